Background: an optimization exercise with open tools, aiming at a short achievable clock period and few clock cycles. Do not read the settings as production practice. RTL that was checked went through simulation tests only; none was proved equivalent to the original. The runs stand in the order in which they began. Some may have run side by side, so a run need not build on the results above it, and the first need not be the original design. The series may have gaps, and a smaller design here may also do less where the tests do not look. Function not checked in runs 2 and 4 to 10: the RTL went through the layout flow alone. Power and IR drop assume default switching activity.

<file path="design/flow/run.sh">
#!/bin/bash
# synth_recipe.tcl (not shown) runs the flow's synth.tcl, then flattens the netlist and writes it again
# the make line also repeats each setting of config.mk as NAME=value (left out here)
make -C /OpenROAD-flow-scripts/flow DESIGN_CONFIG=/design/flow/config.mk WORK_HOME=/design/flow/orfs CLKGATE_MAP_FILE= SYNTH_SCRIPT=/design/flow/synth_recipe.tcl finish
</file>
<file path="design/flow/config.mk">
export PLATFORM = sky130hd
export DESIGN_NAME = wbt_lz_decoder
export DESIGN_NICKNAME = wbt_lz_decoder
export VERILOG_FILES = /design/flow/design.v
export SDC_FILE = /design/flow/constraint.sdc
export NUM_CORES = 4
export LEC_CHECK = 0
export CAP_MARGIN = 20
export CORE_MARGIN = 2
export CORE_UTILIZATION = 40
export SLEW_MARGIN = 20
</file>
<file path="design/flow/constraint.sdc">
create_clock -name core_clock -period 6.0 [get_ports {clk}]
set_input_delay 1.2000 -clock core_clock [delete_from_list [all_inputs] [get_ports {clk}]]
set_output_delay 1.2000 -clock core_clock [all_outputs]
set_load 0.01 [all_outputs]
</file>
<file path="design/flow/design.v">
module wbt_lz_decoder (
    input  wire        clk,
    input  wire        rst,
    input  wire        start,
    input  wire        clear,
    /*verilator lint_off UNUSEDSIGNAL*/
    input  wire [3:0]  cfg_format,    
    /*verilator lint_on UNUSEDSIGNAL*/
    input  wire        cfg_image,
    input  wire [15:0] cfg_base_len,
    input  wire [15:0] cfg_stride,
    input  wire [15:0] cfg_in_len,
    input  wire [15:0] cfg_out_len,
    output reg         in_rd_en,
    output reg  [15:0] in_addr,
    input  wire [7:0]  in_rdata,
    output reg         out_we,
    output reg  [15:0] out_waddr,
    output reg  [7:0]  out_wdata,
    output reg         out_rd_en,
    output reg  [15:0] out_raddr,
    input  wire [7:0]  out_rdata,
    output wire [1:0]  state,
    output wire [1:0]  err_kind,
    output wire [3:0]  err_cause,
    output wire [16:0] in_pos,
    output wire [15:0] out_pos,
    output wire [7:0]  bit_buf,
    output wire [3:0]  bit_cnt
);
    localparam [1:0] ST_IDLE = 2'd0, ST_BUSY = 2'd1, ST_DONE = 2'd2, ST_ERROR = 2'd3;
    localparam [1:0] K_TRUNC = 2'd1, K_CORRUPT = 2'd2;
    localparam [3:0] C_PREFIX      = 4'd1,
                     C_REFILL      = 4'd4,
                     C_RAW         = 4'd5,
                     C_BAD_PARAM   = 4'd8,
                     C_OFF_ZERO    = 4'd10,
                     C_OFF_BEFORE  = 4'd11,
                     C_LEN_OVERRUN = 4'd12,
                     C_GAMMA_OVF   = 4'd13;
    localparam [4:0] P_IDLE     = 5'd0,
                     P_DONE     = 5'd1,
                     P_ERROR    = 5'd2,
                     P_INIT     = 5'd3,
                     P_PREFIX   = 5'd4,
                     P_PREFIX_W = 5'd5,
                     P_TOKEN    = 5'd6,
                     P_LIT      = 5'd7,
                     P_MATCH    = 5'd8,
                     P_FORM     = 5'd9,
                     P_SEL      = 5'd10,
                     P_OFF_LO   = 5'd11,
                     P_OFF_HI   = 5'd12,
                     P_EXT      = 5'd13,
                     P_GZERO    = 5'd14,
                     P_GVAL     = 5'd15,
                     P_CHECK    = 5'd16,
                     P_COPY_RD  = 5'd17,
                     P_COPY_WR  = 5'd18,
                     P_FILL     = 5'd19,
                     P_RAW_W    = 5'd20,
                     P_OFF8     = 5'd21,
                     P_CTXOFF   = 5'd22,
                     P_WAIT     = 5'd23;
    reg [4:0]  phase;
    reg [4:0]  ret_phase;       
    reg [4:0]  wait_next;       
    reg        one_byte;        
    reg        use_ctx;         
    reg [15:0] blen;            
    reg [15:0] stride;          
    reg [15:0] in_len;
    reg [15:0] out_len;
    reg [16:0] ip;
    reg [15:0] cur;
    reg [7:0]  buf_r;
    reg [3:0]  cnt;
    reg [1:0]  ekind;
    reg [3:0]  ecause;
    reg [7:0]  raw_byte;        
    reg [2:0]  sel;
    reg [1:0]  sel_n;           
    reg [18:0] offset;
    reg [1:0]  base;
    reg [5:0]  gz;              
    reg [5:0]  gi;              
    reg [30:0] gval;
    reg [32:0] length;
    assign state     = (phase == P_IDLE)  ? ST_IDLE  :
                       (phase == P_DONE)  ? ST_DONE  :
                       (phase == P_ERROR) ? ST_ERROR : ST_BUSY;
    assign err_kind  = ekind;
    assign err_cause = ecause;
    assign in_pos    = ip;
    assign out_pos   = cur;
    assign bit_buf   = buf_r;
    assign bit_cnt   = cnt;
    wire busy = (state == ST_BUSY);
    wire       bit_now = buf_r[7];
    wire       have_bit = (cnt != 4'd0);
    wire       in_avail = (ip < {1'b0, in_len});
    wire [15:0] prefix_len = (blen < out_len) ? blen : out_len;
    wire [18:0] b19 = {3'b0, blen};
    wire [18:0] s19 = {3'b0, stride};
    wire        stride_branch = ({b19[16:0], 2'b0} + b19) < s19;    
    reg  [18:0] oct_entry;
    always @(*) begin
        case (sel)
            3'd0: oct_entry = b19;
            3'd1: oct_entry = b19 << 1;
            3'd2: oct_entry = b19 * 3;
            3'd3: oct_entry = stride_branch ? (s19 - b19)        : (b19 << 2);
            3'd4: oct_entry = stride_branch ? s19                : (b19 * 5);
            3'd5: oct_entry = stride_branch ? (s19 + b19)        : (b19 * 6);
            3'd6: oct_entry = stride_branch ? (s19 + (b19 << 1)) : (b19 * 7);
            default: oct_entry = stride_branch ? (s19 << 1)      : (b19 << 3);
        endcase
    end
    wire [15:0] remaining = out_len - cur;
    task automatic fail(input [1:0] k, input [3:0] c);
        begin
            ekind  <= k;
            ecause <= c;
            phase  <= P_ERROR;
        end
    endtask
    task automatic take_bit;
        begin
            buf_r <= {buf_r[6:0], 1'b0};
            cnt   <= cnt - 4'd1;
        end
    endtask
    task automatic refill(input [4:0] p);
        begin
            if (!in_avail) begin
                fail(K_TRUNC, C_REFILL);
            end else begin
                in_rd_en  <= 1'b1;
                in_addr   <= ip[15:0];
                ret_phase <= p;
                wait_next <= P_FILL;
                phase     <= P_WAIT;
            end
        end
    endtask
    task automatic raw_read(input [4:0] p);
        begin
            if (!in_avail) begin
                fail(K_TRUNC, C_RAW);
            end else begin
                in_rd_en  <= 1'b1;
                in_addr   <= ip[15:0];
                ret_phase <= p;
                wait_next <= P_RAW_W;
                phase     <= P_WAIT;
            end
        end
    endtask
    always @(posedge clk) begin
        in_rd_en  <= 1'b0;
        out_we    <= 1'b0;
        out_rd_en <= 1'b0;
        if (rst) begin
            phase     <= P_IDLE;
            ret_phase <= P_IDLE;
            wait_next <= P_IDLE;
            ip        <= 17'd0;
            cur       <= 16'd0;
            buf_r     <= 8'd0;
            cnt       <= 4'd0;
            ekind     <= 2'd0;
            ecause    <= 4'd0;
            in_addr   <= 16'd0;
            out_waddr <= 16'd0;
            out_wdata <= 8'd0;
            out_raddr <= 16'd0;
        end else if (start && !busy) begin
            one_byte <= cfg_format[3];
            use_ctx  <= cfg_format[0] & cfg_image;
            blen     <= cfg_image ? cfg_base_len : 16'd1;
            stride   <= cfg_stride;
            in_len   <= cfg_in_len;
            out_len  <= cfg_out_len;
            ip       <= 17'd0;
            cur      <= 16'd0;
            buf_r    <= 8'd0;
            cnt      <= 4'd0;
            ekind    <= 2'd0;
            ecause   <= 4'd0;
            phase    <= ((cfg_image && cfg_base_len == 16'd0) || cfg_format[1]) ? P_ERROR : P_INIT;
            if ((cfg_image && cfg_base_len == 16'd0) || cfg_format[1]) begin
                ekind  <= K_CORRUPT;
                ecause <= C_BAD_PARAM;
            end
        end else if (clear && !busy) begin
            if (phase == P_DONE || phase == P_ERROR) begin
                phase  <= P_IDLE;
                ekind  <= 2'd0;
                ecause <= 4'd0;
            end
        end else begin
            case (phase)
                P_INIT: phase <= P_PREFIX;
                P_PREFIX: begin
                    if (cur < prefix_len) begin
                        if (!in_avail) begin
                            fail(K_TRUNC, C_PREFIX);
                        end else begin
                            in_rd_en <= 1'b1;
                            in_addr  <= ip[15:0];
                            wait_next <= P_PREFIX_W;
                            phase    <= P_WAIT;
                        end
                    end else if (cur == out_len) begin
                        phase <= P_DONE;
                    end else begin
                        ip    <= (ip + 17'd3) & ~17'd3;
                        phase <= P_TOKEN;
                    end
                end
                P_PREFIX_W: begin
                    out_we    <= 1'b1;
                    out_waddr <= cur;
                    out_wdata <= in_rdata;
                    cur       <= cur + 16'd1;
                    ip        <= ip + 17'd1;
                    phase     <= P_PREFIX;
                end
                P_TOKEN: begin
                    if (cur == out_len) begin
                        phase <= P_DONE;
                    end else if (!have_bit) begin
                        refill(P_TOKEN);
                    end else begin
                        take_bit;
                        if (bit_now) raw_read(P_LIT);
                        else         phase <= P_MATCH;
                    end
                end
                P_LIT: begin
                    out_we    <= 1'b1;
                    out_waddr <= cur;
                    out_wdata <= raw_byte;
                    cur       <= cur + 16'd1;
                    phase     <= P_TOKEN;
                end
                P_MATCH: begin
                    if (use_ctx) begin
                        if (!have_bit) begin
                            refill(P_MATCH);
                        end else begin
                            take_bit;
                            if (bit_now) begin
                                sel_n <= 2'd0;
                                phase <= P_SEL;
                            end else begin
                                phase <= P_FORM;
                            end
                        end
                    end else begin
                        phase <= P_FORM;
                    end
                end
                P_FORM: begin
                    if (one_byte) begin
                        base <= 2'd2;
                        raw_read(P_OFF8);
                    end else if (!have_bit) begin
                        refill(P_FORM);
                    end else begin
                        take_bit;
                        if (bit_now) begin
                            base <= 2'd2;
                            raw_read(P_OFF8);
                        end else begin
                            base <= 2'd3;
                            raw_read(P_OFF_LO);
                        end
                    end
                end
                P_OFF8: begin
                    offset <= {11'd0, raw_byte};
                    phase  <= P_EXT;
                end
                P_OFF_LO: begin
                    offset <= {11'd0, raw_byte};
                    raw_read(P_OFF_HI);
                end
                P_OFF_HI: begin
                    offset <= {3'd0, raw_byte, offset[7:0]};
                    phase  <= P_EXT;
                end
                P_SEL: begin
                    if (!have_bit) begin
                        refill(P_SEL);
                    end else begin
                        take_bit;
                        sel   <= {sel[1:0], bit_now};
                        sel_n <= sel_n + 2'd1;
                        if (sel_n == 2'd2) phase <= P_CTXOFF;
                    end
                end
                P_CTXOFF: begin
                    offset <= oct_entry;
                    base   <= (blen != 16'd1) ? 2'd1 : 2'd2;
                    phase  <= P_EXT;
                end
                P_EXT: begin
                    if (!have_bit) begin
                        refill(P_EXT);
                    end else begin
                        take_bit;
                        if (bit_now) begin
                            length <= {31'd0, base};
                            phase  <= P_CHECK;
                        end else begin
                            gz    <= 6'd0;
                            phase <= P_GZERO;
                        end
                    end
                end
                P_GZERO: begin
                    if (!have_bit) begin
                        refill(P_GZERO);
                    end else begin
                        take_bit;
                        if (bit_now) begin
                            gval <= 31'd1;
                            gi   <= gz;
                            if (gz == 6'd0) begin
                                length <= {31'd0, base};
                                phase  <= P_CHECK;
                            end else begin
                                phase <= P_GVAL;
                            end
                        end else if (gz == 6'd31) begin
                            fail(K_CORRUPT, C_GAMMA_OVF);
                        end else begin
                            gz <= gz + 6'd1;
                        end
                    end
                end
                P_GVAL: begin
                    if (!have_bit) begin
                        refill(P_GVAL);
                    end else begin
                        take_bit;
                        gval <= {gval[29:0], bit_now};
                        gi   <= gi - 6'd1;
                        if (gi == 6'd1) begin
                            length <= {1'b0, gval, bit_now} - 33'd1 + {31'd0, base};
                            phase  <= P_CHECK;
                        end
                    end
                end
                P_CHECK: begin
                    if (offset == 19'd0)
                        fail(K_CORRUPT, C_OFF_ZERO);
                    else if (offset > {3'd0, cur})
                        fail(K_CORRUPT, C_OFF_BEFORE);
                    else if (length > {17'd0, remaining})
                        fail(K_CORRUPT, C_LEN_OVERRUN);
                    else
                        phase <= P_COPY_RD;
                end
                P_COPY_RD: begin
                    out_rd_en <= 1'b1;
                    out_raddr <= cur - offset[15:0];
                    wait_next <= P_COPY_WR;
                    phase     <= P_WAIT;
                end
                P_COPY_WR: begin
                    out_we    <= 1'b1;
                    out_waddr <= cur;
                    out_wdata <= out_rdata;
                    cur       <= cur + 16'd1;
                    length    <= length - 33'd1;
                    phase     <= (length == 33'd1) ? P_TOKEN : P_COPY_RD;
                end
                P_WAIT: phase <= wait_next;
                P_FILL: begin
                    buf_r <= in_rdata;
                    cnt   <= 4'd8;
                    ip    <= ip + 17'd1;
                    phase <= ret_phase;
                end
                P_RAW_W: begin
                    raw_byte <= in_rdata;
                    ip       <= ip + 17'd1;
                    phase    <= ret_phase;
                end
                default: ;
            endcase
        end
    end
endmodule
</file>
==> flow_summary.toml, run 1 <==
[status]
status = "complete, no violations"

[clock_tree]
cts_root_buf = "clkbuf_16"
cts_buffer_depth = 3
numCtsBuffers = 38
clkTransAtPathRegs_ns = 0.06
htree_num_levels = 2
clk_latency_ns = 0.57
holdBufCountCts = 0
cts.sinks = 301
cts_tree = "done"

[placement]
finalWeightedCongestion = 0.9715
port_buffers = 199
dp_hpwl_mm = 73.82

[logic_synthesis]
synthFlopType = "edfxtp_1"
synthesis.nets = 3499
synth_top_cell_by_area = "edfxtp_1"
ys_top_cells_by_area = "edfxtp_1 (20%), ha_1 (14%), dfxtp_1 (9.6%), a21oi_1 (5.4%), nor2_1 (4.3%)"
syn_area_per_cell_um2 = 8.395
synth_cell_types = 89
synth_edf_count = 176
synth_area_um2 = 25950
syn_inst = 3091
async_flop_share_pct = 0
ys_warn_count = 1
ys_seq_area_share_pct = 30.01
ys_ff_latch = 301
netlist.area_leader.share_pct = 20.37

[setup_path]
ff2ff_setup_slack_ns = 0.35
path_cells = "ha_1 > fa_1 > a211oi_1 > nor2_1 > o31ai_1 > nor2_1 > nor2_1 > o21bai_1 > a31oi_1 > xnor2_1 > ha_1 > nand3_1 > or2_2 > o2111ai_1 > a2111o_1 > or3_2 > buf_4 > nand2_2 > a21oi_1 > o41ai_2 > o211ai_1"
critPathCapture = "offset[10]"
r2r_end = "offset[10]"
startpoint = "blen[3]"
startpoint_type = "flip-flop"
cp.arrival_ns = 5.92
slowest_stage = "or3_2"
worstReg2RegStart = "blen[3]"
crit_top_cell = "nor2_1"
worstPathRequired_ns = 6.27
critPathMaxFanout = 25
worst-path-buf-inv = 1
end_kind = "flip-flop"
cp_num_cells = 21
critical_path.top_delay_family = "compound AO/OA/AOI/OAI gates"
r2r_cells = 21
path_class = "flip-flop to flip-flop"
cp_slowest_stage_delay_ns = 0.76

[route]
drt-total-wl_mm = 95.03
vias = 24763
wl_per_cell_um = 22.85
drc = 0
routed_via_density = 5.956
postRouteAntennaNets = 0
first_pass_iters = 8
drt_iter0_markers = 2284

[pwr]
power_density_nw_per_um2 = 257.6
leakage_nw = 11.92
ir_drop_uv = 236.5
p_sw_mw = 3.005
combPwrFrac_pct = 39.6
p_int_mw = 4.810
finalPower_mw = 7.815
clockPowerShare_pct = 29.6
sequentialPowerShare_pct = 30.8
p_sw_share_pct = 38.45

[sta]
tightestPinTransition_ns = 1.284
setup_viol = 0
post-route-min-period_ns = 5.648
min_period_over_period_pct = 94.14
fin_skew_ns = 0.01997
slew_viol_final = 0
relSlewSlack_pct = 13.60
fmax_mhz = 177.1
setup_tns_ns = 0
grt_setup_unrepaired = "no"
hold_violations = 0

[floorplanning]
row_count = 93
die_area_um2 = 66930
ios = 201
die_y_um = 258.7
die_w_um = 258.7
initial_core_util_pct = 40.33
core-area_um2 = 64350

[hold_path]
min_from = "out_waddr[8]"
hold_path_class = "flip-flop to flip-flop"

[grt]
grt_pass1_vias = 24476
track_usage_pct = 27.71
overflow = 0
grt_max_degree = 76
grt_pass1_wl_mm = 144.4
antenna_found_initial = 0

[final_layout]
n_antenna_cell = 0
areaGrowthSynthToFinish_pct = 16.89
drive_gt1_share_pct = 5.026
num-fill-cells = 6216
nets = 3681

[flow_run]
drv_cap = 0
-- sequential cells by signal, summed over array words and instances, names as in the netlist, 8 cells and up --
name       count
ip            17
out_waddr     16
offset        19
raw_byte       8
buf_r          8
in_addr       16
blen          16
cur           16
length        33
gval          31
out_len       16
stride        16
out_raddr     16
in_len        16
out_wdata      8
-- power groups by stage --
stage,clock network (mW),registers (mW),logic [mW]
2_1_floorplan,0,2.45,2.04
3_3_place_gp,0,2.45,2.98
3_5_place_dp,0,2.45,3.03
4_1_cts,2.36,2.41,3.05
5_1_grt,2.43,2.42,3.38
6_report,2.31,2.41,3.09
-- synth_stat cells (all sizes together) (29+ instances only) --
master and instances:
a211oi 48, a21o 52, a21oi 279, a31oi 44, and2 29, clkbuf 104, dfxtp 125, edfxtp 176
fa 37, ha 282, inv 212, mux2i 42, nand2 287, nand3 79, nand4 34, nor2 295
nor2b 31, nor3 89, nor4 29, o21ai 145, o22ai 57, or3 32, xnor2 111, xor2 67
-- worst reg2reg max path, cell delays in order (launching register included) --
cell	delay (ns)
edfxtp_1	0.47
ha_1	0.27
fa_1	0.42
a211oi_1	0.30
nor2_1	0.09
o31ai_1	0.15
nor2_1	0.11
nor2_1	0.18
o21bai_1	0.14
a31oi_1	0.22
xnor2_1	0.14
ha_1	0.27
nand3_1	0.07
or2_2	0.11
o2111ai_1	0.12
a2111o_1	0.46
or3_2	0.76
buf_4	0.34
nand2_2	0.11
a21oi_1	0.07
o41ai_2	0.36
o211ai_1	0.20
-- repair_timing --
item                                    4_1_cts  5_1_grt
endpoints found under the setup margin        0        1
hold endpoints to repair                      0        0
setup buffers                                 0        0
resized for setup                             0        1
-- layer usage --
layer  vias to the layer above  wire length, um  GRT usage (%)
met1                     12049            41200          36.00
met4                         0             3467          10.13
met2                       862            45160          47.53
li1                      11683                -              -
met3                       169             5191          2.983
met5                         -                0              0
-- stage by stage --
step | std cells | setup slack, ns | hold WS [ns] | cell area [um^2] | util, %
finish | 4158 | 0.3519 | 0.4548 | 30330 | 47.13
global route | 4158 | 0.008357 | 0.4755 | 30330 | 47.13
CTS | 4157 | 0.3255 | 0.4532 | 30300 | 47.09
detailed placement | 4087 | 0.3581 | 0.4444 | 29060 | 45.16
global placement | 4087 | 0.3908 | 0.4413 | 29060 | 45.16
floorplan | 3091 | 0.9704 | 0.4215 | 25950 | -
-- layout make-up --
type	count	area, um^2	share of cell area (%)
multi-input combinational	2447	16900	55.71
tap	855	1070	3.527
clock inverter	16	148.9	0.4909
clock buffer	54	1092	3.601
inverter	213	799.5	2.636
sequential	301	7787	25.68
timing repair buffer	272	2535	8.358
-- worst min-delay path by stage --
stage          slack (ns)       endpoint  cells past startpoint
2_1_floorplan        0.42   wait_next[4]                      2
6_report             0.45   out_waddr[8]                      2
4_1_cts              0.45   wait_next[4]                      2
3_5_place_dp         0.44   wait_next[4]                      2
3_3_place_gp         0.44   wait_next[4]                      2
5_1_grt              0.48  out_waddr[13]                      2
-- kinds of logic (layout without fill, tap and decap cells) --
kind of cell	count (synthesis)	count (layout)	synth area share, %
simple gates	1010	1010	18.27
compound gates	896	896	22.41
buf+inv	343	555	5.140
fa+ha+maj	319	319	16.45
flops	301	301	30.01
xor+xnor	178	178	6.008
mux	44	44	1.707
-- cells in the final DEF, fill, tap and decap left out, types with 78 or more instances in the layout --
cell | netlist | layout
nand3_1 | 78 | 78
clkdlybuf4s50_1 | 0 | 198
nor2_1 | 295 | 293
nor3_1 | 88 | 86
inv_1 | 212 | 212
dfxtp_1 | 125 | 125
a21oi_1 | 279 | 278
ha_1 | 282 | 282
xnor2_1 | 111 | 111
o21ai_0 | 128 | 128
nand2_1 | 286 | 286
edfxtp_1 | 176 | 176
Testbench counts, summed over its fixed seeds: cycles 431,628.
==> run 2, diff against run 1 <==
==> design/flow/design.v (replaced) <==
module wbt_lz_decoder (
    input  wire        clk,
    input  wire        rst,
    input  wire        start,
    input  wire        clear,
    /*verilator lint_off UNUSEDSIGNAL*/
    input  wire [3:0]  cfg_format,    
    /*verilator lint_on UNUSEDSIGNAL*/
    input  wire        cfg_image,
    input  wire [15:0] cfg_base_len,
    input  wire [15:0] cfg_stride,
    input  wire [15:0] cfg_in_len,
    input  wire [15:0] cfg_out_len,
    output reg         in_rd_en,
    output reg  [15:0] in_addr,
    input  wire [7:0]  in_rdata,
    output reg         out_we,
    output reg  [15:0] out_waddr,
    output reg  [7:0]  out_wdata,
    output reg         out_rd_en,
    output reg  [15:0] out_raddr,
    input  wire [7:0]  out_rdata,
    output wire [1:0]  state,
    output wire [1:0]  err_kind,
    output wire [3:0]  err_cause,
    output wire [16:0] in_pos,
    output wire [15:0] out_pos,
    output wire [7:0]  bit_buf,
    output wire [3:0]  bit_cnt
);
    localparam [1:0] ST_IDLE = 2'd0, ST_BUSY = 2'd1, ST_DONE = 2'd2, ST_ERROR = 2'd3;
    localparam [1:0] K_TRUNC = 2'd1, K_CORRUPT = 2'd2;
    localparam [3:0] C_PREFIX      = 4'd1,
                     C_REFILL      = 4'd4,
                     C_RAW         = 4'd5,
                     C_BAD_PARAM   = 4'd8,
                     C_OFF_ZERO    = 4'd10,
                     C_OFF_BEFORE  = 4'd11,
                     C_LEN_OVERRUN = 4'd12,
                     C_GAMMA_OVF   = 4'd13;
    localparam I_INIT = 0, I_PRE = 1, I_TOK = 2, I_K = 3, I_SEL = 4, I_F = 5,
               I_HI = 6, I_E = 7, I_GZ = 8, I_GV = 9, I_CHK = 10, I_END = 11;
    localparam NPS = 12;
    reg [1:0]  st;
    reg [1:0]  ekind;
    reg [3:0]  ecause;
    reg [16:0] ip;
    reg [15:0] pcur;
    reg [7:0]  bbuf;
    reg [3:0]  bcnt;
    assign state     = st;
    assign err_kind  = ekind;
    assign err_cause = ecause;
    assign in_pos    = ip;
    assign out_pos   = pcur;
    assign bit_buf   = bbuf;
    assign bit_cnt   = bcnt;
    wire busy = (st == ST_BUSY);
    reg        one_byte;
    reg        use_ctx;
    reg [15:0] blen;
    reg [15:0] stride;
    reg [15:0] ulen;
    reg [15:0] in_len;
    reg [1:0]  ctx_base;        
    reg [16:0] plen;            
    reg [16:0] alignp;          
    wire [18:0] b19 = {3'b0, blen};
    wire [18:0] s19 = {3'b0, stride};
    reg  [18:0] b3_r, b5_r, b7_r, smb_r, spb_r, sp2b_r;
    reg  [18:0] oct0, oct1, oct2, oct3, oct4, oct5, oct6, oct7;
    always @(posedge clk) begin
        b3_r   <= b19 + (b19 << 1);
        b5_r   <= b19 + (b19 << 2);
        b7_r   <= (b19 << 3) - b19;
        smb_r  <= s19 - b19;
        spb_r  <= s19 + b19;
        sp2b_r <= s19 + (b19 << 1);
        oct0 <= b19;
        oct1 <= b19 << 1;
        oct2 <= b3_r;
        if (b5_r < s19) begin
            oct3 <= smb_r;
            oct4 <= s19;
            oct5 <= spb_r;
            oct6 <= sp2b_r;
            oct7 <= s19 << 1;
        end else begin
            oct3 <= b19 << 2;
            oct4 <= b5_r;
            oct5 <= b3_r << 1;
            oct6 <= b7_r;
            oct7 <= b19 << 3;
        end
    end
    reg [7:0]  f0, f1, f2, f3;
    reg [3:0]  fv;              
    reg [3:0]  ft;
    reg        rd_pend;         
    reg        rd_tag;
    reg [16:0] fptr;
    reg [16:0] in_addr17;
    reg [NPS-1:0] ps;
    reg        bz;              
    reg        bc1;             
    reg [15:0] pre_rem;
    reg        pz;              
    reg [15:0] rem;             
    reg        rz;              
    reg        r1;              
    reg [1:0]  sel;
    reg [1:0]  sel_n;
    reg [18:0] offset;
    reg [1:0]  base;
    reg [7:0]  lo;
    reg [4:0]  gz;
    reg        gbig;
    reg [4:0]  gi;
    reg [15:0] gval;
    reg [16:0] len;
    reg        pdone;
    reg        err_pend;
    reg [1:0]  ek_r;
    reg [3:0]  ec_r;
    wire       bitv      = bz ? f0[7] : bbuf[7];
    wire [7:0] nbuf      = bz ? {f0[6:0], 1'b0} : {bbuf[6:0], 1'b0};
    wire [3:0] ncnt      = bz ? 4'd7 : (bcnt - 4'd1);
    wire       bit_avail = !bz || fv[0];
    wire       bit_bad   = bz && !ft[0];
    wire [7:0] rb        = bz ? f1 : f0;
    wire       rb_avail  = bz ? fv[1] : fv[0];
    wire       rb_bad    = bz ? !ft[1] : !ft[0];
    localparam QW = 44;         
    reg          sg_valid;
    reg [QW-1:0] sg;
    reg [QW-1:0] qm [0:7];
    reg [2:0]    qwp, qrp;
    reg [3:0]    qcnt;
    wire         q_empty = (qcnt == 4'd0);
    wire         q_full  = qcnt[3];
    reg        e_valid, e_lit, e_fwd1, e_fwd2, e_last;
    reg [7:0]  e_byte;
    reg [15:0] e_src, e_len, e_dst;
    reg        s1_valid, s1_lit, s1_fwd1, s1_fwd2;
    reg [7:0]  s1_byte;
    reg [15:0] s1_dst;
    reg        s2_valid, s2_lit, s2_fwd1, s2_fwd2;
    reg [7:0]  s2_byte;
    reg [15:0] s2_dst;
    reg [7:0]  hist2;
    wire e_load   = !e_valid || e_last;
    wire q_pop    = e_load && !q_empty;
    wire sg_to_e  = e_load && q_empty && sg_valid;
    wire sg_to_q  = sg_valid && !sg_to_e && (!q_full || q_pop);
    wire sg_free  = !sg_valid || sg_to_e || sg_to_q;
    wire [QW-1:0] q_head = qm[qrp];
    wire [QW-1:0] e_in   = q_empty ? sg : q_head;
    wire pipe_empty = !sg_valid && q_empty && !e_valid && !s1_valid && !s2_valid;
    reg        take_bit;        
    reg        take_raw;        
    reg        take_hi;         
    reg        err;
    reg [1:0]  ek;
    reg [3:0]  ec;
    reg        push;
    reg        push_lit;
    reg [NPS-1:0] ps_n;
    reg        do_align;
    reg        fin;
    wire off_zero   = (offset == 19'd0);
    wire off_before = (offset > {3'd0, pcur});
    wire len_over   = gbig || (len > {1'b0, rem});
    task automatic bit_step(input want_raw, input [NPS-1:0] nxt);
        begin
            if (bit_avail) begin
                if (bit_bad) begin
                    err = 1'b1; ek = K_TRUNC; ec = C_REFILL;
                end else if (!want_raw) begin
                    take_bit = 1'b1;
                    ps_n = nxt;
                end else if (rb_avail) begin
                    take_bit = 1'b1;
                    if (rb_bad) begin
                        err = 1'b1; ek = K_TRUNC; ec = C_RAW;
                    end else begin
                        take_raw = 1'b1;
                        ps_n = nxt;
                    end
                end
            end
        end
    endtask
    always @(*) begin
        take_bit = 1'b0;
        take_raw = 1'b0;
        take_hi  = 1'b0;
        err      = 1'b0;
        ek       = K_TRUNC;
        ec       = C_REFILL;
        push     = 1'b0;
        push_lit = 1'b0;
        ps_n     = ps;
        do_align = 1'b0;
        fin      = 1'b0;
        if (ps[I_PRE]) begin
            if (!pz) begin
                if (fv[0]) begin
                    if (!ft[0]) begin
                        err = 1'b1; ek = K_TRUNC; ec = C_PREFIX;
                    end else if (sg_free) begin
                        take_hi  = 1'b1;
                        push     = 1'b1;
                        push_lit = 1'b1;
                    end
                end
            end else if (rz) begin
                fin = 1'b1;
            end else begin
                do_align = 1'b1;
                ps_n = (1 << I_TOK);
            end
        end
        if (ps[I_TOK]) begin
            if (rz) begin
                fin = 1'b1;
            end else if (bit_avail && !bit_bad && bitv) begin
                if (rb_avail) begin
                    if (rb_bad) begin
                        take_bit = 1'b1;
                        err = 1'b1; ek = K_TRUNC; ec = C_RAW;
                    end else if (sg_free) begin
                        take_bit = 1'b1;
                        take_raw = 1'b1;
                        push     = 1'b1;
                        push_lit = 1'b1;
                    end
                end
            end else if (use_ctx) begin
                bit_step(1'b0, (1 << I_K));
            end else if (one_byte) begin
                bit_step(1'b1, (1 << I_E));
            end else begin
                bit_step(1'b0, (1 << I_F));
            end
        end
        if (ps[I_K]) begin
            if (bitv)          bit_step(1'b0, (1 << I_SEL));
            else if (one_byte) bit_step(1'b1, (1 << I_E));
            else               bit_step(1'b0, (1 << I_F));
        end
        if (ps[I_SEL]) begin
            bit_step(1'b0, (sel_n == 2'd2) ? (1 << I_E) : (1 << I_SEL));
        end
        if (ps[I_F]) begin
            bit_step(1'b1, bitv ? (1 << I_E) : (1 << I_HI));
        end
        if (ps[I_HI]) begin
            if (fv[0]) begin
                if (!ft[0]) begin
                    err = 1'b1; ek = K_TRUNC; ec = C_RAW;
                end else begin
                    take_hi = 1'b1;
                    ps_n = (1 << I_E);
                end
            end
        end
        if (ps[I_E]) begin
            bit_step(1'b0, bitv ? (1 << I_CHK) : (1 << I_GZ));
        end
        if (ps[I_GZ]) begin
            if (!bitv && gz == 5'd31) begin
                if (bit_avail) begin
                    if (bit_bad) begin
                        err = 1'b1; ek = K_TRUNC; ec = C_REFILL;
                    end else begin
                        take_bit = 1'b1;
                        err = 1'b1; ek = K_CORRUPT; ec = C_GAMMA_OVF;
                    end
                end
            end else begin
                bit_step(1'b0, !bitv ? (1 << I_GZ) : (gz == 5'd0) ? (1 << I_CHK) : (1 << I_GV));
            end
        end
        if (ps[I_GV]) begin
            bit_step(1'b0, (gi == 5'd1) ? (1 << I_CHK) : (1 << I_GV));
        end
        if (ps[I_CHK]) begin
            if (off_zero) begin
                err = 1'b1; ek = K_CORRUPT; ec = C_OFF_ZERO;
            end else if (off_before) begin
                err = 1'b1; ek = K_CORRUPT; ec = C_OFF_BEFORE;
            end else if (len_over) begin
                err = 1'b1; ek = K_CORRUPT; ec = C_LEN_OVERRUN;
            end else if (sg_free) begin
                push = 1'b1;
                ps_n = (1 << I_TOK);
            end
        end
        if (err || fin) ps_n = (1 << I_END);
    end
    wire pop1 = (take_bit && bz) ^ (take_raw | take_hi);
    wire pop2 = take_bit && bz && take_raw;
    wire [15:0]   src_c = pcur - offset[15:0];
    wire [QW-1:0] cmd_lit = {1'b1, 1'b1, ps[I_PRE] ? f0 : rb, 16'd0, 16'd1, 2'b00};
    wire [QW-1:0] cmd_cpy = {len == 17'd1, 1'b0, 8'd0, src_c, len[15:0],
                             offset == 19'd1, offset == 19'd2};
    wire [15:0]   padd = ps[I_CHK] ? len[15:0] : 16'd1;
    wire [16:0] len_a = {gval, 1'b0} + {15'd0, base} - 17'd1;
    wire [16:0] len_b = {gval, 1'b1} + {15'd0, base} - 17'd1;
    reg [7:0] g0, g1, g2, g3;
    reg [3:0] gv, gt;
    always @(*) begin
        if (pop2) begin
            g0 = f2; g1 = f3; g2 = f3; g3 = f3;
            gv = {2'b00, fv[3:2]};
            gt = {2'b00, ft[3:2]};
        end else if (pop1) begin
            g0 = f1; g1 = f2; g2 = f3; g3 = f3;
            gv = {1'b0, fv[3:1]};
            gt = {1'b0, ft[3:1]};
        end else begin
            g0 = f0; g1 = f1; g2 = f2; g3 = f3;
            gv = fv;
            gt = ft;
        end
        if (rd_pend) begin
            if (!gv[0]) begin
                g0 = in_rdata; gt[0] = rd_tag;
            end else if (!gv[1]) begin
                g1 = in_rdata; gt[1] = rd_tag;
            end else if (!gv[2]) begin
                g2 = in_rdata; gt[2] = rd_tag;
            end else begin
                g3 = in_rdata; gt[3] = rd_tag;
            end
            gv = {gv[2:0], 1'b1};
        end
    end
    wire pf_room = !fv[3] && !(fv[2] && (rd_pend || in_rd_en)) &&
                   !(fv[1] && rd_pend && in_rd_en);
    wire pf_issue = busy && !ps[I_INIT] && !ps[I_END] && pf_room;
    wire [16:0] pf_addr = (fptr == plen) ? alignp : fptr;
    wire bad_param = (cfg_image && cfg_base_len == 16'd0) || cfg_format[1];
    wire pgt1 = (blen[15:1] != 15'd0) && (ulen[15:1] != 15'd0);
    wire b_lt_u = (blen < ulen);
    wire [16:0] ip_p1 = ip + 17'd1;
    wire [16:0] ip_p2 = ip + 17'd2;
    always @(posedge clk) begin
        in_rd_en  <= 1'b0;
        out_rd_en <= 1'b0;
        out_we    <= 1'b0;
        rd_pend   <= in_rd_en;
        rd_tag    <= (in_addr17 < {1'b0, in_len});
        if (rst) begin
            st       <= ST_IDLE;
            ekind    <= 2'd0;
            ecause   <= 4'd0;
            ip       <= 17'd0;
            pcur     <= 16'd0;
            bbuf     <= 8'd0;
            bcnt     <= 4'd0;
            ps       <= (1 << I_END);
            pdone    <= 1'b0;
            err_pend <= 1'b0;
            fv       <= 4'd0;
            rd_pend  <= 1'b0;
            sg_valid <= 1'b0;
            qcnt     <= 4'd0;
            qwp      <= 3'd0;
            qrp      <= 3'd0;
            e_valid  <= 1'b0;
            e_last   <= 1'b0;
            s1_valid <= 1'b0;
            s2_valid <= 1'b0;
        end else if (busy) begin
            if (ps[I_INIT]) begin
                plen     <= b_lt_u ? {1'b0, blen} : {1'b0, ulen};
                pre_rem  <= b_lt_u ? blen : ulen;
                pz       <= (blen == 16'd0) || (ulen == 16'd0);
                alignp   <= b_lt_u ? (({1'b0, blen} + 17'd3) & ~17'd3)
                                   : (({1'b0, ulen} + 17'd3) & ~17'd3);
                in_rd_en  <= 1'b1;
                in_addr   <= pgt1 ? 16'd1 : 16'd4;
                in_addr17 <= pgt1 ? 17'd1 : 17'd4;
                fptr      <= pgt1 ? 17'd2 : 17'd5;
                ps        <= (1 << I_PRE);
            end else if (pf_issue) begin
                in_rd_en  <= 1'b1;
                in_addr   <= pf_addr[15:0];
                in_addr17 <= pf_addr;
                fptr      <= pf_addr + 17'd1;
            end
            f0 <= g0; f1 <= g1; f2 <= g2; f3 <= g3;
            fv <= gv; ft <= gt;
            if (!ps[I_INIT]) ps <= ps_n;
            if (take_bit) begin
                bbuf <= nbuf;
                bcnt <= ncnt;
                bz   <= !bz && bc1;
                bc1  <= bz ? 1'b0 : (bcnt == 4'd2);
            end
            if (do_align)  ip <= alignp;
            else if (pop2) ip <= ip_p2;
            else if (pop1) ip <= ip_p1;
            if (push) begin
                pcur <= pcur + padd;
                rem  <= rem - padd;
                rz   <= ps[I_CHK] ? (len[15:0] == rem) : r1;
                r1   <= ps[I_CHK] ? (len[15:0] + 16'd1 == rem) : (rem == 16'd2);
            end
            if (ps[I_PRE] && take_hi) begin
                pre_rem <= pre_rem - 16'd1;
                pz      <= (pre_rem == 16'd1);
            end
            if (fin) pdone <= 1'b1;
            if (err) begin
                err_pend <= 1'b1;
                ek_r     <= ek;
                ec_r     <= ec;
            end
            if (take_bit) begin
                if (ps[I_K]) sel_n <= 2'd0;
                if (ps[I_SEL]) begin
                    sel   <= {sel[0], bitv};
                    sel_n <= sel_n + 2'd1;
                    base  <= ctx_base;
                    case ({sel, bitv})
                        3'd0: offset <= oct0;
                        3'd1: offset <= oct1;
                        3'd2: offset <= oct2;
                        3'd3: offset <= oct3;
                        3'd4: offset <= oct4;
                        3'd5: offset <= oct5;
                        3'd6: offset <= oct6;
                        default: offset <= oct7;
                    endcase
                end
                if (ps[I_E]) begin
                    gz   <= 5'd0;
                    gbig <= 1'b0;
                    len  <= {15'd0, base};
                end
                if (ps[I_GZ]) begin
                    if (bitv) begin
                        gi   <= gz;
                        gval <= 16'd1;
                        gbig <= gz[4];
                    end else begin
                        gz <= gz + 5'd1;
                    end
                end
                if (ps[I_GV]) begin
                    gval <= {gval[14:0], bitv};
                    gi   <= gi - 5'd1;
                    len  <= bitv ? len_b : len_a;
                end
            end
            if (take_raw) begin
                offset <= {11'd0, rb};
                lo     <= rb;
                base   <= (ps[I_F] && !bitv) ? 2'd3 : 2'd2;
            end
            if (take_hi && ps[I_HI]) offset <= {3'd0, f0, lo};
            if (push) begin
                sg_valid <= 1'b1;
                sg       <= ps[I_CHK] ? cmd_cpy : cmd_lit;
            end else if (sg_to_e || sg_to_q) begin
                sg_valid <= 1'b0;
            end
            if (sg_to_q) begin
                qm[qwp] <= sg;
                qwp <= qwp + 3'd1;
            end
            if (q_pop) qrp <= qrp + 3'd1;
            qcnt <= qcnt + {3'd0, sg_to_q} - {3'd0, q_pop};
            s2_valid  <= s1_valid;
            s2_lit    <= s1_lit;
            s2_byte   <= s1_byte;
            s2_fwd1   <= s1_fwd1;
            s2_fwd2   <= s1_fwd2;
            s2_dst    <= s1_dst;
            s1_valid  <= e_valid;
            s1_lit    <= e_lit;
            s1_byte   <= e_byte;
            s1_fwd1   <= e_fwd1;
            s1_fwd2   <= e_fwd2;
            s1_dst    <= e_dst;
            out_rd_en <= e_valid && !e_lit;
            out_raddr <= e_src;
            if (e_valid) e_dst <= e_dst + 16'd1;
            if (e_load) begin
                e_valid <= !q_empty || sg_valid;
                {e_last, e_lit, e_byte, e_src, e_len, e_fwd1, e_fwd2} <= e_in;
            end else begin
                e_last <= (e_len == 16'd2);
                e_len  <= e_len - 16'd1;
                e_src  <= e_src + 16'd1;
            end
            if (err_pend) begin
                st     <= ST_ERROR;
                ekind  <= ek_r;
                ecause <= ec_r;
            end else if (pdone && pipe_empty) begin
                st <= ST_DONE;
            end
        end else if (start) begin
            one_byte <= cfg_format[3];
            use_ctx  <= cfg_format[0] & cfg_image;
            blen     <= cfg_image ? cfg_base_len : 16'd1;
            ctx_base <= (cfg_base_len != 16'd1) ? 2'd1 : 2'd2;
            stride   <= cfg_stride;
            ulen     <= cfg_out_len;
            in_len   <= cfg_in_len;
            rem      <= cfg_out_len;
            rz       <= (cfg_out_len == 16'd0);
            r1       <= (cfg_out_len == 16'd1);
            ip       <= 17'd0;
            pcur     <= 16'd0;
            bbuf     <= 8'd0;
            bcnt     <= 4'd0;
            bz       <= 1'b1;
            bc1      <= 1'b0;
            fv       <= 4'd0;
            rd_pend  <= 1'b0;
            sg_valid <= 1'b0;
            qcnt     <= 4'd0;
            qwp      <= 3'd0;
            qrp      <= 3'd0;
            e_valid  <= 1'b0;
            e_last   <= 1'b0;
            s1_valid <= 1'b0;
            s2_valid <= 1'b0;
            e_dst    <= 16'd0;
            pdone    <= 1'b0;
            err_pend <= 1'b0;
            if (bad_param) begin
                st     <= ST_ERROR;
                ekind  <= K_CORRUPT;
                ecause <= C_BAD_PARAM;
                ps     <= (1 << I_END);
            end else begin
                st        <= ST_BUSY;
                ekind     <= 2'd0;
                ecause    <= 4'd0;
                ps        <= (1 << I_INIT);
                in_rd_en  <= 1'b1;
                in_addr   <= 16'd0;
                in_addr17 <= 17'd0;
            end
        end else if (clear) begin
            if (st == ST_DONE || st == ST_ERROR) begin
                st     <= ST_IDLE;
                ekind  <= 2'd0;
                ecause <= 4'd0;
            end
        end
        if (!rst && s2_valid && busy && !err_pend) begin
            out_we    <= 1'b1;
            out_waddr <= s2_dst;
            out_wdata <= s2_lit  ? s2_byte :
                         s2_fwd1 ? out_wdata :
                         s2_fwd2 ? hist2 : out_rdata;
            hist2     <= out_wdata;
        end
    end
endmodule
--- a/design/flow/config.mk
+++ b/design/flow/config.mk
@@ -6,6 +6,9 @@
 export NUM_CORES = 4
 export LEC_CHECK = 0
+export ABC_CLOCK_PERIOD_IN_PS = 2500
 export CAP_MARGIN = 20
 export CORE_MARGIN = 2
 export CORE_UTILIZATION = 40
+export SETUP_SLACK_MARGIN = 3.0
 export SLEW_MARGIN = 20
+export TNS_END_PERCENT = 20
==> run 2 against run 1 <==
Power rose by 140%; final cell count grew 70%; clock-buffer cell count up 115; area after synthesis increased by 120%; non-clock buffer count rose by 236; clock power grew to 3.5 times the previous value; maximum frequency rose by 73%; combinational power fell by 48%; sequential power rose to 3.8 times the previous value; largest power group is now sequential cells; highest routed layer is now met5.
==> flow_summary.toml, run 2 <==
[logic_synthesis]
synthFlopType = "edfxtp_1"
synth_most_common_cell = "edfxtp_1"
synth_common_cells = "edfxtp_1 (845), nand2_1 (346), nor2_1 (341)"
ys_seq_area_share_pct = 56.53
synth_top_cell_by_area = "edfxtp_1"
async_flop_share_pct = 0
synth_edf_count = 845
netlist.area_leader.share_pct = 45.10
ys_top_cells_by_area = "edfxtp_1 (45%), dfxtp_1 (11%), ha_1 (6.3%), mux4_2 (4.2%), xnor2_1 (2.9%)"
synthesis.nets = 5042
synth_area_um2 = 56260
syn_area_per_cell_um2 = 12.08
synth_cell_types = 87
ys_warn_count = 1
syn_inst = 4659
ys_ff_latch = 1166

[hold_path]
hold_path_class = "flip-flop to flip-flop"

[grt]
grtUsageMet3_pct = 3.566
grt_pass1_wl_mm = 233.4
use_met1_pct = 28.48
track_usage_pct = 21.46
overflow = 0
antenna_found_initial = 8
grt_max_degree = 69
grt_pass1_vias = 37825
grt-busiest-layer = "met2"
grt_use_met2_pct = 35.41

[final_layout]
reg_top3 = "qm (352), sg (44)"
areaGrowthSynthToFinish_pct = 22.59
n_antenna_cell = 0
final_cell_mix = "edfxtp_1 (845), nand2_1 (336), nor2_1 (324)"
instances_no_fill = 7083
largest_reg_flops = 352
multiInputGateArea_um2 = 24170
layout_commonest_cell = "edfxtp_1"
num-fill-cells = 12313
regMostFlops = "qm"
nets = 5482
drive_gt1_share_pct = 19.38
regArea_um2 = 31810

[setup_path]
path_cells = "clkdlybuf4s50_1"
slowest_stage = "clkdlybuf4s50_1"
cp.arrival_ns = 2.07
worstPathRequired_ns = 4.80
critPathMaxFanout = 7
ff2ff_setup_slack_ns = 2.74
critical_path.top_delay_family = "buffers and inverters"
end_kind = "output port"
cp_slowest_stage_delay_ns = 0.72
worst-path-buf-inv = 1
path_class = "flip-flop to output port"
startpoint_type = "flip-flop"

[placement]
dp.cells = 6600
port_buffers = 198
dp_hpwl_mm = 104.5
finalWeightedCongestion = 0.9037

[sta]
setup_viol = 0
post-route-min-period_ns = 3.270
tightestPinTransition_ns = 0.9775
slew_viol_final = 0
hold_violations = 0
whs_ns = 0.3492
relSlewSlack_pct = 34.77
fin_skew_ns = 0.03342
fmax_mhz = 305.8
grt_setup_unrepaired = "yes"
setup_tns_ns = 0
min_period_over_period_pct = 54.50

[pwr]
finalPower_mw = 18.76
leakage_nw = 25.50
power_density_nw_per_um2 = 272.0
ir_drop_uv = 212.1

[status]
status = "complete, no violations"

[route]
drc = 0
drt_iter0_markers = 3142
drt-total-wl_mm = 157.1
postRouteAntennaNets = 0
wl_per_cell_um = 22.19
vias = 38586
first_pass_iters = 5
routed_via_density = 5.448

[clock_tree]
cts_tree = "done"
numCtsBuffers = 131
cts.sinks = 1166
clk_latency_ns = 0.77
htree_num_levels = 4
clkTransAtPathRegs_ns = 0.06
cts_root_buf = "clkbuf_16"
cts_buffer_depth = 3

[floorplanning]
die_area_um2 = 143700
die_w_um = 379.0
row_count = 137
ios = 201
initial_core_util_pct = 40.32
core-area_um2 = 139500
die_y_um = 379.0

[flow_run]
drv_cap = 0
run 2: cell count changes in the layout (fill, tap and decap cells not counted), sizes merged, moves of 37 or more:
cell	previous run	this run
xnor2	111	186
mux2i	42	152
clkbuf	54	172
o22ai	57	20
mux4	0	105
inv	212	286
nand2	287	347
mux2	2	114
buf	74	305
edfxtp	176	845
dfxtp	125	321
a21oi	279	214
o21ai	145	216
nor2	295	345
run 2: layout make-up:
cell class	count	share of cell area (%)
multi-input cells	3014	35.05
repair buffers	508	7.589
flip-flops and latches	1166	46.13
clock buffers	169	5.169
well taps	1876	3.403
clock inverters	72	1.105
inverters	278	1.562
run 2: timing repair:
item,CTS,global route
cloned,23,2
hold buffers,0,0
gates resized for setup,246,184
pin swaps,65,94
setup buffers,138,78
endpoints found under the setup margin,919,855
run 2: per-layer routing:
| metal | vias up | share of wire (%) |
|---|---|---|
| met5 | - | 0.048 |
| met4 | 14 | 3.4 |
| met3 | 283 | 5.2 |
| met2 | 1101 | 48 |
| met1 | 19113 | 44 |
| li1 | 18075 | - |
run 2: worst register-to-register path, delay by kind of cell (launching register included):
family	cells	cell delay, ns
AOI/OAI and AO/OA	5	0.83
and+or+nand+nor	1	0.24
muxes	2	0.41
DFF	1	0.47
buffers and inverters	6	0.89
xor gates and xnor gates	1	0.16
run 2: stage by stage:
step	instance area (um^2)	utilization (%)	setup slack [ns]
3_3_place_gp	60510	43.37	1.462
6_report	68970	49.43	2.730
5_1_grt	68970	49.43	2.638
2_1_floorplan	56410	-	2.442
4_1_cts	67550	48.41	2.737
3_5_place_dp	60510	43.37	1.377
run 2: worst paths after layout:
kind | end | cells past startpoint | start
min | oct4[17] | 0 | b5_r[17]
max | state[1] | 1 | st[1]
min reg2reg | oct4[17] | 0 | b5_r[17]
max reg2reg | f2[7] | 15 | bz
run 2: cells by family (layout without fill, tap and decap cells):
group / count (synthesis) / in the layout / synth area share [%]
fa+ha+maj: 294 / 294 / 6.672
buf+inv: 485 / 1027 / 3.427
simple gates: 1248 / 1254 / 10.58
xor+xnor: 256 / 256 / 4.032
mux: 371 / 371 / 9.190
flops: 1166 / 1166 / 56.53
other cells: 1 / 1 / 0.006666
compound gates: 838 / 838 / 9.570
run 2: power by group:
part | leakage (nW) | total, mW | internal, mW | switching, mW
clock network | 2.12 | 8.02 | 4.62 | 3.40
logic | 13.0 | 1.62 | 0.741 | 0.875
registers | 10.4 | 9.12 | 8.94 | 0.181
total | 25.5 | 18.8 | 14.3 | 4.46
==> run 3, diff against run 2 <==
==> design/flow/design.v (replaced) <==
module wbt_lz_decoder (
    input  wire        clk,
    input  wire        rst,
    input  wire        start,
    input  wire        clear,
    /*verilator lint_off UNUSEDSIGNAL*/
    input  wire [3:0]  cfg_format,    
    /*verilator lint_on UNUSEDSIGNAL*/
    input  wire        cfg_image,
    input  wire [15:0] cfg_base_len,
    input  wire [15:0] cfg_stride,
    input  wire [15:0] cfg_in_len,
    input  wire [15:0] cfg_out_len,
    output reg         in_rd_en,
    output reg  [15:0] in_addr,
    input  wire [7:0]  in_rdata,
    output reg         out_we,
    output reg  [15:0] out_waddr,
    output reg  [7:0]  out_wdata,
    output reg         out_rd_en,
    output reg  [15:0] out_raddr,
    input  wire [7:0]  out_rdata,
    output wire [1:0]  state,
    output wire [1:0]  err_kind,
    output wire [3:0]  err_cause,
    output wire [16:0] in_pos,
    output wire [15:0] out_pos,
    output wire [7:0]  bit_buf,
    output wire [3:0]  bit_cnt
);
    localparam [1:0] ST_IDLE = 2'd0, ST_BUSY = 2'd1, ST_DONE = 2'd2, ST_ERROR = 2'd3;
    localparam [1:0] K_TRUNC = 2'd1, K_CORRUPT = 2'd2;
    localparam [3:0] C_PREFIX      = 4'd1,
                     C_REFILL      = 4'd4,
                     C_RAW         = 4'd5,
                     C_BAD_PARAM   = 4'd8,
                     C_OFF_ZERO    = 4'd10,
                     C_OFF_BEFORE  = 4'd11,
                     C_LEN_OVERRUN = 4'd12,
                     C_GAMMA_OVF   = 4'd13;
    localparam [3:0] S_INIT = 4'd0,
                     S_PRE  = 4'd1,
                     S_TOK  = 4'd2,
                     S_K    = 4'd3,
                     S_SEL  = 4'd4,
                     S_F    = 4'd5,
                     S_HI   = 4'd6,
                     S_E    = 4'd7,
                     S_GZ   = 4'd8,
                     S_GV   = 4'd9,
                     S_CHK  = 4'd10,
                     S_END  = 4'd11;
    reg [1:0]  st;
    reg [1:0]  ekind;
    reg [3:0]  ecause;
    reg [16:0] ip;
    reg [15:0] pcur;
    reg [7:0]  bbuf;
    reg [3:0]  bcnt;
    assign state     = st;
    assign err_kind  = ekind;
    assign err_cause = ecause;
    assign in_pos    = ip;
    assign out_pos   = pcur;
    assign bit_buf   = bbuf;
    assign bit_cnt   = bcnt;
    wire busy = (st == ST_BUSY);
    reg        one_byte;
    reg        use_ctx;
    reg [15:0] blen;
    reg [15:0] stride;
    reg [15:0] ulen;
    reg [1:0]  ctx_base;        
    reg [15:0] plen;            
    reg [16:0] alignp;          
    wire [18:0] b19 = {3'b0, blen};
    wire [18:0] s19 = {3'b0, stride};
    reg  [18:0] b3_r, b5_r, b7_r, smb_r, spb_r, sp2b_r;
    reg  [18:0] oct0, oct1, oct2, oct3, oct4, oct5, oct6, oct7;
    always @(posedge clk) begin
        b3_r   <= b19 + (b19 << 1);
        b5_r   <= b19 + (b19 << 2);
        b7_r   <= (b19 << 3) - b19;
        smb_r  <= s19 - b19;
        spb_r  <= s19 + b19;
        sp2b_r <= s19 + (b19 << 1);
        oct0 <= b19;
        oct1 <= b19 << 1;
        oct2 <= b3_r;
        if (b5_r < s19) begin
            oct3 <= smb_r;
            oct4 <= s19;
            oct5 <= spb_r;
            oct6 <= sp2b_r;
            oct7 <= s19 << 1;
        end else begin
            oct3 <= b19 << 2;
            oct4 <= b5_r;
            oct5 <= b3_r << 1;
            oct6 <= b7_r;
            oct7 <= b19 << 3;
        end
    end
    reg [7:0]  f0, f1, f2, f3;
    reg [2:0]  fcnt;
    reg        rd_pend;         
    reg [15:0] fptr;
    reg signed [17:0] left;     
    wire have_f0 = (fcnt != 3'd0);
    wire have_f1 = (fcnt[2] | fcnt[1]);
    wire leg0 = !left[17] && (left[16:0] != 17'd0);
    wire leg1 = !left[17] && (left[16:1] != 16'd0);
    localparam QW = 43;
    reg [QW-1:0] qm [0:7];
    reg [2:0]  qwp, qrp;
    reg [3:0]  qcnt;
    wire q_full  = qcnt[3];
    wire q_empty = (qcnt == 4'd0);
    reg [3:0]  ps;
    reg [15:0] pre_rem;
    reg [15:0] rem;             
    reg [2:0]  sel;
    reg [1:0]  sel_n;
    reg [18:0] offset;
    reg [1:0]  base;
    reg [7:0]  lo;
    reg [4:0]  gz;
    reg        gbig;
    reg [4:0]  gi;
    reg [15:0] gval;
    reg [16:0] len;
    reg        pdone;
    wire       need_refill = (bcnt == 4'd0);
    wire [7:0] eb          = need_refill ? f0 : bbuf;
    wire       bitv        = eb[7];
    wire [7:0] nbuf        = {eb[6:0], 1'b0};
    wire [3:0] ncnt        = need_refill ? 4'd7 : (bcnt - 4'd1);
    wire       bit_present = !need_refill || have_f0;
    wire       bit_legal   = !need_refill || leg0;
    wire [7:0] rb          = need_refill ? f1 : f0;
    wire       rb_present  = need_refill ? have_f1 : have_f0;
    wire       rb_legal    = need_refill ? leg1 : leg0;
    reg        take_bit;        
    reg        take_raw;        
    reg        take_hi;         
    reg        err;
    reg [1:0]  ek;
    reg [3:0]  ec;
    reg        push;
    reg        push_lit;
    reg [7:0]  push_byte;
    reg [3:0]  ps_n;
    reg        do_align;
    wire       rem_zero = (rem == 16'd0);
    wire       big_or_over = gbig || (len > {1'b0, rem});
    always @(*) begin
        take_bit  = 1'b0;
        take_raw  = 1'b0;
        take_hi   = 1'b0;
        err       = 1'b0;
        ek        = K_TRUNC;
        ec        = C_REFILL;
        push      = 1'b0;
        push_lit  = 1'b0;
        push_byte = rb;
        ps_n      = ps;
        do_align  = 1'b0;
        case (ps)
            S_PRE: begin
                if (pre_rem != 16'd0) begin
                    if (!leg0) begin
                        err = 1'b1; ek = K_TRUNC; ec = C_PREFIX;
                    end else if (have_f0 && !q_full) begin
                        take_hi   = 1'b1;
                        push      = 1'b1;
                        push_lit  = 1'b1;
                        push_byte = f0;
                    end
                end else if (rem_zero) begin
                    ps_n = S_END;
                end else begin
                    do_align = 1'b1;
                    ps_n = S_TOK;
                end
            end
            S_TOK: begin
                if (rem_zero) begin
                    ps_n = S_END;
                end else if (!bit_legal) begin
                    err = 1'b1; ek = K_TRUNC; ec = C_REFILL;
                end else if (bit_present) begin
                    if (bitv) begin
                        if (!rb_legal) begin
                            take_bit = 1'b1;
                            err = 1'b1; ek = K_TRUNC; ec = C_RAW;
                        end else if (rb_present && !q_full) begin
                            take_bit = 1'b1;
                            take_raw = 1'b1;
                            push     = 1'b1;
                            push_lit = 1'b1;
                        end
                    end else if (use_ctx) begin
                        take_bit = 1'b1;
                        ps_n = S_K;
                    end else if (one_byte) begin
                        if (!rb_legal) begin
                            take_bit = 1'b1;
                            err = 1'b1; ek = K_TRUNC; ec = C_RAW;
                        end else if (rb_present) begin
                            take_bit = 1'b1;
                            take_raw = 1'b1;
                            ps_n = S_E;
                        end
                    end else begin
                        take_bit = 1'b1;
                        ps_n = S_F;
                    end
                end
            end
            S_K: begin
                if (!bit_legal) begin
                    err = 1'b1; ek = K_TRUNC; ec = C_REFILL;
                end else if (bit_present) begin
                    if (bitv) begin
                        take_bit = 1'b1;
                        ps_n = S_SEL;
                    end else if (one_byte) begin
                        if (!rb_legal) begin
                            take_bit = 1'b1;
                            err = 1'b1; ek = K_TRUNC; ec = C_RAW;
                        end else if (rb_present) begin
                            take_bit = 1'b1;
                            take_raw = 1'b1;
                            ps_n = S_E;
                        end
                    end else begin
                        take_bit = 1'b1;
                        ps_n = S_F;
                    end
                end
            end
            S_SEL: begin
                if (!bit_legal) begin
                    err = 1'b1; ek = K_TRUNC; ec = C_REFILL;
                end else if (bit_present) begin
                    take_bit = 1'b1;
                    if (sel_n == 2'd2) ps_n = S_E;
                end
            end
            S_F: begin
                if (!bit_legal) begin
                    err = 1'b1; ek = K_TRUNC; ec = C_REFILL;
                end else if (bit_present) begin
                    if (!rb_legal) begin
                        take_bit = 1'b1;
                        err = 1'b1; ek = K_TRUNC; ec = C_RAW;
                    end else if (rb_present) begin
                        take_bit = 1'b1;
                        take_raw = 1'b1;
                        ps_n = bitv ? S_E : S_HI;
                    end
                end
            end
            S_HI: begin
                if (!leg0) begin
                    err = 1'b1; ek = K_TRUNC; ec = C_RAW;
                end else if (have_f0) begin
                    take_hi = 1'b1;
                    ps_n = S_E;
                end
            end
            S_E: begin
                if (!bit_legal) begin
                    err = 1'b1; ek = K_TRUNC; ec = C_REFILL;
                end else if (bit_present) begin
                    take_bit = 1'b1;
                    ps_n = bitv ? S_CHK : S_GZ;
                end
            end
            S_GZ: begin
                if (!bit_legal) begin
                    err = 1'b1; ek = K_TRUNC; ec = C_REFILL;
                end else if (bit_present) begin
                    take_bit = 1'b1;
                    if (bitv) begin
                        ps_n = (gz == 5'd0) ? S_CHK : S_GV;
                    end else if (gz == 5'd31) begin
                        err = 1'b1; ek = K_CORRUPT; ec = C_GAMMA_OVF;
                    end
                end
            end
            S_GV: begin
                if (!bit_legal) begin
                    err = 1'b1; ek = K_TRUNC; ec = C_REFILL;
                end else if (bit_present) begin
                    take_bit = 1'b1;
                    if (gi == 5'd1) ps_n = S_CHK;
                end
            end
            S_CHK: begin
                if (offset == 19'd0) begin
                    err = 1'b1; ek = K_CORRUPT; ec = C_OFF_ZERO;
                end else if (offset > {3'd0, pcur}) begin
                    err = 1'b1; ek = K_CORRUPT; ec = C_OFF_BEFORE;
                end else if (big_or_over) begin
                    err = 1'b1; ek = K_CORRUPT; ec = C_LEN_OVERRUN;
                end else if (!q_full) begin
                    push = 1'b1;
                    ps_n = S_TOK;
                end
            end
            default: ;
        endcase
    end
    wire       pop_refill = take_bit && need_refill;
    wire [1:0] pop = {1'b0, pop_refill} + {1'b0, take_raw | take_hi};
    wire [1:0] skip = (~plen[1:0] + 2'd1);
    wire [15:0] src_c = pcur - offset[15:0];
    wire [QW-1:0] q_in = push_lit ? {1'b1, push_byte, 16'd0, 16'd1, 2'b00}
                                  : {1'b0, 8'd0, src_c, len[15:0],
                                     offset == 19'd1, offset == 19'd2};
    wire [15:0] padd = push_lit ? 16'd1 : len[15:0];
    reg        e_valid, e_lit, e_fwd1, e_fwd2;
    reg [7:0]  e_byte;
    reg [15:0] e_src, e_len, e_dst;
    reg        s1_valid, s1_lit, s1_fwd1, s1_fwd2;
    reg [7:0]  s1_byte;
    reg [15:0] s1_dst;
    reg        s2_valid, s2_lit, s2_fwd1, s2_fwd2;
    reg [7:0]  s2_byte;
    reg [15:0] s2_dst;
    reg [7:0]  hist2;
    wire          e_last = (e_len == 16'd1);
    wire          e_load = !e_valid || e_last;
    wire          q_pop  = e_load && !q_empty;
    wire [QW-1:0] q_head = qm[qrp];
    wire pipe_empty = q_empty && !e_valid && !s1_valid && !s2_valid;
    wire bad_param = (cfg_image && cfg_base_len == 16'd0) || cfg_format[1];
    wire pgt1 = (blen[15:1] != 15'd0) && (ulen[15:1] != 15'd0);
    reg [7:0] g0, g1, g2, g3;
    reg [2:0] fc_after;
    always @(*) begin
        case (pop)
            2'd0: begin g0 = f0; g1 = f1; g2 = f2; g3 = f3; end
            2'd1: begin g0 = f1; g1 = f2; g2 = f3; g3 = f3; end
            default: begin g0 = f2; g1 = f3; g2 = f3; g3 = f3; end
        endcase
        fc_after = fcnt - {1'b0, pop};
        if (rd_pend) begin
            case (fc_after[1:0])
                2'd0: g0 = in_rdata;
                2'd1: g1 = in_rdata;
                2'd2: g2 = in_rdata;
                default: g3 = in_rdata;
            endcase
        end
    end
    wire pf_issue = busy && (ps != S_INIT) && (ps != S_END) &&
                    ({1'b0, fcnt} + {3'd0, rd_pend} + {3'd0, in_rd_en} <= 4'd3);
    wire [15:0] pf_addr = (fptr == plen) ? alignp[15:0] : fptr;
    always @(posedge clk) begin
        in_rd_en  <= 1'b0;
        out_rd_en <= 1'b0;
        out_we    <= 1'b0;
        rd_pend   <= in_rd_en;
        if (rst) begin
            st       <= ST_IDLE;
            ekind    <= 2'd0;
            ecause   <= 4'd0;
            ip       <= 17'd0;
            pcur     <= 16'd0;
            bbuf     <= 8'd0;
            bcnt     <= 4'd0;
            ps       <= S_END;
            pdone    <= 1'b0;
            fcnt     <= 3'd0;
            rd_pend  <= 1'b0;
            qcnt     <= 4'd0;
            qwp      <= 3'd0;
            qrp      <= 3'd0;
            e_valid  <= 1'b0;
            s1_valid <= 1'b0;
            s2_valid <= 1'b0;
        end else if (start && !busy) begin
            one_byte <= cfg_format[3];
            use_ctx  <= cfg_format[0] & cfg_image;
            blen     <= cfg_image ? cfg_base_len : 16'd1;
            ctx_base <= (cfg_base_len != 16'd1) ? 2'd1 : 2'd2;
            stride   <= cfg_stride;
            ulen     <= cfg_out_len;
            rem      <= cfg_out_len;
            left     <= {2'b00, cfg_in_len};
            ip       <= 17'd0;
            pcur     <= 16'd0;
            bbuf     <= 8'd0;
            bcnt     <= 4'd0;
            fcnt     <= 3'd0;
            rd_pend  <= 1'b0;
            qcnt     <= 4'd0;
            qwp      <= 3'd0;
            qrp      <= 3'd0;
            e_valid  <= 1'b0;
            s1_valid <= 1'b0;
            s2_valid <= 1'b0;
            e_dst    <= 16'd0;
            pdone    <= 1'b0;
            if (bad_param) begin
                st     <= ST_ERROR;
                ekind  <= K_CORRUPT;
                ecause <= C_BAD_PARAM;
                ps     <= S_END;
            end else begin
                st       <= ST_BUSY;
                ekind    <= 2'd0;
                ecause   <= 4'd0;
                ps       <= S_INIT;
                in_rd_en <= 1'b1;
                in_addr  <= 16'd0;
            end
        end else if (clear && !busy) begin
            if (st == ST_DONE || st == ST_ERROR) begin
                st     <= ST_IDLE;
                ekind  <= 2'd0;
                ecause <= 4'd0;
            end
        end else if (busy) begin
            if (ps == S_INIT) begin
                plen     <= (blen < ulen) ? blen : ulen;
                pre_rem  <= (blen < ulen) ? blen : ulen;
                alignp   <= (blen < ulen) ? (({1'b0, blen} + 17'd3) & ~17'd3)
                                          : (({1'b0, ulen} + 17'd3) & ~17'd3);
                in_rd_en <= 1'b1;
                in_addr  <= pgt1 ? 16'd1 : 16'd4;
                fptr     <= pgt1 ? 16'd2 : 16'd5;
                ps       <= S_PRE;
            end else if (pf_issue) begin
                in_rd_en <= 1'b1;
                in_addr  <= pf_addr;
                fptr     <= pf_addr + 16'd1;
            end
            f0 <= g0; f1 <= g1; f2 <= g2; f3 <= g3;
            fcnt <= fc_after + {2'b00, rd_pend};
            if (ps != S_INIT) ps <= ps_n;
            if (take_bit) begin
                bbuf <= nbuf;
                bcnt <= ncnt;
            end
            if (do_align) begin
                ip   <= alignp;
                left <= left - {16'd0, skip};
            end else begin
                ip   <= ip + {15'd0, pop};
                left <= left - {16'd0, pop};
            end
            if (push) begin
                pcur <= pcur + padd;
                rem  <= rem - padd;
            end
            if (ps == S_PRE && take_hi) pre_rem <= pre_rem - 16'd1;
            if (ps_n == S_END && ps != S_END && !err) pdone <= 1'b1;
            if (take_bit) begin
                case (ps)
                    S_K:   begin sel_n <= 2'd0; end
                    S_SEL: begin
                        sel   <= {sel[1:0], bitv};
                        sel_n <= sel_n + 2'd1;
                        if (sel_n == 2'd2) begin
                            base <= ctx_base;
                            case ({sel[1:0], bitv})
                                3'd0: offset <= oct0;
                                3'd1: offset <= oct1;
                                3'd2: offset <= oct2;
                                3'd3: offset <= oct3;
                                3'd4: offset <= oct4;
                                3'd5: offset <= oct5;
                                3'd6: offset <= oct6;
                                default: offset <= oct7;
                            endcase
                        end
                    end
                    S_E: begin
                        gz   <= 5'd0;
                        gbig <= 1'b0;
                        len  <= {15'd0, base};
                    end
                    S_GZ: begin
                        if (bitv) begin
                            gi   <= gz;
                            gval <= 16'd1;
                            gbig <= gz[4];
                        end else begin
                            gz <= gz + 5'd1;
                        end
                    end
                    S_GV: begin
                        gval <= {gval[14:0], bitv};
                        gi   <= gi - 5'd1;
                        len  <= {1'b0, gval[14:0], bitv} + {15'd0, base} - 17'd1;
                    end
                    default: ;
                endcase
            end
            if (take_raw) begin
                case (ps)
                    S_F: begin
                        lo     <= rb;
                        offset <= {11'd0, rb};
                        base   <= bitv ? 2'd2 : 2'd3;
                    end
                    default: begin   
                        offset <= {11'd0, rb};
                        base   <= 2'd2;
                    end
                endcase
            end
            if (take_hi && ps == S_HI) offset <= {3'd0, f0, lo};
            if (push) begin
                qm[qwp] <= q_in;
                qwp <= qwp + 3'd1;
            end
            if (q_pop) qrp <= qrp + 3'd1;
            qcnt <= qcnt + {3'd0, push} - {3'd0, q_pop};
            s2_valid  <= s1_valid;
            s2_lit    <= s1_lit;
            s2_byte   <= s1_byte;
            s2_fwd1   <= s1_fwd1;
            s2_fwd2   <= s1_fwd2;
            s2_dst    <= s1_dst;
            s1_valid  <= e_valid;
            s1_lit    <= e_lit;
            s1_byte   <= e_byte;
            s1_fwd1   <= e_fwd1;
            s1_fwd2   <= e_fwd2;
            s1_dst    <= e_dst;
            out_rd_en <= e_valid && !e_lit;
            out_raddr <= e_src;
            if (e_valid) e_dst <= e_dst + 16'd1;
            if (e_load) begin
                e_valid <= !q_empty;
                {e_lit, e_byte, e_src, e_len, e_fwd1, e_fwd2} <= q_head;
            end else begin
                e_len <= e_len - 16'd1;
                e_src <= e_src + 16'd1;
            end
            if (err) begin
                st       <= ST_ERROR;
                ekind    <= ek;
                ecause   <= ec;
                ps       <= S_END;
                in_rd_en <= 1'b0;
                out_rd_en <= 1'b0;
                s1_valid <= 1'b0;
                s2_valid <= 1'b0;
                e_valid  <= 1'b0;
                qcnt     <= 4'd0;
            end else if (pdone && pipe_empty) begin
                st <= ST_DONE;
            end
        end
        if (!rst && s2_valid && busy && !err) begin
            out_we    <= 1'b1;
            out_waddr <= s2_dst;
            out_wdata <= s2_lit  ? s2_byte :
                         s2_fwd1 ? out_wdata :
                         s2_fwd2 ? hist2 : out_rdata;
            hist2     <= out_wdata;
        end
    end
endmodule
--- a/design/flow/config.mk
+++ b/design/flow/config.mk
@@ -10,5 +10,4 @@
 export CORE_MARGIN = 2
 export CORE_UTILIZATION = 40
-export SETUP_SLACK_MARGIN = 3.0
+export SETUP_SLACK_MARGIN = 3.5
 export SLEW_MARGIN = 20
-export TNS_END_PERCENT = 20
==> run 3 against run 2 <==
Still clean; via count increased by 1.4%; non-clock buffer count increased by 487; power decreased by 2.1%; sequential power decreased by 5.3%; area after synthesis decreased by 8.5%; flip-flop and latch count decreased by 79; sequential share of layout area decreased by 5.8 points; largest power group unchanged.
==> flow_summary.toml, run 3 <==
[status]
status = "complete, no violations"

[route]
postRouteAntennaNets = 0
wl_per_cell_um = 24.38
vias = 39108
routed_via_density = 5.581
drt_iter0_markers = 3517
first_pass_iters = 6
drc = 0
drt-total-wl_mm = 170.8

[logic_synthesis]
ys_seq_area_share_pct = 57.43
synth_cell_types = 86
ys_warn_count = 1
syn_area_per_cell_um2 = 12.00
synthesis.nets = 4645
synth_area_um2 = 51450
async_flop_share_pct = 0
netlist.area_leader.share_pct = 45.41
synthFlopType = "edfxtp_1"
synth_edf_count = 778
ys_ff_latch = 1087
syn_inst = 4289
ys_top_cells_by_area = "edfxtp_1 (45%), dfxtp_1 (12%), ha_1 (6.2%), mux4_2 (4.4%), nor2_1 (2.9%)"
synth_top_cell_by_area = "edfxtp_1"
synth_common_cells = "edfxtp_1 (778), nor2_1 (393), nand2_1 (344)"
synth_most_common_cell = "edfxtp_1"

[clock_tree]
cts.sinks = 1087
clkTransAtPathRegs_ns = 0.07
clk_latency_ns = 0.77
numCtsBuffers = 116
cts_tree = "done"
cts_root_buf = "clkbuf_16"
cts_buffer_depth = 3
htree_num_levels = 3

[sta]
min_period_over_period_pct = 73.84
setup_tns_ns = 0
tightestPinTransition_ns = 1.103
fmax_mhz = 225.7
relSlewSlack_pct = 26.45
setup_viol = 0
whs_ns = 0.3199
grt_setup_unrepaired = "yes"
fin_skew_ns = 0.06676
hold_violations = 0
setup_slack_ns = 1.570
slew_viol_final = 0
post-route-min-period_ns = 4.430

[final_layout]
areaGrowthSynthToFinish_pct = 43.15
layout_commonest_cell = "edfxtp_1"
instances_no_fill = 7007
regMostFlops = "qm"
drive_gt1_share_pct = 39.84
nets = 5602
fin_area_um2 = 73650
final_cell_mix = "edfxtp_1 (778), buf_4 (351), nor2_1 (328)"
largest_reg_flops = 344

[grt]
overflow = 0
grt_pass1_wl_mm = 240.6
track_usage_pct = 24.29
grt_max_degree = 58
grt_pass1_vias = 37972
antenna_found_initial = 7

[setup_path]
end_kind = "flip-flop"
r2r_cells = 21
cp_slowest_stage_delay_ns = 0.48
startpoint = "bcnt[0]"
worstPathRequired_ns = 6.51
path_class = "flip-flop to flip-flop"
crit_top_cell = "a21oi_2"
startpoint_type = "flip-flop"
ff2ff_setup_slack_ns = 1.57
worstReg2RegStart = "bcnt[0]"
r2r_end = "rem[14]"
cp.arrival_ns = 4.94
slowest_stage = "or3b_4"
critPathMaxFanout = 6
path_cells = "inv_4 > ha_4 > or3b_4 > a211oi_4 > buf_4 > buf_6 > a211o_4 > o2bb2a_4 > buf_12 > nand2_8 > ha_4 > fa_2 > nor2b_4 > o21ai_2 > a21oi_2 > o21ai_2 > a21oi_2 > a41oi_2 > a21oi_2 > mux2i_1 > nand3_1"

[placement]
dp_hpwl_mm = 95.88
place_area_um2 = 56080
finalWeightedCongestion = 0.8982
port_buffers = 198
dp.cells = 6043
pre_cts_slack_ns = 1.122

[hold_path]
min_to = "oct2[17]"
hold_path_class = "flip-flop to flip-flop"
worstHoldPathCells = 0
min_from = "b3_r[17]"

[floorplanning]
die_w_um = 362.6
die_y_um = 362.6
initial_core_util_pct = 40.35
core-area_um2 = 127500
die_area_um2 = 131500
row_count = 131
ios = 201

[flow_run]
drv_cap = 0

[pwr]
ir_drop_uv = 261.5
leakage_nw = 27.78
power_density_nw_per_um2 = 249.4
run 3: through the flow:
| step | util (%) | total power [mW] |
|---|---|---|
| finish | 57.76 | 18.37 |
| global route | 57.76 | 18.93 |
| CTS | 54.58 | 18.08 |
| detailed placement | 43.98 | 10.26 |
| global placement | 43.98 | 10.24 |
| floorplan | - | 9.708 |
run 3: kinds of logic after synthesis:
logic type,count (synthesis),share of synthesized area (%)
other,1,0.007289
xor gates and xnor gates,236,4.018
DFF,1087,57.43
adders and majority gates,267,6.683
AOI/OAI and AO/OA,752,9.030
muxes,293,8.434
buffers and inverters,416,3.120
and+or+nand+nor,1237,11.27
run 3: final cells by class:
cell class / instances / area [um^2]
multi-input combinational: 2801 / 25640
timing repair inverter: 2 / 12.51
sequential: 1087 / 29730
inverter: 243 / 1042
clock buffer: 151 / 3249
fill: 9796 / 53870
tap: 1662 / 2079
antenna: 1 / 2.502
clock inverter: 65 / 609.3
timing repair buffer: 995 / 11280
run 3: how the worst max path moves through the flow:
| stage | endpoint | cells after the start |
|---|---|---|
| 2_1_floorplan | left[16] | 22 |
| 5_1_grt | left[17] | 19 |
| 3_5_place_dp | left[17] | 20 |
| 4_1_cts | left[17] | 19 |
| 3_3_place_gp | rem[15] | 16 |
| 6_report | rem[14] | 21 |
run 3: what timing repair did:
action                                  4_1_cts  5_1_grt
hold buffers                                  0        0
gates resized for setup                    1674      503
cloned                                       75       15
pin swaps                                   327      301
setup buffers                               454      203
endpoints found under the setup margin     1605     1364
run 3: routing by layer:
layer | global-route usage (%) | routed length [um] | share of wire (%) | vias up
li1 | - | - | - | 17680
met1 | 32.19 | 69780 | 41 | 19455
met2 | 38.87 | 79120 | 46 | 1531
met3 | 4.670 | 12600 | 7.4 | 438
met4 | 10.51 | 9284 | 5.4 | 4
met5 | 0 | 28 | 0.016 | -
run 3: power breakdown:
| group | switching [mW] | total (mW) | internal, mW |
|---|---|---|---|
| sequential | 0.235 | 8.64 | 8.40 |
| combinational | 1.26 | 2.46 | 1.20 |
| clock | 3.14 | 7.27 | 4.13 |
| total | 4.63 | 18.4 | 13.7 |
run 3: critical path: cells and delay by family, from the launching register on:
family / cells / cell delay [ns]
adder cells (fa/ha/maj): 3 / 0.69
AND/OR/NAND/NOR: 4 / 0.76
AO/OA/AOI/OAI: 9 / 1.71
flip-flops: 1 / 0.35
multiplexers: 1 / 0.21
buffers and inverters: 4 / 0.45
Testbench counts for the RTL of run 3, summed over its fixed seeds: cycles 118,249.
==> run 4, diff against run 3 <==
==> design/flow/design.v (replaced) <==
module wbt_lz_decoder (
    input  wire        clk,
    input  wire        rst,
    input  wire        start,
    input  wire        clear,
    /*verilator lint_off UNUSEDSIGNAL*/
    input  wire [3:0]  cfg_format,    
    /*verilator lint_on UNUSEDSIGNAL*/
    input  wire        cfg_image,
    input  wire [15:0] cfg_base_len,
    input  wire [15:0] cfg_stride,
    input  wire [15:0] cfg_in_len,
    input  wire [15:0] cfg_out_len,
    output reg         in_rd_en,
    output reg  [15:0] in_addr,
    input  wire [7:0]  in_rdata,
    output reg         out_we,
    output reg  [15:0] out_waddr,
    output reg  [7:0]  out_wdata,
    output reg         out_rd_en,
    output reg  [15:0] out_raddr,
    input  wire [7:0]  out_rdata,
    output wire [1:0]  state,
    output wire [1:0]  err_kind,
    output wire [3:0]  err_cause,
    output wire [16:0] in_pos,
    output wire [15:0] out_pos,
    output wire [7:0]  bit_buf,
    output wire [3:0]  bit_cnt
);
    localparam [1:0] ST_IDLE = 2'd0, ST_BUSY = 2'd1, ST_DONE = 2'd2, ST_ERROR = 2'd3;
    localparam [1:0] K_TRUNC = 2'd1, K_CORRUPT = 2'd2;
    localparam [3:0] C_PREFIX      = 4'd1,
                     C_REFILL      = 4'd4,
                     C_RAW         = 4'd5,
                     C_BAD_PARAM   = 4'd8,
                     C_OFF_ZERO    = 4'd10,
                     C_OFF_BEFORE  = 4'd11,
                     C_LEN_OVERRUN = 4'd12,
                     C_GAMMA_OVF   = 4'd13;
    localparam I_INIT = 0, I_PRE = 1, I_TOK = 2, I_K = 3, I_SEL = 4, I_F = 5,
               I_HI = 6, I_E = 7, I_GZ = 8, I_GV = 9, I_CHK = 10, I_END = 11;
    localparam NPS = 12;
    reg [1:0]  st;
    reg [1:0]  ekind;
    reg [3:0]  ecause;
    reg [16:0] ip;
    reg [15:0] pcur;
    reg [7:0]  bbuf;
    reg [3:0]  bcnt;
    assign state     = st;
    assign err_kind  = ekind;
    assign err_cause = ecause;
    assign in_pos    = ip;
    assign out_pos   = pcur;
    assign bit_buf   = bbuf;
    assign bit_cnt   = bcnt;
    wire busy = (st == ST_BUSY);
    reg        one_byte;
    reg        use_ctx;
    reg [15:0] blen;
    reg [15:0] stride;
    reg [15:0] ulen;
    reg [15:0] in_len;
    reg [1:0]  ctx_base;        
    reg [16:0] plen;            
    reg [16:0] alignp;          
    wire [18:0] b19 = {3'b0, blen};
    wire [18:0] s19 = {3'b0, stride};
    reg  [18:0] b3_r, b5_r, b7_r, smb_r, spb_r, sp2b_r;
    reg  [18:0] oct0, oct1, oct2, oct3, oct4, oct5, oct6, oct7;
    always @(posedge clk) begin
        b3_r   <= b19 + (b19 << 1);
        b5_r   <= b19 + (b19 << 2);
        b7_r   <= (b19 << 3) - b19;
        smb_r  <= s19 - b19;
        spb_r  <= s19 + b19;
        sp2b_r <= s19 + (b19 << 1);
        oct0 <= b19;
        oct1 <= b19 << 1;
        oct2 <= b3_r;
        if (b5_r < s19) begin
            oct3 <= smb_r;
            oct4 <= s19;
            oct5 <= spb_r;
            oct6 <= sp2b_r;
            oct7 <= s19 << 1;
        end else begin
            oct3 <= b19 << 2;
            oct4 <= b5_r;
            oct5 <= b3_r << 1;
            oct6 <= b7_r;
            oct7 <= b19 << 3;
        end
    end
    reg [7:0]  fm0, fm1, fm2, fm3;
    reg [3:0]  ftg;             
    reg [1:0]  wp;
    reg [3:0]  rp;
    reg [3:0]  fv;              
    wire [3:0] rp1 = {rp[2:0], rp[3]};
    wire [3:0] rp2 = {rp[1:0], rp[3:2]};
    wire [3:0] rp3 = {rp[0], rp[3:1]};
    function [7:0] fsel(input [3:0] oh, input [7:0] a, input [7:0] b,
                        input [7:0] c, input [7:0] d);
        fsel = ({8{oh[0]}} & a) | ({8{oh[1]}} & b) | ({8{oh[2]}} & c) | ({8{oh[3]}} & d);
    endfunction
    wire [7:0] f0 = fsel(rp,  fm0, fm1, fm2, fm3);
    wire [7:0] f1 = fsel(rp1, fm0, fm1, fm2, fm3);
    wire [7:0] f2 = fsel(rp2, fm0, fm1, fm2, fm3);
    wire [7:0] f3 = fsel(rp3, fm0, fm1, fm2, fm3);
    wire [3:0] ft = {|(rp3 & ftg), |(rp2 & ftg), |(rp1 & ftg), |(rp & ftg)};
    wire [7:0] e0 = fv[0] ? f0 : in_rdata;
    wire [7:0] e1 = fv[1] ? f1 : in_rdata;
    wire [7:0] e2 = fv[2] ? f2 : in_rdata;
    wire [7:0] e3 = fv[3] ? f3 : in_rdata;
    wire [3:0] eav = fv | (rd_pend ? {fv[2:0], 1'b1} : 4'd0);
    wire [3:0] etg = (fv & ft) | (~fv & {4{rd_tag}});
    reg        rd_pend;         
    reg        rd_tag;
    reg [1:0]  pop_r;           
    reg        align_r;
    reg [16:0] fptr;
    reg [16:0] in_addr17;
    reg [NPS-1:0] ps;
    reg        bz;              
    reg        bc1;             
    reg [15:0] pre_rem;
    reg        pz;              
    reg [15:0] rem;             
    reg        rz;              
    reg        r1;              
    reg [1:0]  sel;
    reg [1:0]  sel_n;
    reg [18:0] offset;
    reg [1:0]  base;
    reg [7:0]  lo;
    reg [4:0]  gz;
    reg        gbig;
    reg [4:0]  gi;
    reg [15:0] gval;
    reg [16:0] len;
    reg        pdone;
    reg        err_pend;
    reg [1:0]  ek_r;
    reg [3:0]  ec_r;
    reg        bitv, bit_avail, bit_bad;
    reg [7:0]  rb;
    reg        rb_avail, rb_bad;
    reg [7:0]  hb;
    reg        hb_avail, hb_bad;
    wire [7:0] nbuf      = bz ? {f0[6:0], 1'b0} : {bbuf[6:0], 1'b0};
    wire [3:0] ncnt      = bz ? 4'd7 : (bcnt - 4'd1);
    localparam VW = 27;
    function [VW-1:0] view(input [1:0] hd, input z, input [7:0] bb,
                           input [7:0] x0, input [7:0] x1, input [7:0] x2, input [7:0] x3,
                           input [3:0] av, input [3:0] tg);
        reg [7:0] h, n;
        reg       hav, htg, nav, ntg;
        begin
            case (hd)
                2'd0: begin h = x0; hav = av[0]; htg = tg[0]; n = x1; nav = av[1]; ntg = tg[1]; end
                2'd1: begin h = x1; hav = av[1]; htg = tg[1]; n = x2; nav = av[2]; ntg = tg[2]; end
                default: begin h = x2; hav = av[2]; htg = tg[2]; n = x3; nav = av[3]; ntg = tg[3]; end
            endcase
            view = {z ? h[7] : bb[7],
                    !z || hav,
                    z && hav && !htg,
                    z ? n : h,
                    z ? nav : hav,
                    z ? (nav && !ntg) : (hav && !htg),
                    h, hav, hav && !htg};
        end
    endfunction
    wire [7:0] bb_sh = {bbuf[6:0], 1'b0};
    wire [7:0] f0_sh = {f0[6:0], 1'b0};
    wire [VW-1:0] v_n = view(2'd0, bz, bbuf, e0, e1, e2, e3, eav, etg);
    wire [VW-1:0] v_b = bz ? view(2'd1, 1'b0, f0_sh, e0, e1, e2, e3, eav, etg)
                           : view(2'd0, bc1, bb_sh, e0, e1, e2, e3, eav, etg);
    wire [VW-1:0] v_r = bz ? view(2'd2, 1'b0, f0_sh, e0, e1, e2, e3, eav, etg)
                           : view(2'd1, bc1, bb_sh, e0, e1, e2, e3, eav, etg);
    wire [VW-1:0] v_h = view(2'd1, bz, bbuf, e0, e1, e2, e3, eav, etg);
    localparam QW = 44;         
    reg          sg_valid;
    reg [QW-1:0] sg;
    reg [QW-1:0] qm [0:7];
    reg [2:0]    qwp, qrp;
    reg [3:0]    qcnt;
    wire         q_empty = (qcnt == 4'd0);
    wire         q_full  = qcnt[3];
    reg        e_valid, e_lit, e_fwd1, e_fwd2, e_last;
    reg [7:0]  e_byte;
    reg [15:0] e_src, e_len, e_dst;
    reg        s1_valid, s1_lit, s1_fwd1, s1_fwd2;
    reg [7:0]  s1_byte;
    reg [15:0] s1_dst;
    reg        s2_valid, s2_lit, s2_fwd1, s2_fwd2;
    reg [7:0]  s2_byte;
    reg [15:0] s2_dst;
    reg [7:0]  hist2;
    wire e_load   = !e_valid || e_last;
    wire q_pop    = e_load && !q_empty;
    wire sg_to_e  = e_load && q_empty && sg_valid;
    wire sg_to_q  = sg_valid && !sg_to_e && (!q_full || q_pop);
    wire sg_free  = !sg_valid || sg_to_e || sg_to_q;
    wire [QW-1:0] q_head = qm[qrp];
    wire [QW-1:0] e_in   = q_empty ? sg : q_head;
    wire pipe_empty = !sg_valid && q_empty && !e_valid && !s1_valid && !s2_valid;
    reg        take_bit;        
    reg        take_raw;        
    reg        take_hi;         
    reg        err;
    reg [1:0]  ek;
    reg [3:0]  ec;
    reg        push;
    reg        push_lit;
    reg [NPS-1:0] ps_n;
    reg        do_align;
    reg        fin;
    reg  off_zero, off_before;
    always @(posedge clk) begin
        off_zero   <= (offset == 19'd0);
        off_before <= (offset > {3'd0, pcur});
    end
    wire len_over   = gbig || (len > {1'b0, rem});
    task automatic bit_step(input want_raw, input [NPS-1:0] nxt);
        begin
            if (bit_avail) begin
                if (bit_bad) begin
                    err = 1'b1; ek = K_TRUNC; ec = C_REFILL;
                end else if (!want_raw) begin
                    take_bit = 1'b1;
                    ps_n = nxt;
                end else if (rb_avail) begin
                    take_bit = 1'b1;
                    if (rb_bad) begin
                        err = 1'b1; ek = K_TRUNC; ec = C_RAW;
                    end else begin
                        take_raw = 1'b1;
                        ps_n = nxt;
                    end
                end
            end
        end
    endtask
    always @(*) begin
        take_bit = 1'b0;
        take_raw = 1'b0;
        take_hi  = 1'b0;
        err      = 1'b0;
        ek       = K_TRUNC;
        ec       = C_REFILL;
        push     = 1'b0;
        push_lit = 1'b0;
        ps_n     = ps;
        do_align = 1'b0;
        fin      = 1'b0;
        if (ps[I_PRE]) begin
            if (!pz) begin
                if (hb_avail) begin
                    if (hb_bad) begin
                        err = 1'b1; ek = K_TRUNC; ec = C_PREFIX;
                    end else if (sg_free) begin
                        take_hi  = 1'b1;
                        push     = 1'b1;
                        push_lit = 1'b1;
                    end
                end
            end else if (rz) begin
                fin = 1'b1;
            end else begin
                do_align = 1'b1;
                ps_n = (1 << I_TOK);
            end
        end
        if (ps[I_TOK]) begin
            if (rz) begin
                fin = 1'b1;
            end else if (bit_avail && !bit_bad && bitv) begin
                if (rb_avail) begin
                    if (rb_bad) begin
                        take_bit = 1'b1;
                        err = 1'b1; ek = K_TRUNC; ec = C_RAW;
                    end else if (sg_free) begin
                        take_bit = 1'b1;
                        take_raw = 1'b1;
                        push     = 1'b1;
                        push_lit = 1'b1;
                    end
                end
            end else if (use_ctx) begin
                bit_step(1'b0, (1 << I_K));
            end else if (one_byte) begin
                bit_step(1'b1, (1 << I_E));
            end else begin
                bit_step(1'b0, (1 << I_F));
            end
        end
        if (ps[I_K]) begin
            if (bitv)          bit_step(1'b0, (1 << I_SEL));
            else if (one_byte) bit_step(1'b1, (1 << I_E));
            else               bit_step(1'b0, (1 << I_F));
        end
        if (ps[I_SEL]) begin
            bit_step(1'b0, (sel_n == 2'd2) ? (1 << I_E) : (1 << I_SEL));
        end
        if (ps[I_F]) begin
            bit_step(1'b1, bitv ? (1 << I_E) : (1 << I_HI));
        end
        if (ps[I_HI]) begin
            if (hb_avail) begin
                if (hb_bad) begin
                    err = 1'b1; ek = K_TRUNC; ec = C_RAW;
                end else begin
                    take_hi = 1'b1;
                    ps_n = (1 << I_E);
                end
            end
        end
        if (ps[I_E]) begin
            bit_step(1'b0, bitv ? (1 << I_CHK) : (1 << I_GZ));
        end
        if (ps[I_GZ]) begin
            if (!bitv && gz == 5'd31) begin
                if (bit_avail) begin
                    if (bit_bad) begin
                        err = 1'b1; ek = K_TRUNC; ec = C_REFILL;
                    end else begin
                        take_bit = 1'b1;
                        err = 1'b1; ek = K_CORRUPT; ec = C_GAMMA_OVF;
                    end
                end
            end else begin
                bit_step(1'b0, !bitv ? (1 << I_GZ) : (gz == 5'd0) ? (1 << I_CHK) : (1 << I_GV));
            end
        end
        if (ps[I_GV]) begin
            bit_step(1'b0, (gi == 5'd1) ? (1 << I_CHK) : (1 << I_GV));
        end
        if (ps[I_CHK]) begin
            if (off_zero) begin
                err = 1'b1; ek = K_CORRUPT; ec = C_OFF_ZERO;
            end else if (off_before) begin
                err = 1'b1; ek = K_CORRUPT; ec = C_OFF_BEFORE;
            end else if (len_over) begin
                err = 1'b1; ek = K_CORRUPT; ec = C_LEN_OVERRUN;
            end else if (sg_free) begin
                push = 1'b1;
                ps_n = (1 << I_TOK);
            end
        end
        if (err || fin) ps_n = (1 << I_END);
    end
    wire pop1 = (take_bit && bz) ^ (take_raw | take_hi);
    wire pop2 = take_bit && bz && take_raw;
    wire [15:0]   src_c = pcur - offset[15:0];
    wire [QW-1:0] cmd_lit = {1'b1, 1'b1, ps[I_PRE] ? hb : rb, 16'd0, 16'd1, 2'b00};
    wire [QW-1:0] cmd_cpy = {len == 17'd1, 1'b0, 8'd0, src_c, len[15:0],
                             offset == 19'd1, offset == 19'd2};
    wire [15:0]   padd = ps[I_CHK] ? len[15:0] : 16'd1;
    wire [16:0] len_a = {gval, 1'b0} + {15'd0, base} - 17'd1;
    wire [16:0] len_b = {gval, 1'b1} + {15'd0, base} - 17'd1;
    wire [3:0] fv_pop = pop2 ? {2'b00, fv[3:2]} : pop1 ? {1'b0, fv[3:1]} : fv;
    wire [3:0] fv_n   = rd_pend ? {fv_pop[2:0], 1'b1} : fv_pop;
    wire [3:0] rp_n   = pop2 ? {rp[1:0], rp[3:2]} : pop1 ? rp1 : rp;
    wire pf_room = !fv[3] && !(fv[2] && (rd_pend || in_rd_en)) &&
                   !(fv[1] && rd_pend && in_rd_en);
    wire pf_issue = busy && !ps[I_INIT] && !ps[I_END] && pf_room;
    wire [16:0] pf_addr = (fptr == plen) ? alignp : fptr;
    wire bad_param = (cfg_image && cfg_base_len == 16'd0) || cfg_format[1];
    wire pgt1 = (blen[15:1] != 15'd0) && (ulen[15:1] != 15'd0);
    wire b_lt_u = (blen < ulen);
    wire [16:0] ip_p1 = ip + 17'd1;
    wire [16:0] ip_p2 = ip + 17'd2;
    always @(posedge clk) begin
        in_rd_en  <= 1'b0;
        out_rd_en <= 1'b0;
        out_we    <= 1'b0;
        rd_pend   <= in_rd_en;
        rd_tag    <= (in_addr17 < {1'b0, in_len});
        if (rst) begin
            st       <= ST_IDLE;
            ekind    <= 2'd0;
            ecause   <= 4'd0;
            ip       <= 17'd0;
            pcur     <= 16'd0;
            bbuf     <= 8'd0;
            bcnt     <= 4'd0;
            ps       <= (1 << I_END);
            pdone    <= 1'b0;
            err_pend <= 1'b0;
            fv       <= 4'd0;
            rp       <= 4'b0001;
            wp       <= 2'd0;
            pop_r    <= 2'd0;
            align_r  <= 1'b0;
            rd_pend  <= 1'b0;
            sg_valid <= 1'b0;
            qcnt     <= 4'd0;
            qwp      <= 3'd0;
            qrp      <= 3'd0;
            e_valid  <= 1'b0;
            e_last   <= 1'b0;
            s1_valid <= 1'b0;
            s2_valid <= 1'b0;
        end else if (busy) begin
            if (ps[I_INIT]) begin
                plen     <= b_lt_u ? {1'b0, blen} : {1'b0, ulen};
                pre_rem  <= b_lt_u ? blen : ulen;
                pz       <= (blen == 16'd0) || (ulen == 16'd0);
                alignp   <= b_lt_u ? (({1'b0, blen} + 17'd3) & ~17'd3)
                                   : (({1'b0, ulen} + 17'd3) & ~17'd3);
                in_rd_en  <= 1'b1;
                in_addr   <= pgt1 ? 16'd1 : 16'd4;
                in_addr17 <= pgt1 ? 17'd1 : 17'd4;
                fptr      <= pgt1 ? 17'd2 : 17'd5;
                ps        <= (1 << I_PRE);
            end else if (pf_issue) begin
                in_rd_en  <= 1'b1;
                in_addr   <= pf_addr[15:0];
                in_addr17 <= pf_addr;
                fptr      <= pf_addr + 17'd1;
            end
            if (rd_pend) begin
                case (wp)
                    2'd0: fm0 <= in_rdata;
                    2'd1: fm1 <= in_rdata;
                    2'd2: fm2 <= in_rdata;
                    default: fm3 <= in_rdata;
                endcase
                ftg[wp] <= rd_tag;
                wp <= wp + 2'd1;
            end
            rp <= rp_n;
            fv <= fv_n;
            {bitv, bit_avail, bit_bad, rb, rb_avail, rb_bad, hb, hb_avail, hb_bad} <=
                (take_bit && take_raw) ? v_r :
                take_bit               ? v_b :
                take_hi                ? v_h : v_n;
            if (!ps[I_INIT]) ps <= ps_n;
            if (take_bit) begin
                bbuf <= nbuf;
                bcnt <= ncnt;
                bz   <= !bz && bc1;
                bc1  <= bz ? 1'b0 : (bcnt == 4'd2);
            end
            pop_r   <= {pop2, pop1};
            align_r <= do_align;
            if (align_r)       ip <= alignp;
            else if (pop_r[1]) ip <= ip_p2;
            else if (pop_r[0]) ip <= ip_p1;
            if (push) begin
                pcur <= pcur + padd;
                rem  <= rem - padd;
                rz   <= ps[I_CHK] ? (len[15:0] == rem) : r1;
                r1   <= ps[I_CHK] ? (len[15:0] + 16'd1 == rem) : (rem == 16'd2);
            end
            if (ps[I_PRE] && take_hi) begin
                pre_rem <= pre_rem - 16'd1;
                pz      <= (pre_rem == 16'd1);
            end
            if (fin) pdone <= 1'b1;
            if (err) begin
                err_pend <= 1'b1;
                ek_r     <= ek;
                ec_r     <= ec;
            end
            if (take_bit) begin
                if (ps[I_K]) sel_n <= 2'd0;
                if (ps[I_SEL]) begin
                    sel   <= {sel[0], bitv};
                    sel_n <= sel_n + 2'd1;
                    base  <= ctx_base;
                    case ({sel, bitv})
                        3'd0: offset <= oct0;
                        3'd1: offset <= oct1;
                        3'd2: offset <= oct2;
                        3'd3: offset <= oct3;
                        3'd4: offset <= oct4;
                        3'd5: offset <= oct5;
                        3'd6: offset <= oct6;
                        default: offset <= oct7;
                    endcase
                end
                if (ps[I_E]) begin
                    gz   <= 5'd0;
                    gbig <= 1'b0;
                    len  <= {15'd0, base};
                end
                if (ps[I_GZ]) begin
                    if (bitv) begin
                        gi   <= gz;
                        gval <= 16'd1;
                        gbig <= gz[4];
                    end else begin
                        gz <= gz + 5'd1;
                    end
                end
                if (ps[I_GV]) begin
                    gval <= {gval[14:0], bitv};
                    gi   <= gi - 5'd1;
                    len  <= bitv ? len_b : len_a;
                end
            end
            if (ps[I_TOK] || ps[I_K] || ps[I_F]) begin
                offset <= {11'd0, rb};
                lo     <= rb;
                base   <= (ps[I_F] && !bitv) ? 2'd3 : 2'd2;
            end
            if (ps[I_HI]) offset <= {3'd0, hb, lo};
            if (sg_free) begin
                sg_valid <= push;
                sg       <= ps[I_CHK] ? cmd_cpy : cmd_lit;
            end
            if (sg_to_q) begin
                qm[qwp] <= sg;
                qwp <= qwp + 3'd1;
            end
            if (q_pop) qrp <= qrp + 3'd1;
            qcnt <= qcnt + {3'd0, sg_to_q} - {3'd0, q_pop};
            s2_valid  <= s1_valid;
            s2_lit    <= s1_lit;
            s2_byte   <= s1_byte;
            s2_fwd1   <= s1_fwd1;
            s2_fwd2   <= s1_fwd2;
            s2_dst    <= s1_dst;
            s1_valid  <= e_valid;
            s1_lit    <= e_lit;
            s1_byte   <= e_byte;
            s1_fwd1   <= e_fwd1;
            s1_fwd2   <= e_fwd2;
            s1_dst    <= e_dst;
            out_rd_en <= e_valid && !e_lit;
            out_raddr <= e_src;
            if (e_valid) e_dst <= e_dst + 16'd1;
            if (e_load) begin
                e_valid <= !q_empty || sg_valid;
                {e_last, e_lit, e_byte, e_src, e_len, e_fwd1, e_fwd2} <= e_in;
            end else begin
                e_last <= (e_len == 16'd2);
                e_len  <= e_len - 16'd1;
                e_src  <= e_src + 16'd1;
            end
            if (err_pend) begin
                st     <= ST_ERROR;
                ekind  <= ek_r;
                ecause <= ec_r;
            end else if (pdone && pipe_empty) begin
                st <= ST_DONE;
            end
        end else if (start) begin
            one_byte <= cfg_format[3];
            use_ctx  <= cfg_format[0] & cfg_image;
            blen     <= cfg_image ? cfg_base_len : 16'd1;
            ctx_base <= (cfg_base_len != 16'd1) ? 2'd1 : 2'd2;
            stride   <= cfg_stride;
            ulen     <= cfg_out_len;
            in_len   <= cfg_in_len;
            rem      <= cfg_out_len;
            rz       <= (cfg_out_len == 16'd0);
            r1       <= (cfg_out_len == 16'd1);
            ip       <= 17'd0;
            pcur     <= 16'd0;
            bbuf     <= 8'd0;
            bcnt     <= 4'd0;
            bz       <= 1'b1;
            bc1      <= 1'b0;
            bit_avail <= 1'b0;
            rb_avail  <= 1'b0;
            hb_avail  <= 1'b0;
            fv       <= 4'd0;
            rp       <= 4'b0001;
            wp       <= 2'd0;
            pop_r    <= 2'd0;
            align_r  <= 1'b0;
            rd_pend  <= 1'b0;
            sg_valid <= 1'b0;
            qcnt     <= 4'd0;
            qwp      <= 3'd0;
            qrp      <= 3'd0;
            e_valid  <= 1'b0;
            e_last   <= 1'b0;
            s1_valid <= 1'b0;
            s2_valid <= 1'b0;
            e_dst    <= 16'd0;
            pdone    <= 1'b0;
            err_pend <= 1'b0;
            ps        <= (1 << I_INIT);
            in_rd_en  <= 1'b1;
            in_addr   <= 16'd0;
            in_addr17 <= 17'd0;
            st        <= bad_param ? ST_ERROR : ST_BUSY;
            ekind     <= bad_param ? K_CORRUPT : 2'd0;
            ecause    <= bad_param ? C_BAD_PARAM : 4'd0;
        end else if (clear) begin
            if (st == ST_DONE || st == ST_ERROR) begin
                st     <= ST_IDLE;
                ekind  <= 2'd0;
                ecause <= 4'd0;
            end
        end
        if (!rst && s2_valid && busy && !err_pend) begin
            out_we    <= 1'b1;
            out_waddr <= s2_dst;
            out_wdata <= s2_lit  ? s2_byte :
                         s2_fwd1 ? out_wdata :
                         s2_fwd2 ? hist2 : out_rdata;
            hist2     <= out_wdata;
        end
    end
endmodule
--- a/design/flow/config.mk
+++ b/design/flow/config.mk
@@ -10,4 +10,5 @@
 export CORE_MARGIN = 2
 export CORE_UTILIZATION = 40
-export SETUP_SLACK_MARGIN = 3.5
+export SETUP_SLACK_MARGIN = 3.0
 export SLEW_MARGIN = 20
+export TNS_END_PERCENT = 20
==> run 4 against run 3 <==
Still clean on timing, DRC and antenna; register-to-register slack better by 1.2 ns; final cell count is 4.2% higher; power is 8.1% higher; clock power is 17% higher; routed wire length is 3.9% lower; area after synthesis is 13% higher; via count is 3.4% higher; flip-flop and latch count is 113 higher; non-clock buffer count is 557 lower; utilization is 9.3 points lower; hold slack better by 0.027 ns; critical endpoint is now fptr[8]; largest cell class unchanged; highest routed layer unchanged.
==> flow_summary.toml, run 4 <==
[status]
status = "complete, no violations"

[floorplanning]
die_w_um = 385.5
die_y_um = 385.5
core-area_um2 = 144000
ios = 201
row_count = 139
initial_core_util_pct = 40.42
die_area_um2 = 148600

[setup_path]
cp_slowest_stage_delay_ns = 0.53
path_cells = "xor2_1 > nor4_1 > nand3_1 > or4_4 > buf_12 > buf_2 > buf_4 > mux2i_1 > nand3_1 > xnor2_1 > mux2i_1 > nor2_1"
r2r_cells = 12
worst-path-buf-inv = 3
worstReg2RegStart = "fptr[7]"
ff2ff_setup_slack_ns = 2.81
end_kind = "flip-flop"
startpoint_type = "flip-flop"
critical_path.top_delay_family = "simple AND/OR/NAND/NOR gates"
cp.arrival_ns = 3.71
critPathMaxFanout = 6
path_class = "flip-flop to flip-flop"
cp_num_cells = 12
startpoint = "fptr[7]"
r2r_end = "fptr[8]"
slowest_stage = "or4_4"
worstPathRequired_ns = 6.52
critPathCapture = "fptr[8]"

[logic_synthesis]
synthFlopType = "edfxtp_1"
syn_area_per_cell_um2 = 11.78
ys_seq_area_share_pct = 56.20
synth_cell_types = 82
netlist.area_leader.share_pct = 44.78
synth_top_cell_by_area = "edfxtp_1"
ys_ff_latch = 1200
synth_most_common_cell = "edfxtp_1"
synth_edf_count = 868
ys_warn_count = 1
ys_top_cells_by_area = "edfxtp_1 (45%), dfxtp_1 (11%), ha_1 (6.3%), mux4_2 (3.7%), nor2_1 (2.8%)"
synth_area_um2 = 58210
async_flop_share_pct = 0
synth_common_cells = "edfxtp_1 (868), nor2_1 (441), nand2_1 (334)"
syn_inst = 4942
synthesis.nets = 5333

[placement]
finalWeightedCongestion = 0.9229
dp_hpwl_mm = 111.6
place_area_um2 = 62490
port_buffers = 198

[route]
first_pass_iters = 6
postRouteAntennaNets = 0
drt-total-wl_mm = 164.2
drt_iter0_markers = 3473
drc = 0
vias = 40450
routed_via_density = 5.540
wl_per_cell_um = 22.49

[grt]
grt_pass1_vias = 38559
track_usage_pct = 21.40
antenna_found_initial = 6
grt_max_degree = 90
grt_pass1_wl_mm = 240.5
overflow = 0

[final_layout]
largest_reg_flops = 352
layout_commonest_cell = "edfxtp_1"
regMostFlops = "qm"
final_cell_mix = "edfxtp_1 (868), nor2_1 (427), nand2_1 (325)"
drive_gt1_share_pct = 15.11
nets = 5674
reg_top3 = "qm (352), sg (44)"
areaGrowthSynthToFinish_pct = 19.84
fin_area_um2 = 69750

[sta]
relSlewSlack_pct = 21.14
min_period_over_period_pct = 53.17
tightestPinTransition_ns = 1.174
setup_tns_ns = 0
hold_violations = 0
fin_skew_ns = 0.04738
slew_viol_final = 0
grt_setup_unrepaired = "yes"
setup_viol = 0
post-route-min-period_ns = 3.190
fmax_mhz = 313.5

[clock_tree]
cts_buffer_depth = 3
clkTransAtPathRegs_ns = 0.06
cts_root_buf = "clkbuf_16"
holdBufCountCts = 0
clk_latency_ns = 0.80
cts_tree = "done"
cts.sinks = 1200
htree_num_levels = 4
numCtsBuffers = 134

[hold_path]
hold_path_class = "flip-flop to flip-flop"

[pwr]
ir_drop_uv = 230.9
leakage_nw = 25.20
sequentialPowerShare_pct = 48.1
finalPower_mw = 19.86
p_sw_mw = 4.842
combPwrFrac_pct = 9.2
p_int_mw = 15.02
p_sw_share_pct = 24.38
power_density_nw_per_um2 = 284.7
clockPowerShare_pct = 42.7

[flow_run]
drv_cap = 0
==> run 4: layout make-up <==
type                    instances  area (um^2)
multi-input cells            3224        24610
well taps                    1903         2381
clock inverters                69        855.8
fillers                     12758        74250
clock buffers                 178         3766
inverters                     285         1116
flip-flops and latches       1200        32730
diodes                          4        10.01
repair buffers                438         4280
==> run 4: worst reg2reg max path, cell delays in order (launching register included) <==
cell and delay [ns]:
edfxtp_1 0.47, xor2_1 0.19, nor4_1 0.31, nand3_1 0.13, or4_4 0.53, buf_12 0.16, buf_2 0.16, buf_4 0.15
mux2i_1 0.32, nand3_1 0.16, xnor2_1 0.15, mux2i_1 0.13, nor2_1 0.05
==> run 4: power groups by stage <==
stage | logic, mW | clock network, mW | registers (mW)
4_1_cts | 1.72 | 8.64 | 9.54
3_3_place_gp | 1.61 | 0 | 9.71
3_5_place_dp | 1.64 | 0 | 9.71
6_report | 1.83 | 8.48 | 9.54
5_1_grt | 2.01 | 8.96 | 9.58
2_1_floorplan | 1.12 | 0 | 9.61
==> run 4: how the worst min path moves through the flow <==
stage | from | to | slack, ns | cells after the start
3_3_place_gp | b5_r[16] | oct4[16] | 0.33 | 0
6_report | b5_r[16] | oct4[16] | 0.35 | 0
2_1_floorplan | b3_r[16] | oct2[16] | 0.32 | 0
5_1_grt | b5_r[16] | oct4[16] | 0.35 | 0
4_1_cts | b3_r[14] | oct2[14] | 0.34 | 0
3_5_place_dp | b5_r[16] | oct4[16] | 0.33 | 0
==> run 4: cells by family after synthesis <==
group	after synthesis	synth area share, %
mux	340	8.089
compound gates	1002	11.08
flops	1200	56.20
other cells	1	0.006443
buf+inv	520	3.515
simple gates	1316	10.56
xor+xnor	261	3.927
fa+ha+maj	302	6.621
==> run 4: repair_timing <==
item | CTS | global route
pin swaps | 9 | 88
resized for setup | 79 | 212
endpoints found under the setup margin | 740 | 684
setup buffers | 23 | 121
hold endpoints to repair | 0 | 0
cloned | 3 | 10
==> run 4: through the flow <==
step,util [%],worst slack (ns),instances,hold slack (ns)
after detailed placement,43.39,1.860,6893,0.3327
after CTS,47.01,2.737,7166,0.3392
after global placement,43.39,1.885,6893,0.3272
after floorplan,-,2.287,4942,0.3235
final,48.44,2.810,7301,0.3465
after global routing,48.43,2.654,7297,0.3510
==> run 4: metal layers <==
metal | wire length, um | share of wire, % | vias up | GRT usage (%)
met3 | 10610 | 6.5 | 250 | 3.280
li1 | - | - | 18993 | -
met4 | 5449 | 3.3 | 4 | 7.595
met1 | 73570 | 45 | 19926 | 30.24
met5 | 23 | 0.014 | - | 0
met2 | 74590 | 45 | 1277 | 33.38
==> run 5, diff against run 4 <==
--- a/design/flow/design.v
+++ b/design/flow/design.v
@@ -69,4 +69,5 @@
     wire [18:0] s19 = {3'b0, stride};
     reg  [18:0] b3_r, b5_r, b7_r, smb_r, spb_r, sp2b_r;
+    reg         wide;       
     reg  [18:0] oct0, oct1, oct2, oct3, oct4, oct5, oct6, oct7;
     always @(posedge clk) begin
@@ -80,5 +81,6 @@
         oct1 <= b19 << 1;
         oct2 <= b3_r;
-        if (b5_r < s19) begin
+        wide <= (b5_r < s19);
+        if (wide) begin
             oct3 <= smb_r;
             oct4 <= s19;
@@ -206,4 +208,24 @@
     wire [QW-1:0] q_head = qm[qrp];
     wire [QW-1:0] e_in   = q_empty ? sg : q_head;
+    always @(posedge clk) begin
+        s2_lit    <= s1_lit;
+        s2_byte   <= s1_byte;
+        s2_fwd1   <= s1_fwd1;
+        s2_fwd2   <= s1_fwd2;
+        s2_dst    <= s1_dst;
+        s1_lit    <= e_lit;
+        s1_byte   <= e_byte;
+        s1_fwd1   <= e_fwd1;
+        s1_fwd2   <= e_fwd2;
+        s1_dst    <= e_dst;
+        out_raddr <= e_src;
+        if (e_load) begin
+            {e_last, e_lit, e_byte, e_src, e_len, e_fwd1, e_fwd2} <= e_in;
+        end else begin
+            e_last <= (e_len == 16'd2);
+            e_len  <= e_len - 16'd1;
+            e_src  <= e_src + 16'd1;
+        end
+    end
     wire pipe_empty = !sg_valid && q_empty && !e_valid && !s1_valid && !s2_valid;
     reg        take_bit;        
@@ -376,33 +398,51 @@
         in_rd_en  <= 1'b0;
         out_rd_en <= 1'b0;
-        out_we    <= 1'b0;
         rd_pend   <= in_rd_en;
         rd_tag    <= (in_addr17 < {1'b0, in_len});
-        if (rst) begin
-            st       <= ST_IDLE;
-            ekind    <= 2'd0;
-            ecause   <= 4'd0;
-            ip       <= 17'd0;
-            pcur     <= 16'd0;
-            bbuf     <= 8'd0;
-            bcnt     <= 4'd0;
-            ps       <= (1 << I_END);
-            pdone    <= 1'b0;
-            err_pend <= 1'b0;
-            fv       <= 4'd0;
-            rp       <= 4'b0001;
-            wp       <= 2'd0;
-            pop_r    <= 2'd0;
-            align_r  <= 1'b0;
-            rd_pend  <= 1'b0;
-            sg_valid <= 1'b0;
-            qcnt     <= 4'd0;
-            qwp      <= 3'd0;
-            qrp      <= 3'd0;
-            e_valid  <= 1'b0;
-            e_last   <= 1'b0;
-            s1_valid <= 1'b0;
-            s2_valid <= 1'b0;
-        end else if (busy) begin
+        out_we <= s2_valid && busy && !err_pend && !rst;
+        if (s2_valid) begin
+            out_waddr <= s2_dst;
+            out_wdata <= s2_lit  ? s2_byte :
+                         s2_fwd1 ? out_wdata :
+                         s2_fwd2 ? hist2 : out_rdata;
+            hist2     <= out_wdata;
+        end
+        if (!busy) begin
+            one_byte  <= cfg_format[3];
+            use_ctx   <= cfg_format[0] & cfg_image;
+            blen      <= cfg_image ? cfg_base_len : 16'd1;
+            ctx_base  <= (cfg_base_len != 16'd1) ? 2'd1 : 2'd2;
+            stride    <= cfg_stride;
+            ulen      <= cfg_out_len;
+            in_len    <= cfg_in_len;
+            rem       <= cfg_out_len;
+            rz        <= (cfg_out_len == 16'd0);
+            r1        <= (cfg_out_len == 16'd1);
+            bz        <= 1'b1;
+            bc1       <= 1'b0;
+            bit_avail <= 1'b0;
+            rb_avail  <= 1'b0;
+            hb_avail  <= 1'b0;
+            fv        <= 4'd0;
+            rp        <= 4'b0001;
+            wp        <= 2'd0;
+            pop_r     <= 2'd0;
+            align_r   <= 1'b0;
+            rd_pend   <= 1'b0;
+            sg_valid  <= 1'b0;
+            qcnt      <= 4'd0;
+            qwp       <= 3'd0;
+            qrp       <= 3'd0;
+            e_valid   <= 1'b0;
+            s1_valid  <= 1'b0;
+            s2_valid  <= 1'b0;
+            e_dst     <= 16'd0;
+            pdone     <= 1'b0;
+            err_pend  <= 1'b0;
+            ps        <= (1 << I_INIT);
+            in_addr   <= 16'd0;
+            in_addr17 <= 17'd0;
+        end
+        if (busy) begin
             if (ps[I_INIT]) begin
                 plen     <= b_lt_u ? {1'b0, blen} : {1'b0, ulen};
@@ -520,26 +560,8 @@
             qcnt <= qcnt + {3'd0, sg_to_q} - {3'd0, q_pop};
             s2_valid  <= s1_valid;
-            s2_lit    <= s1_lit;
-            s2_byte   <= s1_byte;
-            s2_fwd1   <= s1_fwd1;
-            s2_fwd2   <= s1_fwd2;
-            s2_dst    <= s1_dst;
             s1_valid  <= e_valid;
-            s1_lit    <= e_lit;
-            s1_byte   <= e_byte;
-            s1_fwd1   <= e_fwd1;
-            s1_fwd2   <= e_fwd2;
-            s1_dst    <= e_dst;
             out_rd_en <= e_valid && !e_lit;
-            out_raddr <= e_src;
             if (e_valid) e_dst <= e_dst + 16'd1;
-            if (e_load) begin
-                e_valid <= !q_empty || sg_valid;
-                {e_last, e_lit, e_byte, e_src, e_len, e_fwd1, e_fwd2} <= e_in;
-            end else begin
-                e_last <= (e_len == 16'd2);
-                e_len  <= e_len - 16'd1;
-                e_src  <= e_src + 16'd1;
-            end
+            if (e_load) e_valid <= !q_empty || sg_valid;
             if (err_pend) begin
                 st     <= ST_ERROR;
@@ -550,47 +572,12 @@
             end
         end else if (start) begin
-            one_byte <= cfg_format[3];
-            use_ctx  <= cfg_format[0] & cfg_image;
-            blen     <= cfg_image ? cfg_base_len : 16'd1;
-            ctx_base <= (cfg_base_len != 16'd1) ? 2'd1 : 2'd2;
-            stride   <= cfg_stride;
-            ulen     <= cfg_out_len;
-            in_len   <= cfg_in_len;
-            rem      <= cfg_out_len;
-            rz       <= (cfg_out_len == 16'd0);
-            r1       <= (cfg_out_len == 16'd1);
             ip       <= 17'd0;
             pcur     <= 16'd0;
             bbuf     <= 8'd0;
             bcnt     <= 4'd0;
-            bz       <= 1'b1;
-            bc1      <= 1'b0;
-            bit_avail <= 1'b0;
-            rb_avail  <= 1'b0;
-            hb_avail  <= 1'b0;
-            fv       <= 4'd0;
-            rp       <= 4'b0001;
-            wp       <= 2'd0;
-            pop_r    <= 2'd0;
-            align_r  <= 1'b0;
-            rd_pend  <= 1'b0;
-            sg_valid <= 1'b0;
-            qcnt     <= 4'd0;
-            qwp      <= 3'd0;
-            qrp      <= 3'd0;
-            e_valid  <= 1'b0;
-            e_last   <= 1'b0;
-            s1_valid <= 1'b0;
-            s2_valid <= 1'b0;
-            e_dst    <= 16'd0;
-            pdone    <= 1'b0;
-            err_pend <= 1'b0;
-            ps        <= (1 << I_INIT);
-            in_rd_en  <= 1'b1;
-            in_addr   <= 16'd0;
-            in_addr17 <= 17'd0;
-            st        <= bad_param ? ST_ERROR : ST_BUSY;
-            ekind     <= bad_param ? K_CORRUPT : 2'd0;
-            ecause    <= bad_param ? C_BAD_PARAM : 4'd0;
+            in_rd_en <= 1'b1;
+            st       <= bad_param ? ST_ERROR : ST_BUSY;
+            ekind    <= bad_param ? K_CORRUPT : 2'd0;
+            ecause   <= bad_param ? C_BAD_PARAM : 4'd0;
         end else if (clear) begin
             if (st == ST_DONE || st == ST_ERROR) begin
@@ -600,11 +587,13 @@
             end
         end
-        if (!rst && s2_valid && busy && !err_pend) begin
-            out_we    <= 1'b1;
-            out_waddr <= s2_dst;
-            out_wdata <= s2_lit  ? s2_byte :
-                         s2_fwd1 ? out_wdata :
-                         s2_fwd2 ? hist2 : out_rdata;
-            hist2     <= out_wdata;
+        if (rst) begin
+            st       <= ST_IDLE;
+            ekind    <= 2'd0;
+            ecause   <= 4'd0;
+            ip       <= 17'd0;
+            pcur     <= 16'd0;
+            bbuf     <= 8'd0;
+            bcnt     <= 4'd0;
+            in_rd_en <= 1'b0;
         end
     end
==> design/flow/flow/run.sh (new file) <==
#!/bin/bash
# The standard layout (standard.sh, unchanged synthesis), with two
# settings changed: port buffers are buf_4 cells instead of the smallest
# buffer, and timing repair may resize cells to any footprint.
export BUFFER_PORTS_ARGS="-buffer_cell sky130_fd_sc_hd__buf_4"
bash standard.sh MATCH_CELL_FOOTPRINT=0 finish > standard_run.log 2>&1
==> design/flow/standard.sh (new file) <==
#!/bin/bash
# synth_recipe.tcl (not shown) runs the flow's synth.tcl, then flattens the netlist and writes it again
# the make line also repeats each setting of config.mk as NAME=value (left out here)
make -C /OpenROAD-flow-scripts/flow DESIGN_CONFIG=/design/flow/config.mk WORK_HOME=/design/flow/orfs CLKGATE_MAP_FILE= SYNTH_SCRIPT=/design/flow/synth_recipe.tcl "${@:-finish}"
--- a/design/flow/config.mk
+++ b/design/flow/config.mk
@@ -6,9 +6,9 @@
 export NUM_CORES = 4
 export LEC_CHECK = 0
-export ABC_CLOCK_PERIOD_IN_PS = 2500
+export ABC_CLOCK_PERIOD_IN_PS = 2200
 export CAP_MARGIN = 20
 export CORE_MARGIN = 2
 export CORE_UTILIZATION = 40
-export SETUP_SLACK_MARGIN = 3.0
+export SETUP_SLACK_MARGIN = 3.5
 export SLEW_MARGIN = 20
 export TNS_END_PERCENT = 20
removed: design/flow/run.sh
==> run 5 against run 4 <==
Flip-flop and latch count up 14; final cell count up 3.5%; synthesized cell count up 1.8%; maximum frequency up 5.8%; clock-buffer cell count up 10; non-clock buffer count up 162; largest power group unchanged.
==> flow_summary.toml, run 5 <==
[logic_synthesis]
synth_top_cell_by_area = "edfxtp_1"
netlist.area_leader.share_pct = 37.49
async_flop_share_pct = 0
ys_warn_count = 1
synth_cell_types = 97
syn_area_per_cell_um2 = 11.30
yosys.area_share.simple_pct = 11.59
ys_top_cells_by_area = "edfxtp_1 (37%), dfxtp_1 (18%), ha_1 (6.3%), mux4_2 (4.0%), nor2_1 (3.0%)"
synthMuxAreaShare_pct = 7.035
syn_inst = 5032
synth_comb_area_leader = "compound AO/OA/AOI/OAI gates"
synth-compound-area-share_pct = 11.73
ys_ff_latch = 1214
synth_area_um2 = 56860
synth_adder_area_share_pct = 6.689
synth_edf_count = 710
synthXorXnorAreaFrac_pct = 4.192
synthFlopType = "edfxtp_1"
synth_most_common_cell = "edfxtp_1"
synthesis.nets = 5419
ys_seq_area_share_pct = 55.24
synth_common_cells = "edfxtp_1 (710), dfxtp_1 (504), nor2_1 (455)"

[pwr]
leakage_nw = 26.94
ir_drop_uv = 294.9
finalPower_mw = 24.07
power_density_nw_per_um2 = 338.1

[setup_path]
worstReg2RegStart = "blen[0]"
critical_path.top_delay_family = "compound AO/OA/AOI/OAI gates"
cp_slowest_stage_delay_ns = 0.42
path_cells = "buf_6 > buf_12 > ha_4 > fa_2 > nor2b_2 > o21ai_2 > a21boi_2 > o211ai_1 > a21oi_2 > a2111oi_4 > nor3_2 > a221o_1 > a31oi_1"
worstPathRequired_ns = 6.63
cp.arrival_ns = 3.64
ff2ff_setup_slack_ns = 2.98
r2r_cells = 13
worst-path-buf-inv = 2
end_kind = "flip-flop"
startpoint_type = "flip-flop"
slowest_stage = "edfxtp_1"
r2r_end = "smb_r[16]"
critPathMaxFanout = 7
path_class = "flip-flop to flip-flop"

[hold_path]
worstHoldPathCells = 0
hold_path_class = "flip-flop to flip-flop"
min_from = "s1_dst[15]"
min_to = "s2_dst[15]"

[sta]
fin_skew_ns = 0.03182
setup_tns_ns = 0
grt_setup_unrepaired = "yes"
slew_viol_final = 0
tightestPinTransition_ns = 0.9502
post-route-min-period_ns = 3.016
setup_viol = 0
hold_violations = 0
min_period_over_period_pct = 50.26
fmax_mhz = 331.6
relSlewSlack_pct = 35.76

[final_layout]
drive_gt1_share_pct = 25.18
reg_top3 = "qm (352), sg (44)"
areaGrowthSynthToFinish_pct = 25.22
final_cell_mix = "edfxtp_1 (710), buf_4 (485), dfxtp_1 (470)"
regArea_um2 = 31490
nets = 5936
num-fill-cells = 12285
regMostFlops = "qm"
largest_reg_flops = 352
multiInputGateArea_um2 = 26050
layout_commonest_cell = "edfxtp_1"
fin_util_pct = 50.35

[clock_tree]
cts_tree = "done"
clkTransAtPathRegs_ns = 0.06
cts_buffer_depth = 3
htree_num_levels = 4
clk_latency_ns = 0.78
cts.sinks = 1214
cts_root_buf = "clkbuf_16"
numCtsBuffers = 136
holdBufCountCts = 0

[route]
wl_per_cell_um = 22.06
routed_via_density = 5.481
drc = 0
drt_iter0_markers = 3571
postRouteAntennaNets = 0
vias = 41416
first_pass_iters = 6
drt-total-wl_mm = 166.7

[floorplanning]
row_count = 138
die_w_um = 381.0
initial_core_util_pct = 40.21
die_y_um = 381.0
ios = 201
core-area_um2 = 141400
die_area_um2 = 145200

[grt]
antenna_found_initial = 7
grt_pass1_vias = 39046
grt_pass1_wl_mm = 240.9
grt_max_degree = 91
overflow = 0
track_usage_pct = 21.68

[placement]
dp_hpwl_mm = 107.3
port_buffers = 198
finalWeightedCongestion = 0.9147

[status]
status = "complete, no violations"

[flow_run]
drv_cap = 0
[run 5: cell count changes after synthesis, moves of 23 or more]
| cell | change |
|---|---|
| dfxtp_1 | +172 |
| edfxtp_1 | -158 |
| nand2_1 | +67 |
| mux2_1 | -66 |
| a21oi_1 | +57 |
| mux2i_1 | -36 |
| o221ai_1 | -27 |
| mux2_2 | +24 |
| o21a_1 | +23 |
[run 5: area by class of cell]
class	instances	area share, %
timing repair buffer	600	7.744
antenna	3	0.01054
clock buffer	188	5.503
sequential	1214	44.22
clock inverter	64	1.012
multi-input combinational	3304	36.58
inverter	293	1.608
tap	1890	3.321
[run 5: layer usage]
metal / vias to the layer above / track usage [%] / routed length, um
li1: 19397 / - / -
met1: 20212 / 30.33 / 72470
met2: 1497 / 33.26 / 75040
met3: 304 / 4.706 / 13490
met4: 6 / 7.356 / 5621
met5: - / 0 / 40
[run 5: power by group]
group | total (mW) | leakage [nW] | switching [mW] | internal [mW]
Sequential | 10.7 | 10.7 | 0.681 | 9.98
Combinational | 4.83 | 14.0 | 2.57 | 2.26
Clock | 8.58 | 2.26 | 3.56 | 5.02
[run 5: logic make-up (layout without fill, tap and decap cells)]
kind of cell,after synthesis,after routing
AOI/OAI and AO/OA,1046,1048
xor gates and xnor gates,270,270
adders and majority gates,298,298
and+or+nand+nor,1412,1419
other,1,4
DFF,1214,1214
muxes,268,268
buffers and inverters,523,1145
[run 5: how the worst max path moves through the flow]
stage                     startpoint    endpoint  depth (start not counted)
final                        blen[0]   smb_r[16]                         13
after global routing         blen[0]   smb_r[16]                         13
after detailed placement   bit_avail   offset[5]                          7
after floorplan              e_valid    qm[0][0]                          8
after global placement     bit_avail  offset[11]                          7
after CTS                  offset[1]      sg[33]                         11
[run 5: what timing repair did]
| item | CTS | global route |
|---|---|---|
| pin swaps | 115 | 221 |
| gates cloned | 13 | 11 |
| gates resized for setup | 282 | 413 |
| setup endpoints to repair | 957 | 869 |
| setup buffers | 158 | 163 |
[run 5: through the flow]
step / worst slack (ns) / cells / hold slack (ns) / cell area (um^2)
floorplan: 2.747 / 5032 / 0.3096 / 56970
global placement: 2.123 / 6955 / 0.3120 / 60470
detailed placement: 2.138 / 6956 / 0.3121 / 60480
CTS: 2.792 / 7379 / 0.3257 / 67800
global route: 2.904 / 7553 / 0.3290 / 71200
finish: 2.984 / 7556 / 0.3249 / 71210
==> run 6, diff against run 5 <==
--- a/design/flow/design.v
+++ b/design/flow/design.v
@@ -70,12 +70,29 @@
     reg  [18:0] b3_r, b5_r, b7_r, smb_r, spb_r, sp2b_r;
     reg         wide;       
+    reg  [10:0] lo3, lo5, lo7, lomb, lopb, lop2b;
+    reg  [8:0]  xh3, yh3, xh5, yh5, xh7, yh7, xhmb, yhmb, xhpb, yhpb, xhp2b, yhp2b;
+    wire [18:0] b2 = b19 << 1, b4 = b19 << 2, b8 = b19 << 3, nb = ~b19;
+    always @(posedge clk) begin
+        lo3   <= {1'b0, b19[9:0]} + {1'b0, b2[9:0]};
+        lo5   <= {1'b0, b19[9:0]} + {1'b0, b4[9:0]};
+        lo7   <= {1'b0, b8[9:0]}  + {1'b0, nb[9:0]} + 11'd1;
+        lomb  <= {1'b0, s19[9:0]} + {1'b0, nb[9:0]} + 11'd1;
+        lopb  <= {1'b0, s19[9:0]} + {1'b0, b19[9:0]};
+        lop2b <= {1'b0, s19[9:0]} + {1'b0, b2[9:0]};
+        xh3  <= b19[18:10]; yh3  <= b2[18:10];
+        xh5  <= b19[18:10]; yh5  <= b4[18:10];
+        xh7  <= b8[18:10];  yh7  <= nb[18:10];
+        xhmb <= s19[18:10]; yhmb <= nb[18:10];
+        xhpb <= s19[18:10]; yhpb <= b19[18:10];
+        xhp2b <= s19[18:10]; yhp2b <= b2[18:10];
+    end
     reg  [18:0] oct0, oct1, oct2, oct3, oct4, oct5, oct6, oct7;
     always @(posedge clk) begin
-        b3_r   <= b19 + (b19 << 1);
-        b5_r   <= b19 + (b19 << 2);
-        b7_r   <= (b19 << 3) - b19;
-        smb_r  <= s19 - b19;
-        spb_r  <= s19 + b19;
-        sp2b_r <= s19 + (b19 << 1);
+        b3_r   <= {xh3 + yh3 + {8'd0, lo3[10]}, lo3[9:0]};
+        b5_r   <= {xh5 + yh5 + {8'd0, lo5[10]}, lo5[9:0]};
+        b7_r   <= {xh7 + yh7 + {8'd0, lo7[10]}, lo7[9:0]};
+        smb_r  <= {xhmb + yhmb + {8'd0, lomb[10]}, lomb[9:0]};
+        spb_r  <= {xhpb + yhpb + {8'd0, lopb[10]}, lopb[9:0]};
+        sp2b_r <= {xhp2b + yhp2b + {8'd0, lop2b[10]}, lop2b[9:0]};
         oct0 <= b19;
         oct1 <= b19 << 1;
@@ -130,4 +147,5 @@
     reg [15:0] pre_rem;
     reg        pz;              
+    reg        p1;              
     reg [15:0] rem;             
     reg        rz;              
@@ -204,9 +222,10 @@
     wire q_pop    = e_load && !q_empty;
     wire sg_to_e  = e_load && q_empty && sg_valid;
-    wire sg_to_q  = sg_valid && !sg_to_e && (!q_full || q_pop);
+    wire sg_to_q  = sg_valid && !sg_to_e && !q_full;
     wire sg_free  = !sg_valid || sg_to_e || sg_to_q;
     wire [QW-1:0] q_head = qm[qrp];
     wire [QW-1:0] e_in   = q_empty ? sg : q_head;
     always @(posedge clk) begin
+        if (!q_full) qm[qwp] <= sg;
         s2_lit    <= s1_lit;
         s2_byte   <= s1_byte;
@@ -287,4 +306,12 @@
                         push     = 1'b1;
                         push_lit = 1'b1;
+                        if (p1) begin
+                            if (r1) begin
+                                fin = 1'b1;
+                            end else begin
+                                do_align = 1'b1;
+                                ps_n = (1 << I_TOK);
+                            end
+                        end
                     end
                 end
@@ -389,5 +416,7 @@
                    !(fv[1] && rd_pend && in_rd_en);
     wire pf_issue = busy && !ps[I_INIT] && !ps[I_END] && pf_room;
-    wire [16:0] pf_addr = (fptr == plen) ? alignp : fptr;
+    wire        pf_eq   = (fptr == plen);
+    wire [16:0] pf_addr = pf_eq ? alignp : fptr;
+    wire [16:0] fptr_p1 = fptr + 17'd1;
     wire bad_param = (cfg_image && cfg_base_len == 16'd0) || cfg_format[1];
     wire pgt1 = (blen[15:1] != 15'd0) && (ulen[15:1] != 15'd0);
@@ -449,4 +478,6 @@
                 pre_rem  <= b_lt_u ? blen : ulen;
                 pz       <= (blen == 16'd0) || (ulen == 16'd0);
+                p1       <= ((blen == 16'd1) && (ulen != 16'd0)) ||
+                            ((ulen == 16'd1) && (blen != 16'd0));
                 alignp   <= b_lt_u ? (({1'b0, blen} + 17'd3) & ~17'd3)
                                    : (({1'b0, ulen} + 17'd3) & ~17'd3);
@@ -460,5 +491,5 @@
                 in_addr   <= pf_addr[15:0];
                 in_addr17 <= pf_addr;
-                fptr      <= pf_addr + 17'd1;
+                fptr      <= pf_eq ? {alignp[16:1], 1'b1} : fptr_p1;
             end
             if (rd_pend) begin
@@ -498,5 +529,6 @@
             if (ps[I_PRE] && take_hi) begin
                 pre_rem <= pre_rem - 16'd1;
-                pz      <= (pre_rem == 16'd1);
+                pz      <= p1;
+                p1      <= (pre_rem == 16'd2);
             end
             if (fin) pdone <= 1'b1;
@@ -553,8 +585,5 @@
                 sg       <= ps[I_CHK] ? cmd_cpy : cmd_lit;
             end
-            if (sg_to_q) begin
-                qm[qwp] <= sg;
-                qwp <= qwp + 3'd1;
-            end
+            if (sg_to_q) qwp <= qwp + 3'd1;
             if (q_pop) qrp <= qrp + 3'd1;
             qcnt <= qcnt + {3'd0, sg_to_q} - {3'd0, q_pop};
==> run 6 against run 5 <==
Non-clock buffer count shrank 105; final cell count shrank 2.2%; routed wire length shrank 2.2%.
==> flow_summary.toml, run 6 <==
[final_layout]
reg_top3 = "qm (352), sg (44)"
fin_util_pct = 49.29
areaGrowthSynthToFinish_pct = 22.34
regMostFlops = "qm"
drive_gt1_share_pct = 22.46
layout_commonest_cell = "edfxtp_1"
final_cell_mix = "edfxtp_1 (711), dfxtp_1 (554), buf_4 (410)"
largest_reg_flops = 352
fin_area_um2 = 70730
nets = 5756

[clock_tree]
holdBufCountCts = 0
clk_latency_ns = 0.79
cts_buffer_depth = 3
cts_root_buf = "clkbuf_16"
cts_tree = "done"
numCtsBuffers = 140
clkTransAtPathRegs_ns = 0.06
cts.sinks = 1291
htree_num_levels = 4

[sta]
hold_violations = 0
setup_viol = 0
min_period_over_period_pct = 49.70
relSlewSlack_pct = 27.42
slew_viol_final = 0
fmax_mhz = 335.3
post-route-min-period_ns = 2.982
tightestPinTransition_ns = 1.088
grt_setup_unrepaired = "yes"
setup_tns_ns = 0
fin_skew_ns = 0.03143

[setup_path]
cp_slowest_stage_delay_ns = 0.51
critPathMaxFanout = 5
startpoint = "ps[10]"
critPathCapture = "rem[15]"
path_cells = "buf_8 > nand2_4 > ha_4 > or4_4 > or2_1 > o311a_4 > a31o_2 > o41ai_2 > xnor2_1 > or3_1 > a31oi_1"
path_class = "flip-flop to flip-flop"
worstPathRequired_ns = 6.71
worst-path-buf-inv = 1
worstReg2RegStart = "ps[10]"
cp_num_cells = 11
r2r_end = "rem[15]"
r2r_cells = 11
slowest_stage = "or4_4"
ff2ff_setup_slack_ns = 3.02
critical_path.top_delay_family = "simple AND/OR/NAND/NOR gates"
end_kind = "flip-flop"
cp.arrival_ns = 3.69
startpoint_type = "flip-flop"

[logic_synthesis]
synth_edf_count = 711
synthesis.nets = 5329
syn_area_per_cell_um2 = 11.70
async_flop_share_pct = 0
ys_top_cells_by_area = "edfxtp_1 (37%), dfxtp_1 (20%), ha_1 (6.0%), mux4_2 (3.7%), nor2_1 (2.6%)"
ys_ff_latch = 1291
synth_most_common_cell = "edfxtp_1"
synth_top_cell_by_area = "edfxtp_1"
ys_seq_area_share_pct = 57.02
synth_common_cells = "edfxtp_1 (711), dfxtp_1 (580), nor2_1 (399)"
netlist.area_leader.share_pct = 36.93
synth_area_um2 = 57810
syn_inst = 4940
ys_warn_count = 1
synth_cell_types = 89
synthFlopType = "edfxtp_1"

[pwr]
power_density_nw_per_um2 = 345.3
leakage_nw = 27.39
finalPower_mw = 24.42
ir_drop_uv = 358.8

[floorplanning]
core-area_um2 = 143500
die_y_um = 384.2
ios = 201
row_count = 139
die_area_um2 = 147600
initial_core_util_pct = 40.29
die_w_um = 384.2

[route]
vias = 40014
routed_via_density = 5.416
route.met3.wl_mm = 11.20
drt-met1-wl_mm = 71.36
first_pass_iters = 6
top_layer = "met5"
routed-wl-met2_mm = 74.78
wl_per_cell_um = 22.07
drt_iter0_markers = 3225
postRouteAntennaNets = 0
drc = 0
drt-total-wl_mm = 163.1

[grt]
grt_max_degree = 131
grt_pass1_vias = 38698
antenna_found_initial = 12
overflow = 0
grt_pass1_wl_mm = 238.4
track_usage_pct = 21.26

[placement]
dp_hpwl_mm = 106.1
place_area_um2 = 61500
port_buffers = 198
finalWeightedCongestion = 0.9305

[status]
status = "complete, no violations"

[flow_run]
drv_cap = 0

[hold_path]
hold_path_class = "flip-flop to flip-flop"
[run 6: what timing repair did]
item | in CTS | in global routing
pin swaps | 102 | 134
setup buffers | 125 | 92
cloned | 13 | 12
gates resized for setup | 307 | 250
setup endpoints to repair | 674 | 640
[run 6: layout make-up]
type                    instances  area, um^2
diodes                          3       7.507
well taps                    1903        2381
fillers                     12451       72750
flip-flops and latches       1291       33010
clock buffers                 199        4138
clock inverters                58       664.4
inverters                     316        1230
multi-input cells            3123       24810
repair buffers                495        4487
[run 6: cells by family after synthesis]
kind of cell             after synthesis  share of synthesized area (%)
multiplexers                         294                          7.276
buffers and inverters                533                          3.508
flip-flops                          1291                          57.02
adder cells (fa/ha/maj)              300                          6.778
AND/OR/NAND/NOR                     1226                          9.886
AO/OA/AOI/OAI                       1037                          11.59
other                                  1                       0.006487
XOR/XNOR                             258                          3.941
[run 6: how the worst min path moves through the flow]
stage / from / to / slack, ns / cells past startpoint
2_1_floorplan: lo3[2] / b3_r[2] / 0.31 / 0
4_1_cts: s1_dst[1] / s2_dst[1] / 0.31 / 0
3_5_place_dp: lo3[7] / b3_r[7] / 0.31 / 0
5_1_grt: s1_byte[6] / s2_byte[6] / 0.31 / 0
3_3_place_gp: lop2b[4] / sp2b_r[4] / 0.31 / 0
6_report: s1_dst[1] / s2_dst[1] / 0.31 / 0
[run 6: per-layer routing]
metal  GRT usage (%)  vias up
met5               0        -
met4           7.262       18
met3           4.060      312
met2           33.87     1223
met1           28.98    19632
li1                -    18829
[run 6: stage by stage]
stage	cells	hold WS (ns)	worst slack [ns]
finish	7388	0.3142	3.018
global route	7385	0.3142	2.968
CTS	7281	0.3120	3.078
detailed placement	6886	0.3121	1.753
global placement	6886	0.3102	1.753
floorplan	4940	0.3096	2.956
[run 6: power breakdown]
part | internal [mW] | switching, mW
Sequential | 10.7 | 0.751
Combinational | 1.96 | 2.25
Clock | 5.13 | 3.68
==> run 7, diff against run 6 <==
--- a/design/flow/design.v
+++ b/design/flow/design.v
@@ -160,4 +160,5 @@
     reg [4:0]  gi;
     reg [15:0] gval;
+    reg [15:0] gp1;             
     reg [16:0] len;
     reg        pdone;
@@ -259,10 +260,27 @@
     reg        do_align;
     reg        fin;
-    reg  off_zero, off_before;
+    reg  off_zero, off_before, fwd1_r, fwd2_r;
+    reg  [15:0] src_r;
     always @(posedge clk) begin
         off_zero   <= (offset == 19'd0);
         off_before <= (offset > {3'd0, pcur});
+        src_r      <= pcur - offset[15:0];
+        fwd1_r     <= (offset == 19'd1);
+        fwd2_r     <= (offset == 19'd2);
+    end
+    reg  len_over;
+    wire base_over = (rem[15:2] == 14'd0) && (rem[1:0] < base);
+    wire ov00 = {gval, 1'b0} > {1'b0, rem};
+    wire ov01 = {gval, 1'b1} > {1'b0, rem};
+    wire ov10 = {gp1, 1'b0}  > {1'b0, rem};
+    wire ov11 = {gp1, 1'b1}  > {1'b0, rem};
+    reg  ov_g;
+    always @(*) begin
+        case (base)
+            2'd1:    ov_g = bitv ? ov01 : ov00;
+            2'd2:    ov_g = bitv ? ov10 : ov01;
+            default: ov_g = bitv ? ov11 : ov10;
+        endcase
     end
-    wire len_over   = gbig || (len > {1'b0, rem});
     task automatic bit_step(input want_raw, input [NPS-1:0] nxt);
         begin
@@ -405,9 +423,18 @@
     wire [15:0]   src_c = pcur - offset[15:0];
     wire [QW-1:0] cmd_lit = {1'b1, 1'b1, ps[I_PRE] ? hb : rb, 16'd0, 16'd1, 2'b00};
-    wire [QW-1:0] cmd_cpy = {len == 17'd1, 1'b0, 8'd0, src_c, len[15:0],
-                             offset == 19'd1, offset == 19'd2};
-    wire [15:0]   padd = ps[I_CHK] ? len[15:0] : 16'd1;
-    wire [16:0] len_a = {gval, 1'b0} + {15'd0, base} - 17'd1;
-    wire [16:0] len_b = {gval, 1'b1} + {15'd0, base} - 17'd1;
+    wire [QW-1:0] cmd_cpy = {len == 17'd1, 1'b0, 8'd0, src_r, len[15:0],
+                             fwd1_r, fwd2_r};
+    wire [15:0]   pcur_lit = pcur + 16'd1;
+    wire [15:0]   pcur_cpy = pcur + len[15:0];
+    wire [15:0]   rem_lit  = rem - 16'd1;
+    wire [15:0]   rem_cpy  = rem - len[15:0];
+    reg [16:0] len_g;
+    always @(*) begin
+        case (base)
+            2'd1:    len_g = {gval, bitv};
+            2'd2:    len_g = bitv ? {gp1, 1'b0} : {gval, 1'b1};
+            default: len_g = {gp1, bitv};
+        endcase
+    end
     wire [3:0] fv_pop = pop2 ? {2'b00, fv[3:2]} : pop1 ? {1'b0, fv[3:1]} : fv;
     wire [3:0] fv_n   = rd_pend ? {fv_pop[2:0], 1'b1} : fv_pop;
@@ -480,6 +507,5 @@
                 p1       <= ((blen == 16'd1) && (ulen != 16'd0)) ||
                             ((ulen == 16'd1) && (blen != 16'd0));
-                alignp   <= b_lt_u ? (({1'b0, blen} + 17'd3) & ~17'd3)
-                                   : (({1'b0, ulen} + 17'd3) & ~17'd3);
+                alignp   <= 17'd4;
                 in_rd_en  <= 1'b1;
                 in_addr   <= pgt1 ? 16'd1 : 16'd4;
@@ -487,5 +513,8 @@
                 fptr      <= pgt1 ? 17'd2 : 17'd5;
                 ps        <= (1 << I_PRE);
-            end else if (pf_issue) begin
+            end else begin
+                alignp <= {plen[16:2] + {14'd0, |plen[1:0]}, 2'b00};
+            end
+            if (!ps[I_INIT] && pf_issue) begin
                 in_rd_en  <= 1'b1;
                 in_addr   <= pf_addr[15:0];
@@ -522,6 +551,6 @@
             else if (pop_r[0]) ip <= ip_p1;
             if (push) begin
-                pcur <= pcur + padd;
-                rem  <= rem - padd;
+                pcur <= ps[I_CHK] ? pcur_cpy : pcur_lit;
+                rem  <= ps[I_CHK] ? rem_cpy : rem_lit;
                 rz   <= ps[I_CHK] ? (len[15:0] == rem) : r1;
                 r1   <= ps[I_CHK] ? (len[15:0] + 16'd1 == rem) : (rem == 16'd2);
@@ -556,7 +585,8 @@
                 end
                 if (ps[I_E]) begin
-                    gz   <= 5'd0;
-                    gbig <= 1'b0;
-                    len  <= {15'd0, base};
+                    gz       <= 5'd0;
+                    gbig     <= 1'b0;
+                    len      <= {15'd0, base};
+                    len_over <= base_over;
                 end
                 if (ps[I_GZ]) begin
@@ -564,4 +594,5 @@
                         gi   <= gz;
                         gval <= 16'd1;
+                        gp1  <= 16'd2;
                         gbig <= gz[4];
                     end else begin
@@ -571,6 +602,8 @@
                 if (ps[I_GV]) begin
                     gval <= {gval[14:0], bitv};
+                    gp1  <= bitv ? {gp1[14:0], 1'b0} : {gval[14:0], 1'b1};
                     gi   <= gi - 5'd1;
-                    len  <= bitv ? len_b : len_a;
+                    len  <= len_g;
+                    len_over <= gbig || ov_g;
                 end
             end
==> run 7 against run 6 <==
Combinational power up 11%; final cell count up 2.5%; cell area up 0.88%; sequential share of layout area up 0.85 points; critical endpoint is now len_over; critical path depth down 1.
==> flow_summary.toml, run 7 <==
[setup_path]
crit_top_cell = "nand2_1"
end_kind = "flip-flop"
cp.arrival_ns = 3.42
startpoint = "rem[12]"
worstPathRequired_ns = 6.49
path_class = "flip-flop to flip-flop"
cp_slowest_stage_delay_ns = 0.53
slowest_stage = "or4b_4"
path_cells = "inv_2 > ha_1 > nand2_1 > or4b_4 > or4_4 > o211a_1 > a21oi_2 > o31ai_4 > a32oi_1 > nand2_1"
startpoint_type = "flip-flop"
worstReg2RegStart = "rem[12]"
critPathMaxFanout = 5

[pwr]
sequentialPowerShare_pct = 46.4
combPwrFrac_pct = 18.3
p_int_mw = 18.31
leakage_nw = 27.27
clockPowerShare_pct = 35.2
ir_drop_uv = 337.2
power_density_nw_per_um2 = 356.2
p_sw_mw = 7.103
p_sw_share_pct = 27.95

[grt]
grt_pass1_wl_mm = 245.1
grt_pass1_vias = 40088
antenna_found_initial = 12
track_usage_pct = 21.09
overflow = 0
grt_max_degree = 71

[clock_tree]
htree_num_levels = 4
clkTransAtPathRegs_ns = 0.06
cts_tree = "done"
clk_latency_ns = 0.77
cts_root_buf = "clkbuf_16"
numCtsBuffers = 144
cts.sinks = 1326
cts_buffer_depth = 3

[route]
postRouteAntennaNets = 0
routed_via_density = 5.535
vias = 41924
first_pass_iters = 6
drc = 0
wl_per_cell_um = 22.19
drt_iter0_markers = 3766
drt-total-wl_mm = 168.1

[logic_synthesis]
synth_edf_count = 728
synth_top_cell_by_area = "edfxtp_1"
synthFlopType = "edfxtp_1"
synth_common_cells = "edfxtp_1 (728), dfxtp_1 (598), nor2_1 (419)"
ys_warn_count = 1
syn_area_per_cell_um2 = 11.55
syn_inst = 5151
synthesis.nets = 5530
synth_area_um2 = 59490
ys_seq_area_share_pct = 56.87
netlist.area_leader.share_pct = 36.75
async_flop_share_pct = 0
ys_ff_latch = 1326
ys_top_cells_by_area = "edfxtp_1 (37%), dfxtp_1 (20%), ha_1 (5.7%), mux4_2 (3.6%), nor2_1 (2.6%)"
synth_cell_types = 94
synth_most_common_cell = "edfxtp_1"

[sta]
tightestPinTransition_ns = 1.139
setup_slack_ns = 3.072
setup_viol = 0
setup_tns_ns = 0
post-route-min-period_ns = 2.928
relSlewSlack_pct = 23.00
min_period_over_period_pct = 48.81
grt_setup_unrepaired = "yes"
slew_viol_final = 0
hold_violations = 0
fmax_mhz = 341.5
fin_skew_ns = 0.03870

[final_layout]
nets = 5890
largest_reg_flops = 352
final_cell_mix = "edfxtp_1 (728), dfxtp_1 (565), nor2_1 (400)"
layout_commonest_cell = "edfxtp_1"
areaGrowthSynthToFinish_pct = 19.93
reg_top3 = "qm (352), sg (44)"
regMostFlops = "qm"
drive_gt1_share_pct = 19.34

[floorplanning]
ios = 201
die_area_um2 = 151800
core-area_um2 = 147700
row_count = 141
initial_core_util_pct = 40.29
die_w_um = 389.6
die_y_um = 389.6

[placement]
port_buffers = 198
finalWeightedCongestion = 0.8981
pre_cts_slack_ns = 1.564
dp_hpwl_mm = 106.2

[hold_path]
hold_path_class = "flip-flop to flip-flop"
min_from = "lopb[9]"

[flow_run]
drv_cap = 0

[status]
status = "complete, no violations"
[run 7: changes by cell type after synthesis, moves of 17 or more]
cell      before  now
nor4_1        35   54
and2_1        40   69
o21ai_0      211  235
nor2_1       399  419
edfxtp_1     711  728
dfxtp_1      580  598
and3_1        53   35
a21o_1        55   89
o21a_1        53   33
inv_1        316  286
a22oi_1       82  100
nand2_1      354  384
nor2b_1       54   84
[run 7: path summary, 6_finish.rpt]
kind / slack, ns / endpoint / cells after the start
min reg2reg: 0.32 / spb_r[9] / 0
min: 0.32 / spb_r[9] / 0
max reg2reg: 3.07 / len_over / 10
max: 3.07 / len_over / 10
[run 7: critical path, delay by kind of cell (launching register included)]
family          cells  cell delay [ns]
flops               1             0.40
fa+ha+maj           1             0.29
simple gates        4             1.16
buf+inv             1             0.09
compound gates      4             0.70
[run 7: layout make-up]
cell class | instances | area (um^2)
multi-input cells | 3299 | 24850
repair buffers | 451 | 4203
diodes | 12 | 30.03
flip-flops and latches | 1326 | 33910
clock buffers | 206 | 4163
clock inverters | 61 | 640.6
fillers | 13068 | 76310
well taps | 1930 | 2415
inverters | 289 | 1135
[run 7: power by group through the flow]
stage                     sequential (mW)  combinational (mW)  clock [mW]
after floorplan                      11.6                3.01           0
after global placement               12.1                4.02           0
after detailed placement             12.1                4.06           0
after CTS                            11.8                4.48        9.14
after global routing                 11.9                5.13        9.48
final                                11.8                4.66        8.95
[run 7: per-layer routing]
metal / up-vias / GRT usage, % / part of all wire [%]
li1: 19586 / - / -
met2: 1438 / 34.09 / 47
met4: 0 / 6.920 / 2.5
met3: 262 / 3.730 / 6.9
met1: 20638 / 28.67 / 43
met5: - / 0 / 0
[run 7: what timing repair did]
item                                   in CTS  in global routing
cloned                                     16                 12
setup endpoints to repair                 595                443
endpoints found under the hold margin       0                  0
gates resized for setup                   197                181
hold buffers                                0                  0
setup buffers                             107                 73
pin swaps                                  52                 71
[run 7: cell families after synthesis]
family	Yosys count	share of synthesized area (%)
buf+inv	533	3.411
flops	1326	56.87
other cells	1	0.006304
mux	273	6.684
simple gates	1394	11.15
xor+xnor	233	3.462
fa+ha+maj	290	6.364
compound gates	1101	12.05
[run 7: through the flow]
step                      power, mW  area [um^2]  hold slack (ns)  util, %  std cells
after floorplan               14.61        59540           0.3096        -       5151
after global placement        16.07        62950           0.3099    42.63       7085
after global routing          26.55        71350           0.3276    48.32       7573
after detailed placement      16.14        62980           0.3121    42.65       7086
after CTS                     25.43        69660           0.3196    47.17       7476
final                         25.42        71350           0.3199    48.32       7574
==> run 8, diff against run 7 <==
--- a/design/flow/config.mk
+++ b/design/flow/config.mk
@@ -9,6 +9,6 @@
 export CAP_MARGIN = 20
 export CORE_MARGIN = 2
-export CORE_UTILIZATION = 40
+export CORE_UTILIZATION = 55
 export SETUP_SLACK_MARGIN = 3.5
 export SLEW_MARGIN = 20
-export TNS_END_PERCENT = 20
+export TNS_END_PERCENT = 100
==> run 8 against run 7 <==
Global-route usage is 7.9 points higher; final cell count is 5.8% lower; critical path type unchanged; routed wire length is 1.6% lower; critical endpoint unchanged; utilization is 19 points higher; largest power group unchanged.
==> flow_summary.toml, run 8 <==
[clock_tree]
clkTransAtPathRegs_ns = 0.06
cts.sinks = 1326
cts_tree = "done"
cts_root_buf = "clkbuf_16"
htree_num_levels = 4
numCtsBuffers = 140
clk_latency_ns = 0.76
cts_buffer_depth = 3
holdBufCountCts = 0

[logic_synthesis]
ys_seq_area_share_pct = 56.87
syn_inst = 5151
async_flop_share_pct = 0
synth_most_common_cell = "edfxtp_1"
ys_ff_latch = 1326
ys_top_cells_by_area = "edfxtp_1 (37%), dfxtp_1 (20%), ha_1 (5.7%), mux4_2 (3.6%), nor2_1 (2.6%)"
synthesis.nets = 5530
synthFlopType = "edfxtp_1"
synth_top_cell_by_area = "edfxtp_1"
syn_area_per_cell_um2 = 11.55
synth_edf_count = 728
synth_common_cells = "edfxtp_1 (728), dfxtp_1 (598), nor2_1 (419)"
netlist.area_leader.share_pct = 36.75
ys_warn_count = 1
synth_cell_types = 94
synth_area_um2 = 59490

[sta]
relSlewSlack_pct = 30.76
whs_ns = 0.3211
fin_skew_ns = 0.02414
hold_violations = 0
post-route-min-period_ns = 2.879
fmax_mhz = 347.3
min_period_over_period_pct = 47.98
grt_setup_unrepaired = "yes"
slew_viol_final = 0
setup_tns_ns = 0
tightestPinTransition_ns = 1.035
setup_viol = 0

[final_layout]
layout_commonest_cell = "edfxtp_1"
nets = 5990
regMostFlops = "qm"
largest_reg_flops = 352
drive_gt1_share_pct = 23.37
final_cell_mix = "edfxtp_1 (728), dfxtp_1 (519), buf_4 (423)"
reg_top3 = "qm (352), sg (44)"
areaGrowthSynthToFinish_pct = 21.65
fin_area_um2 = 72370
instances_no_fill = 7135

[placement]
port_buffers = 198
finalWeightedCongestion = 0.9264
place_area_um2 = 62550
dp.cells = 6561
dp_hpwl_mm = 105.7

[grt]
overflow = 0
antenna_found_initial = 3
grt_pass1_wl_mm = 245.1
grt_max_degree = 83
track_usage_pct = 29.01
grt_pass1_vias = 40017

[setup_path]
end_kind = "flip-flop"
critPathCapture = "len_over"
startpoint = "rem[11]"
ff2ff_setup_slack_ns = 3.12
r2r_cells = 10
worstPathRequired_ns = 6.49
critPathMaxFanout = 6
cp.arrival_ns = 3.37
path_class = "flip-flop to flip-flop"
startpoint_type = "flip-flop"
r2r_end = "len_over"
worstReg2RegStart = "rem[11]"

[pwr]
leakage_nw = 28.05
power_density_nw_per_um2 = 351.1
ir_drop_uv = 380.1

[route]
vias = 41881
drc = 0
postRouteAntennaNets = 0
drt-total-wl_mm = 165.5
routed_via_density = 5.870
wl_per_cell_um = 23.19
drt_iter0_markers = 3724
first_pass_iters = 8

[hold_path]
hold_path_class = "flip-flop to flip-flop"
min_from = "lop2b[6]"
worstHoldPathCells = 0

[floorplanning]
row_count = 120
core-area_um2 = 107200
ios = 201
die_y_um = 332.9
die_w_um = 332.9
die_area_um2 = 110800
initial_core_util_pct = 55.49

[status]
status = "complete, no violations"

[flow_run]
drv_cap = 0
run 8: timing repair:
action | in CTS | in global routing
gates resized for setup | 365 | 268
cloned | 17 | 6
endpoints found under the hold margin | 0 | 0
pin swaps | 66 | 132
setup buffers | 172 | 116
setup endpoints to repair | 742 | 316
run 8: per-layer routing:
metal | up-vias | share of wire [%] | global-route usage (%)
li1 | 19747 | - | -
met1 | 20459 | 43 | 39.39
met2 | 1352 | 47 | 46.86
met3 | 321 | 6.1 | 4.600
met4 | 2 | 4.0 | 11.31
met5 | - | 0.0079 | 0
run 8: report_power, final:
group	switching, mW	internal, mW	total, mW	leakage [nW]
clock	3.67	5.32	8.99	2.40
combinational	2.63	2.07	4.69	13.8
sequential	0.748	11.0	11.7	11.8
total	7.05	18.4	25.4	28.0
run 8: metrics by stage:
step | power (mW) | setup slack [ns] | utilization [%]
after CTS | 25.37 | 3.139 | 65.51
after detailed placement | 16.13 | 2.040 | 58.35
after global routing | 26.51 | 3.060 | 67.50
final | 25.41 | 3.121 | 67.51
after floorplan | 14.67 | 2.997 | -
after global placement | 16.05 | 2.107 | 58.35
run 8: critical path, stage by stage, from the launching register on:
cell and delay [ns]:
dfxtp_4 0.39, inv_2 0.08, ha_1 0.29, nand4_1 0.11, or4b_4 0.52, or4_4 0.43
or2_4 0.26, a31oi_4 0.16, o31ai_1 0.11, a32oi_1 0.16, nand2_1 0.11
run 8: cell families after synthesis:
logic type                 count (synthesis)  share of synthesized area (%)
and+or+nand+nor                         1394                          11.15
DFF                                     1326                          56.87
AOI/OAI and AO/OA                       1101                          12.05
buffers and inverters                    533                          3.411
adders and majority gates                290                          6.364
muxes                                    273                          6.684
xor gates and xnor gates                 233                          3.462
other                                      1                       0.006304
run 8: worst min-delay path by stage:
stage | slack, ns | end
final | 0.32 | sp2b_r[6]
after global routing | 0.32 | sp2b_r[6]
after CTS | 0.32 | sp2b_r[6]
after detailed placement | 0.31 | b3_r[2]
after global placement | 0.31 | smb_r[1]
after floorplan | 0.31 | b3_r[2]
run 8: layout make-up:
type | instances | area (um^2)
fillers | 8145 | 34830
flip-flops and latches | 1326 | 34040
well taps | 1403 | 1755
repair buffers | 551 | 5005
repair inverters | 2 | 17.52
diodes | 3 | 7.507
clock buffers | 196 | 4118
inverters | 289 | 1182
clock inverters | 64 | 726.9
multi-input cells | 3301 | 25520
==> run 9, diff against run 8 <==
--- a/design/flow/design.v
+++ b/design/flow/design.v
@@ -226,5 +226,7 @@
     wire sg_free  = !sg_valid || sg_to_e || sg_to_q;
     wire [QW-1:0] q_head = qm[qrp];
-    wire [QW-1:0] e_in   = q_empty ? sg : q_head;
+    wire          e_byp  = e_load && q_empty && !sg_valid;
+    wire [QW-1:0] cand;
+    wire [QW-1:0] e_in   = !q_empty ? q_head : sg_valid ? sg : cand;
     always @(posedge clk) begin
         if (!q_full) qm[qwp] <= sg;
@@ -271,14 +273,21 @@
     reg  len_over;
     wire base_over = (rem[15:2] == 14'd0) && (rem[1:0] < base);
-    wire ov00 = {gval, 1'b0} > {1'b0, rem};
-    wire ov01 = {gval, 1'b1} > {1'b0, rem};
-    wire ov10 = {gp1, 1'b0}  > {1'b0, rem};
-    wire ov11 = {gp1, 1'b1}  > {1'b0, rem};
+    reg  gt_v, eq_v, gt_p, eq_p;
+    wire bprev = gval[0];       
+    function ovf(input gt, input eq, input [1:0] y, input [1:0] r);
+        ovf = gt || (eq && (y > r));
+    endfunction
     reg  ov_g;
     always @(*) begin
         case (base)
-            2'd1:    ov_g = bitv ? ov01 : ov00;
-            2'd2:    ov_g = bitv ? ov10 : ov01;
-            default: ov_g = bitv ? ov11 : ov10;
+            2'd1:     
+                ov_g = ovf(gt_v, eq_v, {bprev, bitv}, rem[1:0]);
+            2'd2:     
+                ov_g = bitv ? (bprev ? ovf(gt_p, eq_p, 2'b00, rem[1:0])
+                                     : ovf(gt_v, eq_v, 2'b10, rem[1:0]))
+                            : ovf(gt_v, eq_v, {bprev, 1'b1}, rem[1:0]);
+            default:  
+                ov_g = bprev ? ovf(gt_p, eq_p, {1'b0, bitv}, rem[1:0])
+                             : ovf(gt_v, eq_v, {1'b1, bitv}, rem[1:0]);
         endcase
     end
@@ -423,4 +432,5 @@
     wire [15:0]   src_c = pcur - offset[15:0];
     wire [QW-1:0] cmd_lit = {1'b1, 1'b1, ps[I_PRE] ? hb : rb, 16'd0, 16'd1, 2'b00};
+    assign cand = ps[I_CHK] ? cmd_cpy : cmd_lit;
     wire [QW-1:0] cmd_cpy = {len == 17'd1, 1'b0, 8'd0, src_r, len[15:0],
                              fwd1_r, fwd2_r};
@@ -591,4 +601,8 @@
                 end
                 if (ps[I_GZ]) begin
+                    gt_v <= 1'b0;
+                    eq_v <= (rem[15:2] == 14'd0);
+                    gt_p <= (rem[15:2] == 14'd0);
+                    eq_p <= (rem[15:2] == 14'd1);
                     if (bitv) begin
                         gi   <= gz;
@@ -601,4 +615,8 @@
                 end
                 if (ps[I_GV]) begin
+                    gt_v <= (gval > {2'b00, rem[15:2]});
+                    eq_v <= (gval == {2'b00, rem[15:2]});
+                    gt_p <= (gp1 > {2'b00, rem[15:2]});
+                    eq_p <= (gp1 == {2'b00, rem[15:2]});
                     gval <= {gval[14:0], bitv};
                     gp1  <= bitv ? {gp1[14:0], 1'b0} : {gval[14:0], 1'b1};
@@ -615,6 +633,6 @@
             if (ps[I_HI]) offset <= {3'd0, hb, lo};
             if (sg_free) begin
-                sg_valid <= push;
-                sg       <= ps[I_CHK] ? cmd_cpy : cmd_lit;
+                sg_valid <= push && !e_byp;
+                sg       <= cand;
             end
             if (sg_to_q) qwp <= qwp + 3'd1;
@@ -625,5 +643,5 @@
             out_rd_en <= e_valid && !e_lit;
             if (e_valid) e_dst <= e_dst + 16'd1;
-            if (e_load) e_valid <= !q_empty || sg_valid;
+            if (e_load) e_valid <= !q_empty || sg_valid || push;
             if (err_pend) begin
                 st     <= ST_ERROR;
==> run 9 against run 8 <==
Highest routed layer unchanged; critical endpoint is now pcur[14]; still clean; clock power down 4.0%; worst setup slack better by 0.051 ns; register-to-register slack better by 0.05 ns.
==> flow_summary.toml, run 9 <==
[floorplanning]
initial_core_util_pct = 55.61
die_area_um2 = 111200
die_w_um = 333.5
row_count = 120
ios = 201
die_y_um = 333.5
core-area_um2 = 107400

[clock_tree]
cts.sinks = 1330
numCtsBuffers = 142
clk_latency_ns = 0.76
clkTransAtPathRegs_ns = 0.06
cts_root_buf = "clkbuf_16"
cts_buffer_depth = 3
htree_num_levels = 4
cts_tree = "done"
holdBufCountCts = 0

[logic_synthesis]
synth_area_um2 = 59700
syn_inst = 5195
synth_edf_count = 732
ys_seq_area_share_pct = 56.88
synth_common_cells = "edfxtp_1 (732), dfxtp_1 (598), nand2_1 (430)"
syn_area_per_cell_um2 = 11.49
synthesis.nets = 5573
synth_cell_types = 94
ys_warn_count = 1
netlist.area_leader.share_pct = 36.82
synthFlopType = "edfxtp_1"
synth_most_common_cell = "edfxtp_1"
ys_ff_latch = 1330
synth_top_cell_by_area = "edfxtp_1"
async_flop_share_pct = 0
ys_top_cells_by_area = "edfxtp_1 (37%), dfxtp_1 (20%), ha_1 (5.6%), mux4_2 (3.6%), nand2_1 (2.7%)"

[placement]
port_buffers = 198
dp_hpwl_mm = 110.0
pre_cts_slack_ns = 1.926
finalWeightedCongestion = 0.9311
dp.cells = 6610

[hold_path]
hold_path_class = "flip-flop to flip-flop"

[pwr]
leakage_nw = 28.38
power_density_nw_per_um2 = 336.6
ir_drop_uv = 264.3

[final_layout]
areaGrowthSynthToFinish_pct = 23.20
multiInputGateArea_um2 = 26200
regMostFlops = "qm"
regArea_um2 = 34140
largest_reg_flops = 352
drive_gt1_share_pct = 25.02
final_cell_mix = "edfxtp_1 (732), dfxtp_1 (527), buf_4 (418)"
instances_no_fill = 7202
nets = 6061
layout_commonest_cell = "edfxtp_1"
num-fill-cells = 7981
reg_top3 = "qm (352), sg (44)"

[route]
drt_iter0_markers = 3747
wl_per_cell_um = 24.24
routed_via_density = 5.983
postRouteAntennaNets = 0
first_pass_iters = 5
vias = 43089
drt-total-wl_mm = 174.6
drc = 0

[sta]
setup_tns_ns = 0
whs_ns = 0.3183
grt_setup_unrepaired = "yes"
fin_skew_ns = 0.02957
hold_violations = 0
min_period_over_period_pct = 47.14
fmax_mhz = 353.5
tightestPinTransition_ns = 1.062
setup_slack_ns = 3.171
post-route-min-period_ns = 2.829
slew_viol_final = 0
setup_viol = 0
relSlewSlack_pct = 29.21

[setup_path]
cp.arrival_ns = 3.47
startpoint_type = "flip-flop"
end_kind = "flip-flop"
worstPathRequired_ns = 6.64
path_class = "flip-flop to flip-flop"
critPathMaxFanout = 3

[grt]
overflow = 0
grt_max_degree = 96
track_usage_pct = 30.31
antenna_found_initial = 7
grt_pass1_wl_mm = 254.7
grt_pass1_vias = 41176

[flow_run]
drv_cap = 0

[status]
status = "complete, no violations"
==> run 9: cell count changes in the layout (fill, tap and decap cells not counted), sizes merged, moves of 30 or more <==
| cell | delta |
|---|---|
| a211oi | -37 |
| buf | +30 |
| nand2 | +46 |
| nand3 | +42 |
| nor2 | -56 |
| o21ai | +50 |
==> run 9: timing repair <==
item | CTS | global route
pin swaps | 151 | 198
resized for setup | 484 | 335
setup buffers | 204 | 94
cloned | 23 | 10
endpoints found under the setup margin | 524 | 311
endpoints found under the hold margin | 0 | 0
==> run 9: path summary, 6_finish.rpt <==
path,from,to,slack [ns],depth (start not counted)
min,lo7[6],b7_r[6],0.32,0
max,len[0],pcur[14],3.17,13
max reg2reg,len[0],pcur[14],3.17,13
min reg2reg,lo7[6],b7_r[6],0.32,0
==> run 9: power by group <==
part | switching, mW | internal [mW] | leakage, nW
Sequential | 0.700 | 10.8 | 11.8
Combinational | 2.48 | 2.17 | 14.3
Clock | 3.56 | 5.07 | 2.28
==> run 9: logic make-up (layout without fill, tap and decap cells) <==
group | Yosys count | in the layout | share of synthesized area [%]
AO/OA/AOI/OAI | 1163 | 1166 | 12.66
XOR/XNOR | 229 | 229 | 3.372
buffers and inverters | 555 | 1146 | 3.540
adder cells (fa/ha/maj) | 289 | 289 | 6.321
flip-flops | 1330 | 1330 | 56.88
other | 1 | 4 | 0.006282
AND/OR/NAND/NOR | 1364 | 1371 | 10.72
multiplexers | 264 | 264 | 6.510
==> run 9: layer usage <==
| layer | vias to the layer above | track usage [%] | routed length, um |
|---|---|---|---|
| met5 | - | 0 | 10 |
| met4 | 2 | 12.07 | 7370 |
| met3 | 362 | 4.931 | 13500 |
| met2 | 1652 | 48.34 | 80440 |
| met1 | 21047 | 41.55 | 73230 |
| li1 | 20026 | - | - |
==> run 9: per-stage QoR <==
stage | util, % | cell area, um^2 | total power, mW
5_1_grt | 68.50 | 73540 | 25.74
3_3_place_gp | 58.54 | 62850 | 15.48
3_5_place_dp | 58.54 | 62850 | 15.54
2_1_floorplan | - | 60130 | 14.19
4_1_cts | 66.35 | 71220 | 24.61
6_report | 68.51 | 73550 | 24.75
==> run 9: layout make-up <==
| class | instances | share of cell area, % |
|---|---|---|
| Timing Repair inverter | 3 | 0.03743 |
| Multi-Input combinational cell | 3320 | 35.63 |
| Timing Repair Buffer | 586 | 7.535 |
| Tap cell | 1403 | 2.387 |
| Inverter | 300 | 1.686 |
| Sequential cell | 1330 | 46.42 |
| Clock buffer | 211 | 5.767 |
| Antenna cell | 3 | 0.01021 |
| Clock inverter | 46 | 0.5308 |
==> run 9: critical path: stages (launching register included) <==
cell        delay, ns
edfxtp_1         0.44
clkinvlp_4       0.16
nand2_4          0.09
ha_4             0.17
fa_2             0.36
a21o_1           0.19
a21oi_2          0.18
o21bai_1         0.11
a21oi_2          0.18
o21ai_2          0.09
a311oi_2         0.26
buf_4            0.18
o31ai_4          0.06
o311ai_1         0.23
==> run 10, diff against run 9 <==
--- a/design/flow/config.mk
+++ b/design/flow/config.mk
@@ -9,5 +9,5 @@
 export CAP_MARGIN = 20
 export CORE_MARGIN = 2
-export CORE_UTILIZATION = 55
+export CORE_UTILIZATION = 65
 export SETUP_SLACK_MARGIN = 3.5
 export SLEW_MARGIN = 20
==> run 10 against run 9 <==
Clock power is 2% lower; register-to-register slack got worse by 0.06 ns; worst setup slack worse by 0.061 ns; critical path type unchanged; still clean on timing, DRC and antenna.
==> flow_summary.toml, run 10 <==
[status]
status = "complete, no violations"

[logic_synthesis]
synth_area_um2 = 59700
synth_common_cells = "edfxtp_1 (732), dfxtp_1 (598), nand2_1 (430)"
ys_seq_area_share_pct = 56.88
synthFlopType = "edfxtp_1"
ys_ff_latch = 1330
synthesis.nets = 5573
synth_top_cell_by_area = "edfxtp_1"
async_flop_share_pct = 0
netlist.area_leader.share_pct = 36.82
synth_cell_types = 94
syn_inst = 5195
synth_most_common_cell = "edfxtp_1"
synth_edf_count = 732
syn_area_per_cell_um2 = 11.49
ys_top_cells_by_area = "edfxtp_1 (37%), dfxtp_1 (20%), ha_1 (5.6%), mux4_2 (3.6%), nand2_1 (2.7%)"
ys_warn_count = 1

[floorplanning]
core-area_um2 = 91390
initial_core_util_pct = 65.32
die_w_um = 307.1
die_y_um = 307.1
die_area_um2 = 94280
ios = 201
row_count = 111

[final_layout]
final_cell_mix = "edfxtp_1 (732), dfxtp_1 (528), nand2_1 (410)"
layout_commonest_cell = "edfxtp_1"
drive_gt1_share_pct = 24.47
largest_reg_flops = 352
nets = 6069
reg_top3 = "qm (352), sg (44)"
areaGrowthSynthToFinish_pct = 22.42
regMostFlops = "qm"
fin_area_um2 = 73080
num-fill-cells = 5442
instances_no_fill = 6995

[clock_tree]
numCtsBuffers = 136
cts_root_buf = "clkbuf_16"
htree_num_levels = 4
clk_latency_ns = 0.76
cts.sinks = 1330
cts_buffer_depth = 3
cts_tree = "done"
clkTransAtPathRegs_ns = 0.06

[route]
first_pass_iters = 7
drt_iter0_markers = 5290
postRouteAntennaNets = 0
routed_via_density = 6.402
wl_per_cell_um = 25.10
drt-total-wl_mm = 175.6
drc = 0
vias = 44779

[grt]
antenna_found_initial = 5
grt_max_degree = 64
grt_pass1_vias = 42235
track_usage_pct = 35.44
overflow = 0
grt_pass1_wl_mm = 253.0

[setup_path]
critPathMaxFanout = 7
cp_slowest_stage_delay_ns = 0.42
startpoint_type = "flip-flop"
crit_top_cell = "buf_12"
worstPathRequired_ns = 6.57
slowest_stage = "or3b_4"
end_kind = "flip-flop"
path_class = "flip-flop to flip-flop"
worst-path-buf-inv = 4
cp.arrival_ns = 3.46
critical_path.top_delay_family = "compound AO/OA/AOI/OAI gates"
path_cells = "inv_4 > ha_4 > or3b_4 > buf_6 > o211a_4 > o21ai_4 > buf_12 > buf_12 > nand2_1 > o211ai_1 > o21ai_0 > a221oi_2"
ff2ff_setup_slack_ns = 3.11

[sta]
post-route-min-period_ns = 2.889
relSlewSlack_pct = 29.11
hold_violations = 0
setup_viol = 0
grt_setup_unrepaired = "yes"
setup_tns_ns = 0
whs_ns = 0.3211
tightestPinTransition_ns = 1.052
fmax_mhz = 346.1
min_period_over_period_pct = 48.16
slew_viol_final = 0
fin_skew_ns = 0.02520

[placement]
finalWeightedCongestion = 0.9808
place_area_um2 = 62530
dp_hpwl_mm = 105.6
dp.cells = 6387
port_buffers = 198

[pwr]
power_density_nw_per_um2 = 338.1
leakage_nw = 28.38
ir_drop_uv = 291.1

[hold_path]
hold_path_class = "flip-flop to flip-flop"

[flow_run]
drv_cap = 0
-- run 10: cell counts after synthesis --
No cell type changed its count.
-- run 10: final timing paths --
check,from,endpoint,depth (start not counted)
max,qcnt[3],rb[0],12
min,lo3[2],b3_r[2],0
max reg2reg,qcnt[3],rb[0],12
min reg2reg,lo3[2],b3_r[2],0
-- run 10: cells by family (layout without fill, tap and decap cells) --
group	count (synthesis)	count (layout)	synth area share, %
and+or+nand+nor	1364	1372	10.72
DFF	1330	1330	56.88
AOI/OAI and AO/OA	1163	1168	12.66
buffers and inverters	555	1154	3.540
adders and majority gates	289	289	6.321
muxes	264	264	6.510
xor gates and xnor gates	229	229	3.372
other	1	3	0.006282
-- run 10: routing by layer --
metal  wire [um]  track usage [%]  vias up
met5          39                0        -
met4        9406            16.61        6
met3       16660            7.326      588
met2       81550            56.47     2473
met1       67900            46.86    21687
li1            -                -    20025
-- run 10: repair_timing --
action	4_1_cts	5_1_grt
pin swaps	121	148
gates cloned	24	12
setup buffers	191	125
gates resized for setup	456	340
hold buffers	0	0
setup endpoints to repair	659	397
-- run 10: layout make-up --
class / instances / area, um^2 / area share, %
Inverter: 300 / 1227 / 1.680
Timing Repair inverter: 2 / 18.77 / 0.02568
Sequential cell: 1330 / 34140 / 46.71
Tap cell: 1186 / 1484 / 2.031
Clock buffer: 192 / 3916 / 5.359
Timing Repair Buffer: 598 / 5786 / 7.917
Antenna cell: 2 / 5.005 / 0.006848
Clock inverter: 62 / 591.8 / 0.8098
Multi-Input combinational cell: 3323 / 25910 / 35.46
-- run 10: per-stage QoR --
stage / util [%] / power, mW / worst slack, ns
after CTS: 77.12 / 24.36 / 3.215
final: 79.97 / 24.71 / 3.111
after detailed placement: 68.42 / 15.49 / 2.017
after floorplan: - / 14.19 / 2.870
after global placement: 68.42 / 15.40 / 2.068
after global routing: 79.96 / 25.56 / 3.039
-- run 10: power breakdown --
group / switching, mW / total [mW] / internal (mW)
Combinational: 2.48 / 4.70 / 2.22
Sequential: 0.737 / 11.5 / 10.8
Clock: 3.66 / 8.49 / 4.84
Total: 6.87 / 24.7 / 17.8
==> run 11, diff against run 10 <==
--- a/design/flow/design.v
+++ b/design/flow/design.v
@@ -435,6 +435,5 @@
     wire [QW-1:0] cmd_cpy = {len == 17'd1, 1'b0, 8'd0, src_r, len[15:0],
                              fwd1_r, fwd2_r};
-    wire [15:0]   pcur_lit = pcur + 16'd1;
-    wire [15:0]   pcur_cpy = pcur + len[15:0];
+    reg  [15:0]   padd_r;
     wire [15:0]   rem_lit  = rem - 16'd1;
     wire [15:0]   rem_cpy  = rem - len[15:0];
@@ -494,4 +493,5 @@
             wp        <= 2'd0;
             pop_r     <= 2'd0;
+            padd_r    <= 16'd0;
             align_r   <= 1'b0;
             rd_pend   <= 1'b0;
@@ -560,6 +560,7 @@
             else if (pop_r[1]) ip <= ip_p2;
             else if (pop_r[0]) ip <= ip_p1;
+            padd_r <= !push ? 16'd0 : ps[I_CHK] ? len[15:0] : 16'd1;
+            pcur   <= pcur + padd_r;
             if (push) begin
-                pcur <= ps[I_CHK] ? pcur_cpy : pcur_lit;
                 rem  <= ps[I_CHK] ? rem_cpy : rem_lit;
                 rz   <= ps[I_CHK] ? (len[15:0] == rem) : r1;
--- a/design/flow/config.mk
+++ b/design/flow/config.mk
@@ -9,5 +9,5 @@
 export CAP_MARGIN = 20
 export CORE_MARGIN = 2
-export CORE_UTILIZATION = 65
+export CORE_UTILIZATION = 55
 export SETUP_SLACK_MARGIN = 3.5
 export SLEW_MARGIN = 20
==> run 11 against run 10 <==
Worst setup slack better by 0.29 ns; critical path type unchanged; die area is 19% higher; power is 0.59% higher; largest power group unchanged; highest routed layer is now met4.
==> flow_summary.toml, run 11 <==
[sta]
tightestPinTransition_ns = 0.9127
grt_setup_unrepaired = "yes"
hold_violations = 0
fin_skew_ns = 0.02419
fmax_mhz = 384.8
setup_viol = 0
setup_slack_ns = 3.401
min_period_over_period_pct = 43.31
slew_viol_final = 0
setup_tns_ns = 0
relSlewSlack_pct = 37.41
post-route-min-period_ns = 2.599

[logic_synthesis]
synth_most_common_cell = "edfxtp_1"
synth_common_cells = "edfxtp_1 (732), dfxtp_1 (614), nand2_1 (397)"
synth_edf_count = 732
syn_inst = 5196
ys_seq_area_share_pct = 56.79
synth_area_um2 = 60360
netlist.area_leader.share_pct = 36.42
ys_top_cells_by_area = "edfxtp_1 (36%), dfxtp_1 (20%), ha_1 (5.6%), mux4_2 (3.7%), mux2i_1 (2.8%)"
synth_top_cell_by_area = "edfxtp_1"
ys_ff_latch = 1346
syn_area_per_cell_um2 = 11.62
synthesis.nets = 5574
synthFlopType = "edfxtp_1"
ys_warn_count = 1
synth_cell_types = 95
async_flop_share_pct = 0

[final_layout]
regArea_um2 = 34470
reg_top3 = "qm (352), sg (44)"
n_antenna_cell = 0
num-fill-cells = 8404
layout_commonest_cell = "edfxtp_1"
largest_reg_flops = 352
multiInputGateArea_um2 = 25290
drive_gt1_share_pct = 21.16
areaGrowthSynthToFinish_pct = 19.32
final_cell_mix = "edfxtp_1 (732), dfxtp_1 (534), nand2_1 (387)"
regMostFlops = "qm"
fin_util_pct = 66.16
nets = 5965

[pwr]
power_density_nw_per_um2 = 345.1
leakage_nw = 28.18
ir_drop_uv = 278.3

[floorplanning]
die_w_um = 335.3
initial_core_util_pct = 55.45
die_area_um2 = 112400
die_y_um = 335.3
core-area_um2 = 108900
row_count = 121
ios = 201

[hold_path]
min_from = "s1_byte[3]"
hold_path_class = "flip-flop to flip-flop"

[status]
status = "complete, no violations"

[route]
drt-total-wl_mm = 168.2
drc = 0
routed_via_density = 5.902
drt_iter0_markers = 3466
postRouteAntennaNets = 0
wl_per_cell_um = 23.63
first_pass_iters = 6
vias = 42017

[grt]
overflow = 0
grt_pass1_vias = 39862
track_usage_pct = 29.15
grt_max_degree = 74
grt_pass1_wl_mm = 247.2
antenna_found_initial = 2

[clock_tree]
clk_latency_ns = 0.76
cts_buffer_depth = 3
cts_root_buf = "clkbuf_16"
numCtsBuffers = 142
clkTransAtPathRegs_ns = 0.06
cts.sinks = 1346
holdBufCountCts = 0
htree_num_levels = 4
cts_tree = "done"

[placement]
finalWeightedCongestion = 0.9019
pre_cts_slack_ns = 2.213
port_buffers = 198
dp_hpwl_mm = 109.9

[setup_path]
worstPathRequired_ns = 6.48
ff2ff_setup_slack_ns = 3.40
startpoint_type = "flip-flop"
worstReg2RegStart = "bitv"
critPathMaxFanout = 6
cp.arrival_ns = 3.07
end_kind = "flip-flop"
path_class = "flip-flop to flip-flop"
startpoint = "bitv"

[flow_run]
drv_cap = 0
## run 11: worst paths after layout
check               end  depth (start not counted)
max reg2reg       hb[5]                         11
min reg2reg  s2_byte[3]                          0
min          s2_byte[3]                          0
max               hb[5]                         11
## run 11: metrics by stage
stage	cell area [um^2]	cells	hold slack [ns]	total power [mW]
2_1_floorplan	60500	5196	0.3096	14.37
3_3_place_gp	63230	6607	0.3103	15.65
3_5_place_dp	63240	6608	0.3121	15.72
4_1_cts	70310	7028	0.3250	24.77
5_1_grt	72020	7119	0.3242	25.85
6_report	72020	7119	0.3209	24.85
## run 11: cell type report
cell class              count  share of cell area, %
flip-flops and latches   1346                  47.86
multi-input cells        3300                  35.12
repair buffers            493                  6.303
clock buffers             201                  5.688
well taps                1414                  2.457
inverters                 304                  1.689
clock inverters            61                 0.8808
## run 11: logic make-up after synthesis
logic type	after synthesis	synth area share [%]
flip-flops	1346	56.79
AND/OR/NAND/NOR	1343	10.52
AO/OA/AOI/OAI	1097	11.79
buffers and inverters	558	3.601
multiplexers	334	7.728
adder cells (fa/ha/maj)	289	6.252
XOR/XNOR	228	3.321
other	1	0.006213
## run 11: what timing repair did
item | in CTS | in global routing
gates cloned | 13 | 7
setup buffers | 145 | 84
pin swaps | 63 | 77
endpoints found under the setup margin | 726 | 381
gates resized for setup | 337 | 237
## run 11: report_power, final
group | switching, mW | total [mW] | internal, mW
Sequential | 0.708 | 11.6 | 10.9
Clock | 3.69 | 8.84 | 5.15
Combinational | 2.38 | 4.41 | 2.03
Total | 6.78 | 24.9 | 18.1
## run 11: metal layers
metal	vias up	track usage [%]	share of wire, %
li1	19741	-	-
met3	313	3.927	6.1
met4	0	10.67	3.7
met1	20586	40.89	44
met5	-	0	0
met2	1377	46.45	47
## run 11: critical path, stage by stage (launching register included)
cell and delay, ns:
edfxtp_1 0.39, clkbuf_16 0.17, nand3b_1 0.11, buf_6 0.15
a2111oi_4 0.40, o32ai_4 0.14, buf_12 0.16, nand2_8 0.07
a21boi_4 0.21, buf_6 0.17, mux2i_2 0.24, a21oi_2 0.10
Testbench counts for the RTL of run 11, summed over its fixed seeds: cycles 117,520.
==> run 12, diff against run 11 <==
--- a/design/flow/design.v
+++ b/design/flow/design.v
@@ -205,9 +205,9 @@
     reg          sg_valid;
     reg [QW-1:0] sg;
-    reg [QW-1:0] qm [0:7];
-    reg [2:0]    qwp, qrp;
-    reg [3:0]    qcnt;
-    wire         q_empty = (qcnt == 4'd0);
-    wire         q_full  = qcnt[3];
+    reg [QW-1:0] qm [0:15];
+    reg [3:0]    qwp, qrp;
+    reg [4:0]    qcnt;
+    wire         q_empty = (qcnt == 5'd0);
+    wire         q_full  = qcnt[4];
     reg        e_valid, e_lit, e_fwd1, e_fwd2, e_last;
     reg [7:0]  e_byte;
@@ -436,6 +436,5 @@
                              fwd1_r, fwd2_r};
     reg  [15:0]   padd_r;
-    wire [15:0]   rem_lit  = rem - 16'd1;
-    wire [15:0]   rem_cpy  = rem - len[15:0];
+    wire          r1_lit   = (rem == padd_r + 16'd2);
     reg [16:0] len_g;
     always @(*) begin
@@ -497,7 +496,7 @@
             rd_pend   <= 1'b0;
             sg_valid  <= 1'b0;
-            qcnt      <= 4'd0;
-            qwp       <= 3'd0;
-            qrp       <= 3'd0;
+            qcnt      <= 5'd0;
+            qwp       <= 4'd0;
+            qrp       <= 4'd0;
             e_valid   <= 1'b0;
             s1_valid  <= 1'b0;
@@ -562,8 +561,8 @@
             padd_r <= !push ? 16'd0 : ps[I_CHK] ? len[15:0] : 16'd1;
             pcur   <= pcur + padd_r;
+            rem    <= rem - padd_r;
             if (push) begin
-                rem  <= ps[I_CHK] ? rem_cpy : rem_lit;
                 rz   <= ps[I_CHK] ? (len[15:0] == rem) : r1;
-                r1   <= ps[I_CHK] ? (len[15:0] + 16'd1 == rem) : (rem == 16'd2);
+                r1   <= ps[I_CHK] ? (len[15:0] + 16'd1 == rem) : r1_lit;
             end
             if (ps[I_PRE] && take_hi) begin
@@ -637,7 +636,7 @@
                 sg       <= cand;
             end
-            if (sg_to_q) qwp <= qwp + 3'd1;
-            if (q_pop) qrp <= qrp + 3'd1;
-            qcnt <= qcnt + {3'd0, sg_to_q} - {3'd0, q_pop};
+            if (sg_to_q) qwp <= qwp + 4'd1;
+            if (q_pop) qrp <= qrp + 4'd1;
+            qcnt <= qcnt + {4'd0, sg_to_q} - {4'd0, q_pop};
             s2_valid  <= s1_valid;
             s1_valid  <= e_valid;
==> run 12 against run 11 <==
Still clean; sequential share of layout area grew 3.1 points; die area grew 22%; clock-buffer cell count grew 43; combinational power grew 37%; largest power group unchanged; highest routed layer unchanged.
==> flow_summary.toml, run 12 <==
[logic_synthesis]
ys_warn_count = 1
synth_edf_count = 1084
syn_inst = 5724
synth_common_cells = "edfxtp_1 (1,084), dfxtp_1 (617), nand2_1 (394)"
netlist.area_leader.share_pct = 44.09
synthesis.nets = 6106
ys_ff_latch = 1701
ys_seq_area_share_pct = 60.82
ys_top_cells_by_area = "edfxtp_1 (44%), dfxtp_1 (17%), mux4_2 (7.2%), ha_1 (4.6%), nand2_1 (2.0%)"
syn_area_per_cell_um2 = 12.90
synth_cell_types = 88
synth_most_common_cell = "edfxtp_1"
synthFlopType = "edfxtp_1"
async_flop_share_pct = 0
synth_area_um2 = 73830
synth_top_cell_by_area = "edfxtp_1"

[grt]
grt_max_degree = 78
grt_pass1_wl_mm = 304.0
antenna_found_initial = 5
track_usage_pct = 30.04
overflow = 0
grt_pass1_vias = 47286

[setup_path]
worst-path-buf-inv = 3
r2r_cells = 8
cp_num_cells = 8
slowest_stage = "nor3_1"
critPathCapture = "plen[0]"
crit_top_cell = "buf_6"
end_kind = "flip-flop"
worstReg2RegStart = "ulen[6]"
critPathMaxFanout = 6
r2r_end = "plen[0]"
worstPathRequired_ns = 6.55
path_cells = "inv_1 > ha_1 > nor3_1 > a211oi_4 > buf_6 > a21oi_4 > buf_6 > mux2_4"
cp_slowest_stage_delay_ns = 0.63
critical_path.top_delay_family = "simple AND/OR/NAND/NOR gates"
cp.arrival_ns = 3.36
ff2ff_setup_slack_ns = 3.19
path_class = "flip-flop to flip-flop"
startpoint = "ulen[6]"
startpoint_type = "flip-flop"

[final_layout]
layout_commonest_cell = "edfxtp_1"
final_cell_mix = "edfxtp_1 (1,084), dfxtp_1 (503), buf_4 (393)"
reg_top3 = "qm (704), sg (44)"
regMostFlops = "qm"
areaGrowthSynthToFinish_pct = 20.03
largest_reg_flops = 704
instances_no_fill = 8117
nets = 6583
drive_gt1_share_pct = 25.16
fin_util_pct = 66.49

[clock_tree]
cts.sinks = 1701
clkTransAtPathRegs_ns = 0.06
htree_num_levels = 4
numCtsBuffers = 174
cts_root_buf = "clkbuf_16"
cts_tree = "done"
cts_buffer_depth = 3
clk_latency_ns = 0.80
holdBufCountCts = 0

[sta]
whs_ns = 0.3101
tightestPinTransition_ns = 1.083
post-route-min-period_ns = 2.807
fin_skew_ns = 0.02219
relSlewSlack_pct = 27.57
grt_setup_unrepaired = "yes"
hold_violations = 0
slew_viol_final = 0
fmax_mhz = 356.2
setup_tns_ns = 0
min_period_over_period_pct = 46.79
setup_viol = 0

[route]
vias = 48666
postRouteAntennaNets = 0
routed_via_density = 5.996
top_layer = "met4"
drt-met1-wl_mm = 87.20
route.met3.wl_mm = 14.61
drt-total-wl_mm = 208.0
routed-wl-met2_mm = 98.18
first_pass_iters = 6
drt_iter0_markers = 4556
wl_per_cell_um = 25.62
drc = 0

[floorplanning]
core-area_um2 = 133300
die_area_um2 = 137200
die_w_um = 370.4
row_count = 134
die_y_um = 370.4
initial_core_util_pct = 55.39
ios = 201

[placement]
dp_hpwl_mm = 129.0
port_buffers = 198
dp.cells = 7477
finalWeightedCongestion = 0.8889

[pwr]
finalPower_mw = 31.43
leakage_nw = 33.08
ir_drop_uv = 284.2
power_density_nw_per_um2 = 354.6

[status]
status = "complete, no violations"

[flow_run]
drv_cap = 0

[hold_path]
hold_path_class = "flip-flop to flip-flop"
## run 12: cell type report
type / count / area (um^2)
Multi-Input combinational cell: 3409 / 28570
Timing Repair inverter: 1 / 7.507
Inverter: 335 / 1324
Antenna cell: 2 / 5.005
Fill cell: 9861 / 44670
Clock buffer: 244 / 5011
Tap cell: 1768 / 2212
Timing Repair Buffer: 579 / 5570
Sequential cell: 1701 / 45150
Clock inverter: 78 / 772.0
## run 12: what timing repair did
action / in CTS / in global routing
setup buffers: 188 / 111
cloned: 14 / 3
gates resized for setup: 479 / 318
endpoints found under the setup margin: 848 / 395
pin swaps: 92 / 159
## run 12: where the power goes
group | leakage [nW] | total [mW] | internal [mW] | switching [mW]
Clock | 2.83 | 10.9 | 6.28 | 4.58
Sequential | 15.2 | 14.5 | 13.7 | 0.785
Combinational | 15.1 | 6.05 | 2.98 | 3.06
## run 12: worst min path at each step
| stage | from | endpoint | slack [ns] | cells after the start |
|---|---|---|---|---|
| after global routing | lomb[2] | smb_r[2] | 0.32 | 0 |
| after global placement | lo5[9] | b5_r[9] | 0.31 | 0 |
| after floorplan | lo3[2] | b3_r[2] | 0.31 | 0 |
| after detailed placement | lop2b[3] | sp2b_r[3] | 0.31 | 0 |
| after CTS | lomb[2] | smb_r[2] | 0.31 | 0 |
| final | lomb[2] | smb_r[2] | 0.31 | 0 |
## run 12: kinds of logic after synthesis
logic type               share of synthesized area (%)
adder cells (fa/ha/maj)                          5.179
other                                         0.005079
flip-flops                                       60.82
AO/OA/AOI/OAI                                    9.334
buffers and inverters                            3.227
XOR/XNOR                                         3.133
AND/OR/NAND/NOR                                  8.729
multiplexers                                     9.573
## run 12: per-stage QoR
step | instance area, um^2 | worst slack [ns]
3_3_place_gp | 77180 | 2.282
5_1_grt | 88620 | 3.116
2_1_floorplan | 74020 | 3.423
3_5_place_dp | 77180 | 2.221
6_report | 88620 | 3.193
4_1_cts | 86430 | 3.215
## run 12: routing by layer
metal | vias up | global-route usage (%)
met2 | 1723 | 47.83
met3 | 377 | 5.461
li1 | 22187 | -
met5 | - | 0
met1 | 24379 | 41.31
met4 | 0 | 11.28
Testbench counts for the RTL of run 12, summed over its fixed seeds: cycles 116,596.
==> run 13, diff against run 12 <==
--- a/design/flow/design.v
+++ b/design/flow/design.v
@@ -159,4 +159,5 @@
     reg        gbig;
     reg [4:0]  gi;
+    reg        gz31, gi1;       
     reg [15:0] gval;
     reg [15:0] gp1;             
@@ -173,5 +174,5 @@
     wire [7:0] nbuf      = bz ? {f0[6:0], 1'b0} : {bbuf[6:0], 1'b0};
     wire [3:0] ncnt      = bz ? 4'd7 : (bcnt - 4'd1);
-    localparam VW = 27;
+    localparam VW = 23;
     function [VW-1:0] view(input [1:0] hd, input z, input [7:0] bb,
                            input [7:0] x0, input [7:0] x1, input [7:0] x2, input [7:0] x3,
@@ -224,5 +225,6 @@
     wire sg_to_e  = e_load && q_empty && sg_valid;
     wire sg_to_q  = sg_valid && !sg_to_e && !q_full;
-    wire sg_free  = !sg_valid || sg_to_e || sg_to_q;
+    reg  sg_free_r;
+    wire sg_free  = sg_free_r;
     wire [QW-1:0] q_head = qm[qrp];
     wire          e_byp  = e_load && q_empty && !sg_valid;
@@ -398,5 +400,5 @@
         end
         if (ps[I_GZ]) begin
-            if (!bitv && gz == 5'd31) begin
+            if (!bitv && gz31) begin
                 if (bit_avail) begin
                     if (bit_bad) begin
@@ -412,5 +414,5 @@
         end
         if (ps[I_GV]) begin
-            bit_step(1'b0, (gi == 5'd1) ? (1 << I_CHK) : (1 << I_GV));
+            bit_step(1'b0, gi1 ? (1 << I_CHK) : (1 << I_GV));
         end
         if (ps[I_CHK]) begin
@@ -433,4 +435,6 @@
     wire [QW-1:0] cmd_lit = {1'b1, 1'b1, ps[I_PRE] ? hb : rb, 16'd0, 16'd1, 2'b00};
     assign cand = ps[I_CHK] ? cmd_cpy : cmd_lit;
+    wire       sg_valid_n = sg_free ? (push && !e_byp) : 1'b1;
+    wire [4:0] qcnt_n     = qcnt + {4'd0, sg_to_q} - {4'd0, q_pop};
     wire [QW-1:0] cmd_cpy = {len == 17'd1, 1'b0, 8'd0, src_r, len[15:0],
                              fwd1_r, fwd2_r};
@@ -496,4 +500,5 @@
             rd_pend   <= 1'b0;
             sg_valid  <= 1'b0;
+            sg_free_r <= 1'b1;
             qcnt      <= 5'd0;
             qwp       <= 4'd0;
@@ -596,4 +601,5 @@
                 if (ps[I_E]) begin
                     gz       <= 5'd0;
+                    gz31     <= 1'b0;
                     gbig     <= 1'b0;
                     len      <= {15'd0, base};
@@ -607,9 +613,11 @@
                     if (bitv) begin
                         gi   <= gz;
+                        gi1  <= (gz == 5'd1);
                         gval <= 16'd1;
                         gp1  <= 16'd2;
                         gbig <= gz[4];
                     end else begin
-                        gz <= gz + 5'd1;
+                        gz   <= gz + 5'd1;
+                        gz31 <= (gz == 5'd30);
                     end
                 end
@@ -622,4 +630,5 @@
                     gp1  <= bitv ? {gp1[14:0], 1'b0} : {gval[14:0], 1'b1};
                     gi   <= gi - 5'd1;
+                    gi1  <= (gi == 5'd2);
                     len  <= len_g;
                     len_over <= gbig || ov_g;
@@ -632,11 +641,12 @@
             end
             if (ps[I_HI]) offset <= {3'd0, hb, lo};
+            sg_valid  <= sg_valid_n;
+            sg_free_r <= !(sg_valid_n && qcnt_n[4]);
             if (sg_free) begin
-                sg_valid <= push && !e_byp;
                 sg       <= cand;
             end
             if (sg_to_q) qwp <= qwp + 4'd1;
             if (q_pop) qrp <= qrp + 4'd1;
-            qcnt <= qcnt + {4'd0, sg_to_q} - {4'd0, q_pop};
+            qcnt <= qcnt_n;
             s2_valid  <= s1_valid;
             s1_valid  <= e_valid;
==> run 13 against run 12 <==
Still clean; routed wire length shrank 2.3%; utilization shrank 0.68 points; maximum frequency grew 6.8%; synthesized cell count shrank 0.23%; critical endpoint is now sg_free_r.
==> flow_summary.toml, run 13 <==
[route]
routed_via_density = 5.936
drc = 0
wl_per_cell_um = 25.19
drt_iter0_markers = 4180
drt-total-wl_mm = 203.3
first_pass_iters = 6
postRouteAntennaNets = 0
vias = 47905

[placement]
place_area_um2 = 76850
dp_hpwl_mm = 127.5
finalWeightedCongestion = 0.9164
pre_cts_slack_ns = 2.134
port_buffers = 198
dp.cells = 7471

[clock_tree]
holdBufCountCts = 0
htree_num_levels = 4
cts.sinks = 1704
cts_buffer_depth = 3
clk_latency_ns = 0.82
numCtsBuffers = 174
cts_tree = "done"
clkTransAtPathRegs_ns = 0.06
cts_root_buf = "clkbuf_16"

[sta]
relSlewSlack_pct = 29.20
tightestPinTransition_ns = 1.032
setup_slack_ns = 3.372
fin_skew_ns = 0.02572
setup_tns_ns = 0
whs_ns = 0.3189
slew_viol_final = 0
post-route-min-period_ns = 2.628
min_period_over_period_pct = 43.80
setup_viol = 0
grt_setup_unrepaired = "yes"
hold_violations = 0
fmax_mhz = 380.6

[logic_synthesis]
synthMuxAreaShare_pct = 8.930
netlist.area_leader.share_pct = 44.36
async_flop_share_pct = 0
synth_comb_area_leader = "compound AO/OA/AOI/OAI gates"
yosys.area_share.simple_pct = 8.779
synthXorXnorAreaFrac_pct = 3.167
ys_ff_latch = 1704
synthFlopType = "edfxtp_1"
synth_top_cell_by_area = "edfxtp_1"
synth_adder_area_share_pct = 5.218
ys_top_cells_by_area = "edfxtp_1 (44%), dfxtp_1 (17%), mux4_2 (6.8%), ha_1 (4.6%), nand2_1 (2.4%)"
ys_seq_area_share_pct = 61.19
ys_warn_count = 1
synth_edf_count = 1086
syn_inst = 5711
synth_cell_types = 91
synth-compound-area-share_pct = 9.683
synth_common_cells = "edfxtp_1 (1,086), dfxtp_1 (618), nand2_1 (464)"
syn_area_per_cell_um2 = 12.87
synth_area_um2 = 73510
synth_most_common_cell = "edfxtp_1"
synthesis.nets = 6094

[final_layout]
areaGrowthSynthToFinish_pct = 19.16
multiInputGateArea_um2 = 27740
instances_no_fill = 8070
layout_commonest_cell = "edfxtp_1"
fin_area_um2 = 87600
reg_top3 = "qm (704), sg (44)"
regMostFlops = "qm"
drive_gt1_share_pct = 23.63
nets = 6534
largest_reg_flops = 704
fin_util_pct = 65.81
regArea_um2 = 45280
num-fill-cells = 10013
final_cell_mix = "edfxtp_1 (1,086), dfxtp_1 (490), nand2_1 (446)"

[status]
status = "complete, no violations"

[floorplanning]
core-area_um2 = 133100
initial_core_util_pct = 55.22
row_count = 134
die_y_um = 369.6
ios = 201
die_area_um2 = 136600
die_w_um = 369.6

[hold_path]
hold_path_class = "flip-flop to flip-flop"
min_from = "s1_dst[2]"

[setup_path]
cp_slowest_stage_delay_ns = 0.37
worstReg2RegStart = "qcnt[3]"
startpoint_type = "flip-flop"
path_class = "flip-flop to flip-flop"
ff2ff_setup_slack_ns = 3.37
end_kind = "flip-flop"
cp.arrival_ns = 3.32
critPathMaxFanout = 3
startpoint = "qcnt[3]"
slowest_stage = "or3_4"
worstPathRequired_ns = 6.69
path_cells = "inv_2 > ha_4 > and3_4 > a21oi_4 > inv_2 > ha_4 > inv_2 > ha_4 > inv_2 > fa_2 > inv_2 > a21oi_2 > nor2_2 > or3_4 > a21oi_4 > nand2_1"
crit_top_cell = "inv_2"

[pwr]
leakage_nw = 32.94
power_density_nw_per_um2 = 363.0
finalPower_mw = 31.80
ir_drop_uv = 288.3

[grt]
grt_pass1_vias = 46495
grt_pass1_wl_mm = 296.4
overflow = 0
grt_max_degree = 73
antenna_found_initial = 4
track_usage_pct = 29.19

[flow_run]
drv_cap = 0
-- run 13: cell count changes after synthesis, moves of 15 or more --
| cell | previous run | this run |
|---|---|---|
| a21oi_1 | 274 | 255 |
| a221oi_1 | 19 | 37 |
| a31oi_1 | 46 | 65 |
| and3_1 | 50 | 35 |
| buf_1 | 36 | 51 |
| buf_2 | 26 | 9 |
| inv_1 | 331 | 311 |
| mux2i_1 | 129 | 108 |
| nand2_1 | 394 | 464 |
| nand3_1 | 111 | 84 |
| nor3_1 | 123 | 82 |
| o21ai_0 | 243 | 280 |
-- run 13: repair_timing --
action,CTS,global route
gates resized for setup,428,256
gates cloned,5,12
setup buffers,151,104
pin swaps,37,74
endpoints found under the setup margin,668,331
-- run 13: worst paths after layout --
check / end / cells past startpoint
min: s2_dst[2] / 0
max: sg_free_r / 16
min reg2reg: s2_dst[2] / 0
max reg2reg: sg_free_r / 16
-- run 13: metal layers --
layer	track usage, %	share of wire (%)
met1	38.85	41
met2	47.61	48
met3	6.241	6.9
met4	10.07	3.6
met5	0	0.017
-- run 13: cell type report --
cell class / instances / area share (%)
clock inverters: 71 / 0.9555
flip-flops and latches: 1704 / 51.69
clock buffers: 255 / 5.987
inverters: 312 / 1.391
well taps: 1768 / 2.525
diodes: 1 / 0.002857
repair buffers: 532 / 5.782
multi-input cells: 3427 / 31.66
-- run 13: cells by family (layout without fill, tap and decap cells) --
family	after synthesis	after routing
AND/OR/NAND/NOR	1378	1381
buffers and inverters	584	1170
XOR/XNOR	265	265
multiplexers	374	374
flip-flops	1704	1704
adder cells (fa/ha/maj)	294	294
other	1	2
AO/OA/AOI/OAI	1111	1112
-- run 13: critical path: cells and delay by family, from the launching register on --
family / cells / cell delay [ns]
AO/OA/AOI/OAI: 3 / 0.48
flip-flops: 1 / 0.33
buffers and inverters: 5 / 0.24
AND/OR/NAND/NOR: 4 / 0.71
adder cells (fa/ha/maj): 4 / 0.77
-- run 13: power breakdown --
| group | switching, mW | leakage [nW] | total [mW] | internal [mW] |
|---|---|---|---|---|
| combinational | 3.08 | 14.7 | 5.90 | 2.81 |
| sequential | 0.814 | 15.3 | 14.6 | 13.8 |
| clock | 4.57 | 2.99 | 11.3 | 6.72 |
Testbench counts for the RTL of run 13, summed over its fixed seeds: cycles 116,596.
==> run 14, diff against run 13 <==
--- a/design/flow/design.v
+++ b/design/flow/design.v
@@ -206,9 +206,9 @@
     reg          sg_valid;
     reg [QW-1:0] sg;
-    reg [QW-1:0] qm [0:15];
-    reg [3:0]    qwp, qrp;
-    reg [4:0]    qcnt;
-    wire         q_empty = (qcnt == 5'd0);
-    wire         q_full  = qcnt[4];
+    reg [QW-1:0] qm [0:7];
+    reg [2:0]    qwp, qrp;
+    reg [3:0]    qcnt;
+    wire         q_empty = (qcnt == 4'd0);
+    wire         q_full  = qcnt[3];
     reg        e_valid, e_lit, e_fwd1, e_fwd2, e_last;
     reg [7:0]  e_byte;
@@ -436,5 +436,5 @@
     assign cand = ps[I_CHK] ? cmd_cpy : cmd_lit;
     wire       sg_valid_n = sg_free ? (push && !e_byp) : 1'b1;
-    wire [4:0] qcnt_n     = qcnt + {4'd0, sg_to_q} - {4'd0, q_pop};
+    wire [3:0] qcnt_n     = qcnt + {3'd0, sg_to_q} - {3'd0, q_pop};
     wire [QW-1:0] cmd_cpy = {len == 17'd1, 1'b0, 8'd0, src_r, len[15:0],
                              fwd1_r, fwd2_r};
@@ -501,7 +501,7 @@
             sg_valid  <= 1'b0;
             sg_free_r <= 1'b1;
-            qcnt      <= 5'd0;
-            qwp       <= 4'd0;
-            qrp       <= 4'd0;
+            qcnt      <= 4'd0;
+            qwp       <= 3'd0;
+            qrp       <= 3'd0;
             e_valid   <= 1'b0;
             s1_valid  <= 1'b0;
@@ -642,10 +642,10 @@
             if (ps[I_HI]) offset <= {3'd0, hb, lo};
             sg_valid  <= sg_valid_n;
-            sg_free_r <= !(sg_valid_n && qcnt_n[4]);
+            sg_free_r <= !(sg_valid_n && qcnt_n[3]);
             if (sg_free) begin
                 sg       <= cand;
             end
-            if (sg_to_q) qwp <= qwp + 4'd1;
-            if (q_pop) qrp <= qrp + 4'd1;
+            if (sg_to_q) qwp <= qwp + 3'd1;
+            if (q_pop) qrp <= qrp + 3'd1;
             qcnt <= qcnt_n;
             s2_valid  <= s1_valid;
==> run 14 against run 13 <==
Still clean on timing, DRC and antenna; combinational power is 26% lower; final cell count is 13% lower; sequential share of layout area is 2.8 points lower; clock-buffer cell count is 55 lower; via count is 14% lower; hold slack better by 0.0052 ns; critical path type unchanged; highest routed layer unchanged.
==> flow_summary.toml, run 14 <==
[hold_path]
hold_path_class = "flip-flop to flip-flop"

[logic_synthesis]
async_flop_share_pct = 0
ys_top_cells_by_area = "edfxtp_1 (37%), dfxtp_1 (20%), ha_1 (5.6%), mux4_2 (3.6%), nand2_1 (2.8%)"
synth_common_cells = "edfxtp_1 (734), dfxtp_1 (615), nand2_1 (443)"
synth_edf_count = 734
ys_seq_area_share_pct = 57.07
netlist.area_leader.share_pct = 36.62
synth_most_common_cell = "edfxtp_1"
ys_warn_count = 1
synthesis.nets = 5582
synth_top_cell_by_area = "edfxtp_1"
synth_area_um2 = 60190
synthFlopType = "edfxtp_1"
syn_area_per_cell_um2 = 11.57
synth_cell_types = 91
ys_ff_latch = 1349
syn_inst = 5204

[sta]
hold_violations = 0
setup_tns_ns = 0
grt_setup_unrepaired = "yes"
tightestPinTransition_ns = 0.9991
post-route-min-period_ns = 2.685
setup_viol = 0
min_period_over_period_pct = 44.75
fmax_mhz = 372.5
slew_viol_final = 0
fin_skew_ns = 0.02469
relSlewSlack_pct = 31.49
setup_slack_ns = 3.315
whs_ns = 0.3241

[clock_tree]
cts_buffer_depth = 3
cts_root_buf = "clkbuf_16"
clkTransAtPathRegs_ns = 0.06
htree_num_levels = 4
numCtsBuffers = 143
clk_latency_ns = 0.74
cts_tree = "done"
cts.sinks = 1349

[setup_path]
cp.arrival_ns = 3.17
path_class = "flip-flop to flip-flop"
end_kind = "flip-flop"
critPathMaxFanout = 3
worstPathRequired_ns = 6.48
startpoint_type = "flip-flop"

[placement]
finalWeightedCongestion = 0.9237
port_buffers = 198
dp_hpwl_mm = 108.5
place_area_um2 = 62960
pre_cts_slack_ns = 2.281

[route]
drt-total-wl_mm = 162.4
wl_per_cell_um = 23.05
vias = 41144
postRouteAntennaNets = 0
drt_iter0_markers = 3377
first_pass_iters = 7
drc = 0
routed_via_density = 5.840

[floorplanning]
die_y_um = 334.8
core-area_um2 = 108700
die_w_um = 334.8
row_count = 121
die_area_um2 = 112100
initial_core_util_pct = 55.37
ios = 201

[grt]
grt_pass1_wl_mm = 241.0
antenna_found_initial = 3
grt_max_degree = 109
grt_pass1_vias = 39484
track_usage_pct = 28.26
overflow = 0

[final_layout]
regMostFlops = "qm"
drive_gt1_share_pct = 19.56
areaGrowthSynthToFinish_pct = 17.53
final_cell_mix = "edfxtp_1 (734), dfxtp_1 (526), nand2_1 (434)"
reg_top3 = "qm (352), sg (44)"
fin_area_um2 = 70740
layout_commonest_cell = "edfxtp_1"
largest_reg_flops = 352
fin_util_pct = 65.08
num-fill-cells = 8541
nets = 5893

[pwr]
power_density_nw_per_um2 = 349.9
leakage_nw = 27.46
ir_drop_uv = 312.4

[status]
status = "complete, no violations"

[flow_run]
drv_cap = 0
[run 14: repair_timing]
item | CTS | global route
pin swaps | 36 | 61
gates cloned | 6 | 3
endpoints found under the setup margin | 527 | 225
setup buffers | 94 | 61
gates resized for setup | 323 | 190
hold buffers | 0 | 0
[run 14: routing by layer]
layer	part of all wire (%)	vias up	track usage (%)	routed length [um]
li1	-	19485	-	-
met1	45	20108	40.22	72300
met2	46	1287	45.26	75150
met3	6.2	262	4.007	10110
met4	2.9	2	8.205	4773
met5	0.011	-	0	18
[run 14: worst paths after layout]
check | startpoint | to | slack [ns] | depth (start not counted)
worst max-delay path | ulen[1] | pre_rem[0] | 3.32 | 10
worst min-delay path | s1_dst[9] | s2_dst[9] | 0.32 | 0
worst max register to register | ulen[1] | pre_rem[0] | 3.32 | 10
worst min register to register | s1_dst[9] | s2_dst[9] | 0.32 | 0
[run 14: layout make-up]
type / count / area [um^2] / area share [%]
diodes: 1 / 2.502 / 0.003538
repair inverters: 1 / 8.758 / 0.01238
well taps: 1414 / 1769 / 2.501
repair buffers: 404 / 3637 / 5.142
flip-flops and latches: 1349 / 34580 / 48.89
multi-input cells: 3317 / 24970 / 35.30
clock buffers: 200 / 4018 / 5.679
clock inverters: 60 / 578.1 / 0.8172
inverters: 299 / 1172 / 1.657
[run 14: logic make-up (layout without fill, tap and decap cells)]
kind of cell | after synthesis | in the layout | share of synthesized area (%)
compound gates | 1052 | 1053 | 11.13
xor+xnor | 260 | 260 | 3.783
fa+ha+maj | 289 | 289 | 6.269
buf+inv | 542 | 964 | 3.494
flops | 1349 | 1349 | 57.07
mux | 312 | 312 | 7.334
other cells | 1 | 2 | 0.006230
simple gates | 1399 | 1402 | 10.91
[run 14: where the power goes]
group,internal (mW),total [mW],switching [mW]
logic,2.06,4.36,2.30
registers,11.0,11.7,0.693
clock network,5.07,8.67,3.60
[run 14: metrics by stage]
| stage | std cells | power [mW] |
|---|---|---|
| final | 7045 | 24.75 |
| after detailed placement | 6620 | 15.88 |
| after global placement | 6619 | 15.81 |
| after CTS | 6980 | 24.76 |
| after floorplan | 5204 | 14.57 |
| after global routing | 7044 | 25.82 |
[run 14: critical path, cell delays in order (launching register included)]
cell and delay (ns):
edfxtp_1 0.41, inv_2 0.10, ha_1 0.23, a21o_1 0.18, a21oi_2 0.13, o21ai_1 0.08, o41a_1 0.37, o22ai_4 0.20
buf_12 0.16, mux2_4 0.32, mux2_4 0.25
Testbench counts for the RTL of run 14, summed over its fixed seeds: cycles 117,520.
==> run 15, diff against run 14 <==
--- a/design/flow/design.v
+++ b/design/flow/design.v
@@ -206,9 +206,9 @@
     reg          sg_valid;
     reg [QW-1:0] sg;
-    reg [QW-1:0] qm [0:7];
-    reg [2:0]    qwp, qrp;
-    reg [3:0]    qcnt;
-    wire         q_empty = (qcnt == 4'd0);
-    wire         q_full  = qcnt[3];
+    reg [QW-1:0] qm [0:15];
+    reg [3:0]    qwp, qrp;
+    reg [4:0]    qcnt;
+    wire         q_empty = (qcnt == 5'd0);
+    wire         q_full  = qcnt[4];
     reg        e_valid, e_lit, e_fwd1, e_fwd2, e_last;
     reg [7:0]  e_byte;
@@ -436,5 +436,5 @@
     assign cand = ps[I_CHK] ? cmd_cpy : cmd_lit;
     wire       sg_valid_n = sg_free ? (push && !e_byp) : 1'b1;
-    wire [3:0] qcnt_n     = qcnt + {3'd0, sg_to_q} - {3'd0, q_pop};
+    wire [4:0] qcnt_n     = qcnt + {4'd0, sg_to_q} - {4'd0, q_pop};
     wire [QW-1:0] cmd_cpy = {len == 17'd1, 1'b0, 8'd0, src_r, len[15:0],
                              fwd1_r, fwd2_r};
@@ -501,7 +501,7 @@
             sg_valid  <= 1'b0;
             sg_free_r <= 1'b1;
-            qcnt      <= 4'd0;
-            qwp       <= 3'd0;
-            qrp       <= 3'd0;
+            qcnt      <= 5'd0;
+            qwp       <= 4'd0;
+            qrp       <= 4'd0;
             e_valid   <= 1'b0;
             s1_valid  <= 1'b0;
@@ -642,10 +642,10 @@
             if (ps[I_HI]) offset <= {3'd0, hb, lo};
             sg_valid  <= sg_valid_n;
-            sg_free_r <= !(sg_valid_n && qcnt_n[3]);
+            sg_free_r <= !(sg_valid_n && qcnt_n[4]);
             if (sg_free) begin
                 sg       <= cand;
             end
-            if (sg_to_q) qwp <= qwp + 3'd1;
-            if (q_pop) qrp <= qrp + 3'd1;
+            if (sg_to_q) qwp <= qwp + 4'd1;
+            if (q_pop) qrp <= qrp + 4'd1;
             qcnt <= qcnt_n;
             s2_valid  <= s1_valid;
--- a/design/flow/config.mk
+++ b/design/flow/config.mk
@@ -6,9 +6,9 @@
 export NUM_CORES = 4
 export LEC_CHECK = 0
-export ABC_CLOCK_PERIOD_IN_PS = 2200
+export ABC_CLOCK_PERIOD_IN_PS = 2000
 export CAP_MARGIN = 20
 export CORE_MARGIN = 2
 export CORE_UTILIZATION = 55
-export SETUP_SLACK_MARGIN = 3.5
+export SETUP_SLACK_MARGIN = 4.0
 export SLEW_MARGIN = 20
 export TNS_END_PERCENT = 100
==> run 15 against run 14 <==
Area after synthesis up 22%; hold slack worse by 0.0032 ns; utilization up 6.8 points; critical endpoint is now pre_rem[5]; routed wire length up 40%; largest power group unchanged; cell area up 35%; final cell count up 20%; synthesized cell count up 9.7%; largest cell class unchanged.
==> flow_summary.toml, run 15 <==
[status]
status = "complete, no violations"

[clock_tree]
cts_root_buf = "clkbuf_16"
clkTransAtPathRegs_ns = 0.06
holdBufCountCts = 0
numCtsBuffers = 174
htree_num_levels = 4
cts_tree = "done"
cts.sinks = 1704
cts_buffer_depth = 3
clk_latency_ns = 0.83

[route]
drc = 0
first_pass_iters = 5
vias = 51313
routed_via_density = 6.068
postRouteAntennaNets = 0
drt-total-wl_mm = 226.8
drt_iter0_markers = 5205
wl_per_cell_um = 26.82

[logic_synthesis]
synth-compound-area-share_pct = 9.683
ys_warn_count = 1
syn_area_per_cell_um2 = 12.87
synth_cell_types = 91
synth_comb_area_leader = "compound AO/OA/AOI/OAI gates"
synth_common_cells = "edfxtp_1 (1,086), dfxtp_1 (618), nand2_1 (464)"
yosys.area_share.simple_pct = 8.779
synth_adder_area_share_pct = 5.218
synthFlopType = "edfxtp_1"
synth_top_cell_by_area = "edfxtp_1"
ys_top_cells_by_area = "edfxtp_1 (44%), dfxtp_1 (17%), mux4_2 (6.8%), ha_1 (4.6%), nand2_1 (2.4%)"
synthXorXnorAreaFrac_pct = 3.167
ys_seq_area_share_pct = 61.19
async_flop_share_pct = 0
synthMuxAreaShare_pct = 8.930
ys_ff_latch = 1704
syn_inst = 5711
synthesis.nets = 6094
netlist.area_leader.share_pct = 44.36
synth_area_um2 = 73510
synth_edf_count = 1086
synth_most_common_cell = "edfxtp_1"

[setup_path]
cp_slowest_stage_delay_ns = 0.50
end_kind = "flip-flop"
path_cells = "inv_2 > ha_4 > a21o_1 > a21oi_2 > nor3b_4 > o211ai_1 > a31oi_4 > buf_6 > o21bai_2 > o22ai_1 > a31oi_1"
critical_path.top_delay_family = "compound AO/OA/AOI/OAI gates"
cp.arrival_ns = 3.33
slowest_stage = "edfxtp_1"
worstPathRequired_ns = 6.55
startpoint_type = "flip-flop"
worst-path-buf-inv = 2
critPathMaxFanout = 8
path_class = "flip-flop to flip-flop"

[floorplanning]
initial_core_util_pct = 55.22
die_area_um2 = 136600
die_w_um = 369.6
core-area_um2 = 133100
die_y_um = 369.6
ios = 201
row_count = 134

[grt]
overflow = 0
grt_pass1_wl_mm = 325.7
grt_pass1_vias = 49869
antenna_found_initial = 3
grt_max_degree = 88
track_usage_pct = 32.42

[sta]
setup_tns_ns = 0
relSlewSlack_pct = 20.95
tightestPinTransition_ns = 1.153
grt_setup_unrepaired = "yes"
post-route-min-period_ns = 2.781
setup_viol = 0
slew_viol_final = 0
fin_skew_ns = 0.04806
hold_violations = 0
fmax_mhz = 359.6
min_period_over_period_pct = 46.35

[pwr]
finalPower_mw = 32.83
leakage_nw = 35.86
power_density_nw_per_um2 = 342.9
ir_drop_uv = 287.6

[final_layout]
drive_gt1_share_pct = 35.24
layout_commonest_cell = "edfxtp_1"
reg_top3 = "qm (704), sg (44)"
final_cell_mix = "edfxtp_1 (1,086), dfxtp_1 (472), buf_4 (467)"
largest_reg_flops = 704
n_antenna_cell = 0
areaGrowthSynthToFinish_pct = 30.22
nets = 6923
fin_util_pct = 71.91
regMostFlops = "qm"

[placement]
finalWeightedCongestion = 0.8970
port_buffers = 198
dp_hpwl_mm = 130.2

[hold_path]
hold_path_class = "flip-flop to flip-flop"

[flow_run]
drv_cap = 0
==> run 15: cell count changes in the layout (fill, tap and decap cells not counted), moves of 76 or more <==
| cell | before | now |
|---|---|---|
| o21ai_0 | 223 | 121 |
| buf_6 | 69 | 273 |
| nor2_1 | 369 | 287 |
| buf_4 | 307 | 467 |
| edfxtp_1 | 734 | 1086 |
| o21ai_1 | 19 | 95 |
| a21oi_1 | 242 | 149 |
| mux4_2 | 96 | 221 |
==> run 15: path summary, 6_finish.rpt <==
kind / slack, ns / cells after the start / startpoint / end
max: 3.22 / 11 / ulen[9] / pre_rem[5]
min: 0.32 / 0 / lo5[5] / b5_r[5]
min reg2reg: 0.32 / 0 / lo5[5] / b5_r[5]
max reg2reg: 3.22 / 11 / ulen[9] / pre_rem[5]
==> run 15: cell families after synthesis <==
kind of cell | Yosys count
other | 1
AND/OR/NAND/NOR | 1378
buffers and inverters | 584
multiplexers | 374
AO/OA/AOI/OAI | 1111
XOR/XNOR | 265
adder cells (fa/ha/maj) | 294
flip-flops | 1704
==> run 15: stage by stage <==
stage	instance area [um^2]	std cells	hold WS [ns]	worst slack, ns
6_report	95730	8457	0.3210	3.219
5_1_grt	95730	8457	0.3236	3.174
4_1_cts	92380	8302	0.3211	3.312
3_5_place_dp	77660	7475	0.3121	2.380
3_3_place_gp	77630	7474	0.3104	2.357
2_1_floorplan	74880	5711	0.3096	3.516
==> run 15: final cells by class <==
type                            instances  area (um^2)
Clock buffer                          255         5035
Tap cell                             1768         2212
Fill cell                            9022        37390
Multi-Input combinational cell       3449        31340
Clock inverter                         70        673.1
Timing Repair inverter                  2        20.02
Sequential cell                      1704        45340
Timing Repair Buffer                  897         9771
Inverter                              312         1340
==> run 15: worst register-to-register path: cells and delay by family, from the launching register on <==
| family | cells | cell delay, ns |
|---|---|---|
| and+or+nand+nor | 1 | 0.20 |
| AOI/OAI and AO/OA | 7 | 1.33 |
| DFF | 1 | 0.50 |
| adders and majority gates | 1 | 0.20 |
| buffers and inverters | 2 | 0.27 |
==> run 15: where the power goes <==
| group | switching, mW | leakage, nW | internal [mW] | total [mW] |
|---|---|---|---|---|
| clock | 4.65 | 2.81 | 6.08 | 10.7 |
| combinational | 3.83 | 17.8 | 3.69 | 7.51 |
| sequential | 0.788 | 15.3 | 13.8 | 14.6 |
==> run 15: repair_timing <==
| action | CTS | global route |
|---|---|---|
| resized for setup | 1190 | 446 |
| setup endpoints to repair | 1290 | 1014 |
| cloned | 61 | 8 |
| setup buffers | 441 | 147 |
| pin swaps | 311 | 265 |
==> run 15: per-layer routing <==
layer / vias up / GRT usage (%) / wire [um] / share of wire, %
met1: 25627 / 43.61 / 92460 / 41
met4: 2 / 16.51 / 13090 / 5.8
met3: 586 / 6.013 / 16650 / 7.3
li1: 22923 / - / - / -
met2: 2175 / 50.61 / 104600 / 46
met5: - / 0 / 13 / 0.0057
Testbench counts for the RTL of run 15, summed over its fixed seeds: cycles 116,596.

what the ideal ports hide:
No port has a modelled driver above. Below, the same layouts with a new extraction and two added sets of constraints. Step 1, drivers: a clkbuf_16 drives clk and a buf_2 each remaining input, both assumed. Step 2 moves the port delays by t, midway between the first and last clock arrival at a register: inputs arrive t later, outputs are due t later. That takes back most of the time a late clock gives input paths. a / b / c = no drivers / after step 1 / after step 2; a / b = the first two.
run	t (ns)	setup slack, ns	hold WS [ns]	clock arrival spread, ns
run 1	0.617	0.352 / 0.352 / 0.352	0.455 / 0.455 / 0.455	0.021 / 0.021
run 2	0.831	2.730 / 2.651 / 2.002	0.349 / 0.349 / 0.349	0.037 / 0.036
run 3	0.811	1.570 / 1.570 / 1.570	0.320 / 0.320 / 0.320	0.072 / 0.072
run 4	0.854	2.810 / 2.764 / 2.316	0.347 / 0.347 / 0.347	0.049 / 0.048
run 5	0.846	2.984 / 2.984 / 2.984	0.325 / 0.325 / 0.325	0.034 / 0.034
run 6	0.861	3.018 / 3.018 / 2.933	0.314 / 0.314 / 0.314	0.034 / 0.034
run 7	0.829	3.072 / 3.072 / 2.909	0.320 / 0.320 / 0.320	0.043 / 0.043
run 8	0.822	3.121 / 3.121 / 3.121	0.321 / 0.321 / 0.321	0.026 / 0.027
run 9	0.821	3.171 / 3.171 / 2.925	0.318 / 0.318 / 0.318	0.031 / 0.031
run 10	0.822	3.111 / 3.111 / 2.813	0.321 / 0.321 / 0.321	0.026 / 0.026
run 11	0.824	3.401 / 3.324 / 2.806	0.321 / 0.321 / 0.321	0.025 / 0.025
run 12	0.880	3.193 / 3.193 / 3.100	0.310 / 0.310 / 0.310	0.026 / 0.026
run 13	0.889	3.372 / 3.356 / 2.747	0.319 / 0.319 / 0.319	0.027 / 0.027
run 14	0.810	3.315 / 3.315 / 2.788	0.324 / 0.324 / 0.324	0.028 / 0.028
run 15	0.891	3.219 / 3.219 / 3.173	0.321 / 0.321 / 0.321	0.052 / 0.052
After both steps every run listed still meets setup and hold. For run 2, which loses most, drivers alone change the setup slack by -0.079 ns; drivers and shift together by -0.728 ns.
